This design comes from an exercise in tuning for small area, a short achievable clock period and few clock cycles on the open sky130 flow, not from production work. RTL that was checked went through simulation tests only; none was proved equivalent to the original. The runs stand in the order in which they began. Some may have run side by side, so a run need not build on the results above it, and the first need not be the original design. Some runs may be left out. An edit can pass the tests and still lose a function that they never use. No functional check of the RTL was part of runs 2, 3 and 7 to 9.

### design/flow/design.v
module scc (
    input  wire        clk,
    input  wire        rst,           
    input  wire        cmd_valid,
    input  wire [7:0]  cmd,
    output reg         ready,
    input  wire        ofs_we,
    input  wire [31:0] ofs_wdata,
    output reg  [31:0] ofs,
    output wire [31:0] msf,           
    output reg  [31:0] edc,
    output wire [31:0] status,
    output reg         mem_en,
    output reg         mem_we,
    output reg  [11:0] mem_addr,
    output reg  [7:0]  mem_wdata,
    input  wire [7:0]  mem_rdata
);
    localparam [7:0] C_MSFENC = 8'h01, C_EDCGEN = 8'h02, C_ECCP   = 8'h03,
                     C_ECCQ   = 8'h04, C_CHKSYNC= 8'h08, C_CHKF2  = 8'h09,
                     C_CHKBLANK=8'h0A, C_CHKADDR= 8'h0B, C_CLR    = 8'h10,
                     C_WRSYNC = 8'h11, C_WRADDR = 8'h12, C_SYNTH  = 8'h20,
                     C_RST    = 8'hFF;
    function [7:0] gf_mul2;             
        input [7:0] x;
        gf_mul2 = {x[6:0], 1'b0} ^ (x[7] ? 8'h1D : 8'h00);
    endfunction
    function [7:0] gf_mul;              
        input [7:0] a;
        input [7:0] b;
        integer i;
        reg [7:0] p, t;
        begin
            p = 8'h00;
            t = a;
            for (i = 0; i < 8; i = i + 1) begin
                if (b[i]) p = p ^ t;
                t = gf_mul2(t);
            end
            gf_mul = p;
        end
    endfunction
    function [31:0] edc_lut;            
        input [7:0] idx;
        integer i;
        reg [31:0] r;
        begin
            r = {24'd0, idx};
            for (i = 0; i < 8; i = i + 1)
                r = r[0] ? ((r >> 1) ^ 32'hD8018001) : (r >> 1);
            edc_lut = r;
        end
    endfunction
    function [7:0] bcd7;                
        input [6:0] n;
        begin
            case (n)
            7'd0: bcd7 = 8'h00;
            7'd1: bcd7 = 8'h01;
            7'd2: bcd7 = 8'h02;
            7'd3: bcd7 = 8'h03;
            7'd4: bcd7 = 8'h04;
            7'd5: bcd7 = 8'h05;
            7'd6: bcd7 = 8'h06;
            7'd7: bcd7 = 8'h07;
            7'd8: bcd7 = 8'h08;
            7'd9: bcd7 = 8'h09;
            7'd10: bcd7 = 8'h10;
            7'd11: bcd7 = 8'h11;
            7'd12: bcd7 = 8'h12;
            7'd13: bcd7 = 8'h13;
            7'd14: bcd7 = 8'h14;
            7'd15: bcd7 = 8'h15;
            7'd16: bcd7 = 8'h16;
            7'd17: bcd7 = 8'h17;
            7'd18: bcd7 = 8'h18;
            7'd19: bcd7 = 8'h19;
            7'd20: bcd7 = 8'h20;
            7'd21: bcd7 = 8'h21;
            7'd22: bcd7 = 8'h22;
            7'd23: bcd7 = 8'h23;
            7'd24: bcd7 = 8'h24;
            7'd25: bcd7 = 8'h25;
            7'd26: bcd7 = 8'h26;
            7'd27: bcd7 = 8'h27;
            7'd28: bcd7 = 8'h28;
            7'd29: bcd7 = 8'h29;
            7'd30: bcd7 = 8'h30;
            7'd31: bcd7 = 8'h31;
            7'd32: bcd7 = 8'h32;
            7'd33: bcd7 = 8'h33;
            7'd34: bcd7 = 8'h34;
            7'd35: bcd7 = 8'h35;
            7'd36: bcd7 = 8'h36;
            7'd37: bcd7 = 8'h37;
            7'd38: bcd7 = 8'h38;
            7'd39: bcd7 = 8'h39;
            7'd40: bcd7 = 8'h40;
            7'd41: bcd7 = 8'h41;
            7'd42: bcd7 = 8'h42;
            7'd43: bcd7 = 8'h43;
            7'd44: bcd7 = 8'h44;
            7'd45: bcd7 = 8'h45;
            7'd46: bcd7 = 8'h46;
            7'd47: bcd7 = 8'h47;
            7'd48: bcd7 = 8'h48;
            7'd49: bcd7 = 8'h49;
            7'd50: bcd7 = 8'h50;
            7'd51: bcd7 = 8'h51;
            7'd52: bcd7 = 8'h52;
            7'd53: bcd7 = 8'h53;
            7'd54: bcd7 = 8'h54;
            7'd55: bcd7 = 8'h55;
            7'd56: bcd7 = 8'h56;
            7'd57: bcd7 = 8'h57;
            7'd58: bcd7 = 8'h58;
            7'd59: bcd7 = 8'h59;
            7'd60: bcd7 = 8'h60;
            7'd61: bcd7 = 8'h61;
            7'd62: bcd7 = 8'h62;
            7'd63: bcd7 = 8'h63;
            7'd64: bcd7 = 8'h64;
            7'd65: bcd7 = 8'h65;
            7'd66: bcd7 = 8'h66;
            7'd67: bcd7 = 8'h67;
            7'd68: bcd7 = 8'h68;
            7'd69: bcd7 = 8'h69;
            7'd70: bcd7 = 8'h70;
            7'd71: bcd7 = 8'h71;
            7'd72: bcd7 = 8'h72;
            7'd73: bcd7 = 8'h73;
            7'd74: bcd7 = 8'h74;
            7'd75: bcd7 = 8'h75;
            7'd76: bcd7 = 8'h76;
            7'd77: bcd7 = 8'h77;
            7'd78: bcd7 = 8'h78;
            7'd79: bcd7 = 8'h79;
            7'd80: bcd7 = 8'h80;
            7'd81: bcd7 = 8'h81;
            7'd82: bcd7 = 8'h82;
            7'd83: bcd7 = 8'h83;
            7'd84: bcd7 = 8'h84;
            7'd85: bcd7 = 8'h85;
            7'd86: bcd7 = 8'h86;
            7'd87: bcd7 = 8'h87;
            7'd88: bcd7 = 8'h88;
            7'd89: bcd7 = 8'h89;
            7'd90: bcd7 = 8'h90;
            7'd91: bcd7 = 8'h91;
            7'd92: bcd7 = 8'h92;
            7'd93: bcd7 = 8'h93;
            7'd94: bcd7 = 8'h94;
            7'd95: bcd7 = 8'h95;
            7'd96: bcd7 = 8'h96;
            7'd97: bcd7 = 8'h97;
            7'd98: bcd7 = 8'h98;
            7'd99: bcd7 = 8'h99;
            default: bcd7 = 8'hxx;
            endcase
        end
    endfunction
    reg [23:0] msf_lo;
    reg        msf_hi;               
    reg        sync_ok, form2, blank, addr_ok;
    reg        err;
    reg [1:0]  cause;
    reg [7:0]  fcmd;                 
    assign msf    = {6'd0, msf_hi, 1'b0, msf_lo};
    assign status = {8'd0, fcmd, 5'd0, cause, err, 4'd0, addr_ok, blank, form2, sync_ok};
    reg [6:0]  mf;
    reg [5:0]  ms;
    reg [6:0]  mm;
    reg [4:0]  mc;
    reg        mdone;
    wire [19:0] a150 = {1'b0, ofs[18:0]} + 20'd150;
    wire        abit = a150[mc];
    wire [7:0]  f2   = {mf, abit};
    wire        fge  = (f2 >= 8'd75);
    wire [7:0]  f2s  = f2 - 8'd75;
    wire [6:0]  fn   = fge ? f2s[6:0] : f2[6:0];
    wire [6:0]  s2   = {ms, fge};
    wire        sge  = (s2 >= 7'd60);
    wire [6:0]  s2s  = s2 - 7'd60;
    wire [5:0]  sn   = sge ? s2s[5:0] : s2[5:0];
    wire [6:0]  mn   = {mm[5:0], sge};
    wire        mbad = (|ofs[31:19]) | a150[19] | (mm >= 7'd100);
    localparam [3:0] S_IDLE  = 4'd0,
                     S_DISP  = 4'd1,
                     S_WAITM = 4'd2,
                     S_MSFW  = 4'd3,
                     S_CHK   = 4'd4,
                     S_EDC   = 4'd5,
                     S_EDCB  = 4'd6,
                     S_EDCW  = 4'd7,
                     S_WR    = 4'd8,
                     S_ERD   = 4'd9,
                     S_EB1   = 4'd10,
                     S_EB2   = 4'd11,
                     S_EB3   = 4'd12,
                     S_EW0   = 4'd13,
                     S_EW1   = 4'd14;
    reg [3:0]  state;
    reg        back;         
    reg        rv1, rv2;     
    reg [7:0]  rd_q;         
    reg        layer_q;      
    reg [11:0] cw_start;     
    reg [7:0]  wp;           
    reg [5:0]  minor;
    reg [7:0]  acc_a, acc_b;
    wire op_synth = (fcmd == C_SYNTH);
    wire op_clr   = (fcmd == C_CLR);
    wire [5:0]  ecc_last  = layer_q ? 6'd42    : 6'd23;
    wire [11:0] ecc_step  = layer_q ? 12'd88   : 12'd86;
    wire [11:0] ecc_lim   = layer_q ? 12'd2248 : 12'd2076;
    wire [11:0] ecc_size  = layer_q ? 12'd2236 : 12'd2064;
    wire [11:0] ecc_cnt   = layer_q ? 12'd52   : 12'd86;
    wire [7:0]  wp_end    = layer_q ? 8'hFB    : (op_synth ? 8'h1F : 8'h71);
    reg  [11:0] k_add;
    always @(*) begin
        case (state)
            S_ERD:   k_add = ecc_step;
            S_EB1:   k_add = (layer_q & cw_start[0]) ? 12'd85 : 12'd1;
            S_EW0:   k_add = ecc_cnt;
            S_EW1:   k_add = 12'd1 - ecc_cnt;
            S_CHK:   k_add = back ? 12'hFFF : 12'd1;
            default: k_add = 12'd1;
        endcase
    end
    wire [11:0] a_sum  = mem_addr + k_add;
    wire [11:0] a_wrap = (a_sum >= ecc_lim) ? a_sum - ecc_size : a_sum;
    reg  [1:0] hidx;
    always @(*) begin
        case (state)
            S_WR:    hidx = a_sum[1:0];
            S_CHK:   hidx = {~mem_addr[1], mem_addr[0]};
            S_WAITM: hidx = 2'd0;
            default: hidx = mem_addr[1:0];
        endcase
    end
    wire [6:0] hval = (hidx == 2'd0) ? mm : (hidx == 2'd1) ? {1'b0, ms} : mf;
    wire [7:0] hdr  = (hidx == 2'd3) ? 8'h02 : bcd7(hval);
    wire [7:0] wr_data = (op_clr || a_sum >= 12'd16) ? 8'h00 :
                         (a_sum >= 12'd12) ? hdr :
                         (a_sum == 12'd0 || a_sum == 12'd11) ? 8'h00 : 8'hFF;
    reg [7:0] chk_exp;
    reg       chk_last;
    always @(*) begin
        case (fcmd[1:0])
            2'd0: begin      
                chk_exp  = (mem_addr == 12'd2 || mem_addr == 12'd13) ? 8'h00 : 8'hFF;
                chk_last = (mem_addr == 12'd13);
            end
            2'd1: begin      
                chk_exp  = (mem_addr == 12'd20 || mem_addr == 12'd24) ? 8'h20 : 8'h00;
                chk_last = (mem_addr == 12'd25);
            end
            2'd2: begin      
                chk_exp  = 8'h00;
                chk_last = back && (mem_addr == 12'd22);
            end
            default: begin   
                chk_exp  = hdr;
                chk_last = (mem_addr == 12'd17);
            end
        endcase
    end
    wire [31:0] crc_next = (edc >> 8) ^ edc_lut(edc[7:0] ^ rd_q);
    wire [7:0]  ecc_p0 = gf_mul(gf_mul2(acc_a) ^ acc_b, 8'hF4);
    task finish;
        begin
            state  <= S_IDLE;
            ready  <= 1'b1;
            fcmd   <= 8'h00;
            mem_en <= 1'b0;
            mem_we <= 1'b0;
        end
    endtask
    task fault;
        input [1:0] c;
        begin
            state  <= S_IDLE;
            ready  <= 1'b1;
            err    <= 1'b1;
            cause  <= c;
            mem_en <= 1'b0;
            mem_we <= 1'b0;
        end
    endtask
    task ecc_start;
        input q;
        begin
            state    <= S_ERD;
            layer_q  <= q;
            mem_addr <= 12'd12;
            cw_start <= 12'd12;
            wp       <= q ? 8'hC8 : 8'h1C;
            minor    <= 6'd0;
            acc_a    <= 8'd0;
            acc_b    <= 8'd0;
            mem_en   <= 1'b1;
            mem_we   <= 1'b0;
        end
    endtask
    task conv_start;
        begin
            mc    <= 5'd18;
            mdone <= 1'b0;
            mf    <= 7'd0;
            ms    <= 6'd0;
            mm    <= 7'd0;
        end
    endtask
    always @(posedge clk) begin
        rd_q <= mem_rdata;
        rv1  <= mem_en & ~mem_we;
        rv2  <= rv1 & ~ready;
        if (!mdone) begin
            mf <= fn;
            ms <= sn;
            mm <= mn;
            mc <= mc - 5'd1;
            if (mc == 5'd0)
                mdone <= 1'b1;
        end
        if (rv2) begin
            acc_a <= gf_mul2(acc_a ^ rd_q);
            acc_b <= acc_b ^ rd_q;
        end
        if (rst) begin
            state   <= S_IDLE;
            ready   <= 1'b1;
            fcmd    <= 8'h00;
            ofs     <= 32'd0;
            msf_lo  <= 24'd0;
            msf_hi  <= 1'b0;
            edc     <= 32'd0;
            sync_ok <= 1'b0;
            form2   <= 1'b0;
            blank   <= 1'b0;
            addr_ok <= 1'b0;
            err     <= 1'b0;
            cause   <= 2'd0;
            mem_en  <= 1'b0;
            mem_we  <= 1'b0;
            rv1     <= 1'b0;
            rv2     <= 1'b0;
            conv_start;
        end else begin
            case (state)
            S_IDLE: begin
                if (ofs_we) begin
                    ofs <= ofs_wdata;
                    conv_start;
                end
                if (cmd_valid && (!err || cmd == C_RST)) begin
                    fcmd  <= cmd;
                    ready <= 1'b0;
                    state <= S_DISP;
                end
            end
            S_DISP: begin
                case (fcmd)
                    C_RST: begin
                        ofs     <= 32'd0;
                        msf_lo  <= 24'd0;
                        msf_hi  <= 1'b0;
                        edc     <= 32'd0;
                        sync_ok <= 1'b0;
                        form2   <= 1'b0;
                        blank   <= 1'b0;
                        addr_ok <= 1'b0;
                        err     <= 1'b0;
                        cause   <= 2'd0;
                        conv_start;
                        finish;
                    end
                    C_MSFENC, C_CHKADDR, C_WRADDR, C_SYNTH:
                        state <= S_WAITM;
                    C_EDCGEN: begin
                        state    <= S_EDC;
                        edc      <= 32'd0;
                        mem_addr <= 12'd16;
                        mem_en   <= 1'b1;
                    end
                    C_ECCP, C_ECCQ:
                        ecc_start(fcmd[2]);
                    C_CHKSYNC, C_CHKF2, C_CHKBLANK: begin
                        state    <= S_CHK;
                        back     <= 1'b0;
                        mem_addr <= (fcmd[1:0] == 2'd0) ? 12'd0 : 12'd16;
                        mem_en   <= 1'b1;
                    end
                    C_CLR, C_WRSYNC: begin
                        state     <= S_WR;
                        mem_addr  <= 12'd0;
                        mem_wdata <= 8'h00;
                        mem_en    <= 1'b1;
                        mem_we    <= 1'b1;
                    end
                    default:
                        fault(2'd2);
                endcase
            end
            S_WAITM: begin
                if (mdone) begin
                    if (mbad)
                        fault(2'd1);
                    else begin
                        case (fcmd[5:0])
                            6'h01: begin             
                                state    <= S_MSFW;
                                mem_addr <= 12'd12;
                            end
                            6'h0B: begin             
                                state    <= S_CHK;
                                back     <= 1'b0;
                                mem_addr <= 12'd12;
                                mem_en   <= 1'b1;
                            end
                            6'h12: begin             
                                state     <= S_WR;
                                mem_addr  <= 12'd12;
                                mem_wdata <= hdr;
                                mem_en    <= 1'b1;
                                mem_we    <= 1'b1;
                            end
                            default: begin           
                                state     <= S_WR;
                                mem_addr  <= 12'd0;
                                mem_wdata <= 8'h00;
                                mem_en    <= 1'b1;
                                mem_we    <= 1'b1;
                            end
                        endcase
                    end
                end
            end
            S_MSFW: begin
                msf_lo   <= {hdr, msf_lo[23:8]};
                mem_addr <= a_sum;
                if (mem_addr[1:0] == 2'd2) begin
                    msf_hi <= 1'b1;
                    finish;
                end
            end
            S_WR: begin
                mem_addr  <= a_sum;
                mem_wdata <= wr_data;
                if (mem_addr == (fcmd == C_WRSYNC ? 12'd11 : fcmd == C_WRADDR ? 12'd15 : 12'd2351)) begin
                    if (op_synth) begin
                        edc <= 32'd0;
                        ecc_start(1'b0);
                    end else
                        finish;
                end
            end
            S_CHK: begin
                mem_addr <= a_sum;
                if (!back && fcmd[1:0] == 2'd2 && mem_addr == 12'd23) begin
                    back     <= 1'b1;
                    mem_addr <= 12'd2351;
                end
                if (rv2) begin
                    if (rd_q != chk_exp || chk_last) begin
                        case (fcmd[1:0])
                            2'd0: sync_ok <= (rd_q == chk_exp);
                            2'd1: form2   <= (rd_q == chk_exp);
                            2'd2: blank   <= (rd_q == chk_exp);
                            default: addr_ok <= (rd_q == chk_exp);
                        endcase
                        finish;
                    end
                end
            end
            S_EDC: begin
                mem_addr <= a_sum;
                if (rv2)
                    edc <= crc_next;
                if (mem_addr == 12'd2073) begin
                    state  <= S_EDCB;
                    mem_en <= 1'b0;
                end
            end
            S_EDCB: begin
                state     <= S_EDCW;
                mem_addr  <= 12'd2072;
                mem_wdata <= edc[7:0];
                mem_en    <= 1'b1;
                mem_we    <= 1'b1;
            end
            S_EDCW: begin
                mem_addr  <= a_sum;
                mem_wdata <= edc[a_sum[1:0]*8 +: 8];
                if (mem_addr[1:0] == 2'd3)
                    finish;
            end
            S_ERD: begin
                if (minor == ecc_last) begin
                    state    <= S_EB1;
                    mem_en   <= 1'b0;
                    mem_addr <= cw_start;
                end else begin
                    minor    <= minor + 6'd1;
                    mem_addr <= a_wrap;
                end
            end
            S_EB1: begin
                state    <= S_EB2;
                cw_start <= (op_synth && layer_q && cw_start == 12'd13) ? 12'd1990 : a_sum;
                mem_addr <= {4'h8, wp};
            end
            S_EB2: state <= S_EB3;
            S_EB3: begin
                state     <= S_EW0;
                mem_wdata <= ecc_p0;
                mem_en    <= 1'b1;
                mem_we    <= 1'b1;
            end
            S_EW0: begin
                state     <= S_EW1;
                mem_wdata <= ecc_p0 ^ acc_b;
                mem_addr  <= a_sum;
                acc_a     <= 8'd0;
                acc_b     <= 8'd0;
            end
            S_EW1: begin
                wp <= (op_synth && layer_q && wp == 8'hC9) ? 8'hF6 : a_sum[7:0];
                if (wp == wp_end) begin
                    if (op_synth && !layer_q)
                        ecc_start(1'b1);
                    else
                        finish;
                end else begin
                    state    <= S_ERD;
                    minor    <= 6'd0;
                    mem_addr <= cw_start;
                    mem_we   <= 1'b0;
                end
            end
            default: state <= S_IDLE;
            endcase
        end
    end
endmodule
### design/flow/config.mk
export PLATFORM = sky130hd
export DESIGN_NAME = scc
export DESIGN_NICKNAME = scc
export VERILOG_FILES = /design/flow/design.v
export SDC_FILE = /design/flow/constraint.sdc
export NUM_CORES = 4
export LEC_CHECK = 0
export CAP_MARGIN = 20
export CORE_MARGIN = 2
export CORE_UTILIZATION = 40
export PLACE_DENSITY = 0.6
export SLEW_MARGIN = 20
### design/flow/run.sh
#!/bin/bash
# synth_recipe.tcl (not shown) runs the flow's synth.tcl, then flattens the netlist and writes it again
# the make line also repeats each setting of config.mk as NAME=value (left out here)
make -C /OpenROAD-flow-scripts/flow DESIGN_CONFIG=/design/flow/config.mk WORK_HOME=/design/flow/orfs CLKGATE_MAP_FILE= SYNTH_SCRIPT=/design/flow/synth_recipe.tcl finish
### design/flow/constraint.sdc
create_clock -name core_clock -period 27.0 [get_ports {clk}]
set_input_delay 5.4000 -clock core_clock [delete_from_list [all_inputs] [get_ports {clk}]]
set_output_delay 5.4000 -clock core_clock [all_outputs]
set_load 0.01 [all_outputs]
==> results.py, run 1 <==
metrics = {
    "cts": {
        "cts_root_buf": "clkbuf_16",
        "clk_pin_slew_ns": 0.06,
        "cts_hold_buf": 0,
        "cts_tree": "built",
        "clk_latency_ns": 0.54,
        "cts_made_buffers": 24,
        "cts_setup_buffers": 0,
        "cts_resized": 0,
        "clock_path_buffers": 3,
        "cts_sinks": 211,
        "cts_max_level": 1,
    },
    "logic_synthesis": {
        "ys.flop_type": "dfxtp_1",
        "synth-async-reset-ratio_pct": 0,
        "ys_types": 88,
        "synth.avg_cell_area_um2": 7.94,
        "ys_ff_latch": 211,
        "syn_inst": 1758,
        "ys_seq_area_share_pct": 33.7,
        "syn-cell-area_um2": 14000,
        "synth-edff-count": 48,
        "yosys_warnings": 1,
    },
    "timing": {
        "tns_ns": 0,
        "hold-worst-slack_ns": 0.434,
        "setup_violations": 0,
        "worstMarginPinSlew_ns": 1.13,
        "period_minus_slack_ns": 7.87,
        "rsz0062_at_grt": "no",
        "period_share_pct": 29.2,
        "clock_skew_ns": 0.0238,
        "max_freq_ghz": 0.127,
        "drv_slew": 0,
        "maxSlewHeadroom_pct": 24.8,
        "hold_violations": 0,
    },
    "final_layout": {
        "layout-drive-gt1-share_pct": 5.47,
        "diodes": 0,
        "area_delta_synth_final_pct": 19.8,
        "nets": 1945,
    },
    "worst_setup_path": {
        "cp_max_fo": 29,
        "critPathSlowestCell": "mux2i_1",
        "critPathMaxStageDelay_ns": 0.94,
        "r2r_start": "state[1]",
        "reg2reg_to": "state[3]",
        "critPathKind": "reg -> reg",
        "r2r.worst_path.cells": 22,
        "end_kind": "register",
        "crit_path_cell_trace": "buf_4 > nand2_1 > nor2_1 > a31oi_1 > nor2_1 > nand2_1 > o21ai_0 > fa_1 > nor3b_1 > o21ai_0 > nand3_1 > mux2i_1 > ha_1 > inv_1 > o311ai_0 > a221oi_1 > nor3_1 > o21ai_0 > nor2_1 > nor4_2 > a21bo_2 > mux2_1",
        "worst_setup_path_start_kind": "register",
        "required_ns": 27.41,
        "r2r_slack_ns": 19.13,
        "worstPathArrival_ns": 8.28,
    },
    "worst_hold_path": {
        "hold_end": "rv2",
        "hold_path_depth": 1,
        "min_from": "rv1",
        "hp-class": "reg -> reg",
    },
    "routing": {
        "routedWlPerCell_um": 20.8,
        "vias": 14000,
        "drt_iter0_drc": 1493,
        "drt-pass1-iter-count": 6,
        "vias_per_cell": 5.98,
        "wirelength_um": 48700,
        "drc": 0,
        "ant_nets": 0,
    },
    "placement": {
        "post-dp-hpwl_um": 36400,
        "port_buffers": 178,
        "globalplace.congestion": 1.01,
    },
    "grt": {
        "grt_pass1_wl_um": 75800,
        "track_usage_pct": 26.2,
        "grt_pass1_vias": 13200,
        "antenna_found_initial": 0,
        "grt_overflow": 0,
        "grt_max_degree": 90,
    },
    "floorplanning": {
        "core_um2": 34500,
        "chipHeight_um": 191,
        "die_width_um": 191,
        "pin_count": 203,
        "rows": 68,
        "die-area_um2": 36400,
        "start_util_pct": 40.5,
    },
    "run": {
        "max-cap-violations": 0,
    },
    "status": {
        "status": "no timing/DRC/antenna violations",
    },
}
## cells in the final DEF (no fill, tap or decap), types with 48 or more instances in the layout
| master | n |
|---|---|
| nand2_1 | 185 |
| nand3_1 | 67 |
| a21oi_1 | 154 |
| dfxtp_1 | 163 |
| clkdlybuf4s50_1 | 177 |
| nor3_1 | 49 |
| edfxtp_1 | 48 |
| nor2_1 | 195 |
| xnor2_1 | 68 |
| o21ai_0 | 96 |
## metrics by stage
stage               area, µm²  utilization, %  setup WS (ns)  cells
global route            16700            48.5          18.68   2338
floorplan               14000               -          19.70   1781
finish                  16700            48.5          19.13   2338
detailed placement      15900            46.2          19.31   2294
CTS                     16700            48.4          19.30   2338
global placement        15900            46.2          19.44   2293
## sequential cells by signal, summed over array words and instances, names as in the netlist, 5 cells and up
register,count
mem_addr,12
msf_lo,24
minor,6
fcmd,8
wp,8
acc_a,8
mf,7
cw_start,12
ofs,32
edc,32
rd_q,8
ms,6
acc_b,8
mc,5
mem_wdata,8
mm,7
## Yosys cell counts, types with 25 or more instances
| cell | instances | area [µm²] |
|---|---|---|
| nor3_1 | 49 | 245 |
| xnor2_1 | 68 | 596 |
| a21oi_1 | 157 | 786 |
| nand3_1 | 68 | 340 |
| buf_4 | 30 | 225 |
| edfxtp_1 | 48 | 1440 |
| dfxtp_1 | 163 | 3260 |
| a22o_1 | 26 | 228 |
| a31oi_1 | 25 | 156 |
| nand2_1 | 185 | 694 |
| clkbuf_1 | 91 | 342 |
| ha_1 | 26 | 325 |
| nor2_1 | 196 | 736 |
| o21ai_0 | 96 | 480 |
| mux2i_1 | 36 | 360 |
| xor2_1 | 42 | 368 |
| a211oi_1 | 32 | 240 |
| inv_1 | 36 | 135 |
## how the worst max path moves through the flow
stage	depth (start not counted)	endpoint	startpoint	slack [ns]
after floorplan	4	cw_start[0]	rst	19.70
after global placement	9	fcmd[5]	cmd[7]	19.44
after detailed placement	22	state[3]	state[1]	19.31
after CTS	22	state[3]	state[1]	19.30
after global routing	22	state[2]	state[1]	18.68
final	22	state[3]	state[1]	19.13
## layer usage
metal / part of all wire [%] / vias up / GRT usage (%)
met5: 0 / - / 0
met4: 3.6 / 0 / 9.72
met3: 6.2 / 108 / 2.76
met2: 47 / 587 / 43.1
met1: 43 / 6688 / 35.3
li1: - / 6604 / -
## cell families after synthesis
family,share of synthesized area [%]
other,0.0269
and+or+nand+nor,22.9
DFF,33.7
xor gates and xnor gates,6.91
muxes,4.44
AOI/OAI and AO/OA,23.6
adders and majority gates,2.62
buffers and inverters,5.78
## worst max-delay path: cells and delay by family (launching register included)
kind	cells	cell delay (ns)
and+or+nand+nor	9	2.36
buffers and inverters	2	0.49
DFF	1	0.82
adders and majority gates	2	1.25
muxes	2	1.27
AOI/OAI and AO/OA	7	1.53
## final cells by class
class	count	area, µm²
clock buffers	36	708
clock inverters	8	65.1
fillers	3344	17700
inverters	42	158
multi-input cells	1387	8570
flip-flops and latches	211	4700
well taps	455	569
repair buffers	199	1930
Testbench counts, summed over its fixed seeds: cycles 423,249.
Power of run 1 is not shown: the default activity estimate is doubtful for this run.
==> inputs of run 2 (changes only) <==
--- a/design/flow/design.v
+++ b/design/flow/design.v
@@ -190,13 +190,10 @@
                      S_MSFW  = 4'd3,
                      S_CHK   = 4'd4,
                      S_EDC   = 4'd5,
-                     S_EDCB  = 4'd6,
-                     S_EDCW  = 4'd7,
                      S_WR    = 4'd8,
                      S_ERD   = 4'd9,
                      S_EB1   = 4'd10,
                      S_EB2   = 4'd11,
-                     S_EB3   = 4'd12,
                      S_EW0   = 4'd13,
                      S_EW1   = 4'd14;
     reg [3:0]  state;
@@ -240,9 +237,12 @@
     end
     wire [6:0] hval = (hidx == 2'd0) ? mm : (hidx == 2'd1) ? {1'b0, ms} : mf;
     wire [7:0] hdr  = (hidx == 2'd3) ? 8'h02 : bcd7(hval);
-    wire [7:0] wr_data = (op_clr || a_sum >= 12'd16) ? 8'h00 :
-                         (a_sum >= 12'd12) ? hdr :
-                         (a_sum == 12'd0 || a_sum == 12'd11) ? 8'h00 : 8'hFF;
+    wire [7:0] wr_data = op_clr ? 8'h00 :
+                         (a_sum < 12'd12) ? ((a_sum == 12'd0 || a_sum == 12'd11) ? 8'h00 : 8'hFF) :
+                         (a_sum < 12'd16) ? hdr :
+                         (a_sum[11:2] == 10'd518) ? edc[a_sum[1:0]*8 +: 8] : 8'h00;
+    wire [11:0] wr_hi  = (fcmd == C_WRSYNC) ? 12'd11 : (fcmd == C_WRADDR) ? 12'd15 :
+                         (fcmd == C_EDCGEN) ? 12'd2075 : 12'd2351;
     reg [7:0] chk_exp;
     reg       chk_last;
     always @(*) begin
@@ -266,7 +266,9 @@
         endcase
     end
     wire [31:0] crc_next = (edc >> 8) ^ edc_lut(edc[7:0] ^ rd_q);
-    wire [7:0]  ecc_p0 = gf_mul(gf_mul2(acc_a) ^ acc_b, 8'hF4);
+    wire [7:0]  acc_a_n = gf_mul2(acc_a ^ rd_q);
+    wire [7:0]  acc_b_n = acc_b ^ rd_q;
+    wire [7:0]  ecc_p0  = gf_mul(gf_mul2(acc_a_n) ^ acc_b_n, 8'hF4);
     task finish;
         begin
             state  <= S_IDLE;
@@ -324,8 +326,8 @@
                 mdone <= 1'b1;
         end
         if (rv2) begin
-            acc_a <= gf_mul2(acc_a ^ rd_q);
-            acc_b <= acc_b ^ rd_q;
+            acc_a <= acc_a_n;
+            acc_b <= acc_b_n;
         end
         if (rst) begin
             state   <= S_IDLE;
@@ -392,11 +394,8 @@
                         mem_en   <= 1'b1;
                     end
                     C_CLR, C_WRSYNC: begin
-                        state     <= S_WR;
-                        mem_addr  <= 12'd0;
-                        mem_wdata <= 8'h00;
-                        mem_en    <= 1'b1;
-                        mem_we    <= 1'b1;
+                        state    <= S_WR;
+                        mem_addr <= 12'hFFF;
                     end
                     default:
                         fault(2'd2);
@@ -419,18 +418,13 @@
                                 mem_en   <= 1'b1;
                             end
                             6'h12: begin             
-                                state     <= S_WR;
-                                mem_addr  <= 12'd12;
-                                mem_wdata <= hdr;
-                                mem_en    <= 1'b1;
-                                mem_we    <= 1'b1;
+                                state    <= S_WR;
+                                mem_addr <= 12'd11;
                             end
                             default: begin           
-                                state     <= S_WR;
-                                mem_addr  <= 12'd0;
-                                mem_wdata <= 8'h00;
-                                mem_en    <= 1'b1;
-                                mem_we    <= 1'b1;
+                                state    <= S_WR;
+                                mem_addr <= 12'hFFF;
+                                edc      <= 32'd0;
                             end
                         endcase
                     end
@@ -445,14 +439,16 @@
                 end
             end
             S_WR: begin
-                mem_addr  <= a_sum;
-                mem_wdata <= wr_data;
-                if (mem_addr == (fcmd == C_WRSYNC ? 12'd11 : fcmd == C_WRADDR ? 12'd15 : 12'd2351)) begin
-                    if (op_synth) begin
-                        edc <= 32'd0;
+                if (mem_en && mem_addr == wr_hi) begin
+                    if (op_synth)
                         ecc_start(1'b0);
-                    end else
+                    else
                         finish;
+                end else begin
+                    mem_addr  <= a_sum;
+                    mem_wdata <= wr_data;
+                    mem_en    <= 1'b1;
+                    mem_we    <= 1'b1;
                 end
             end
             S_CHK: begin
@@ -478,23 +474,11 @@
                 if (rv2)
                     edc <= crc_next;
                 if (mem_addr == 12'd2073) begin
-                    state  <= S_EDCB;
-                    mem_en <= 1'b0;
+                    state    <= S_WR;
+                    mem_addr <= 12'd2071;
+                    mem_en   <= 1'b0;
                 end
             end
-            S_EDCB: begin
-                state     <= S_EDCW;
-                mem_addr  <= 12'd2072;
-                mem_wdata <= edc[7:0];
-                mem_en    <= 1'b1;
-                mem_we    <= 1'b1;
-            end
-            S_EDCW: begin
-                mem_addr  <= a_sum;
-                mem_wdata <= edc[a_sum[1:0]*8 +: 8];
-                if (mem_addr[1:0] == 2'd3)
-                    finish;
-            end
             S_ERD: begin
                 if (minor == ecc_last) begin
                     state    <= S_EB1;
@@ -510,8 +494,7 @@
                 cw_start <= (op_synth && layer_q && cw_start == 12'd13) ? 12'd1990 : a_sum;
                 mem_addr <= {4'h8, wp};
             end
-            S_EB2: state <= S_EB3;
-            S_EB3: begin
+            S_EB2: begin
                 state     <= S_EW0;
                 mem_wdata <= ecc_p0;
                 mem_en    <= 1'b1;
@@ -519,7 +502,7 @@
             end
             S_EW0: begin
                 state     <= S_EW1;
-                mem_wdata <= ecc_p0 ^ acc_b;
+                mem_wdata <= mem_wdata ^ acc_b;
                 mem_addr  <= a_sum;
                 acc_a     <= 8'd0;
                 acc_b     <= 8'd0;
--- a/design/flow/config.mk
+++ b/design/flow/config.mk
@@ -5,6 +5,7 @@
 export SDC_FILE = /design/flow/constraint.sdc
 export NUM_CORES = 4
 export LEC_CHECK = 0
+export ABC_AREA = 1
 export CAP_MARGIN = 20
 export CORE_MARGIN = 2
 export CORE_UTILIZATION = 40
==> run 2 against run 1 <==
  * Die area grew 0.89%
  * Still clean
  * Critical path depth fell by 21
  * Core utilization increased by 0.80 points
  * Clock skew is 0.0074 ns lower
  * Critical endpoint is now status[17]
==> results.py, run 2 <==
metrics = {
    "logic_synthesis": {
        "synth-async-reset-ratio_pct": 0,
        "synth_compound_area_share_pct": 16.1,
        "synth_comb_area_leader": "simple AND/OR/NAND/NOR gates",
        "ys.flop_type": "dfxtp_1",
        "synth-edff-count": 48,
        "ys_seq_area_share_pct": 33.4,
        "synth.area.mux_share_pct": 0.0711,
        "synth_area_leaders": "dfxtp_1 (23%), nand2_1 (12%), edfxtp_1 (10%), inv_1 (7.2%), nor2_1 (5.1%)",
        "synth_fa_ha_area_share_pct": 2.95,
        "yosys.area_share.simple_pct": 28.8,
        "yosys-top-cells-count": "nand2_1 (462), inv_1 (271), nor2_1 (192), dfxtp_1 (163), a21oi_1 (140)",
        "synth.avg_cell_area_um2": 6.87,
        "yosys.area.top_type": "dfxtp_1",
        "ys_ff_latch": 211,
        "synth-xor-area-share_pct": 7.33,
        "yosys_warnings": 1,
        "ys_types": 66,
        "syn_inst": 2049,
        "synthDominantCellAreaShare_pct": 23.2,
        "synth.most_common_cell": "nand2_1",
        "syn-cell-area_um2": 14100,
    },
    "worst_setup_path": {
        "crit_path_cell_trace": "clkdlybuf4s50_1",
        "r2r_slack_ns": 19.84,
        "end_kind": "output port",
        "r2r_start": "state[0]",
        "path_delay_family": "buffers and inverters",
        "crit_cells": 1,
        "critPathCapture": "status[17]",
        "worstPathArrival_ns": 1.85,
        "crit_path_start": "fcmd[1]",
        "critPathSlowestCell": "clkdlybuf4s50_1",
        "critPathMaxStageDelay_ns": 0.68,
        "r2r.worst_path.cells": 35,
        "cp_max_fo": 9,
        "reg2reg_to": "fcmd[0]",
        "worst_setup_path_start_kind": "register",
        "critPathBufInv": 1,
        "critPathKind": "reg -> out",
        "required_ns": 21.60,
    },
    "cts": {
        "cts_tree": "built",
        "cts_max_level": 1,
        "cts_root_buf": "clkbuf_16",
        "cts_hold_buf": 0,
        "clock_path_buffers": 3,
        "cts_sinks": 211,
        "cts_made_buffers": 26,
        "cts_resized": 0,
        "clk_pin_slew_ns": 0.06,
        "clk_latency_ns": 0.55,
        "cts_setup_buffers": 0,
    },
    "grt": {
        "track_usage_pct": 25.4,
        "grt_pass1_wl_um": 73600,
        "antenna_found_initial": 0,
        "grt_pass1_vias": 13400,
        "grt_overflow": 0,
        "grt_max_degree": 64,
    },
    "final_layout": {
        "nets": 2288,
        "final_cell_mix": "nand2_1 (462), inv_1 (270), nor2_1 (190)",
        "num-fill-cells": 3546,
        "multiInputGateArea_um2": 7930,
        "seqCellArea_um2": 4710,
        "area_delta_synth_final_pct": 21.2,
        "diodes": 0,
        "layout-drive-gt1-share_pct": 6.25,
        "largestRegisters": "edc x32, ofs x32, msf_lo x24",
        "final_common_cell": "nand2_1",
    },
    "routing": {
        "ant_nets": 0,
        "drc": 0,
        "routedWlPerCell_um": 17.7,
        "wirelength_um": 47400,
        "vias": 14200,
        "drt-pass1-iter-count": 5,
        "drt_iter0_drc": 1266,
        "vias_per_cell": 5.31,
    },
    "timing": {
        "clock_skew_ns": 0.0164,
        "period_minus_slack_ns": 7.25,
        "rsz0062_at_grt": "no",
        "tns_ns": 0,
        "setup_violations": 0,
        "drv_slew": 0,
        "maxSlewHeadroom_pct": 28.2,
        "max_freq_ghz": 0.138,
        "worstMarginPinSlew_ns": 1.07,
        "hold_violations": 0,
        "period_share_pct": 26.8,
    },
    "placement": {
        "port_buffers": 178,
        "globalplace.congestion": 0.930,
        "post-dp-hpwl_um": 36300,
    },
    "floorplanning": {
        "chipHeight_um": 192,
        "pin_count": 203,
        "start_util_pct": 40.7,
        "die-area_um2": 36700,
        "core_um2": 34600,
        "die_width_um": 192,
        "rows": 68,
    },
    "worst_hold_path": {
        "hp-class": "reg -> reg",
    },
    "status": {
        "status": "no timing/DRC/antenna violations",
    },
    "run": {
        "max-cap-violations": 0,
    },
}
-- run 2: cell types whose count changed after synthesis, moves of 26 or more --
cell / before / now
mux2i_1: 36 / 1
o211ai_1: 16 / 43
nand3_1: 68 / 111
inv_1: 36 / 271
nand2_1: 185 / 462
clkbuf_1: 91 / 49
nand4_1: 17 / 43
a22o_1: 26 / 0
-- run 2: area by class of cell --
type,count,area share [%]
clock buffers,41,4.70
flip-flops and latches,211,27.6
repair buffers,193,11.1
well taps,455,3.34
inverters,298,6.58
multi-input cells,1474,46.4
clock inverters,6,0.257
-- run 2: how the worst min path moves through the flow --
stage / start / endpoint / slack (ns) / cells after the start
detailed placement: rv1 / rv2 / 0.41 / 2
global placement: rv1 / rv2 / 0.41 / 2
global route: rv1 / rv2 / 0.44 / 2
finish: rv1 / rv2 / 0.41 / 2
floorplan: rv1 / rv2 / 0.40 / 2
CTS: rv1 / rv2 / 0.42 / 2
-- run 2: routing by layer --
metal  vias to the layer above  GRT usage, %  routed length [µm]
li1                       7025             -                   -
met1                      6596          35.3               21700
met2                       520          40.9               21300
met3                        71          4.42                3370
met4                         0          5.89                1100
met5                         -             0                   0
-- run 2: worst reg2reg max path: cells and delay by family, from the launching register on --
kind / cells / cell delay (ns)
AO/OA/AOI/OAI: 1 / 0.22
buffers and inverters: 6 / 1.33
AND/OR/NAND/NOR: 26 / 3.78
adder cells (fa/ha/maj): 2 / 1.40
flip-flops: 1 / 0.37
-- run 2: metrics by stage --
stage | utilization [%] | hold WS [ns] | instance area [µm²] | worst slack (ns) | instances
final | 49.3 | 0.414 | 17100 | 19.75 | 2678
after global routing | 49.3 | 0.440 | 17100 | 19.30 | 2678
after CTS | 49.2 | 0.421 | 17000 | 19.64 | 2677
after detailed placement | 46.7 | 0.411 | 16200 | 19.05 | 2630
after global placement | 46.7 | 0.409 | 16200 | 19.09 | 2630
after floorplan | - | 0.404 | 14200 | 19.57 | 2072
-- run 2: cells by family after synthesis --
| family | after synthesis |
|---|---|
| xor+xnor | 117 |
| fa+ha+maj | 32 |
| other cells | 1 |
| simple gates | 913 |
| flops | 211 |
| buf+inv | 387 |
| compound gates | 387 |
| mux | 1 |
Power of run 2 is not shown: the default activity estimate is doubtful for this run.
==> inputs of run 3 (changes only) <==
--- a/design/flow/config.mk
+++ b/design/flow/config.mk
@@ -5,7 +5,7 @@
 export SDC_FILE = /design/flow/constraint.sdc
 export NUM_CORES = 4
 export LEC_CHECK = 0
-export ABC_AREA = 1
+export ABC_CLOCK_PERIOD_IN_PS = 6000
 export CAP_MARGIN = 20
 export CORE_MARGIN = 2
 export CORE_UTILIZATION = 40
==> run 3 against run 2 <==
  * Register-to-register slack got worse by 0.24 ns
  * Cell count fell by 14%
  * Still clean
  * Area after synthesis fell by 0.93%
  * Critical path depth rose by 22
  * Highest routed layer unchanged
==> results.py, run 3 <==
metrics = {
    "logic_synthesis": {
        "yosys.area.top_type": "dfxtp_1",
        "synth.most_common_cell": "nor2_1",
        "ys_types": 92,
        "ys_seq_area_share_pct": 33.7,
        "syn_inst": 1717,
        "ys.flop_type": "dfxtp_1",
        "synth.avg_cell_area_um2": 8.12,
        "syn-cell-area_um2": 13900,
        "synthDominantCellAreaShare_pct": 23.4,
        "synth-edff-count": 48,
        "yosys-top-cells-count": "nor2_1 (190), nand2_1 (171), dfxtp_1 (163), a21oi_1 (129), o21ai_0 (86)",
        "yosys_warnings": 1,
        "synth-async-reset-ratio_pct": 0,
        "ys_ff_latch": 211,
        "synth_area_leaders": "dfxtp_1 (23%), edfxtp_1 (10%), nor2_1 (5.1%), a21oi_1 (4.6%), nand2_1 (4.6%)",
    },
    "grt": {
        "grt_max_degree": 86,
        "grt_overflow": 0,
        "antenna_found_initial": 0,
        "grt_pass1_vias": 12900,
        "grt_pass1_wl_um": 72400,
        "track_usage_pct": 24.8,
    },
    "routing": {
        "wirelength_um": 46200,
        "wl_met1_um": 19900,
        "drt_iter0_drc": 1313,
        "drt-pass1-iter-count": 6,
        "drc": 0,
        "dr_wl_met2_um": 22000,
        "ant_nets": 0,
        "dr.max_layer_used": "met4",
        "vias_per_cell": 5.89,
        "routedWlPerCell_um": 20.1,
        "dr_wl_met3_um": 2850,
        "vias": 13600,
    },
    "worst_setup_path": {
        "path_delay_family": "compound AO/OA/AOI/OAI gates",
        "critPathBufInv": 4,
        "worstPathArrival_ns": 7.85,
        "r2r.worst_path.cells": 23,
        "critPathSlowestCell": "nor3b_2",
        "r2r_start": "state[2]",
        "reg2reg_to": "fcmd[4]",
        "r2r_slack_ns": 19.60,
        "critPathMaxStageDelay_ns": 0.71,
        "crit_path_cell_trace": "buf_4 > nand2b_1 > nor3_1 > nand2_1 > o21a_1 > fa_1 > buf_4 > inv_1 > o221a_2 > nand2_2 > a31oi_1 > inv_1 > ha_1 > o21ai_0 > a21oi_1 > o31ai_1 > a221oi_1 > o21ai_0 > mux2i_1 > nor2b_1 > nand4_2 > nor3b_2 > mux2i_1",
        "critPathKind": "reg -> reg",
        "required_ns": 27.44,
        "worst_setup_path_start_kind": "register",
        "end_kind": "register",
        "cp_max_fo": 22,
    },
    "status": {
        "status": "no timing/DRC/antenna violations",
    },
    "timing": {
        "hold_violations": 0,
        "period_share_pct": 27.4,
        "clock_skew_ns": 0.0125,
        "period_minus_slack_ns": 7.40,
        "tns_ns": 0,
        "rsz0062_at_grt": "no",
        "worstMarginPinSlew_ns": 1.08,
        "setup_violations": 0,
        "max_freq_ghz": 0.135,
        "drv_slew": 0,
        "maxSlewHeadroom_pct": 27.7,
    },
    "cts": {
        "clock_path_buffers": 3,
        "clk_latency_ns": 0.53,
        "cts_resized": 0,
        "cts_setup_buffers": 0,
        "cts_sinks": 211,
        "cts_max_level": 1,
        "clk_pin_slew_ns": 0.06,
        "cts_made_buffers": 25,
        "cts_hold_buf": 0,
        "cts_root_buf": "clkbuf_16",
        "cts_tree": "built",
    },
    "floorplanning": {
        "pin_count": 203,
        "chipHeight_um": 191,
        "rows": 68,
        "core_um2": 34500,
        "die-area_um2": 36400,
        "die_width_um": 191,
        "start_util_pct": 40.5,
    },
    "worst_hold_path": {
        "hold_end": "rv1",
        "hold_path_depth": 1,
        "min_from": "mem_we",
        "hp-class": "reg -> reg",
    },
    "placement": {
        "globalplace.congestion": 1.00,
        "port_buffers": 178,
        "placed_area_um2": 15900,
        "post-dp-hpwl_um": 34300,
    },
    "final_layout": {
        "area_delta_synth_final_pct": 20.5,
        "stdcell_area_um2": 16800,
        "layout-drive-gt1-share_pct": 6.65,
        "seqCellArea_um2": 4700,
        "largestRegisters": "edc x32, ofs x32, msf_lo x24",
        "num-fill-cells": 3372,
        "nets": 1917,
        "diodes": 0,
        "final_common_cell": "nor2_1",
        "final_cell_mix": "nor2_1 (190), clkdlybuf4s50_1 (177), nand2_1 (170)",
        "multiInputGateArea_um2": 8490,
    },
    "run": {
        "max-cap-violations": 0,
    },
}
==> run 3: kinds of logic after synthesis <==
logic type,after synthesis,share of synthesized area (%)
other,1,0.0269
flip-flops,211,33.7
multiplexers,43,3.84
AND/OR/NAND/NOR,627,21.7
XOR/XNOR,120,7.54
adder cells (fa/ha/maj),32,2.98
buffers and inverters,192,6.25
AO/OA/AOI/OAI,491,23.9
==> run 3: worst max-delay path by stage <==
stage | cells past startpoint | endpoint | slack (ns) | startpoint
global placement | 8 | fcmd[1] | 19.50 | cmd[7]
detailed placement | 8 | fcmd[4] | 19.44 | cmd[7]
floorplan | 3 | mem_addr[0] | 18.79 | rst
finish | 23 | fcmd[4] | 19.60 | state[2]
CTS | 1 | mem_addr[1] | 19.59 | mem_addr[1]
global route | 23 | fcmd[2] | 18.96 | state[2]
==> run 3: area by class of cell <==
cell class / count / share of cell area [%]
flip-flops and latches: 211 / 28.0
multi-input cells: 1337 / 50.5
inverters: 54 / 1.21
clock inverters: 10 / 0.752
well taps: 455 / 3.39
clock buffers: 33 / 4.39
repair buffers: 204 / 11.8
==> run 3: layer usage <==
layer | track usage [%] | vias up
met5 | 0 | -
met4 | 8.56 | 0
met3 | 2.85 | 89
met2 | 41.6 | 516
met1 | 33.1 | 6522
li1 | - | 6441
==> run 3: per-stage QoR <==
step | hold slack [ns] | setup WS [ns] | utilization [%] | instances
global route | 0.486 | 18.96 | 48.8 | 2304
floorplan | 0.442 | 18.79 | - | 1740
finish | 0.443 | 19.60 | 48.8 | 2304
CTS | 0.447 | 19.59 | 48.7 | 2302
global placement | 0.444 | 19.50 | 46.1 | 2257
detailed placement | 0.439 | 19.44 | 46.2 | 2259
Power of run 3 is not shown: the default activity estimate is doubtful for this run.
==> inputs of run 4 (changes only) <==
==> design/flow/design.v (replaced) <==
module scc (
    input  wire        clk,
    input  wire        rst,           
    input  wire        cmd_valid,
    input  wire [7:0]  cmd,
    output reg         ready,
    input  wire        ofs_we,
    input  wire [31:0] ofs_wdata,
    output reg  [31:0] ofs,
    output wire [31:0] msf,           
    output reg  [31:0] edc,
    output wire [31:0] status,
    output reg         mem_en,
    output reg         mem_we,
    output reg  [11:0] mem_addr,
    output reg  [7:0]  mem_wdata,
    input  wire [7:0]  mem_rdata
);
    function [7:0] gf_mul2;             
        input [7:0] x;
        gf_mul2 = {x[6:0], 1'b0} ^ (x[7] ? 8'h1D : 8'h00);
    endfunction
    function [7:0] gf_mul;              
        input [7:0] a;
        input [7:0] b;
        integer i;
        reg [7:0] p, t;
        begin
            p = 8'h00;
            t = a;
            for (i = 0; i < 8; i = i + 1) begin
                if (b[i]) p = p ^ t;
                t = gf_mul2(t);
            end
            gf_mul = p;
        end
    endfunction
    function [31:0] edc_lut;            
        input [7:0] idx;
        integer i;
        reg [31:0] r;
        begin
            r = {24'd0, idx};
            for (i = 0; i < 8; i = i + 1)
                r = r[0] ? ((r >> 1) ^ 32'hD8018001) : (r >> 1);
            edc_lut = r;
        end
    endfunction
    function [7:0] bcd7;                
        input [6:0] n;
        begin
            case (n)
            7'd0: bcd7 = 8'h00;
            7'd1: bcd7 = 8'h01;
            7'd2: bcd7 = 8'h02;
            7'd3: bcd7 = 8'h03;
            7'd4: bcd7 = 8'h04;
            7'd5: bcd7 = 8'h05;
            7'd6: bcd7 = 8'h06;
            7'd7: bcd7 = 8'h07;
            7'd8: bcd7 = 8'h08;
            7'd9: bcd7 = 8'h09;
            7'd10: bcd7 = 8'h10;
            7'd11: bcd7 = 8'h11;
            7'd12: bcd7 = 8'h12;
            7'd13: bcd7 = 8'h13;
            7'd14: bcd7 = 8'h14;
            7'd15: bcd7 = 8'h15;
            7'd16: bcd7 = 8'h16;
            7'd17: bcd7 = 8'h17;
            7'd18: bcd7 = 8'h18;
            7'd19: bcd7 = 8'h19;
            7'd20: bcd7 = 8'h20;
            7'd21: bcd7 = 8'h21;
            7'd22: bcd7 = 8'h22;
            7'd23: bcd7 = 8'h23;
            7'd24: bcd7 = 8'h24;
            7'd25: bcd7 = 8'h25;
            7'd26: bcd7 = 8'h26;
            7'd27: bcd7 = 8'h27;
            7'd28: bcd7 = 8'h28;
            7'd29: bcd7 = 8'h29;
            7'd30: bcd7 = 8'h30;
            7'd31: bcd7 = 8'h31;
            7'd32: bcd7 = 8'h32;
            7'd33: bcd7 = 8'h33;
            7'd34: bcd7 = 8'h34;
            7'd35: bcd7 = 8'h35;
            7'd36: bcd7 = 8'h36;
            7'd37: bcd7 = 8'h37;
            7'd38: bcd7 = 8'h38;
            7'd39: bcd7 = 8'h39;
            7'd40: bcd7 = 8'h40;
            7'd41: bcd7 = 8'h41;
            7'd42: bcd7 = 8'h42;
            7'd43: bcd7 = 8'h43;
            7'd44: bcd7 = 8'h44;
            7'd45: bcd7 = 8'h45;
            7'd46: bcd7 = 8'h46;
            7'd47: bcd7 = 8'h47;
            7'd48: bcd7 = 8'h48;
            7'd49: bcd7 = 8'h49;
            7'd50: bcd7 = 8'h50;
            7'd51: bcd7 = 8'h51;
            7'd52: bcd7 = 8'h52;
            7'd53: bcd7 = 8'h53;
            7'd54: bcd7 = 8'h54;
            7'd55: bcd7 = 8'h55;
            7'd56: bcd7 = 8'h56;
            7'd57: bcd7 = 8'h57;
            7'd58: bcd7 = 8'h58;
            7'd59: bcd7 = 8'h59;
            7'd60: bcd7 = 8'h60;
            7'd61: bcd7 = 8'h61;
            7'd62: bcd7 = 8'h62;
            7'd63: bcd7 = 8'h63;
            7'd64: bcd7 = 8'h64;
            7'd65: bcd7 = 8'h65;
            7'd66: bcd7 = 8'h66;
            7'd67: bcd7 = 8'h67;
            7'd68: bcd7 = 8'h68;
            7'd69: bcd7 = 8'h69;
            7'd70: bcd7 = 8'h70;
            7'd71: bcd7 = 8'h71;
            7'd72: bcd7 = 8'h72;
            7'd73: bcd7 = 8'h73;
            7'd74: bcd7 = 8'h74;
            7'd75: bcd7 = 8'h75;
            7'd76: bcd7 = 8'h76;
            7'd77: bcd7 = 8'h77;
            7'd78: bcd7 = 8'h78;
            7'd79: bcd7 = 8'h79;
            7'd80: bcd7 = 8'h80;
            7'd81: bcd7 = 8'h81;
            7'd82: bcd7 = 8'h82;
            7'd83: bcd7 = 8'h83;
            7'd84: bcd7 = 8'h84;
            7'd85: bcd7 = 8'h85;
            7'd86: bcd7 = 8'h86;
            7'd87: bcd7 = 8'h87;
            7'd88: bcd7 = 8'h88;
            7'd89: bcd7 = 8'h89;
            7'd90: bcd7 = 8'h90;
            7'd91: bcd7 = 8'h91;
            7'd92: bcd7 = 8'h92;
            7'd93: bcd7 = 8'h93;
            7'd94: bcd7 = 8'h94;
            7'd95: bcd7 = 8'h95;
            7'd96: bcd7 = 8'h96;
            7'd97: bcd7 = 8'h97;
            7'd98: bcd7 = 8'h98;
            7'd99: bcd7 = 8'h99;
            default: bcd7 = 8'hxx;
            endcase
        end
    endfunction
    reg [23:0] msf_lo;
    reg        msf_hi;               
    reg        sync_ok, form2, blank, addr_ok;
    reg        err;
    reg [1:0]  cause;
    reg [7:0]  fcmd;                 
    assign msf    = {6'd0, msf_hi, 1'b0, msf_lo};
    assign status = {8'd0, fcmd, 5'd0, cause, err, 4'd0, addr_ok, blank, form2, sync_ok};
    reg [6:0]  mf;
    reg [5:0]  ms;
    reg [6:0]  mm;
    reg [4:0]  mc;
    reg        mbit;
    reg        mdone, mbad;
    wire [19:0] a150 = {1'b0, ofs[18:0]} + 20'd150;
    wire [7:0]  f2   = {mf, mbit};
    wire        fge  = (f2 >= 8'd75);
    wire [7:0]  f2s  = f2 - 8'd75;
    wire [6:0]  s2   = {ms, fge};
    wire        sge  = (s2 >= 7'd60);
    wire [6:0]  s2s  = s2 - 7'd60;
    reg        busy;         
    reg        st_disp, st_waitm, st_msfw, st_chk, st_edc, st_wr, st_fin;
    reg        st_erd, st_eb1, st_eb2, st_ew0, st_ew1;
    reg [7:0]  op;           
    reg        op_rst;       
    reg        back;         
    reg [11:0] ptr;          
    reg        rv1, rv2;     
    reg [7:0]  rd_q;
    reg        layer_q;      
    reg [11:0] cw_start;     
    reg [7:0]  wp;           
    reg [5:0]  minor;
    reg [7:0]  acc_a, acc_b;
    wire op_synth  = op[5];
    wire op_clr    = op[4] & ~op[1] & ~op[0];
    wire op_wrsync = op[4] & op[0];
    wire op_wraddr = op[4] & op[1];
    wire [5:0]  ecc_last = layer_q ? 6'd42 : 6'd23;
    wire        ecc_wrap = layer_q ? (ptr >= 12'd2160) : (ptr >= 12'd1990);
    wire [11:0] ecc_step = layer_q ? (ecc_wrap ? 12'd88 - 12'd2236 : 12'd88)
                                   : (ecc_wrap ? 12'd86 - 12'd2064 : 12'd86);
    wire [11:0] ecc_cnt  = layer_q ? 12'd52 : 12'd86;
    wire [7:0]  wp_end   = layer_q ? 8'hFB : (op_synth ? 8'h1F : 8'h71);
    reg  [11:0] k_add;
    always @(*) begin
        k_add = 12'd1;
        if (st_erd) k_add = ecc_step;
        if (st_eb1) k_add = (layer_q & ptr[0]) ? 12'd85 : 12'd1;
        if (st_ew0) k_add = ecc_cnt;
        if (st_ew1) k_add = 12'd1 - ecc_cnt;
        if (st_chk & back) k_add = 12'hFFF;
    end
    wire [11:0] p_sum = ptr + k_add;
    wire [1:0] hidx = st_chk ? {ptr[1] ^ ptr[0], ~ptr[0]} : ptr[1:0];
    wire [6:0] hval = (hidx == 2'd0) ? mm : (hidx == 2'd1) ? {1'b0, ms} : mf;
    wire [7:0] hdr  = (hidx == 2'd3) ? 8'h02 : bcd7(hval);
    wire [7:0] wr_data = op_clr ? 8'h00 :
                         (ptr < 12'd12) ? ((ptr == 12'd0 || ptr == 12'd11) ? 8'h00 : 8'hFF) :
                         (ptr < 12'd16) ? hdr :
                         (ptr[11:2] == 10'd518) ? edc[ptr[1:0]*8 +: 8] : 8'h00;
    wire [11:0] wr_hi  = op_wrsync ? 12'd11 : op_wraddr ? 12'd15 :
                         op_synth ? 12'd2351 : op[4] ? 12'd2351 : 12'd2075;
    reg [7:0] chk_exp;
    reg       chk_last;
    always @(*) begin
        case (op[1:0])
            2'd0: begin      
                chk_exp  = (ptr == 12'd3 || ptr == 12'd14) ? 8'h00 : 8'hFF;
                chk_last = (ptr == 12'd14);
            end
            2'd1: begin      
                chk_exp  = (ptr == 12'd21 || ptr == 12'd25) ? 8'h20 : 8'h00;
                chk_last = (ptr == 12'd26);
            end
            2'd2: begin      
                chk_exp  = 8'h00;
                chk_last = back && (ptr == 12'd21);
            end
            default: begin   
                chk_exp  = hdr;
                chk_last = (ptr == 12'd18);
            end
        endcase
    end
    wire chk_ok = (rd_q == chk_exp);
    wire [31:0] crc_next = (edc >> 8) ^ edc_lut(edc[7:0] ^ rd_q);
    wire [7:0]  acc_a_n = gf_mul2(acc_a ^ rd_q);
    wire [7:0]  acc_b_n = acc_b ^ rd_q;
    wire [7:0]  ecc_p0  = gf_mul(gf_mul2(acc_a_n) ^ acc_b_n, 8'hF4);
    task go_idle;
        begin
            busy     <= 1'b0;
            ready    <= 1'b1;
            st_disp  <= 1'b0; st_waitm <= 1'b0; st_msfw <= 1'b0; st_chk <= 1'b0;
            st_edc   <= 1'b0; st_wr    <= 1'b0; st_fin  <= 1'b0;
            st_erd   <= 1'b0; st_eb1   <= 1'b0; st_eb2  <= 1'b0; st_ew0 <= 1'b0;
            st_ew1   <= 1'b0;
        end
    endtask
    task fault;
        input [1:0] c;
        begin
            go_idle;
            err   <= 1'b1;
            cause <= c;
            fcmd  <= op;
        end
    endtask
    task ecc_start;
        input q;
        begin
            st_erd   <= 1'b1;
            layer_q  <= q;
            ptr      <= 12'd12;
            cw_start <= 12'd12;
            wp       <= q ? 8'hC8 : 8'h1C;
            minor    <= 6'd0;
            acc_a    <= 8'd0;
            acc_b    <= 8'd0;
        end
    endtask
    task conv_start;
        begin
            mc    <= 5'd18;
            mbit  <= 1'b0;
            mdone <= 1'b0;
            mf    <= 7'd0;
            ms    <= 6'd0;
            mm    <= 7'd0;
        end
    endtask
    wire iss_rd = st_chk | st_edc | st_erd;
    wire iss_wr = st_wr | st_ew0 | st_ew1;
    always @(posedge clk) begin
        mem_addr  <= ptr;
        mem_en    <= iss_rd | iss_wr;
        mem_we    <= iss_wr;
        mem_wdata <= st_ew0 ? ecc_p0 : st_ew1 ? (mem_wdata ^ acc_b) : wr_data;
        rv1       <= mem_en & ~mem_we & busy;
        rv2       <= rv1 & busy;
        rd_q      <= mem_rdata;
        if (rv2) begin
            acc_a <= acc_a_n;
            acc_b <= acc_b_n;
        end
        if (!mdone) begin
            if (mc == 5'd30) begin
                mdone <= 1'b1;
                mbad  <= (|ofs[31:19]) | a150[19] | (mm >= 7'd100);
            end else begin
                mbit <= a150[mc];
                mc   <= mc - 5'd1;
                mf   <= fge ? f2s[6:0] : f2[6:0];
                ms   <= sge ? s2s[5:0] : s2[5:0];
                mm   <= {mm[5:0], sge};
            end
        end
        if (rst) begin
            go_idle;
            ofs     <= 32'd0;
            msf_lo  <= 24'd0;
            msf_hi  <= 1'b0;
            edc     <= 32'd0;
            sync_ok <= 1'b0;
            form2   <= 1'b0;
            blank   <= 1'b0;
            addr_ok <= 1'b0;
            err     <= 1'b0;
            cause   <= 2'd0;
            fcmd    <= 8'h00;
            mem_en  <= 1'b0;
            mem_we  <= 1'b0;
            conv_start;
        end else begin
            if (!busy) begin
                if (ofs_we) begin
                    ofs <= ofs_wdata;
                    conv_start;
                end
                if (cmd_valid) begin
                    op      <= cmd;
                    op_rst  <= (cmd == 8'hFF);
                    busy    <= 1'b1;
                    ready   <= 1'b0;
                    st_disp <= 1'b1;
                end
            end
            if (st_disp) begin
                st_disp <= 1'b0;
                if (op_rst) begin
                    ofs     <= 32'd0;
                    msf_lo  <= 24'd0;
                    msf_hi  <= 1'b0;
                    edc     <= 32'd0;
                    sync_ok <= 1'b0;
                    form2   <= 1'b0;
                    blank   <= 1'b0;
                    addr_ok <= 1'b0;
                    err     <= 1'b0;
                    cause   <= 2'd0;
                    fcmd    <= 8'h00;
                    conv_start;
                    go_idle;
                end else if (err) begin
                    go_idle;                         
                end else begin
                    case (op)
                        8'h01, 8'h0B, 8'h12, 8'h20:      
                            st_waitm <= 1'b1;
                        8'h02: begin                     
                            st_edc <= 1'b1;
                            edc    <= 32'd0;
                            ptr    <= 12'd16;
                        end
                        8'h03, 8'h04:                    
                            ecc_start(op[2]);
                        8'h08, 8'h09, 8'h0A: begin       
                            st_chk <= 1'b1;
                            back   <= 1'b0;
                            ptr    <= op[1:0] == 2'd0 ? 12'd0 : 12'd16;
                        end
                        8'h10, 8'h11: begin              
                            st_wr <= 1'b1;
                            ptr   <= 12'd0;
                        end
                        default:
                            fault(2'd2);
                    endcase
                end
            end
            if (st_waitm && mdone) begin
                st_waitm <= 1'b0;
                if (mbad)
                    fault(2'd1);
                else if (op[4]) begin                    
                    st_wr <= 1'b1;
                    ptr   <= 12'd12;
                end else if (op[5]) begin                
                    st_wr <= 1'b1;
                    ptr   <= 12'd0;
                    edc   <= 32'd0;
                end else if (op[3]) begin                
                    st_chk <= 1'b1;
                    back   <= 1'b0;
                    ptr    <= 12'd12;
                end else begin                           
                    st_msfw <= 1'b1;
                    ptr     <= 12'd12;
                end
            end
            if (st_msfw) begin
                msf_lo <= {hdr, msf_lo[23:8]};
                ptr    <= p_sum;
                if (ptr[1:0] == 2'd2) begin
                    msf_hi <= 1'b1;
                    go_idle;
                end
            end
            if (st_wr) begin
                ptr <= p_sum;
                if (ptr == wr_hi) begin
                    st_wr <= 1'b0;
                    if (op_synth)
                        ecc_start(1'b0);
                    else
                        st_fin <= 1'b1;
                end
            end
            if (st_fin)
                go_idle;
            if (st_chk) begin
                ptr <= p_sum;
                if (!back && op[1:0] == 2'd2 && ptr == 12'd23) begin
                    back <= 1'b1;
                    ptr  <= 12'd2351;
                end
                if (rv2 && (!chk_ok || chk_last)) begin
                    case (op[1:0])
                        2'd0: sync_ok <= chk_ok;
                        2'd1: form2   <= chk_ok;
                        2'd2: blank   <= chk_ok;
                        default: addr_ok <= chk_ok;
                    endcase
                    go_idle;
                end
            end
            if (st_edc) begin
                ptr <= p_sum;
                if (rv2)
                    edc <= crc_next;
                if (ptr == 12'd2074) begin           
                    st_edc <= 1'b0;
                    st_wr  <= 1'b1;
                    ptr    <= 12'd2072;
                end
            end
            if (st_erd) begin
                if (minor == ecc_last) begin
                    st_erd <= 1'b0;
                    st_eb1 <= 1'b1;
                    ptr    <= cw_start;
                end else begin
                    minor <= minor + 6'd1;
                    ptr   <= p_sum;
                end
            end
            if (st_eb1) begin
                st_eb1   <= 1'b0;
                st_eb2   <= 1'b1;
                cw_start <= (op_synth && layer_q && ptr == 12'd13) ? 12'd1990 : p_sum;
                ptr      <= {4'h8, wp};
            end
            if (st_eb2) begin
                st_eb2 <= 1'b0;
                st_ew0 <= 1'b1;
            end
            if (st_ew0) begin
                st_ew0 <= 1'b0;
                st_ew1 <= 1'b1;
                ptr    <= p_sum;
            end
            if (st_ew1) begin
                st_ew1 <= 1'b0;
                acc_a  <= 8'd0;
                acc_b  <= 8'd0;
                wp     <= (op_synth && layer_q && wp == 8'hC9) ? 8'hF6 : p_sum[7:0];
                if (wp == wp_end) begin
                    if (op_synth && !layer_q)
                        ecc_start(1'b1);
                    else
                        st_fin <= 1'b1;
                end else begin
                    st_erd <= 1'b1;
                    minor  <= 6'd0;
                    ptr    <= cw_start;
                end
            end
        end
    end
endmodule
--- a/design/flow/config.mk
+++ b/design/flow/config.mk
@@ -5,7 +5,6 @@
 export SDC_FILE = /design/flow/constraint.sdc
 export NUM_CORES = 4
 export LEC_CHECK = 0
-export ABC_CLOCK_PERIOD_IN_PS = 6000
 export CAP_MARGIN = 20
 export CORE_MARGIN = 2
 export CORE_UTILIZATION = 40
==> run 4 against run 3 <==
  * Hold slack worse by 0.032 ns
  * Critical endpoint is now mc[4]
  * First-iteration DRC count is 0.61% higher
  * Non-clock buffer count decreased by 5
  * Clock skew barely moved
  * Setup slack better by 0.21 ns
  * Final area increased by 3.7%
  * Core utilization is 0.099 points higher
  * Sequential share of layout area increased by 2.8 points
==> results.py, run 4 <==
metrics = {
    "final_layout": {
        "largestRegisters": "edc x32, ofs x32, msf_lo x24",
        "final_cell_mix": "nor2_1 (223), nand2_1 (194), dfxtp_1 (193)",
        "area_delta_synth_final_pct": 19.9,
        "nets": 1970,
        "diodes": 0,
        "final_common_cell": "nor2_1",
        "layout-drive-gt1-share_pct": 6.22,
    },
    "logic_synthesis": {
        "yosys.area.top_type": "dfxtp_1",
        "ys_ff_latch": 243,
        "synthDominantCellAreaShare_pct": 26.6,
        "ys.flop_type": "dfxtp_1",
        "synth-xor-area-share_pct": 7.69,
        "syn-cell-area_um2": 14500,
        "yosys.area_share.simple_pct": 21.1,
        "syn_inst": 1790,
        "synth.most_common_cell": "nor2_1",
        "synth-async-reset-ratio_pct": 0,
        "synth-edff-count": 50,
        "yosys-top-cells-count": "nor2_1 (224), nand2_1 (195), dfxtp_1 (193), a21oi_1 (173), clkbuf_1 (96)",
        "ys_seq_area_share_pct": 36.9,
        "ys_types": 89,
        "synth_comb_area_leader": "compound AO/OA/AOI/OAI gates",
        "synth.avg_cell_area_um2": 8.12,
        "synth_fa_ha_area_share_pct": 2.38,
        "synth_compound_area_share_pct": 23.2,
        "synth.area.mux_share_pct": 2.81,
        "yosys_warnings": 1,
        "synth_area_leaders": "dfxtp_1 (27%), edfxtp_1 (10%), a21oi_1 (6.0%), nor2_1 (5.8%), nand2_1 (5.0%)",
    },
    "worst_setup_path": {
        "cp_max_fo": 33,
        "critPathMaxStageDelay_ns": 0.78,
        "crit_path_cell_trace": "clkdlybuf4s50_1 > nand2b_1 > buf_4 > nand3_1 > or3_1",
        "r2r_start": "ptr[0]",
        "r2r_slack_ns": 21.73,
        "critPathBufInv": 2,
        "critPathSlowestCell": "nand3_1",
        "end_kind": "register",
        "worstPathArrival_ns": 7.64,
        "r2r.worst_path.cells": 16,
        "reg2reg_to": "ready",
        "path_delay_family": "simple AND/OR/NAND/NOR gates",
        "crit_cells": 5,
        "critPathKind": "in -> reg",
        "required_ns": 27.45,
        "worst_setup_path_start_kind": "primary input",
    },
    "cts": {
        "cts_made_buffers": 29,
        "clock_path_buffers": 3,
        "cts_setup_buffers": 0,
        "clk_pin_slew_ns": 0.06,
        "cts_root_buf": "clkbuf_16",
        "cts_hold_buf": 0,
        "cts_max_level": 1,
        "cts_resized": 0,
        "clk_latency_ns": 0.56,
        "cts_sinks": 243,
        "cts_tree": "built",
    },
    "timing": {
        "worstMarginPinSlew_ns": 1.11,
        "tns_ns": 0,
        "drv_slew": 0,
        "hold_violations": 0,
        "max_freq_ghz": 0.139,
        "period_share_pct": 26.6,
        "clock_skew_ns": 0.0125,
        "setup_violations": 0,
        "period_minus_slack_ns": 7.19,
        "maxSlewHeadroom_pct": 25.4,
        "rsz0062_at_grt": "no",
    },
    "worst_hold_path": {
        "hold_path_depth": 1,
        "hold_end": "st_eb2",
        "min_from": "st_eb2",
        "hp-class": "reg -> reg",
    },
    "routing": {
        "drt_iter0_drc": 1321,
        "drc": 0,
        "vias": 13800,
        "ant_nets": 0,
        "wirelength_um": 45800,
        "vias_per_cell": 5.81,
        "routedWlPerCell_um": 19.3,
        "drt-pass1-iter-count": 6,
    },
    "grt": {
        "met1_usage_pct": 32.1,
        "grt_overflow": 0,
        "grt_max_degree": 55,
        "grt_pass1_wl_um": 72600,
        "busiest_layer": "met2",
        "grt_pass1_vias": 13100,
        "use_met3_pct": 3.56,
        "use_met2_pct": 38.0,
        "antenna_found_initial": 1,
        "track_usage_pct": 23.6,
    },
    "placement": {
        "post-dp-hpwl_um": 32400,
        "globalplace.congestion": 0.938,
        "port_buffers": 178,
    },
    "floorplanning": {
        "pin_count": 203,
        "die-area_um2": 37900,
        "chipHeight_um": 195,
        "die_width_um": 195,
        "core_um2": 35700,
        "start_util_pct": 40.8,
        "rows": 69,
    },
    "run": {
        "max-cap-violations": 0,
    },
    "status": {
        "status": "no timing/DRC/antenna violations",
    },
}
run 4: how the worst max path moves through the flow:
stage	startpoint	endpoint	slack, ns
3_3_place_gp	ofs_we	mc[4]	19.26
3_5_place_dp	ofs_we	mc[4]	19.25
4_1_cts	ofs_we	mc[4]	19.86
2_1_floorplan	rst	ms[0]	19.36
5_1_grt	ofs_we	mc[4]	19.64
6_report	ofs_we	mc[4]	19.81
run 4: routing by layer:
layer  vias up  share of wire, %
met1      6555                44
li1       6601                 -
met4         0               3.5
met5         -                 0
met3        99               6.7
met2       544                46
run 4: final cells by class:
type | count | area, µm²
Fill cell | 3507 | 18200
Multi-Input combinational cell | 1381 | 8450
Sequential cell | 243 | 5370
Timing Repair Buffer | 199 | 1930
Clock buffer | 43 | 850
Tap cell | 461 | 577
Inverter | 37 | 140
Clock inverter | 11 | 113
run 4: worst reg2reg max path: cells and delay by family, from the launching register on:
kind                     cells  cell delay (ns)
AO/OA/AOI/OAI                6             1.88
adder cells (fa/ha/maj)      2             1.01
multiplexers                 1             0.21
flip-flops                   1             0.32
AND/OR/NAND/NOR              4             0.85
buffers and inverters        3             0.90
run 4: kinds of logic (layout without fill, tap and decap cells):
family	Yosys count	count (layout)
flops	243	243
compound gates	514	514
buf+inv	189	290
fa+ha+maj	27	27
simple gates	662	662
mux	29	29
xor+xnor	125	125
other cells	1	24
run 4: metrics by stage:
step	area, µm²	worst slack, ns	hold slack (ns)	cells	utilization, %
finish	17400	19.81	0.411	2375	48.9
floorplan	14600	19.36	0.346	1813	-
global placement	16500	19.26	0.394	2321	46.1
global route	17400	19.64	0.436	2375	48.9
detailed placement	16500	19.25	0.398	2321	46.2
CTS	17400	19.86	0.407	2375	48.9
Testbench counts for the RTL of run 4, summed over its fixed seeds: cycles 417,718.
Power of run 4 is not shown: the default activity estimate is doubtful for this run.
==> inputs of run 5 (changes only) <==
--- a/design/flow/config.mk
+++ b/design/flow/config.mk
@@ -5,6 +5,7 @@
 export SDC_FILE = /design/flow/constraint.sdc
 export NUM_CORES = 4
 export LEC_CHECK = 0
+export ABC_AREA = 1
 export CAP_MARGIN = 20
 export CORE_MARGIN = 2
 export CORE_UTILIZATION = 40
==> run 5 against run 4 <==
  * Still clean on timing, DRC and antenna
  * Final area increased by 0.22%
  * Critical path depth increased by 6
  * Clock skew increased by 0.0035 ns
  * Cell count increased by 12%
  * Core utilization increased by 0.23 points
  * Hold slack got worse by 0.0017 ns
  * Wire length increased by 5.2%
  * Synthesized cell count increased by 13%
  * Non-clock buffer count decreased by 7
  * Register-to-register slack improved by 0.47 ns
  * First-iteration DRC count decreased by 0.30%
  * Sequential share of layout area decreased by 0.068 points
  * Critical path type unchanged
  * Largest cell class unchanged
==> results.py, run 5 <==
metrics = {
    "final_layout": {
        "final_util_pct": 49.1,
        "area_delta_synth_final_pct": 21.1,
        "layoutNonFillerInstCount": 2650,
        "final_cell_mix": "nand2_1 (415), inv_1 (219), dfxtp_1 (193)",
        "layout-drive-gt1-share_pct": 4.48,
        "final_common_cell": "nand2_1",
        "diodes": 0,
        "num-fill-cells": 3594,
        "nets": 2245,
        "largestRegisters": "edc x32, ofs x32, msf_lo x24",
    },
    "worst_setup_path": {
        "end_kind": "register",
        "required_ns": 27.49,
        "critPathSlowestCell": "clkinv_1",
        "r2r_slack_ns": 22.20,
        "critPathCapture": "mf[3]",
        "worstPathArrival_ns": 8.30,
        "crit_path_start": "ofs_we",
        "reg2reg_to": "ready",
        "cp_max_fo": 47,
        "critPathKind": "in -> reg",
        "worst_setup_path_start_kind": "primary input",
        "critPathMaxStageDelay_ns": 0.55,
        "r2r.worst_path.cells": 24,
        "crit_path_cell_trace": "clkdlybuf4s50_1 > nand2_1 > buf_4 > clkinv_1 > nor2_1 > inv_1 > nor2_1 > inv_1 > a21oi_1 > o21ai_0 > o21ai_0",
        "r2r_start": "ptr[1]",
    },
    "logic_synthesis": {
        "synth_compound_area_share_pct": 19.7,
        "yosys-top-cells-count": "nand2_1 (415), inv_1 (220), dfxtp_1 (193), nor2_1 (178), a21oi_1 (176)",
        "yosys_warnings": 1,
        "synth.avg_cell_area_um2": 7.13,
        "syn_inst": 2023,
        "ys_seq_area_share_pct": 37.2,
        "synth-xor-area-share_pct": 7.39,
        "synth.area.mux_share_pct": 0,
        "yosys.area.top_type": "dfxtp_1",
        "syn-cell-area_um2": 14400,
        "yosys.area_share.simple_pct": 23.8,
        "ys_ff_latch": 243,
        "synth_comb_area_leader": "simple AND/OR/NAND/NOR gates",
        "synth-edff-count": 50,
        "synth.most_common_cell": "nand2_1",
        "synth_fa_ha_area_share_pct": 2.40,
        "ys_types": 57,
        "ys.flop_type": "dfxtp_1",
        "synth-async-reset-ratio_pct": 0,
        "synthDominantCellAreaShare_pct": 26.8,
        "synth_area_leaders": "dfxtp_1 (27%), nand2_1 (11%), edfxtp_1 (10%), a21oi_1 (6.1%), o21ai_0 (6.0%)",
    },
    "routing": {
        "vias": 14300,
        "routedWlPerCell_um": 18.2,
        "drt_iter0_drc": 1317,
        "vias_per_cell": 5.40,
        "wirelength_um": 48200,
        "drt-pass1-iter-count": 6,
        "drc": 0,
        "ant_nets": 0,
    },
    "cts": {
        "cts_max_level": 1,
        "cts_setup_buffers": 0,
        "clk_latency_ns": 0.57,
        "cts_sinks": 243,
        "cts_tree": "built",
        "cts_hold_buf": 0,
        "cts_resized": 0,
        "cts_made_buffers": 29,
        "clock_path_buffers": 3,
        "clk_pin_slew_ns": 0.07,
        "cts_root_buf": "clkbuf_16",
    },
    "timing": {
        "maxSlewHeadroom_pct": 32.3,
        "setup_violations": 0,
        "max_freq_ghz": 0.128,
        "period_minus_slack_ns": 7.81,
        "period_share_pct": 28.9,
        "hold-worst-slack_ns": 0.409,
        "hold_violations": 0,
        "tns_ns": 0,
        "clock_skew_ns": 0.0160,
        "drv_slew": 0,
        "rsz0062_at_grt": "no",
        "worstMarginPinSlew_ns": 1.01,
    },
    "placement": {
        "post-place-cells": 2596,
        "port_buffers": 178,
        "post-dp-hpwl_um": 35500,
        "globalplace.congestion": 0.956,
    },
    "grt": {
        "antenna_found_initial": 0,
        "track_usage_pct": 24.5,
        "grt_pass1_wl_um": 74700,
        "grt_overflow": 0,
        "grt_pass1_vias": 13300,
        "grt_max_degree": 65,
    },
    "floorplanning": {
        "core_um2": 35600,
        "chipHeight_um": 194,
        "die-area_um2": 37600,
        "rows": 69,
        "pin_count": 203,
        "start_util_pct": 40.5,
        "die_width_um": 194,
    },
    "status": {
        "status": "no timing/DRC/antenna violations",
    },
    "worst_hold_path": {
        "hp-class": "reg -> reg",
    },
    "run": {
        "max-cap-violations": 0,
    },
}
## run 5: changes by cell type after synthesis, moves of 20 or more
cell	delta
and3_1	-31
nand2_1	+220
nor2b_1	-22
o21ai_0	+98
clkbuf_1	-41
inv_1	+186
nand3_1	+82
a22oi_1	-49
nor2_1	-46
nand2b_1	-23
a211oi_1	-20
## run 5: kinds of logic (layout without fill, tap and decap cells)
| kind of cell | Yosys count | after routing |
|---|---|---|
| buffers and inverters | 330 | 473 |
| AOI/OAI and AO/OA | 496 | 496 |
| DFF | 243 | 243 |
| and+or+nand+nor | 813 | 813 |
| other | 1 | 24 |
| xor gates and xnor gates | 113 | 113 |
| adders and majority gates | 27 | 27 |
## run 5: layer usage
| layer | part of all wire [%] | track usage, % | up-vias |
|---|---|---|---|
| li1 | - | - | 7045 |
| met5 | 0 | 0 | - |
| met2 | 46 | 40.4 | 543 |
| met1 | 44 | 33.1 | 6650 |
| met4 | 2.2 | 6.40 | 0 |
| met3 | 7.7 | 4.54 | 73 |
## run 5: per-stage QoR
stage	worst slack [ns]	instance area, µm²
after global placement	18.58	16400
after detailed placement	18.58	16400
after CTS	19.16	17500
final	19.19	17500
after global routing	18.84	17500
after floorplan	19.57	14500
## run 5: area by class of cell
cell class | instances | area [µm²] | area share [%]
timing repair buffer | 192 | 1880 | 10.8
inverter | 227 | 852 | 4.88
tap | 461 | 577 | 3.30
multi-input combinational | 1473 | 7780 | 44.5
clock inverter | 17 | 150 | 0.860
sequential | 243 | 5370 | 30.7
clock buffer | 37 | 861 | 4.93
## run 5: critical path: cells and delay by family
family,cells,cell delay (ns)
and+or+nand+nor,3,0.81
buffers and inverters,5,1.76
AOI/OAI and AO/OA,3,0.32
## run 5: worst min-delay path by stage
stage | from | to | slack [ns] | cells past startpoint
after detailed placement | mem_we | rv1 | 0.40 | 1
after floorplan | st_eb2 | st_eb2 | 0.39 | 1
after global placement | st_eb2 | st_eb2 | 0.40 | 1
after global routing | mem_we | rv1 | 0.43 | 1
after CTS | st_eb2 | st_eb2 | 0.41 | 1
final | st_eb2 | st_eb2 | 0.41 | 1
Power of run 5 is not shown: the default activity estimate is doubtful for this run.
==> inputs of run 6 (changes only) <==
==> design/flow/flow/run.sh (new file) <==
#!/bin/bash
cp standard.sh standard_sh_copy.log
cp config.mk config_mk_copy.log
export SETUP_SLACK_MARGIN=${SCC_SETUP_MARGIN:-20}
bash standard.sh > standard.log 2>&1
==> design/flow/standard.sh (new file) <==
#!/bin/bash
# synth_recipe.tcl (not shown) runs the flow's synth.tcl, then flattens the netlist and writes it again
# the make line also repeats each setting of config.mk as NAME=value (left out here)
make -C /OpenROAD-flow-scripts/flow DESIGN_CONFIG=/design/flow/config.mk WORK_HOME=/design/flow/orfs CLKGATE_MAP_FILE= SYNTH_SCRIPT=/design/flow/synth_recipe.tcl "${@:-finish}"
--- a/design/flow/config.mk
+++ b/design/flow/config.mk
@@ -5,7 +5,6 @@
 export SDC_FILE = /design/flow/constraint.sdc
 export NUM_CORES = 4
 export LEC_CHECK = 0
-export ABC_AREA = 1
 export CAP_MARGIN = 20
 export CORE_MARGIN = 2
 export CORE_UTILIZATION = 40
removed: design/flow/run.sh
==> run 6 against run 5 <==
  * Clock skew hardly changed
  * Synthesized cell count is 12% lower
  * Die area is 0.83% higher
  * Critical path depth is 10 lower
  * Register-to-register slack worse by 0.43 ns
  * Sequential cell count stayed put
  * Largest cell class unchanged
==> results.py, run 6 <==
metrics = {
    "final_layout": {
        "multiInputGateArea_um2": 8470,
        "nets": 1970,
        "seqCellArea_um2": 5380,
        "final_common_cell": "nor2_1",
        "final_cell_mix": "nor2_1 (224), nand2_1 (194), dfxtp_1 (178)",
        "diodes": 0,
        "num-fill-cells": 3468,
        "area_delta_synth_final_pct": 20.5,
        "layout-drive-gt1-share_pct": 7.32,
        "largestRegisters": "edc x32, ofs x32, msf_lo x24",
    },
    "logic_synthesis": {
        "synth.avg_cell_area_um2": 8.12,
        "synth_comb_area_leader": "compound AO/OA/AOI/OAI gates",
        "synthDominantCellAreaShare_pct": 26.6,
        "yosys.area_share.simple_pct": 21.1,
        "ys_types": 89,
        "synth.most_common_cell": "nor2_1",
        "synth-edff-count": 50,
        "ys_ff_latch": 243,
        "ys.flop_type": "dfxtp_1",
        "yosys.area.top_type": "dfxtp_1",
        "synth-xor-area-share_pct": 7.69,
        "synth.area.mux_share_pct": 2.81,
        "syn-cell-area_um2": 14500,
        "yosys_warnings": 1,
        "yosys-top-cells-count": "nor2_1 (224), nand2_1 (195), dfxtp_1 (193), a21oi_1 (173), clkbuf_1 (96)",
        "synth_compound_area_share_pct": 23.2,
        "synth-async-reset-ratio_pct": 0,
        "synth_area_leaders": "dfxtp_1 (27%), edfxtp_1 (10%), a21oi_1 (6.0%), nor2_1 (5.8%), nand2_1 (5.0%)",
        "ys_seq_area_share_pct": 36.9,
        "synth_fa_ha_area_share_pct": 2.38,
        "syn_inst": 1790,
    },
    "run": {
        "max-cap-violations": 0,
    },
    "timing": {
        "max_freq_ghz": 0.144,
        "rsz0062_at_grt": "no",
        "period_share_pct": 25.8,
        "maxSlewHeadroom_pct": 25.8,
        "hold_violations": 0,
        "drv_slew": 0,
        "period_minus_slack_ns": 6.95,
        "tns_ns": 0,
        "clock_skew_ns": 0.0161,
        "setup_violations": 0,
        "worstMarginPinSlew_ns": 1.11,
    },
    "worst_setup_path": {
        "crit_path_cell_trace": "clkdlybuf4s50_1",
        "critPathSlowestCell": "clkdlybuf4s50_1",
        "path_delay_family": "buffers and inverters",
        "r2r_slack_ns": 21.77,
        "worstPathArrival_ns": 1.55,
        "r2r_start": "ptr[0]",
        "critPathKind": "reg -> out",
        "worst_setup_path_start_kind": "register",
        "reg2reg_to": "ready",
        "critPathMaxStageDelay_ns": 0.58,
        "cp_max_fo": 4,
        "r2r.worst_path.cells": 16,
        "critPathBufInv": 1,
        "end_kind": "output port",
        "required_ns": 21.60,
    },
    "cts": {
        "cts_made_buffers": 29,
        "clk_pin_slew_ns": 0.07,
        "clock_path_buffers": 3,
        "cts_hold_buf": 0,
        "cts_tree": "built",
        "cts_max_level": 1,
        "cts_sinks": 243,
        "clk_latency_ns": 0.56,
        "cts_root_buf": "clkbuf_16",
    },
    "routing": {
        "drt_iter0_drc": 1211,
        "drt-pass1-iter-count": 6,
        "vias": 13800,
        "drc": 0,
        "routedWlPerCell_um": 19.5,
        "vias_per_cell": 5.83,
        "wirelength_um": 46200,
        "ant_nets": 0,
    },
    "floorplanning": {
        "core_um2": 35700,
        "die_width_um": 195,
        "chipHeight_um": 195,
        "die-area_um2": 37900,
        "start_util_pct": 40.8,
        "pin_count": 203,
        "rows": 69,
    },
    "status": {
        "status": "no timing/DRC/antenna violations",
    },
    "worst_hold_path": {
        "hp-class": "reg -> reg",
        "hold_path_depth": 1,
        "hold_end": "st_eb2",
        "min_from": "st_eb2",
    },
    "grt": {
        "use_met3_pct": 3.68,
        "busiest_layer": "met2",
        "antenna_found_initial": 0,
        "grt_pass1_wl_um": 73600,
        "use_met2_pct": 38.5,
        "met1_usage_pct": 32.4,
        "grt_pass1_vias": 13100,
        "track_usage_pct": 23.9,
        "grt_overflow": 0,
        "grt_max_degree": 51,
    },
    "placement": {
        "post-dp-hpwl_um": 32500,
        "globalplace.congestion": 0.942,
        "port_buffers": 178,
    },
}
-- run 6: changes by cell type after synthesis, moves of 16 or more --
cell      previous run  this run
a211oi_1            26        46
a22oi_1              8        57
and3_1               0        31
clkbuf_1            55        96
inv_1              220        34
mux2i_1              0        16
nand2_1            415       195
nand2b_1             1        24
nand3_1            122        40
nand4_1             31        13
nor2_1             178       224
nor2b_1              0        22
o21ai_0            173        75
xnor2_1             43        61
-- run 6: metal layers --
| metal | wire (µm) | vias to the layer above |
|---|---|---|
| li1 | - | 6587 |
| met1 | 20200 | 6606 |
| met2 | 21300 | 538 |
| met3 | 3170 | 99 |
| met4 | 1510 | 0 |
| met5 | 0 | - |
-- run 6: cell type report --
cell class	instances	share of cell area, %
clock buffers	41	5.04
clock inverters	12	0.707
inverters	37	0.828
multi-input cells	1381	48.3
flip-flops and latches	243	30.7
well taps	461	3.29
repair buffers	199	11.1
-- run 6: metrics by stage --
step | utilization, % | setup WS [ns] | instances | area (µm²) | hold slack, ns
finish | 49.2 | 20.05 | 2374 | 17500 | 0.409
detailed placement | 46.2 | 19.07 | 2321 | 16500 | 0.398
floorplan | - | 20.16 | 1813 | 14600 | 0.346
global route | 49.2 | 20.01 | 2374 | 17500 | 0.421
CTS | 49.1 | 20.00 | 2374 | 17500 | 0.411
global placement | 46.1 | 19.14 | 2320 | 16400 | 0.394
-- run 6: what timing repair did --
item / in CTS / in global routing
setup buffers: 0 / 0
cloned: 0 / 0
gates resized for setup: 10 / 10
setup endpoints to repair: 68 / 44
-- run 6: kinds of logic (layout without fill, tap and decap cells) --
group / count (synthesis) / count (layout)
AO/OA/AOI/OAI: 514 / 514
XOR/XNOR: 125 / 125
adder cells (fa/ha/maj): 27 / 27
buffers and inverters: 189 / 289
flip-flops: 243 / 243
multiplexers: 29 / 29
other: 1 / 24
AND/OR/NAND/NOR: 662 / 662
-- run 6: worst max-delay path by stage --
stage	endpoint	slack, ns	from	depth (start not counted)
after floorplan	op[0]	20.16	rst	4
after global routing	edc[6]	20.01	edc[6]	1
after CTS	ofs[4]	20.00	ofs[4]	1
final	edc[4]	20.05	edc[4]	1
after global placement	cause[1]	19.14	rst	5
after detailed placement	cause[1]	19.07	rst	5
Power of run 6 is not shown: the default activity estimate is doubtful for this run.
==> inputs of run 7 (changes only) <==
--- a/design/flow/design.v
+++ b/design/flow/design.v
@@ -168,6 +168,7 @@
     reg [4:0]  mc;
     reg        mbit;
     reg        mdone, mbad;
+    reg        conv_req;     
     wire [19:0] a150 = {1'b0, ofs[18:0]} + 20'd150;
     wire [7:0]  f2   = {mf, mbit};
     wire        fge  = (f2 >= 8'd75);
@@ -313,31 +314,27 @@
                 mm   <= {mm[5:0], sge};
             end
         end
+        conv_req <= 1'b0;
+        if (conv_req)
+            conv_start;
+        if (ofs_we)                              
+            ofs <= ofs_wdata;
         if (rst) begin
             go_idle;
-            ofs     <= 32'd0;
-            msf_lo  <= 24'd0;
-            msf_hi  <= 1'b0;
-            edc     <= 32'd0;
-            sync_ok <= 1'b0;
-            form2   <= 1'b0;
-            blank   <= 1'b0;
-            addr_ok <= 1'b0;
-            err     <= 1'b0;
-            cause   <= 2'd0;
-            fcmd    <= 8'h00;
-            mem_en  <= 1'b0;
-            mem_we  <= 1'b0;
-            conv_start;
+            busy     <= 1'b1;
+            ready    <= 1'b0;
+            st_disp  <= 1'b1;
+            op_rst   <= 1'b1;
+            mem_en   <= 1'b0;
+            mem_we   <= 1'b0;
+            conv_req <= 1'b1;
         end else begin
             if (!busy) begin
-                if (ofs_we) begin
-                    ofs <= ofs_wdata;
-                    conv_start;
-                end
+                if (ofs_we)
+                    conv_req <= 1'b1;
+                op     <= cmd;
+                op_rst <= (cmd == 8'hFF);
                 if (cmd_valid) begin
-                    op      <= cmd;
-                    op_rst  <= (cmd == 8'hFF);
                     busy    <= 1'b1;
                     ready   <= 1'b0;
                     st_disp <= 1'b1;
@@ -357,7 +354,7 @@
                     err     <= 1'b0;
                     cause   <= 2'd0;
                     fcmd    <= 8'h00;
-                    conv_start;
+                    conv_req <= 1'b1;
                     go_idle;
                 end else if (err) begin
                     go_idle;                         
==> design/flow/flow/run.sh (replaced) <==
#!/bin/bash
# The standard layout (standard.sh), with the timing repair asked to aim
# for a period well below the clock's: a setup margin, sizing not restricted
# to cells of the same footprint, and only the worst endpoint repaired.
# ORFS writes each step's full log under orfs/logs; make's own output goes to
# flow_make.log here.
set -o pipefail
bash standard.sh SETUP_SLACK_MARGIN=${SCC_SETUP_MARGIN:-20} MATCH_CELL_FOOTPRINT=0 \
    TNS_END_PERCENT=0 finish > flow_make.log 2>&1
==> run 7 against run 6 <==
  * Fmax down 1.4%
  * Synthesized cell count down 9.8%
  * Critical path depth unchanged
  * Setup slack worse by 0.10 ns
  * Clock skew down 0.0028 ns
  * Highest routed layer unchanged
  * Core utilization down 0.64 points
  * Largest cell class unchanged
  * Via count down 6.2%
  * Hold slack worse by 0.00072 ns
  * Critical endpoint is now ofs[16]
  * Final area up 0.61%
  * Non-clock buffer count down 5
==> results.py, run 7 <==
metrics = {
    "worst_setup_path": {
        "critPathSlowestCell": "clkdlybuf4s50_1",
        "critPathKind": "reg -> out",
        "crit_path_cell_trace": "clkdlybuf4s50_1",
        "required_ns": 21.60,
        "end_kind": "output port",
        "r2r_start": "ptr[0]",
        "path_delay_family": "buffers and inverters",
        "cp_max_fo": 6,
        "reg2reg_to": "st_fin",
        "critPathBufInv": 1,
        "worst_setup_path_start_kind": "register",
        "critPathMaxStageDelay_ns": 0.62,
        "r2r_slack_ns": 21.79,
        "worstPathArrival_ns": 1.65,
        "r2r.worst_path.cells": 16,
    },
    "logic_synthesis": {
        "ys.flop_type": "dfxtp_1",
        "synth-edff-count": 121,
        "synthDominantCellAreaShare_pct": 24.8,
        "synth_area_leaders": "edfxtp_1 (25%), dfxtp_1 (17%), xnor2_1 (4.3%), nor2_1 (4.0%), a21oi_1 (3.8%)",
        "ys_ff_latch": 244,
        "ys_types": 87,
        "synth.most_common_cell": "nor2_1",
        "synth.avg_cell_area_um2": 9.09,
        "syn_inst": 1614,
        "yosys.area.top_type": "edfxtp_1",
        "synth-async-reset-ratio_pct": 0,
        "yosys-top-cells-count": "nor2_1 (155), nand2_1 (143), dfxtp_1 (123), edfxtp_1 (121), a21oi_1 (112)",
        "yosys_warnings": 1,
        "syn-cell-area_um2": 14700,
        "ys_seq_area_share_pct": 41.6,
    },
    "final_layout": {
        "area_delta_synth_final_pct": 20.2,
        "num-fill-cells": 3436,
        "multiInputGateArea_um2": 7920,
        "layout-drive-gt1-share_pct": 6.05,
        "nets": 1809,
        "largestRegisters": "edc x32, ofs x32, msf_lo x24",
        "final_common_cell": "clkdlybuf4s50_1",
        "seqCellArea_um2": 6100,
        "final_cell_mix": "clkdlybuf4s50_1 (177), nor2_1 (153), nand2_1 (143)",
    },
    "grt": {
        "grt_pass1_vias": 12200,
        "grt_overflow": 0,
        "antenna_found_initial": 0,
        "grt_max_degree": 83,
        "track_usage_pct": 23.3,
        "grt_pass1_wl_um": 70800,
    },
    "run": {
        "max-cap-violations": 0,
    },
    "timing": {
        "max_freq_ghz": 0.142,
        "period_minus_slack_ns": 7.05,
        "drv_slew": 0,
        "tns_ns": 0,
        "period_share_pct": 26.1,
        "maxSlewHeadroom_pct": 24.7,
        "setup_violations": 0,
        "rsz0062_at_grt": "yes",
        "clock_skew_ns": 0.0133,
        "worstMarginPinSlew_ns": 1.13,
        "hold_violations": 0,
    },
    "floorplanning": {
        "rows": 70,
        "chipHeight_um": 196,
        "core_um2": 36300,
        "die_width_um": 196,
        "pin_count": 203,
        "start_util_pct": 40.4,
        "die-area_um2": 38200,
    },
    "worst_hold_path": {
        "hp-class": "reg -> reg",
        "hold_end": "st_eb2",
        "min_from": "st_eb2",
        "hold_path_depth": 1,
    },
    "cts": {
        "clock_path_buffers": 3,
        "cts_sinks": 244,
        "cts_setup_buffers": 0,
        "cts_root_buf": "clkbuf_16",
        "cts_tree": "built",
        "cts_made_buffers": 29,
        "cts_max_level": 1,
        "clk_latency_ns": 0.57,
        "clk_pin_slew_ns": 0.06,
    },
    "routing": {
        "ant_nets": 0,
        "vias_per_cell": 5.84,
        "vias": 13000,
        "drt-pass1-iter-count": 5,
        "routedWlPerCell_um": 20.5,
        "drc": 0,
        "drt_iter0_drc": 1330,
        "wirelength_um": 45500,
    },
    "status": {
        "status": "no timing/DRC/antenna violations",
    },
    "placement": {
        "port_buffers": 178,
        "post-dp-hpwl_um": 32400,
        "globalplace.congestion": 0.954,
    },
}
run 7: changes by cell type in the layout (fill, tap and decap cells not counted), moves of 30 or more:
cell	previous run	this run
a21oi_1	173	112
dfxtp_1	178	120
edfxtp_1	50	121
mux2i_1	16	46
nand2_1	194	143
nor2_1	224	153
o21ai_0	74	104
run 7: cells by family after synthesis:
logic type / after synthesis / synth area share [%]
other cells: 1 / 0.0256
fa+ha+maj: 27 / 2.35
xor+xnor: 127 / 7.58
mux: 59 / 4.85
buf+inv: 169 / 5.22
compound gates: 460 / 21.0
simple gates: 527 / 17.4
flops: 244 / 41.6
run 7: what timing repair did:
| item | CTS | global route |
|---|---|---|
| endpoints found under the setup margin | 130 | 74 |
| gates resized for setup | 4 | 3 |
| hold buffers | 0 | 0 |
run 7: final cells by class:
type                            count  share of cell area (%)
Multi-Input combinational cell   1224                    44.9
Clock inverter                     15                   0.773
Tap cell                          468                    3.32
Timing Repair Buffer              194                    10.8
Inverter                           37                   0.809
Antenna cell                        1                  0.0142
Sequential cell                   244                    34.6
Clock buffer                       39                    4.73
run 7: per-stage QoR:
step / hold WS, ns / cells / setup slack, ns / utilization, % / cell area [µm²]
detailed placement: 0.399 / 2167 / 18.94 / 45.8 / 16600
finish: 0.408 / 2222 / 19.95 / 48.5 / 17600
floorplan: 0.375 / 1637 / 19.57 / - / 14800
CTS: 0.409 / 2221 / 19.90 / 48.5 / 17600
global placement: 0.392 / 2167 / 18.97 / 45.7 / 16600
global route: 0.418 / 2221 / 19.90 / 48.5 / 17600
run 7: worst max path at each step:
stage                     startpoint          to  slack, ns  cells after the start
after floorplan                  rst   msf_lo[0]      19.57                      3
after global placement           rst  msf_lo[16]      18.97                      5
after detailed placement         rst  msf_lo[16]      18.94                      5
after CTS                     ofs[5]      ofs[5]      19.90                      1
after global routing         ofs[16]     ofs[16]      19.90                      1
final                        ofs[16]     ofs[16]      19.95                      1
run 7: metal layers:
metal,global-route usage (%),vias to the layer above,share of wire [%],wire length (µm)
met1,33.0,6199,45,20700
met2,36.2,579,44,20000
li1,-,6124,-,-
met4,6.90,0,2.4,1090
met3,4.39,74,8.3,3760
met5,0,-,0,0
Power of run 7 is not shown: the default activity estimate is doubtful for this run.
==> inputs of run 8 (changes only) <==
==> design/flow/flow/run.sh (replaced) <==
#!/bin/bash
# The standard layout (standard.sh) with these changes:
# - port buffers are buf_2 cells instead of the default delay buffers;
# - the timing repair aims for a period well below the clock's (a setup
#   margin), may size cells to other footprints, and repairs the worst
#   endpoint only.
# ORFS writes each step's full log under orfs/logs; make's own output goes to
# flow_make.log here.
set -o pipefail
bash standard.sh SETUP_SLACK_MARGIN=${SCC_SETUP_MARGIN:-20.5} MATCH_CELL_FOOTPRINT=0 \
    TNS_END_PERCENT=0 "BUFFER_PORTS_ARGS=-buffer_cell sky130_fd_sc_hd__buf_2" \
    finish > flow_make.log 2>&1
==> run 8 against run 7 <==
  * Setup slack improved by 0.44 ns
  * Core utilization decreased by 2.5 points
  * Critical path depth unchanged
  * Wire length decreased by 1.0%
  * Via count increased by 0.70%
==> results.py, run 8 <==
metrics = {
    "timing": {
        "worstMarginPinSlew_ns": 1.02,
        "period_minus_slack_ns": 6.62,
        "drv_slew": 0,
        "clock_skew_ns": 0.0240,
        "maxSlewHeadroom_pct": 31.9,
        "hold_violations": 0,
        "setup_violations": 0,
        "hold-worst-slack_ns": 0.402,
        "max_freq_ghz": 0.151,
        "tns_ns": 0,
        "period_share_pct": 24.5,
        "rsz0062_at_grt": "yes",
    },
    "logic_synthesis": {
        "synthDominantCellAreaShare_pct": 24.8,
        "syn-cell-area_um2": 14700,
        "synth-async-reset-ratio_pct": 0,
        "yosys_warnings": 1,
        "yosys.area.top_type": "edfxtp_1",
        "syn_inst": 1614,
        "ys_types": 87,
        "synth.most_common_cell": "nor2_1",
        "synth-edff-count": 121,
        "ys_ff_latch": 244,
        "yosys-top-cells-count": "nor2_1 (155), nand2_1 (143), dfxtp_1 (123), edfxtp_1 (121), a21oi_1 (112)",
        "synth_area_leaders": "edfxtp_1 (25%), dfxtp_1 (17%), xnor2_1 (4.3%), nor2_1 (4.0%), a21oi_1 (3.8%)",
        "ys_seq_area_share_pct": 41.6,
        "ys.flop_type": "dfxtp_1",
        "synth.avg_cell_area_um2": 9.09,
    },
    "cts": {
        "cts_max_level": 1,
        "cts_sinks": 244,
        "clk_pin_slew_ns": 0.07,
        "clk_latency_ns": 0.57,
        "clock_path_buffers": 3,
        "cts_root_buf": "clkbuf_16",
        "cts_made_buffers": 29,
        "cts_tree": "built",
    },
    "grt": {
        "grt_pass1_wl_um": 70700,
        "use_met3_pct": 5.25,
        "grt_max_degree": 62,
        "busiest_layer": "met2",
        "grt_pass1_vias": 12400,
        "use_met2_pct": 36.6,
        "grt_overflow": 0,
        "track_usage_pct": 23.1,
        "antenna_found_initial": 0,
        "met1_usage_pct": 32.1,
    },
    "routing": {
        "routedWlPerCell_um": 20.3,
        "ant_nets": 0,
        "wirelength_um": 45100,
        "vias": 13100,
        "vias_per_cell": 5.88,
        "drt-pass1-iter-count": 6,
        "drc": 0,
        "drt_iter0_drc": 1228,
    },
    "worst_setup_path": {
        "end_kind": "output port",
        "worstPathArrival_ns": 1.22,
        "critPathBufInv": 1,
        "critPathMaxStageDelay_ns": 0.46,
        "cp_max_fo": 2,
        "crit_cells": 1,
        "crit_path_cell_trace": "buf_2",
        "path_delay_family": "flip-flops",
        "r2r.worst_path.cells": 17,
        "critPathKind": "reg -> out",
        "critPathSlowestCell": "edfxtp_1",
        "worst_setup_path_start_kind": "register",
        "required_ns": 21.60,
    },
    "worst_hold_path": {
        "hp-class": "reg -> reg",
        "hold_path_depth": 1,
    },
    "floorplanning": {
        "core_um2": 36300,
        "rows": 70,
        "chipHeight_um": 196,
        "pin_count": 203,
        "die-area_um2": 38200,
        "die_width_um": 196,
        "start_util_pct": 40.4,
    },
    "status": {
        "status": "no timing/DRC/antenna violations",
    },
    "final_layout": {
        "largestRegisters": "edc x32, ofs x32, msf_lo x24",
        "num-fill-cells": 3466,
        "diodes": 0,
        "final_common_cell": "buf_2",
        "final_cell_mix": "buf_2 (178), nor2_1 (154), nand2_1 (143)",
        "final_util_pct": 46.0,
        "nets": 1811,
        "area_delta_synth_final_pct": 14.0,
        "stdcell_area_um2": 16700,
        "layout-drive-gt1-share_pct": 16.1,
    },
    "placement": {
        "post-dp-hpwl_um": 32200,
        "globalplace.congestion": 0.921,
        "placed_area_um2": 15700,
        "port_buffers": 178,
    },
    "run": {
        "max-cap-violations": 0,
    },
}
run 8: cell counts after synthesis:
No cell type changed its count.
run 8: worst paths after layout:
kind                               from   endpoint  slack [ns]
worst max register to register   ptr[1]     st_fin       21.39
worst min register to register   st_eb2     st_eb2        0.40
worst min-delay path             st_eb2     st_eb2        0.40
worst max-delay path            addr_ok  status[3]       20.38
run 8: repair_timing:
action,in CTS,in global routing
hold buffers,0,0
endpoints found under the setup margin,178,143
setup buffers,1,1
gates cloned,1,0
gates resized for setup,2,4
pin swaps,0,0
run 8: layout make-up:
type	count	area [µm²]	area share, %
clock buffer	45	871	5.21
clock inverter	9	82.6	0.494
inverter	37	143	0.853
multi-input combinational	1224	7910	47.3
sequential	244	6100	36.5
tap	468	586	3.50
timing repair buffer	195	1020	6.13
timing repair inverter	1	7.51	0.0449
run 8: cell families after synthesis:
| kind of cell | Yosys count | share of synthesized area, % |
|---|---|---|
| other | 1 | 0.0256 |
| flip-flops | 244 | 41.6 |
| AND/OR/NAND/NOR | 527 | 17.4 |
| AO/OA/AOI/OAI | 460 | 21.0 |
| adder cells (fa/ha/maj) | 27 | 2.35 |
| XOR/XNOR | 127 | 7.58 |
| multiplexers | 59 | 4.85 |
| buffers and inverters | 169 | 5.22 |
run 8: per-stage QoR:
step | setup WS (ns) | std cells
5_1_grt | 20.33 | 2223
6_report | 20.38 | 2223
4_1_cts | 20.30 | 2222
3_5_place_dp | 19.13 | 2166
2_1_floorplan | 19.57 | 1637
3_3_place_gp | 19.21 | 2166
run 8: per-layer routing:
layer,routed length [µm],share of wire (%)
met1,20200,45
met2,20000,44
met3,4030,8.9
met4,831,1.8
met5,0,0
Power of run 8 is not shown: the default activity estimate is doubtful for this run.
==> inputs of run 9 (changes only) <==
--- a/design/flow/config.mk
+++ b/design/flow/config.mk
@@ -7,6 +7,6 @@
 export LEC_CHECK = 0
 export CAP_MARGIN = 20
 export CORE_MARGIN = 2
-export CORE_UTILIZATION = 40
-export PLACE_DENSITY = 0.6
+export CORE_UTILIZATION = 65
+export PLACE_DENSITY = 0.8
 export SLEW_MARGIN = 20
==> run 9 against run 8 <==
  * Still clean
  * Die area fell by 38%
  * Final area fell by 1.8%
  * Fmax fell by 0.29%
  * Area after synthesis stayed put
  * Register-to-register slack improved by 0.41 ns
  * Cell count shrank 8.8%
  * Clock skew decreased by 0.0044 ns
  * Critical path type unchanged
  * Largest cell class unchanged
==> results.py, run 9 <==
metrics = {
    "final_layout": {
        "final_util_pct": 74.8,
        "nets": 1805,
        "layout-drive-gt1-share_pct": 15.5,
        "largestRegisters": "edc x32, ofs x32, msf_lo x24",
        "final_cell_mix": "buf_2 (178), nor2_1 (153), nand2_1 (143)",
        "stdcell_area_um2": 16400,
        "final_common_cell": "buf_2",
        "area_delta_synth_final_pct": 12.0,
    },
    "cts": {
        "clk_latency_ns": 0.55,
        "clk_pin_slew_ns": 0.06,
        "cts_sinks": 244,
        "cts_root_buf": "clkbuf_16",
        "clock_path_buffers": 3,
        "cts_tree": "built",
        "cts_max_level": 1,
        "cts_made_buffers": 26,
    },
    "worst_setup_path": {
        "path_delay_family": "flip-flops",
        "critPathKind": "reg -> out",
        "crit_path_cell_trace": "buf_2",
        "worst_setup_path_start_kind": "register",
        "critPathMaxStageDelay_ns": 0.50,
        "end_kind": "output port",
        "critPathBufInv": 1,
        "worstPathArrival_ns": 1.24,
        "critPathSlowestCell": "dfxtp_1",
        "cp_max_fo": 10,
        "required_ns": 21.60,
    },
    "routing": {
        "routedWlPerCell_um": 20.7,
        "drt_iter0_drc": 1616,
        "vias_per_cell": 6.61,
        "wirelength_um": 41900,
        "drt-pass1-iter-count": 6,
        "ant_nets": 0,
        "drc": 0,
        "vias": 13400,
    },
    "placement": {
        "globalplace.congestion": 1.00,
        "post-dp-hpwl_um": 28700,
        "placed_area_um2": 15500,
        "port_buffers": 178,
        "place_ws_ns": 19.01,
    },
    "grt": {
        "grt_pass1_vias": 12300,
        "grt_overflow": 0,
        "grt_pass1_wl_um": 65600,
        "track_usage_pct": 34.0,
        "grt_max_degree": 48,
        "antenna_found_initial": 1,
    },
    "logic_synthesis": {
        "ys_seq_area_share_pct": 41.6,
        "synth-edff-count": 121,
        "yosys.area_share.simple_pct": 17.4,
        "synth_fa_ha_area_share_pct": 2.35,
        "synth_area_leaders": "edfxtp_1 (25%), dfxtp_1 (17%), xnor2_1 (4.3%), nor2_1 (4.0%), a21oi_1 (3.8%)",
        "synth-async-reset-ratio_pct": 0,
        "syn_inst": 1614,
        "synth.avg_cell_area_um2": 9.09,
        "yosys_warnings": 1,
        "ys_types": 87,
        "ys.flop_type": "dfxtp_1",
        "synth.most_common_cell": "nor2_1",
        "synth_compound_area_share_pct": 21.0,
        "synth-xor-area-share_pct": 7.58,
        "yosys-top-cells-count": "nor2_1 (155), nand2_1 (143), dfxtp_1 (123), edfxtp_1 (121), a21oi_1 (112)",
        "synthDominantCellAreaShare_pct": 24.8,
        "synth.area.mux_share_pct": 4.85,
        "syn-cell-area_um2": 14700,
        "synth_comb_area_leader": "compound AO/OA/AOI/OAI gates",
        "yosys.area.top_type": "edfxtp_1",
        "ys_ff_latch": 244,
    },
    "timing": {
        "period_share_pct": 24.6,
        "max_freq_ghz": 0.151,
        "hold_violations": 0,
        "rsz0062_at_grt": "yes",
        "setup_ws_ns": 20.36,
        "tns_ns": 0,
        "drv_slew": 0,
        "worstMarginPinSlew_ns": 1.08,
        "clock_skew_ns": 0.0196,
        "period_minus_slack_ns": 6.64,
        "maxSlewHeadroom_pct": 27.5,
        "setup_violations": 0,
    },
    "floorplanning": {
        "rows": 54,
        "start_util_pct": 66.8,
        "chipHeight_um": 154,
        "pin_count": 203,
        "core_um2": 22000,
        "die_width_um": 154,
        "die-area_um2": 23800,
    },
    "status": {
        "status": "no timing/DRC/antenna violations",
    },
    "worst_hold_path": {
        "hp-class": "reg -> reg",
    },
    "run": {
        "max-cap-violations": 0,
    },
}
-- run 9: cell counts after synthesis --
Identical to the previous run, type by type.
-- run 9: cell families after synthesis --
group	after synthesis
compound gates	460
buf+inv	169
fa+ha+maj	27
other cells	1
mux	59
simple gates	527
flops	244
xor+xnor	127
-- run 9: routing by layer --
metal | track usage [%] | wire [µm] | vias up
met5 | 0 | 0 | -
li1 | - | - | 6121
met1 | 46.2 | 16400 | 6260
met4 | 13.4 | 1590 | 0
met2 | 55.5 | 19700 | 875
met3 | 4.82 | 4290 | 146
-- run 9: area by class of cell --
cell class / instances / area [µm²]
Inverter: 37 / 143
Timing Repair Buffer: 191 / 992
Antenna cell: 1 / 2.50
Clock inverter: 13 / 161
Tap cell: 280 / 350
Clock buffer: 35 / 758
Fill cell: 1598 / 5530
Timing Repair inverter: 2 / 12.5
Sequential cell: 244 / 6100
Multi-Input combinational cell: 1224 / 7920
-- run 9: path summary, 6_finish.rpt --
kind               start      to  slack [ns]  depth (start not counted)
setup / recovery  ofs[5]  ofs[5]       20.36                          1
hold / removal    mem_we     rv1        0.42                          1
setup reg to reg  ptr[1]  st_fin       21.80                         13
hold reg to reg   mem_we     rv1        0.42                          1
-- run 9: stage by stage --
step	hold slack, ns	cells
after floorplan	0.375	1637
after global placement	0.392	1975
after detailed placement	0.409	1975
after CTS	0.423	2025
after global routing	0.431	2027
final	0.421	2027
-- run 9: timing repair --
item / CTS / global route
hold buffers: 0 / 0
setup buffers: 0 / 1
resized for setup: 1 / 1
gates cloned: 2 / 0
endpoints found under the setup margin: 181 / 143
Power of run 9 is not shown: the default activity estimate is doubtful for this run.
==> inputs of run 10 (changes only) <==
--- a/design/flow/design.v
+++ b/design/flow/design.v
@@ -319,16 +319,7 @@
             conv_start;
         if (ofs_we)                              
             ofs <= ofs_wdata;
-        if (rst) begin
-            go_idle;
-            busy     <= 1'b1;
-            ready    <= 1'b0;
-            st_disp  <= 1'b1;
-            op_rst   <= 1'b1;
-            mem_en   <= 1'b0;
-            mem_we   <= 1'b0;
-            conv_req <= 1'b1;
-        end else begin
+        begin
             if (!busy) begin
                 if (ofs_we)
                     conv_req <= 1'b1;
@@ -491,5 +482,15 @@
                 end
             end
         end
+        if (rst) begin
+            go_idle;
+            busy     <= 1'b1;
+            ready    <= 1'b0;
+            st_disp  <= 1'b1;
+            op_rst   <= 1'b1;
+            mem_en   <= 1'b0;
+            mem_we   <= 1'b0;
+            conv_req <= 1'b1;
+        end
     end
 endmodule
--- a/design/flow/config.mk
+++ b/design/flow/config.mk
@@ -7,6 +7,6 @@
 export LEC_CHECK = 0
 export CAP_MARGIN = 20
 export CORE_MARGIN = 2
-export CORE_UTILIZATION = 65
-export PLACE_DENSITY = 0.8
+export CORE_UTILIZATION = 40
+export PLACE_DENSITY = 0.6
 export SLEW_MARGIN = 20
==> run 10 against run 9 <==
  * Still clean on timing, DRC and antenna
  * Non-clock buffer count up 3
  * Clock skew up 0.0020 ns
  * Fmax up 1.3%
  * Via count down 4.5%
  * First-iteration DRC count down 22%
  * Sequential share of layout area down 4.3 points
  * Largest cell class unchanged
  * Highest routed layer unchanged
==> results.py, run 10 <==
metrics = {
    "final_layout": {
        "nets": 1819,
        "final_common_cell": "dfxtp_1",
        "layout-drive-gt1-share_pct": 17.2,
        "area_delta_synth_final_pct": 14.9,
        "num-fill-cells": 3437,
        "diodes": 0,
        "seqCellArea_um2": 5240,
        "layoutNonFillerInstCount": 2217,
        "multiInputGateArea_um2": 8000,
        "largestRegisters": "edc x32, ofs x32, msf_lo x24",
        "final_cell_mix": "dfxtp_1 (197), buf_2 (178), nand2_1 (162), nor2_1 (162), o21ai_0 (116)",
    },
    "routing": {
        "ant_nets": 0,
        "routedWlPerCell_um": 19.3,
        "wirelength_um": 42700,
        "vias_per_cell": 5.77,
        "vias": 12800,
        "drt_iter0_drc": 1265,
        "drc": 0,
        "drt-pass1-iter-count": 6,
    },
    "placement": {
        "post-dp-hpwl_um": 30300,
        "globalplace.congestion": 0.928,
        "port_buffers": 178,
        "post-place-cells": 2165,
    },
    "logic_synthesis": {
        "synth.most_common_cell": "dfxtp_1",
        "synthDominantCellAreaShare_pct": 30.4,
        "yosys-top-cells-count": "dfxtp_1 (211), nand2_1 (162), nor2_1 (162), o21ai_0 (116), a21oi_1 (89)",
        "ys_ff_latch": 244,
        "synth.avg_cell_area_um2": 8.55,
        "syn-cell-area_um2": 13900,
        "synth_area_leaders": "dfxtp_1 (30%), edfxtp_1 (7.1%), xnor2_1 (4.4%), nand2_1 (4.4%), nor2_1 (4.4%)",
        "syn_inst": 1626,
        "yosys.area.top_type": "dfxtp_1",
        "synth-edff-count": 33,
        "ys_seq_area_share_pct": 37.5,
        "ys_types": 100,
        "synth-async-reset-ratio_pct": 0,
        "yosys_warnings": 1,
        "ys.flop_type": "dfxtp_1",
    },
    "cts": {
        "cts_made_buffers": 28,
        "cts_root_buf": "clkbuf_16",
        "cts_sinks": 244,
        "cts_max_level": 1,
        "cts_hold_buf": 0,
        "clock_path_buffers": 3,
        "cts_tree": "built",
        "cts_resized": 7,
        "cts_setup_buffers": 0,
        "clk_latency_ns": 0.55,
        "clk_pin_slew_ns": 0.06,
    },
    "timing": {
        "tns_ns": 0,
        "max_freq_ghz": 0.153,
        "worstMarginPinSlew_ns": 1.09,
        "rsz0062_at_grt": "yes",
        "clock_skew_ns": 0.0217,
        "period_minus_slack_ns": 6.55,
        "hold_violations": 0,
        "hold-worst-slack_ns": 0.409,
        "drv_slew": 0,
        "setup_violations": 0,
        "period_share_pct": 24.3,
        "maxSlewHeadroom_pct": 27.1,
    },
    "status": {
        "status": "no timing/DRC/antenna violations",
    },
    "grt": {
        "antenna_found_initial": 0,
        "track_usage_pct": 22.8,
        "grt_overflow": 0,
        "grt_pass1_wl_um": 66500,
        "grt_pass1_vias": 11900,
        "grt_max_degree": 36,
    },
    "worst_setup_path": {
        "crit_path_cell_trace": "buf_2",
        "critPathKind": "reg -> out",
        "cp_max_fo": 2,
        "required_ns": 21.60,
        "critPathBufInv": 1,
        "end_kind": "output port",
        "worst_setup_path_start_kind": "register",
        "critPathSlowestCell": "dfxtp_1",
        "worstPathArrival_ns": 1.15,
        "path_delay_family": "flip-flops",
        "critPathMaxStageDelay_ns": 0.43,
    },
    "floorplanning": {
        "pin_count": 203,
        "rows": 68,
        "die-area_um2": 36300,
        "core_um2": 34400,
        "start_util_pct": 40.5,
        "chipHeight_um": 190,
        "die_width_um": 190,
    },
    "worst_hold_path": {
        "hp-class": "reg -> reg",
    },
    "run": {
        "max-cap-violations": 0,
    },
}
run 10: cell types whose count changed in the layout (fill, tap and decap cells not counted), sizes merged, moves of 9 or more:
cell	before	now
edfxtp	121	33
a21oi	112	90
a211oi	38	29
dfxtp	123	211
o21ai	107	116
nand2	143	164
run 10: final timing paths:
kind	startpoint	cells after the start	end	slack (ns)
setup reg to reg	ptr[1]	16	st_disp	22.36
hold / removal	mem_we	1	rv1	0.41
setup / recovery	addr_ok	1	status[3]	20.45
hold reg to reg	mem_we	1	rv1	0.41
run 10: cells by family (layout without fill, tap and decap cells):
family | count (synthesis) | count (layout) | share of synthesized area [%]
AOI/OAI and AO/OA | 443 | 443 | 21.8
and+or+nand+nor | 563 | 563 | 19.7
muxes | 58 | 58 | 5.14
other | 1 | 24 | 0.0270
DFF | 244 | 244 | 37.5
adders and majority gates | 28 | 28 | 2.56
xor gates and xnor gates | 119 | 119 | 7.55
buffers and inverters | 170 | 283 | 5.68
run 10: cell type report:
| class | instances | share of cell area, % |
|---|---|---|
| Clock buffer | 40 | 5.25 |
| Timing Repair Buffer | 194 | 6.35 |
| Multi-Input combinational cell | 1235 | 50.1 |
| Sequential cell | 244 | 32.8 |
| Inverter | 37 | 0.869 |
| Clock inverter | 12 | 1.08 |
| Tap cell | 455 | 3.56 |
run 10: per-stage QoR:
step,setup WS [ns],cell area [µm²],util (%)
2_1_floorplan,20.50,14000,-
3_3_place_gp,20.41,14900,43.4
3_5_place_dp,20.37,14900,43.5
4_1_cts,20.43,16000,46.4
5_1_grt,20.43,16000,46.5
6_report,20.45,16000,46.5
run 10: metal layers:
metal | track usage (%) | up-vias | part of all wire, %
li1 | - | 6075 | -
met1 | 31.7 | 6127 | 45
met2 | 36.2 | 505 | 45
met3 | 3.44 | 96 | 7.2
met4 | 7.48 | 0 | 3.1
met5 | 0 | - | 0
Testbench counts for the RTL of run 10, summed over its fixed seeds: cycles 417,729.
Power of run 10 is not shown: the default activity estimate is doubtful for this run.
==> inputs of run 11 (changes only) <==
--- a/design/flow/config.mk
+++ b/design/flow/config.mk
@@ -8,5 +8,7 @@
 export CAP_MARGIN = 20
 export CORE_MARGIN = 2
 export CORE_UTILIZATION = 40
+export CTS_CLUSTER_DIAMETER = 100
+export CTS_CLUSTER_SIZE = 24
 export PLACE_DENSITY = 0.6
 export SLEW_MARGIN = 20
==> run 11 against run 10 <==
  * Global-route usage decreased by 0.15 points
  * Area after synthesis unchanged
  * Critical endpoint is now ofs[6]
  * Hold slack improved by 0.0099 ns
  * Wire length decreased by 0.84%
  * Die area unchanged
  * Non-clock buffer count unchanged
  * Final area decreased by 3.6%
  * Cell count decreased by 1.2%
  * Synthesized cell count unchanged
==> results.py, run 11 <==
metrics = {
    "status": {
        "status": "no timing/DRC/antenna violations",
    },
    "logic_synthesis": {
        "synth-edff-count": 33,
        "synth.most_common_cell": "dfxtp_1",
        "ys.flop_type": "dfxtp_1",
        "yosys_warnings": 1,
        "syn_inst": 1626,
        "ys_ff_latch": 244,
        "synth.avg_cell_area_um2": 8.55,
        "yosys.area.top_type": "dfxtp_1",
        "synth_area_leaders": "dfxtp_1 (30%), edfxtp_1 (7.1%), xnor2_1 (4.4%), nand2_1 (4.4%), nor2_1 (4.4%)",
        "synth-async-reset-ratio_pct": 0,
        "yosys-top-cells-count": "dfxtp_1 (211), nand2_1 (162), nor2_1 (162), o21ai_0 (116), a21oi_1 (89)",
        "ys_types": 100,
        "ys_seq_area_share_pct": 37.5,
        "syn-cell-area_um2": 13900,
        "synthDominantCellAreaShare_pct": 30.4,
    },
    "worst_setup_path": {
        "worstPathArrival_ns": 1.13,
        "critPathMaxStageDelay_ns": 0.44,
        "path_delay_family": "flip-flops",
        "critPathBufInv": 1,
        "crit_path_cell_trace": "buf_2",
        "end_kind": "output port",
        "critPathKind": "reg -> out",
        "required_ns": 21.60,
        "critPathSlowestCell": "dfxtp_1",
        "worst_setup_path_start_kind": "register",
        "cp_max_fo": 5,
    },
    "cts": {
        "cts_tree": "built",
        "clk_latency_ns": 0.52,
        "cts_setup_buffers": 0,
        "cts_sinks": 244,
        "cts_root_buf": "clkbuf_16",
        "clock_path_buffers": 3,
        "cts_made_buffers": 15,
        "cts_max_level": 1,
        "clk_pin_slew_ns": 0.10,
        "cts_hold_buf": 0,
    },
    "placement": {
        "globalplace.congestion": 0.928,
        "post-dp-hpwl_um": 30300,
        "place_ws_ns": 20.37,
        "port_buffers": 178,
        "placed_area_um2": 14900,
    },
    "floorplanning": {
        "chipHeight_um": 190,
        "core_um2": 34400,
        "die-area_um2": 36300,
        "pin_count": 203,
        "die_width_um": 190,
        "start_util_pct": 40.5,
        "rows": 68,
    },
    "final_layout": {
        "largestRegisters": "edc x32, ofs x32, msf_lo x24",
        "stdcell_area_um2": 15400,
        "layout-drive-gt1-share_pct": 15.5,
        "final_common_cell": "dfxtp_1",
        "diodes": 0,
        "multiInputGateArea_um2": 8000,
        "num-fill-cells": 3484,
        "seqCellArea_um2": 5220,
        "final_util_pct": 44.8,
        "area_delta_synth_final_pct": 10.8,
        "nets": 1806,
        "final_cell_mix": "dfxtp_1 (204), buf_2 (178), nand2_1 (162), nor2_1 (162), o21ai_0 (116)",
    },
    "run": {
        "max-cap-violations": 0,
    },
    "timing": {
        "rsz0062_at_grt": "yes",
        "period_minus_slack_ns": 6.53,
        "clock_skew_ns": 0.0371,
        "setup_ws_ns": 20.47,
        "period_share_pct": 24.2,
        "maxSlewHeadroom_pct": 26.4,
        "max_freq_ghz": 0.153,
        "drv_slew": 0,
        "tns_ns": 0,
        "worstMarginPinSlew_ns": 1.10,
        "setup_violations": 0,
        "hold_violations": 0,
    },
    "worst_hold_path": {
        "hp-class": "reg -> reg",
    },
    "routing": {
        "vias": 12700,
        "wirelength_um": 42300,
        "drt_iter0_drc": 1112,
        "routedWlPerCell_um": 19.3,
        "drt-pass1-iter-count": 6,
        "drc": 0,
        "ant_nets": 0,
        "vias_per_cell": 5.80,
    },
    "grt": {
        "grt_pass1_wl_um": 66000,
        "antenna_found_initial": 0,
        "grt_max_degree": 36,
        "grt_overflow": 0,
        "grt_pass1_vias": 11800,
        "track_usage_pct": 22.7,
    },
}
[run 11: cell counts after synthesis]
Identical to the previous run, type by type.
[run 11: metrics by stage]
stage | hold slack, ns | std cells
5_1_grt | 0.435 | 2190
2_1_floorplan | 0.329 | 1649
3_3_place_gp | 0.392 | 2164
6_report | 0.419 | 2190
3_5_place_dp | 0.400 | 2165
4_1_cts | 0.416 | 2190
[run 11: cell type report]
cell class | count | share of cell area (%)
Inverter | 37 | 0.902
Timing Repair Buffer | 194 | 6.59
Clock inverter | 5 | 0.382
Clock buffer | 20 | 2.56
Multi-Input combinational cell | 1235 | 52.0
Sequential cell | 244 | 33.9
Tap cell | 455 | 3.70
[run 11: path summary, 6_finish.rpt]
check,to,cells past startpoint,startpoint,slack [ns]
max,ofs[6],1,ofs[6],20.47
min,st_eb2,1,st_eb2,0.42
max reg2reg,st_disp,16,ptr[1],22.33
min reg2reg,st_eb2,1,st_eb2,0.42
[run 11: per-layer routing]
layer  global-route usage (%)  part of all wire [%]
met1                     31.7                    45
met2                     35.9                    45
met3                     3.55                   6.9
met4                     6.80                   2.8
met5                        0                     0
[run 11: cells by family (layout without fill, tap and decap cells)]
| group | Yosys count | in the layout | share of synthesized area [%] |
|---|---|---|---|
| AO/OA/AOI/OAI | 443 | 443 | 21.8 |
| flip-flops | 244 | 244 | 37.5 |
| AND/OR/NAND/NOR | 563 | 563 | 19.7 |
| other | 1 | 24 | 0.0270 |
| XOR/XNOR | 119 | 119 | 7.55 |
| multiplexers | 58 | 58 | 5.14 |
| adder cells (fa/ha/maj) | 28 | 28 | 2.56 |
| buffers and inverters | 170 | 256 | 5.68 |
[run 11: timing repair]
| action | 4_1_cts | 5_1_grt |
|---|---|---|
| pin swaps | 0 | 0 |
| setup endpoints to repair | 22 | 52 |
| resized for setup | 2 | 5 |
Power of run 11 is not shown: the default activity estimate is doubtful for this run.
==> inputs of run 12 (changes only) <==
--- a/design/flow/design.v
+++ b/design/flow/design.v
@@ -178,7 +178,7 @@
     wire [6:0]  s2s  = s2 - 7'd60;
     reg        busy;         
     reg        st_disp, st_waitm, st_msfw, st_chk, st_edc, st_wr, st_fin;
-    reg        st_erd, st_eb1, st_eb2, st_ew0, st_ew1;
+    reg        st_erd;       
     reg [7:0]  op;           
     reg        op_rst;       
     reg        back;         
@@ -186,9 +186,11 @@
     reg        rv1, rv2;     
     reg [7:0]  rd_q;
     reg        layer_q;      
-    reg [11:0] cw_start;     
     reg [7:0]  wp;           
-    reg [5:0]  minor;
+    reg [5:0]  minor;        
+    reg        drain;        
+    reg [3:0]  wpend;        
+    reg        fresh;        
     reg [7:0]  acc_a, acc_b;
     wire op_synth  = op[5];
     wire op_clr    = op[4] & ~op[1] & ~op[0];
@@ -199,14 +201,15 @@
     wire [11:0] ecc_step = layer_q ? (ecc_wrap ? 12'd88 - 12'd2236 : 12'd88)
                                    : (ecc_wrap ? 12'd86 - 12'd2064 : 12'd86);
     wire [11:0] ecc_cnt  = layer_q ? 12'd52 : 12'd86;
+    wire [11:0] ecc_next = !layer_q ? -12'd1977 :
+                           (ptr >= 12'd1472) ? (ptr[0] ? -12'd1375 : -12'd1459)
+                                             : (ptr[0] ?  12'd861  :  12'd777);
+    wire        ecc_lastrd = (minor == ecc_last);
     wire [7:0]  wp_end   = layer_q ? 8'hFB : (op_synth ? 8'h1F : 8'h71);
     reg  [11:0] k_add;
     always @(*) begin
         k_add = 12'd1;
-        if (st_erd) k_add = ecc_step;
-        if (st_eb1) k_add = (layer_q & ptr[0]) ? 12'd85 : 12'd1;
-        if (st_ew0) k_add = ecc_cnt;
-        if (st_ew1) k_add = 12'd1 - ecc_cnt;
+        if (st_erd) k_add = ecc_lastrd ? ecc_next : ecc_step;
         if (st_chk & back) k_add = 12'hFFF;
     end
     wire [11:0] p_sum = ptr + k_add;
@@ -243,8 +246,12 @@
     end
     wire chk_ok = (rd_q == chk_exp);
     wire [31:0] crc_next = (edc >> 8) ^ edc_lut(edc[7:0] ^ rd_q);
-    wire [7:0]  acc_a_n = gf_mul2(acc_a ^ rd_q);
-    wire [7:0]  acc_b_n = acc_b ^ rd_q;
+    wire [7:0]  acc_a_n = gf_mul2((fresh ? 8'h00 : acc_a) ^ rd_q);
+    wire [7:0]  acc_b_n = (fresh ? 8'h00 : acc_b) ^ rd_q;
+    wire        wslot0 = st_erd & wpend[2];
+    wire        wslot1 = st_erd & wpend[3];
+    wire [11:0] wa0    = {4'h8, wp};
+    wire [11:0] wa1    = wa0 + ecc_cnt;
     wire [7:0]  ecc_p0  = gf_mul(gf_mul2(acc_a_n) ^ acc_b_n, 8'hF4);
     task go_idle;
         begin
@@ -252,8 +259,7 @@
             ready    <= 1'b1;
             st_disp  <= 1'b0; st_waitm <= 1'b0; st_msfw <= 1'b0; st_chk <= 1'b0;
             st_edc   <= 1'b0; st_wr    <= 1'b0; st_fin  <= 1'b0;
-            st_erd   <= 1'b0; st_eb1   <= 1'b0; st_eb2  <= 1'b0; st_ew0 <= 1'b0;
-            st_ew1   <= 1'b0;
+            st_erd   <= 1'b0;
         end
     endtask
     task fault;
@@ -271,11 +277,11 @@
             st_erd   <= 1'b1;
             layer_q  <= q;
             ptr      <= 12'd12;
-            cw_start <= 12'd12;
             wp       <= q ? 8'hC8 : 8'h1C;
             minor    <= 6'd0;
-            acc_a    <= 8'd0;
-            acc_b    <= 8'd0;
+            drain    <= 1'b0;
+            wpend    <= 4'd0;
+            fresh    <= 1'b1;
         end
     endtask
     task conv_start;
@@ -288,20 +294,24 @@
             mm    <= 7'd0;
         end
     endtask
-    wire iss_rd = st_chk | st_edc | st_erd;
-    wire iss_wr = st_wr | st_ew0 | st_ew1;
+    wire ecc_rd = st_erd & ~drain & ~wpend[2] & ~wpend[3];
+    wire iss_rd = st_chk | st_edc | ecc_rd;
+    wire iss_wr = st_wr | wslot0 | wslot1;
     always @(posedge clk) begin
-        mem_addr  <= ptr;
+        mem_addr  <= wslot0 ? wa0 : wslot1 ? wa1 : ptr;
         mem_en    <= iss_rd | iss_wr;
         mem_we    <= iss_wr;
-        mem_wdata <= st_ew0 ? ecc_p0 : st_ew1 ? (mem_wdata ^ acc_b) : wr_data;
+        mem_wdata <= wslot0 ? ecc_p0 : wslot1 ? (mem_wdata ^ acc_b) : wr_data;
         rv1       <= mem_en & ~mem_we & busy;
         rv2       <= rv1 & busy;
         rd_q      <= mem_rdata;
         if (rv2) begin
             acc_a <= acc_a_n;
             acc_b <= acc_b_n;
+            fresh <= 1'b0;
         end
+        if (wslot0)
+            fresh <= 1'b1;
         if (!mdone) begin
             if (mc == 5'd30) begin
                 mdone <= 1'b1;
@@ -441,44 +451,28 @@
                 end
             end
             if (st_erd) begin
-                if (minor == ecc_last) begin
-                    st_erd <= 1'b0;
-                    st_eb1 <= 1'b1;
-                    ptr    <= cw_start;
-                end else begin
-                    minor <= minor + 6'd1;
-                    ptr   <= p_sum;
+                wpend <= {wpend[2:0], 1'b0};
+                if (ecc_rd) begin
+                    ptr <= p_sum;
+                    if (ecc_lastrd) begin
+                        wpend[0] <= 1'b1;
+                        minor    <= 6'd0;
+                        if (wp == wp_end)
+                            drain <= 1'b1;
+                        if (op_synth && layer_q && wp == 8'hC9)
+                            ptr <= 12'd1990;         
+                    end else
+                        minor <= minor + 6'd1;
                 end
-            end
-            if (st_eb1) begin
-                st_eb1   <= 1'b0;
-                st_eb2   <= 1'b1;
-                cw_start <= (op_synth && layer_q && ptr == 12'd13) ? 12'd1990 : p_sum;
-                ptr      <= {4'h8, wp};
-            end
-            if (st_eb2) begin
-                st_eb2 <= 1'b0;
-                st_ew0 <= 1'b1;
-            end
-            if (st_ew0) begin
-                st_ew0 <= 1'b0;
-                st_ew1 <= 1'b1;
-                ptr    <= p_sum;
-            end
-            if (st_ew1) begin
-                st_ew1 <= 1'b0;
-                acc_a  <= 8'd0;
-                acc_b  <= 8'd0;
-                wp     <= (op_synth && layer_q && wp == 8'hC9) ? 8'hF6 : p_sum[7:0];
-                if (wp == wp_end) begin
-                    if (op_synth && !layer_q)
-                        ecc_start(1'b1);
-                    else
-                        st_fin <= 1'b1;
-                end else begin
-                    st_erd <= 1'b1;
-                    minor  <= 6'd0;
-                    ptr    <= cw_start;
+                if (wslot1) begin
+                    wp <= (op_synth && layer_q && wp == 8'hC9) ? 8'hF6 : wp + 8'd1;
+                    if (drain) begin
+                        st_erd <= 1'b0;
+                        if (op_synth && !layer_q)
+                            ecc_start(1'b1);
+                        else
+                            st_fin <= 1'b1;
+                    end
                 end
             end
         end
==> design/flow/flow/run.sh (replaced) <==
#!/bin/bash
# The standard layout (standard.sh) with these changes:
# - port buffers are buf_1 cells instead of the default delay buffers;
# - the timing repair aims for a period well below the clock's (a setup
#   margin) and may size cells to other footprints.
# ORFS writes each step's full log under orfs/logs; make's own output goes to
# flow_make.log here.
set -o pipefail
bash standard.sh SETUP_SLACK_MARGIN=${SCC_SETUP_MARGIN:-20.6} MATCH_CELL_FOOTPRINT=0 \
    TNS_END_PERCENT=100 "BUFFER_PORTS_ARGS=-buffer_cell sky130_fd_sc_hd__buf_1" \
    finish > flow_make.log 2>&1
==> run 12 against run 11 <==
  * Global-route usage fell by 1.1 points
  * Wire length decreased by 7.5%
  * Highest routed layer unchanged
  * Fmax rose by 0.71%
  * Still clean
  * Largest cell class unchanged
==> results.py, run 12 <==
metrics = {
    "floorplanning": {
        "rows": 67,
        "chipHeight_um": 187,
        "die_width_um": 187,
        "start_util_pct": 40.4,
        "die-area_um2": 35100,
        "core_um2": 33300,
        "pin_count": 203,
    },
    "timing": {
        "period_minus_slack_ns": 6.48,
        "tns_ns": 0,
        "drv_slew": 0,
        "clock_skew_ns": 0.0256,
        "worstMarginPinSlew_ns": 1.08,
        "max_freq_ghz": 0.154,
        "setup_violations": 0,
        "rsz0062_at_grt": "yes",
        "maxSlewHeadroom_pct": 26.0,
        "setup_ws_ns": 20.52,
        "period_share_pct": 24.0,
        "hold_violations": 0,
    },
    "final_layout": {
        "final_common_cell": "nand2_1",
        "diodes": 0,
        "layout-drive-gt1-share_pct": 19.6,
        "nets": 1822,
        "area_delta_synth_final_pct": 18.7,
        "final_cell_mix": "nand2_1 (186), nor2_1 (129), o21ai_0 (108)",
        "layoutNonFillerInstCount": 2191,
        "largestRegisters": "edc x32, ofs x32, msf_lo x24",
        "num-fill-cells": 3229,
        "final_util_pct": 48.0,
    },
    "cts": {
        "cts_hold_buf": 0,
        "cts_root_buf": "clkbuf_16",
        "cts_tree": "built",
        "clk_pin_slew_ns": 0.09,
        "clock_path_buffers": 3,
        "cts_made_buffers": 14,
        "cts_max_level": 1,
        "clk_latency_ns": 0.51,
        "cts_sinks": 234,
    },
    "worst_setup_path": {
        "critPathBufInv": 1,
        "critPathMaxStageDelay_ns": 0.43,
        "path_delay_family": "flip-flops",
        "critPathKind": "reg -> out",
        "end_kind": "output port",
        "worst_setup_path_start_kind": "register",
        "worstPathArrival_ns": 1.08,
        "cp_max_fo": 2,
        "crit_path_cell_trace": "clkbuf_2",
        "critPathSlowestCell": "edfxtp_1",
        "required_ns": 21.60,
    },
    "placement": {
        "globalplace.congestion": 0.893,
        "post-dp-hpwl_um": 27400,
        "port_buffers": 178,
        "post-place-cells": 2098,
        "place_ws_ns": 20.31,
    },
    "logic_synthesis": {
        "syn-cell-area_um2": 13400,
        "ys_ff_latch": 234,
        "yosys_warnings": 1,
        "synth.avg_cell_area_um2": 8.60,
        "synth_area_leaders": "dfxtp_1 (28%), edfxtp_1 (11%), nand2_1 (5.2%), xnor2_1 (5.0%), o21ai_0 (4.0%)",
        "synth-edff-count": 49,
        "yosys-top-cells-count": "nand2_1 (186), dfxtp_1 (185), nor2_1 (129), o21ai_0 (108), a21oi_1 (101)",
        "ys.flop_type": "dfxtp_1",
        "synth-async-reset-ratio_pct": 0,
        "ys_types": 85,
        "syn_inst": 1564,
        "yosys.area.top_type": "dfxtp_1",
        "synthDominantCellAreaShare_pct": 27.6,
        "ys_seq_area_share_pct": 38.5,
        "synth.most_common_cell": "nand2_1",
    },
    "grt": {
        "grt_pass1_vias": 11700,
        "antenna_found_initial": 0,
        "grt_pass1_wl_um": 62600,
        "track_usage_pct": 21.6,
        "grt_max_degree": 35,
        "grt_overflow": 0,
    },
    "routing": {
        "vias_per_cell": 5.60,
        "ant_nets": 0,
        "drt-pass1-iter-count": 5,
        "drt_iter0_drc": 912,
        "vias": 12300,
        "drc": 0,
        "wirelength_um": 39200,
        "routedWlPerCell_um": 17.9,
    },
    "run": {
        "max-cap-violations": 0,
    },
    "status": {
        "status": "no timing/DRC/antenna violations",
    },
    "worst_hold_path": {
        "hp-class": "reg -> reg",
    },
}
## run 12: metal layers
layer / wire length (µm) / vias to the layer above / GRT usage (%) / part of all wire, %
li1: - / 5903 / - / -
met1: 18000 / 5823 / 30.6 / 46
met2: 17200 / 491 / 34.0 / 44
met3: 3220 / 52 / 3.73 / 8.2
met4: 745 / 0 / 5.46 / 1.9
met5: 0 / - / 0 / 0
## run 12: cell type report
class | instances | area [µm²] | area share [%]
Clock inverter | 4 | 61.3 | 0.384
Timing Repair Buffer | 256 | 1830 | 11.5
Inverter | 41 | 154 | 0.964
Clock buffer | 20 | 394 | 2.47
Sequential cell | 234 | 5340 | 33.5
Tap cell | 448 | 561 | 3.51
Multi-Input combinational cell | 1188 | 7620 | 47.7
## run 12: metrics by stage
step / instance area [µm²] / hold slack (ns)
6_report: 16000 / 0.432
3_5_place_dp: 14200 / 0.426
5_1_grt: 16000 / 0.465
2_1_floorplan: 13500 / 0.412
4_1_cts: 15600 / 0.430
3_3_place_gp: 14200 / 0.419
## run 12: repair_timing
action / CTS / global route
endpoints found under the hold margin: 0 / 0
setup buffers: 57 / 12
endpoints found under the setup margin: 117 / 100
gates resized for setup: 285 / 101
## run 12: final timing paths
kind	endpoint	slack, ns	cells past startpoint	start
max	msf[21]	20.52	1	msf_lo[21]
min	rv1	0.43	1	mem_we
max reg2reg	st_fin	21.36	15	ptr[1]
min reg2reg	rv1	0.43	1	mem_we
## run 12: kinds of logic after synthesis
logic type,count (synthesis),share of synthesized area [%]
AO/OA/AOI/OAI,413,20.3
XOR/XNOR,118,7.80
adder cells (fa/ha/maj),36,3.39
buffers and inverters,165,5.56
flip-flops,234,38.5
multiplexers,58,5.20
other,1,0.0279
AND/OR/NAND/NOR,539,19.2
Testbench counts for the RTL of run 12, summed over its fixed seeds: cycles 406,049.
Power of run 12 is not shown: the default activity estimate is doubtful for this run.
==> inputs of run 13 (changes only) <==
==> design/flow/flow/run.sh (replaced) <==
#!/bin/bash
# The standard layout (standard.sh) with these changes:
# - port buffers are buf_2 cells instead of the default delay buffers;
# - the timing repair aims for a period well below the clock's (a setup
#   margin), may size cells to other footprints, and repairs the worst
#   endpoint only.
# ORFS writes each step's full log under orfs/logs; make's own output goes to
# flow_make.log here.
set -o pipefail
bash standard.sh SETUP_SLACK_MARGIN=${SCC_SETUP_MARGIN:-20.5} MATCH_CELL_FOOTPRINT=0 \
    TNS_END_PERCENT=0 "BUFFER_PORTS_ARGS=-buffer_cell sky130_fd_sc_hd__buf_2" \
    finish > flow_make.log 2>&1
==> run 13 against run 12 <==
  * Still clean on timing, DRC and antenna
  * Sequential share of layout area up 1.2 points
  * First-iteration DRC count down 0.88%
  * Fmax down 0.79%
  * Cell count down 3.1%
  * Clock-buffer cell count down 3
  * Core utilization down 3.1 points
  * Wire length down 3.0%
  * Synthesized cell count unchanged
  * Final area down 6.4%
  * Via count down 3.2%
  * Highest routed layer unchanged
==> results.py, run 13 <==
metrics = {
    "cts": {
        "cts_max_level": 1,
        "cts_root_buf": "clkbuf_16",
        "cts_hold_buf": 0,
        "cts_made_buffers": 15,
        "cts_sinks": 234,
        "cts_setup_buffers": 0,
        "clock_path_buffers": 3,
        "clk_pin_slew_ns": 0.10,
        "cts_tree": "built",
        "clk_latency_ns": 0.50,
    },
    "worst_setup_path": {
        "cp_max_fo": 4,
        "critPathSlowestCell": "dfxtp_1",
        "r2r_slack_ns": 21.47,
        "path_delay_family": "flip-flops",
        "crit_path_cell_trace": "buf_2",
        "crit_cells": 1,
        "r2r_start": "ptr[1]",
        "critPathKind": "reg -> out",
        "critPathBufInv": 1,
        "crit_path_start": "edc[31]",
        "required_ns": 21.60,
        "end_kind": "output port",
        "r2r.worst_path.cells": 16,
        "reg2reg_to": "st_fin",
        "worst_setup_path_start_kind": "register",
        "worstPathArrival_ns": 1.13,
        "critPathMaxStageDelay_ns": 0.46,
    },
    "logic_synthesis": {
        "synth.avg_cell_area_um2": 8.60,
        "yosys_warnings": 1,
        "yosys.area.top_type": "dfxtp_1",
        "ys_seq_area_share_pct": 38.5,
        "ys.flop_type": "dfxtp_1",
        "syn-cell-area_um2": 13400,
        "ys_ff_latch": 234,
        "syn_inst": 1564,
        "synthDominantCellAreaShare_pct": 27.6,
        "synth_area_leaders": "dfxtp_1 (28%), edfxtp_1 (11%), nand2_1 (5.2%), xnor2_1 (5.0%), o21ai_0 (4.0%)",
        "yosys-top-cells-count": "nand2_1 (186), dfxtp_1 (185), nor2_1 (129), o21ai_0 (108), a21oi_1 (101)",
        "synth.most_common_cell": "nand2_1",
        "synth-async-reset-ratio_pct": 0,
        "synth-edff-count": 49,
        "ys_types": 85,
    },
    "status": {
        "status": "no timing/DRC/antenna violations",
    },
    "routing": {
        "ant_nets": 0,
        "drt_iter0_drc": 904,
        "vias": 11900,
        "routedWlPerCell_um": 17.9,
        "drc": 0,
        "drt-pass1-iter-count": 6,
        "wirelength_um": 38000,
        "vias_per_cell": 5.60,
    },
    "timing": {
        "max_freq_ghz": 0.153,
        "maxSlewHeadroom_pct": 29.1,
        "worstMarginPinSlew_ns": 1.06,
        "tns_ns": 0,
        "setup_violations": 0,
        "drv_slew": 0,
        "rsz0062_at_grt": "yes",
        "period_minus_slack_ns": 6.53,
        "clock_skew_ns": 0.0306,
        "hold_violations": 0,
        "period_share_pct": 24.2,
    },
    "grt": {
        "antenna_found_initial": 0,
        "grt_pass1_vias": 11000,
        "grt_pass1_wl_um": 60900,
        "track_usage_pct": 21.1,
        "grt_overflow": 0,
        "grt_max_degree": 35,
    },
    "floorplanning": {
        "die-area_um2": 35100,
        "chipHeight_um": 187,
        "die_width_um": 187,
        "start_util_pct": 40.4,
        "core_um2": 33300,
        "pin_count": 203,
        "rows": 67,
    },
    "worst_hold_path": {
        "hold_path_depth": 1,
        "hold_end": "rv2",
        "hp-class": "reg -> reg",
        "min_from": "rv1",
    },
    "final_layout": {
        "diodes": 0,
        "largestRegisters": "edc x32, ofs x32, msf_lo x24",
        "num-fill-cells": 3354,
        "nets": 1755,
        "final_cell_mix": "nand2_1 (186), dfxtp_1 (183), buf_2 (178)",
        "final_common_cell": "nand2_1",
        "area_delta_synth_final_pct": 11.1,
        "layout-drive-gt1-share_pct": 14.8,
        "final_util_pct": 44.9,
    },
    "run": {
        "max-cap-violations": 0,
    },
    "placement": {
        "port_buffers": 178,
        "post-dp-hpwl_um": 27700,
        "globalplace.congestion": 0.893,
    },
}
==> run 13: cell counts after synthesis <==
No cell type changed its count.
==> run 13: final cells by class <==
type	count	area, µm²	share of cell area (%)
well taps	448	561	3.75
flip-flops and latches	234	5180	34.7
clock inverters	6	72.6	0.486
clock buffers	17	383	2.56
repair buffers	188	966	6.47
inverters	41	154	1.03
multi-input cells	1188	7620	51.0
==> run 13: cells by family (layout without fill, tap and decap cells) <==
kind of cell             count (synthesis)  in the layout  synth area share, %
AND/OR/NAND/NOR                        539            539                 19.2
AO/OA/AOI/OAI                          413            413                 20.3
flip-flops                             234            234                 38.5
buffers and inverters                  165            252                 5.56
XOR/XNOR                               118            118                 7.80
multiplexers                            58             58                 5.20
adder cells (fa/ha/maj)                 36             36                 3.39
other                                    1             24               0.0279
==> run 13: worst max-delay path by stage <==
stage / slack, ns / endpoint
floorplan: 20.50 / ofs[10]
global placement: 20.39 / ofs[3]
detailed placement: 20.33 / ofs[25]
CTS: 20.46 / ofs[13]
global route: 20.43 / ofs[18]
finish: 20.47 / edc[31]
==> run 13: routing by layer <==
metal | share of wire, % | vias to the layer above | GRT usage [%]
li1 | - | 5760 | -
met1 | 47 | 5587 | 31.0
met2 | 43 | 480 | 32.4
met3 | 8.1 | 48 | 3.53
met4 | 2.0 | 0 | 4.58
met5 | 0 | - | 0
==> run 13: timing repair <==
| item | in CTS | in global routing |
|---|---|---|
| hold endpoints to repair | 0 | 0 |
| cloned | 0 | 0 |
| setup endpoints to repair | 10 | 33 |
| gates resized for setup | 1 | 1 |
==> run 13: stage by stage <==
| stage | setup WS (ns) | hold WS (ns) | instances | area [µm²] |
|---|---|---|---|---|
| final | 20.47 | 0.443 | 2122 | 14900 |
| after global routing | 20.43 | 0.468 | 2122 | 14900 |
| after CTS | 20.46 | 0.445 | 2122 | 14900 |
| after detailed placement | 20.33 | 0.423 | 2099 | 14500 |
| after global placement | 20.39 | 0.419 | 2099 | 14500 |
| after floorplan | 20.50 | 0.412 | 1587 | 13500 |
Power of run 13 is not shown: the default activity estimate is doubtful for this run.
==> inputs of run 14 (changes only) <==
==> design/flow/flow/run.sh (replaced) <==
#!/bin/bash
# The standard layout (standard.sh) with these changes:
# - port buffers are buf_1 cells instead of the default delay buffers;
# - the timing repair aims for a period well below the clock's (a setup
#   margin), may size cells to other footprints, and repairs the worst
#   endpoint only.
# ORFS writes each step's full log under orfs/logs; make's own output goes to
# flow_make.log here.
set -o pipefail
bash standard.sh SETUP_SLACK_MARGIN=${SCC_SETUP_MARGIN:-20.5} MATCH_CELL_FOOTPRINT=0 \
    TNS_END_PERCENT=0 "BUFFER_PORTS_ARGS=-buffer_cell sky130_fd_sc_hd__buf_1" \
    finish > flow_make.log 2>&1
==> run 14 against run 13 <==
  * Sequential cell count did not move
  * Non-clock buffer count is 1 lower
  * First-iteration DRC count is 2.7% lower
  * Wire length is 0.72% lower
  * Hold slack better by 0.0012 ns
  * Cell count stayed put
  * Die area unchanged
  * Critical path depth unchanged
  * Synthesized cell count unchanged
  * Setup slack improved by 0.0021 ns
  * Critical path type unchanged
  * Critical endpoint is now edc[4]
  * Largest cell class unchanged
==> results.py, run 14 <==
metrics = {
    "status": {
        "status": "no timing/DRC/antenna violations",
    },
    "timing": {
        "period_share_pct": 24.2,
        "maxSlewHeadroom_pct": 29.1,
        "worstMarginPinSlew_ns": 1.06,
        "drv_slew": 0,
        "tns_ns": 0,
        "hold_violations": 0,
        "clock_skew_ns": 0.0263,
        "period_minus_slack_ns": 6.53,
        "rsz0062_at_grt": "yes",
        "setup_violations": 0,
        "max_freq_ghz": 0.153,
    },
    "floorplanning": {
        "core_um2": 33300,
        "pin_count": 203,
        "start_util_pct": 40.4,
        "rows": 67,
        "die_width_um": 187,
        "chipHeight_um": 187,
        "die-area_um2": 35100,
    },
    "worst_setup_path": {
        "crit_path_cell_trace": "buf_1",
        "end_kind": "output port",
        "critPathMaxStageDelay_ns": 0.44,
        "required_ns": 21.60,
        "r2r_slack_ns": 21.37,
        "r2r.worst_path.cells": 15,
        "worst_setup_path_start_kind": "register",
        "critPathBufInv": 1,
        "worstPathArrival_ns": 1.13,
        "critPathKind": "reg -> out",
        "reg2reg_to": "st_fin",
        "critPathSlowestCell": "dfxtp_1",
        "path_delay_family": "flip-flops",
        "r2r_start": "ptr[1]",
        "cp_max_fo": 4,
    },
    "grt": {
        "grt_overflow": 0,
        "grt_pass1_vias": 11300,
        "grt_max_degree": 35,
        "grt_pass1_wl_um": 60900,
        "antenna_found_initial": 0,
        "track_usage_pct": 21.0,
    },
    "logic_synthesis": {
        "ys_seq_area_share_pct": 38.5,
        "yosys.area.top_type": "dfxtp_1",
        "yosys_warnings": 1,
        "syn-cell-area_um2": 13400,
        "synth-async-reset-ratio_pct": 0,
        "ys_types": 85,
        "ys_ff_latch": 234,
        "synth.avg_cell_area_um2": 8.60,
        "synth.most_common_cell": "nand2_1",
        "ys.flop_type": "dfxtp_1",
        "synthDominantCellAreaShare_pct": 27.6,
        "yosys-top-cells-count": "nand2_1 (186), dfxtp_1 (185), nor2_1 (129), o21ai_0 (108), a21oi_1 (101)",
        "synth_area_leaders": "dfxtp_1 (28%), edfxtp_1 (11%), nand2_1 (5.2%), xnor2_1 (5.0%), o21ai_0 (4.0%)",
        "syn_inst": 1564,
        "synth-edff-count": 49,
    },
    "cts": {
        "cts_tree": "built",
        "clk_latency_ns": 0.52,
        "clock_path_buffers": 3,
        "cts_root_buf": "clkbuf_16",
        "cts_sinks": 234,
        "cts_made_buffers": 14,
        "cts_max_level": 1,
        "clk_pin_slew_ns": 0.11,
        "cts_hold_buf": 0,
    },
    "worst_hold_path": {
        "hp-class": "reg -> reg",
        "hold_path_depth": 1,
        "min_from": "rv1",
        "hold_end": "rv2",
    },
    "placement": {
        "globalplace.congestion": 0.893,
        "post-dp-hpwl_um": 27400,
        "port_buffers": 178,
    },
    "routing": {
        "drt_iter0_drc": 880,
        "routedWlPerCell_um": 17.8,
        "vias": 12000,
        "drt-pass1-iter-count": 6,
        "vias_per_cell": 5.65,
        "ant_nets": 0,
        "drc": 0,
        "wirelength_um": 37700,
    },
    "final_layout": {
        "nets": 1753,
        "final_cell_mix": "nand2_1 (186), dfxtp_1 (181), buf_1 (173)",
        "area_delta_synth_final_pct": 9.42,
        "diodes": 0,
        "final_common_cell": "nand2_1",
        "layout-drive-gt1-share_pct": 4.36,
        "largestRegisters": "edc x32, ofs x32, msf_lo x24",
    },
    "run": {
        "max-cap-violations": 0,
    },
}
run 14: layout make-up:
cell class	instances	area, µm²
multi-input cells	1188	7620
flip-flops and latches	234	5180
clock inverters	4	61.3
well taps	448	561
fillers	3352	18600
inverters	41	154
repair buffers	187	742
clock buffers	20	394
run 14: layer usage:
layer	share of wire [%]	vias up	GRT usage (%)
li1	-	5764	-
met1	47	5677	29.9
met2	43	497	32.7
met3	8.0	53	3.85
met4	1.9	0	5.25
met5	0	-	0
run 14: cells by family after synthesis:
kind of cell | share of synthesized area, %
and+or+nand+nor | 19.2
AOI/OAI and AO/OA | 20.3
DFF | 38.5
buffers and inverters | 5.56
xor gates and xnor gates | 7.80
muxes | 5.20
adders and majority gates | 3.39
other | 0.0279
run 14: repair_timing:
action                                  in CTS  in global routing
setup buffers                                0                  0
hold endpoints to repair                     0                  0
resized for setup                            1                  7
endpoints found under the setup margin      39                 74
run 14: worst max-delay path by stage:
stage                       start      end  slack, ns  cells after the start
final                      edc[4]   edc[4]      20.47                      1
after global routing      ofs[16]  ofs[16]      20.43                      1
after CTS                 edc[23]  edc[23]      20.44                      1
after detailed placement   ofs_we   ofs[1]      20.31                      3
after global placement     ofs_we   ofs[6]      20.32                      3
after floorplan            ofs_we  ofs[10]      20.50                      4
run 14: worst reg2reg max path, stage by stage, from the launching register on:
cell      delay, ns
dfxtp_1        0.33
buf_4          0.34
inv_1          0.23
ha_1           0.40
mux2i_1        0.50
nand2_1        0.16
o221ai_2       0.58
ha_1           0.39
a21oi_1        0.10
a311o_1        0.35
a31oi_1        0.42
mux2i_1        0.25
nand4b_1       0.19
o41ai_2        0.67
or3b_1         0.46
o31ai_2        0.17
run 14: through the flow:
| stage | instance area (µm²) | cells | setup WS (ns) | hold slack [ns] | utilization, % |
|---|---|---|---|---|---|
| 6_report | 14700 | 2122 | 20.47 | 0.444 | 44.2 |
| 5_1_grt | 14700 | 2122 | 20.43 | 0.480 | 44.2 |
| 3_3_place_gp | 14200 | 2098 | 20.32 | 0.419 | 42.8 |
| 2_1_floorplan | 13500 | 1587 | 20.50 | 0.412 | - |
| 3_5_place_dp | 14200 | 2098 | 20.31 | 0.426 | 42.8 |
| 4_1_cts | 14700 | 2122 | 20.44 | 0.449 | 44.2 |
Power of run 14 is not shown: the default activity estimate is doubtful for this run.
==> inputs of run 15 (changes only) <==
==> design/flow/flow/run.sh (replaced) <==
#!/bin/bash
# The standard layout (standard.sh) with these changes:
# - port buffers are buf_1 cells instead of the default delay buffers;
# - the clock tree uses larger sink clusters and no dummy loads;
# - the timing repair aims for a period well below the clock's (a setup
#   margin), may size cells to other footprints, and repairs the worst
#   endpoint only.
# ORFS writes each step's full log under orfs/logs; make's own output goes to
# flow_make.log here.
set -o pipefail
bash standard.sh SETUP_SLACK_MARGIN=${SCC_SETUP_MARGIN:-20.5} MATCH_CELL_FOOTPRINT=0 \
    TNS_END_PERCENT=0 "BUFFER_PORTS_ARGS=-buffer_cell sky130_fd_sc_hd__buf_1" \
    "CTS_ARGS=-sink_clustering_enable -repair_clock_nets -sink_clustering_size 24 -sink_clustering_max_diameter 100 -dont_use_dummy_load" \
    finish > flow_make.log 2>&1
--- a/design/flow/config.mk
+++ b/design/flow/config.mk
@@ -8,7 +8,5 @@
 export CAP_MARGIN = 20
 export CORE_MARGIN = 2
 export CORE_UTILIZATION = 40
-export CTS_CLUSTER_DIAMETER = 100
-export CTS_CLUSTER_SIZE = 24
 export PLACE_DENSITY = 0.6
 export SLEW_MARGIN = 20
==> run 15 against run 14 <==
  * Fmax is 0.20% higher
  * Global-route usage decreased by 0.057 points
  * Register-to-register slack better by 0.02 ns
  * Clock skew rose by 0.012 ns
  * Sequential cell count unchanged
  * First-iteration DRC count rose by 2.0%
  * Hold slack got worse by 0.00062 ns
  * Via count fell by 0.57%
==> results.py, run 15 <==
metrics = {
    "status": {
        "status": "no timing/DRC/antenna violations",
    },
    "worst_setup_path": {
        "critPathKind": "reg -> out",
        "worst_setup_path_start_kind": "register",
        "critPathBufInv": 1,
        "path_delay_family": "flip-flops",
        "critPathSlowestCell": "dfxtp_1",
        "worstPathArrival_ns": 1.12,
        "critPathMaxStageDelay_ns": 0.44,
        "required_ns": 21.60,
        "end_kind": "output port",
        "cp_max_fo": 4,
        "crit_path_cell_trace": "buf_1",
    },
    "grt": {
        "use_met2_pct": 32.6,
        "grt_overflow": 0,
        "use_met3_pct": 3.90,
        "track_usage_pct": 20.9,
        "grt_pass1_vias": 11300,
        "grt_pass1_wl_um": 60900,
        "met1_usage_pct": 29.8,
        "antenna_found_initial": 0,
        "busiest_layer": "met2",
        "grt_max_degree": 35,
    },
    "timing": {
        "clock_skew_ns": 0.0381,
        "hold_violations": 0,
        "maxSlewHeadroom_pct": 30.1,
        "tns_ns": 0,
        "worstMarginPinSlew_ns": 1.05,
        "max_freq_ghz": 0.153,
        "setup_violations": 0,
        "period_minus_slack_ns": 6.52,
        "drv_slew": 0,
        "rsz0062_at_grt": "yes",
        "period_share_pct": 24.1,
    },
    "cts": {
        "cts_root_buf": "clkbuf_16",
        "cts_hold_buf": 0,
        "cts_max_level": 1,
        "clk_pin_slew_ns": 0.11,
        "cts_made_buffers": 14,
        "clk_latency_ns": 0.50,
        "cts_setup_buffers": 0,
        "cts_sinks": 234,
        "clock_path_buffers": 3,
        "cts_tree": "built",
    },
    "routing": {
        "vias": 11900,
        "drt_iter0_drc": 898,
        "drt-pass1-iter-count": 5,
        "vias_per_cell": 5.65,
        "ant_nets": 0,
        "routedWlPerCell_um": 17.9,
        "wirelength_um": 37700,
        "drc": 0,
    },
    "floorplanning": {
        "start_util_pct": 40.4,
        "core_um2": 33300,
        "die-area_um2": 35100,
        "chipHeight_um": 187,
        "rows": 67,
        "pin_count": 203,
        "die_width_um": 187,
    },
    "run": {
        "max-cap-violations": 0,
    },
    "final_layout": {
        "area_delta_synth_final_pct": 8.63,
        "seqCellArea_um2": 5180,
        "layout-drive-gt1-share_pct": 4.03,
        "diodes": 0,
        "final_common_cell": "nand2_1",
        "largestRegisters": "edc x32, ofs x32, msf_lo x24",
        "stdcell_area_um2": 14600,
        "multiInputGateArea_um2": 7620,
        "nets": 1753,
        "num-fill-cells": 3365,
        "final_cell_mix": "nand2_1 (186), dfxtp_1 (182), buf_1 (173)",
    },
    "logic_synthesis": {
        "synthDominantCellAreaShare_pct": 27.6,
        "synth_area_leaders": "dfxtp_1 (28%), edfxtp_1 (11%), nand2_1 (5.2%), xnor2_1 (5.0%), o21ai_0 (4.0%)",
        "yosys_warnings": 1,
        "synth.most_common_cell": "nand2_1",
        "yosys-top-cells-count": "nand2_1 (186), dfxtp_1 (185), nor2_1 (129), o21ai_0 (108), a21oi_1 (101)",
        "synth-edff-count": 49,
        "synth.avg_cell_area_um2": 8.60,
        "syn-cell-area_um2": 13400,
        "ys.flop_type": "dfxtp_1",
        "yosys.area.top_type": "dfxtp_1",
        "synth-async-reset-ratio_pct": 0,
        "syn_inst": 1564,
        "ys_ff_latch": 234,
        "ys_seq_area_share_pct": 38.5,
        "ys_types": 85,
    },
    "placement": {
        "port_buffers": 178,
        "post-dp-hpwl_um": 27400,
        "globalplace.congestion": 0.893,
        "placed_area_um2": 14200,
    },
    "worst_hold_path": {
        "hp-class": "reg -> reg",
    },
}
## run 15: layout make-up
class,count,share of cell area [%]
clock buffer,14,2.40
inverter,41,1.05
multi-input combinational,1188,52.2
sequential,234,35.5
tap,448,3.84
timing repair buffer,187,5.08
## run 15: path summary, 6_finish.rpt
check | startpoint | endpoint | slack [ns] | depth (start not counted)
worst max-delay path | edc[4] | edc[4] | 20.48 | 1
worst min-delay path | rv1 | rv2 | 0.44 | 1
worst max register to register | ptr[1] | busy | 21.39 | 15
worst min register to register | rv1 | rv2 | 0.44 | 1
## run 15: repair_timing
item | CTS | global route
hold endpoints to repair | 0 | 0
setup endpoints to repair | 21 | 61
resized for setup | 1 | 6
## run 15: cells by family after synthesis
| family | synth area share [%] |
|---|---|
| other | 0.0279 |
| adders and majority gates | 3.39 |
| DFF | 38.5 |
| AOI/OAI and AO/OA | 20.3 |
| buffers and inverters | 5.56 |
| muxes | 5.20 |
| xor gates and xnor gates | 7.80 |
| and+or+nand+nor | 19.2 |
## run 15: routing by layer
metal | routed length, µm | vias to the layer above
li1 | - | 5753
met1 | 17500 | 5608
met2 | 16300 | 507
met3 | 3170 | 55
met4 | 758 | 0
met5 | 0 | -
## run 15: stage by stage
step	hold WS (ns)	setup slack (ns)	util, %	cells
2_1_floorplan	0.412	20.50	-	1587
3_3_place_gp	0.419	20.32	42.8	2098
3_5_place_dp	0.426	20.31	42.8	2098
4_1_cts	0.448	20.46	43.9	2112
5_1_grt	0.480	20.43	43.9	2112
6_report	0.443	20.48	43.9	2112
Power of run 15 is not shown: the default activity estimate is doubtful for this run.
==> inputs of run 16 (changes only) <==
--- a/design/flow/flow/run.sh
+++ b/design/flow/flow/run.sh
@@ -10,5 +10,5 @@
 set -o pipefail
 bash standard.sh SETUP_SLACK_MARGIN=${SCC_SETUP_MARGIN:-20.5} MATCH_CELL_FOOTPRINT=0 \
     TNS_END_PERCENT=0 "BUFFER_PORTS_ARGS=-buffer_cell sky130_fd_sc_hd__buf_1" \
-    "CTS_ARGS=-sink_clustering_enable -repair_clock_nets -sink_clustering_size 24 -sink_clustering_max_diameter 100 -dont_use_dummy_load" \
+    "CTS_ARGS=-sink_clustering_enable -repair_clock_nets -sink_clustering_size 30 -sink_clustering_max_diameter 110 -dont_use_dummy_load" \
     finish > flow_make.log 2>&1
==> run 16 against run 15 <==
  * Still clean on timing, DRC and antenna
  * Critical path depth is the same
  * Non-clock buffer count is the same
  * Via count shrank 0.49%
  * Cell count is essentially flat
  * Global-route usage shrank 0.060 points
  * Hold slack gained 0.0050 ns
  * Sequential share of layout area grew 0.13 points
  * Critical endpoint unchanged
==> results.py, run 16 <==
metrics = {
    "logic_synthesis": {
        "synth_area_leaders": "dfxtp_1 (28%), edfxtp_1 (11%), nand2_1 (5.2%), xnor2_1 (5.0%), o21ai_0 (4.0%)",
        "ys_seq_area_share_pct": 38.5,
        "synth-async-reset-ratio_pct": 0,
        "syn_inst": 1564,
        "syn-cell-area_um2": 13400,
        "yosys.area.top_type": "dfxtp_1",
        "yosys-top-cells-count": "nand2_1 (186), dfxtp_1 (185), nor2_1 (129), o21ai_0 (108), a21oi_1 (101)",
        "synthDominantCellAreaShare_pct": 27.6,
        "synth.avg_cell_area_um2": 8.60,
        "synth-edff-count": 49,
        "synth.most_common_cell": "nand2_1",
        "yosys_warnings": 1,
        "ys_types": 85,
        "ys_ff_latch": 234,
        "ys.flop_type": "dfxtp_1",
    },
    "floorplanning": {
        "rows": 67,
        "die_width_um": 187,
        "start_util_pct": 40.4,
        "pin_count": 203,
        "core_um2": 33300,
        "die-area_um2": 35100,
        "chipHeight_um": 187,
    },
    "final_layout": {
        "nets": 1751,
        "multiInputGateArea_um2": 7620,
        "largestRegisters": "edc x32, ofs x32, msf_lo x24",
        "seqCellArea_um2": 5180,
        "final_common_cell": "nand2_1",
        "final_cell_mix": "nand2_1 (186), dfxtp_1 (180), buf_1 (173)",
        "area_delta_synth_final_pct": 8.27,
        "diodes": 0,
        "layout-drive-gt1-share_pct": 4.03,
        "num-fill-cells": 3362,
    },
    "worst_setup_path": {
        "critPathKind": "reg -> out",
        "required_ns": 21.60,
        "worstPathArrival_ns": 1.12,
        "critPathMaxStageDelay_ns": 0.44,
        "critPathSlowestCell": "dfxtp_1",
        "cp_max_fo": 4,
        "critPathBufInv": 1,
        "end_kind": "output port",
        "worst_setup_path_start_kind": "register",
        "path_delay_family": "flip-flops",
        "crit_path_cell_trace": "buf_1",
        "r2r_slack_ns": 21.34,
    },
    "timing": {
        "max_freq_ghz": 0.153,
        "rsz0062_at_grt": "yes",
        "period_minus_slack_ns": 6.52,
        "tns_ns": 0,
        "setup_violations": 0,
        "hold_violations": 0,
        "worstMarginPinSlew_ns": 1.06,
        "maxSlewHeadroom_pct": 29.5,
        "clock_skew_ns": 0.0602,
        "drv_slew": 0,
        "period_share_pct": 24.1,
    },
    "cts": {
        "cts_made_buffers": 12,
        "cts_sinks": 234,
        "cts_hold_buf": 0,
        "clk_latency_ns": 0.51,
        "cts_resized": 4,
        "cts_setup_buffers": 0,
        "clock_path_buffers": 3,
        "clk_pin_slew_ns": 0.11,
        "cts_root_buf": "clkbuf_16",
        "cts_tree": "built",
        "cts_max_level": 1,
    },
    "run": {
        "max-cap-violations": 0,
    },
    "grt": {
        "grt_pass1_wl_um": 60600,
        "grt_pass1_vias": 11300,
        "antenna_found_initial": 0,
        "track_usage_pct": 20.9,
        "grt_overflow": 0,
        "grt_max_degree": 35,
    },
    "routing": {
        "vias": 11900,
        "routedWlPerCell_um": 17.9,
        "drt-pass1-iter-count": 5,
        "drt_iter0_drc": 892,
        "vias_per_cell": 5.62,
        "ant_nets": 0,
        "drc": 0,
        "wirelength_um": 37700,
    },
    "status": {
        "status": "no timing/DRC/antenna violations",
    },
    "placement": {
        "port_buffers": 178,
        "globalplace.congestion": 0.893,
        "post-dp-hpwl_um": 27400,
    },
    "worst_hold_path": {
        "hp-class": "reg -> reg",
    },
}
-- run 16: cell types whose count changed in the layout (fill, tap and decap cells not counted), sizes merged --
cell / change
clkbuf: -2
-- run 16: final cells by class --
class	count	share of cell area (%)
Tap cell	448	3.85
Sequential cell	234	35.6
Timing Repair Buffer	187	5.10
Inverter	41	1.06
Multi-Input combinational cell	1188	52.3
Clock buffer	12	2.06
-- run 16: final timing paths --
path               start      to  cells past startpoint
hold / removal       rv1     rv2                      1
setup reg to reg  ptr[1]  st_fin                     15
hold reg to reg      rv1     rv2                      1
setup / recovery  edc[4]  edc[4]                      1
-- run 16: routing by layer --
layer	wire length, µm	part of all wire (%)	track usage [%]
met5	0	0	0
met1	17700	47	29.7
met3	2830	7.5	3.47
met2	16400	43	32.7
met4	788	2.1	5.59
-- run 16: cell families (layout without fill, tap and decap cells) --
kind of cell,Yosys count,after routing,share of synthesized area [%]
AO/OA/AOI/OAI,413,413,20.3
XOR/XNOR,118,118,7.80
adder cells (fa/ha/maj),36,36,3.39
buffers and inverters,165,240,5.56
flip-flops,234,234,38.5
multiplexers,58,58,5.20
other,1,24,0.0279
AND/OR/NAND/NOR,539,539,19.2
-- run 16: through the flow --
| step | utilization, % | hold slack [ns] | area, µm² | setup WS [ns] | instances |
|---|---|---|---|---|---|
| floorplan | - | 0.412 | 13500 | 20.50 | 1587 |
| finish | 43.7 | 0.448 | 14600 | 20.48 | 2110 |
| CTS | 43.7 | 0.453 | 14500 | 20.47 | 2110 |
| global route | 43.7 | 0.480 | 14600 | 20.44 | 2110 |
| detailed placement | 42.8 | 0.426 | 14200 | 20.31 | 2098 |
| global placement | 42.8 | 0.419 | 14200 | 20.32 | 2098 |
Power of run 16 is not shown: the default activity estimate is doubtful for this run.
==> inputs of run 17 (changes only) <==
--- a/design/flow/flow/run.sh
+++ b/design/flow/flow/run.sh
@@ -10,5 +10,5 @@
 set -o pipefail
 bash standard.sh SETUP_SLACK_MARGIN=${SCC_SETUP_MARGIN:-20.5} MATCH_CELL_FOOTPRINT=0 \
     TNS_END_PERCENT=0 "BUFFER_PORTS_ARGS=-buffer_cell sky130_fd_sc_hd__buf_1" \
-    "CTS_ARGS=-sink_clustering_enable -repair_clock_nets -sink_clustering_size 30 -sink_clustering_max_diameter 110 -dont_use_dummy_load" \
+    "CTS_ARGS=-sink_clustering_enable -repair_clock_nets -sink_clustering_size 24 -sink_clustering_max_diameter 100 -dont_use_dummy_load" \
     finish > flow_make.log 2>&1
--- a/design/flow/config.mk
+++ b/design/flow/config.mk
@@ -8,5 +8,5 @@
 export CAP_MARGIN = 20
 export CORE_MARGIN = 2
 export CORE_UTILIZATION = 40
-export PLACE_DENSITY = 0.6
+export PLACE_DENSITY = 0.75
 export SLEW_MARGIN = 20
==> run 17 against run 16 <==
  * First-iteration DRC count grew 20%
  * Cell count is the same
  * Global-route usage shrank 0.43 points
  * Synthesized cell count is the same
  * Still clean
  * Critical path type unchanged
  * Clock skew shrank 0.050 ns
  * Register-to-register slack gained 0.09 ns
  * Sequential cell count is the same
  * Sequential share of layout area shrank 0.056 points
  * Wire length shrank 1.5%
  * Critical path depth is the same
  * Area after synthesis is the same
  * Via count grew 1.0%
  * Critical endpoint is now status[17]
==> results.py, run 17 <==
metrics = {
    "status": {
        "status": "no timing/DRC/antenna violations",
    },
    "worst_setup_path": {
        "critPathKind": "reg -> out",
        "critPathCapture": "status[17]",
        "worstPathArrival_ns": 1.11,
        "required_ns": 21.60,
        "crit_path_start": "fcmd[1]",
        "cp_max_fo": 3,
        "crit_cells": 1,
        "r2r_slack_ns": 21.43,
        "reg2reg_to": "busy",
        "critPathBufInv": 1,
        "critPathSlowestCell": "dfxtp_1",
        "worst_setup_path_start_kind": "register",
        "r2r.worst_path.cells": 17,
        "path_delay_family": "flip-flops",
        "end_kind": "output port",
        "crit_path_cell_trace": "buf_1",
        "r2r_start": "ptr[1]",
        "critPathMaxStageDelay_ns": 0.39,
    },
    "routing": {
        "ant_nets": 0,
        "routedWlPerCell_um": 17.6,
        "vias_per_cell": 5.68,
        "drt_iter0_drc": 1070,
        "vias": 12000,
        "drc": 0,
        "drt-pass1-iter-count": 8,
        "wirelength_um": 37100,
    },
    "final_layout": {
        "final_common_cell": "nand2_1",
        "nets": 1751,
        "final_cell_mix": "nand2_1 (186), dfxtp_1 (183), buf_1 (176)",
        "stdcell_area_um2": 14600,
        "diodes": 0,
        "area_delta_synth_final_pct": 8.37,
        "largestRegisters": "edc x32, ofs x32, msf_lo x24",
        "layout-drive-gt1-share_pct": 3.73,
    },
    "cts": {
        "cts_sinks": 234,
        "clk_pin_slew_ns": 0.10,
        "cts_made_buffers": 13,
        "cts_setup_buffers": 0,
        "cts_max_level": 1,
        "clk_latency_ns": 0.48,
        "cts_tree": "built",
        "cts_root_buf": "clkbuf_16",
        "clock_path_buffers": 3,
    },
    "logic_synthesis": {
        "ys_types": 85,
        "synth_area_leaders": "dfxtp_1 (28%), edfxtp_1 (11%), nand2_1 (5.2%), xnor2_1 (5.0%), o21ai_0 (4.0%)",
        "synthDominantCellAreaShare_pct": 27.6,
        "synth-async-reset-ratio_pct": 0,
        "yosys-top-cells-count": "nand2_1 (186), dfxtp_1 (185), nor2_1 (129), o21ai_0 (108), a21oi_1 (101)",
        "syn_inst": 1564,
        "yosys_warnings": 1,
        "synth.avg_cell_area_um2": 8.60,
        "ys_seq_area_share_pct": 38.5,
        "ys_ff_latch": 234,
        "ys.flop_type": "dfxtp_1",
        "syn-cell-area_um2": 13400,
        "yosys.area.top_type": "dfxtp_1",
        "synth-edff-count": 49,
        "synth.most_common_cell": "nand2_1",
    },
    "floorplanning": {
        "die-area_um2": 35100,
        "chipHeight_um": 187,
        "rows": 67,
        "pin_count": 203,
        "start_util_pct": 40.4,
        "core_um2": 33300,
        "die_width_um": 187,
    },
    "timing": {
        "drv_slew": 0,
        "worstMarginPinSlew_ns": 1.06,
        "hold_violations": 0,
        "period_minus_slack_ns": 6.51,
        "maxSlewHeadroom_pct": 29.4,
        "setup_violations": 0,
        "tns_ns": 0,
        "max_freq_ghz": 0.154,
        "rsz0062_at_grt": "yes",
        "hold-worst-slack_ns": 0.446,
        "period_share_pct": 24.1,
        "clock_skew_ns": 0.00989,
    },
    "placement": {
        "post-dp-hpwl_um": 27500,
        "globalplace.congestion": 0.912,
        "placed_area_um2": 14200,
        "port_buffers": 178,
    },
    "grt": {
        "grt_max_degree": 35,
        "grt_pass1_vias": 11200,
        "grt_overflow": 0,
        "track_usage_pct": 20.5,
        "antenna_found_initial": 0,
        "grt_pass1_wl_um": 59400,
    },
    "worst_hold_path": {
        "min_from": "rv1",
        "hp-class": "reg -> reg",
    },
    "run": {
        "max-cap-violations": 0,
    },
}
run 17: how the worst min path moves through the flow:
stage                     endpoint  slack, ns  depth (start not counted)
after floorplan                rv2       0.41                          1
after global placement         rv2       0.42                          1
after detailed placement       rv2       0.43                          1
after CTS                      rv2       0.45                          1
after global routing           rv2       0.46                          1
final                          rv2       0.45                          1
run 17: layer usage:
layer / up-vias / global-route usage, % / share of wire [%] / wire (µm)
met5: - / 0 / 0 / 0
met4: 0 / 4.98 / 2.0 / 750
met3: 52 / 4.78 / 9.5 / 3540
met2: 528 / 32.5 / 44 / 16400
met1: 5655 / 28.1 / 44 / 16400
li1: 5752 / - / - / -
run 17: through the flow:
stage	setup slack, ns	instances	util [%]
after floorplan	20.50	1587	-
after global placement	20.36	2097	42.8
after detailed placement	20.30	2097	42.8
after CTS	20.48	2110	43.8
after global routing	20.45	2110	43.8
final	20.49	2110	43.8
run 17: layout make-up:
type	instances	area (µm²)
clock buffers	13	325
fillers	3270	18700
inverters	41	154
multi-input cells	1188	7620
flip-flops and latches	234	5180
well taps	448	561
repair buffers	186	731
run 17: kinds of logic (layout without fill, tap and decap cells):
| kind of cell | after synthesis | count (layout) | share of synthesized area (%) |
|---|---|---|---|
| adder cells (fa/ha/maj) | 36 | 36 | 3.39 |
| XOR/XNOR | 118 | 118 | 7.80 |
| AO/OA/AOI/OAI | 413 | 413 | 20.3 |
| other | 1 | 24 | 0.0279 |
| buffers and inverters | 165 | 240 | 5.56 |
| multiplexers | 58 | 58 | 5.20 |
| flip-flops | 234 | 234 | 38.5 |
| AND/OR/NAND/NOR | 539 | 539 | 19.2 |
run 17: worst register-to-register path, cell delays in order (launching register included):
cell and delay, ns:
dfxtp_1 0.32, buf_4 0.34, inv_1 0.22, ha_1 0.40, mux2i_1 0.47, nand2_1 0.16, o221ai_2 0.59, inv_1 0.15
ha_1 0.37, nand3_1 0.12, o211a_1 0.17, nor3_1 0.05, or4_4 0.47, o211ai_2 0.17, o31ai_1 0.13, o41ai_2 0.67
nor3b_1 0.49, a31o_2 0.23
run 17: what timing repair did:
| action | in CTS | in global routing |
|---|---|---|
| hold buffers | 0 | 0 |
| cloned | 0 | 0 |
| endpoints found under the setup margin | 4 | 46 |
| gates resized for setup | 1 | 2 |
Power of run 17 is not shown: the default activity estimate is doubtful for this run.
==> inputs of run 18 (changes only) <==
--- a/design/flow/config.mk
+++ b/design/flow/config.mk
@@ -7,6 +7,6 @@
 export LEC_CHECK = 0
 export CAP_MARGIN = 20
 export CORE_MARGIN = 2
-export CORE_UTILIZATION = 40
-export PLACE_DENSITY = 0.75
+export CORE_UTILIZATION = 50
+export PLACE_DENSITY = 0.7
 export SLEW_MARGIN = 20
==> run 18 against run 17 <==
  * Still clean
  * Sequential cell count unchanged
  * Via count shrank 0.38%
  * Area after synthesis unchanged
  * Register-to-register slack improved by 0.41 ns
  * Non-clock buffer count grew 3
  * Critical path type unchanged
  * Largest cell class unchanged
==> results.py, run 18 <==
metrics = {
    "logic_synthesis": {
        "synth-async-reset-ratio_pct": 0,
        "ys_ff_latch": 234,
        "synth_area_leaders": "dfxtp_1 (28%), edfxtp_1 (11%), nand2_1 (5.2%), xnor2_1 (5.0%), o21ai_0 (4.0%)",
        "ys.flop_type": "dfxtp_1",
        "syn_inst": 1564,
        "synth-edff-count": 49,
        "ys_seq_area_share_pct": 38.5,
        "ys_types": 85,
        "synthDominantCellAreaShare_pct": 27.6,
        "yosys-top-cells-count": "nand2_1 (186), dfxtp_1 (185), nor2_1 (129), o21ai_0 (108), a21oi_1 (101)",
        "yosys.area.top_type": "dfxtp_1",
        "syn-cell-area_um2": 13400,
        "yosys_warnings": 1,
        "synth.avg_cell_area_um2": 8.60,
        "synth.most_common_cell": "nand2_1",
    },
    "floorplanning": {
        "start_util_pct": 50.4,
        "rows": 60,
        "die_width_um": 168,
        "core_um2": 26700,
        "chipHeight_um": 168,
        "die-area_um2": 28200,
        "pin_count": 203,
    },
    "run": {
        "max-cap-violations": 0,
    },
    "grt": {
        "grt_pass1_vias": 11200,
        "grt_overflow": 0,
        "track_usage_pct": 25.2,
        "grt_pass1_wl_um": 58600,
        "antenna_found_initial": 0,
        "grt_max_degree": 35,
    },
    "worst_hold_path": {
        "hold_path_depth": 1,
        "hp-class": "reg -> reg",
    },
    "routing": {
        "routedWlPerCell_um": 18.2,
        "drt_iter0_drc": 1082,
        "vias": 11900,
        "wirelength_um": 36500,
        "drt-pass1-iter-count": 5,
        "vias_per_cell": 5.95,
        "drc": 0,
        "ant_nets": 0,
    },
    "worst_setup_path": {
        "critPathSlowestCell": "dfxtp_1",
        "crit_cells": 1,
        "cp_max_fo": 4,
        "end_kind": "output port",
        "critPathBufInv": 1,
        "path_delay_family": "flip-flops",
        "critPathKind": "reg -> out",
        "crit_path_cell_trace": "buf_1",
        "critPathMaxStageDelay_ns": 0.43,
        "worstPathArrival_ns": 1.14,
        "worst_setup_path_start_kind": "register",
        "r2r.worst_path.cells": 14,
        "required_ns": 21.60,
    },
    "cts": {
        "cts_made_buffers": 14,
        "cts_setup_buffers": 0,
        "cts_max_level": 1,
        "clock_path_buffers": 3,
        "cts_root_buf": "clkbuf_16",
        "clk_pin_slew_ns": 0.10,
        "cts_sinks": 234,
        "clk_latency_ns": 0.51,
        "cts_tree": "built",
    },
    "final_layout": {
        "layout-drive-gt1-share_pct": 3.84,
        "area_delta_synth_final_pct": 7.84,
        "nets": 1755,
        "final_util_pct": 54.4,
        "diodes": 0,
        "final_common_cell": "nand2_1",
        "final_cell_mix": "nand2_1 (186), dfxtp_1 (183), buf_1 (177)",
        "largestRegisters": "edc x32, ofs x32, msf_lo x24",
    },
    "timing": {
        "hold-worst-slack_ns": 0.455,
        "tns_ns": 0,
        "hold_violations": 0,
        "worstMarginPinSlew_ns": 1.06,
        "max_freq_ghz": 0.153,
        "period_minus_slack_ns": 6.54,
        "clock_skew_ns": 0.0727,
        "period_share_pct": 24.2,
        "maxSlewHeadroom_pct": 29.7,
        "drv_slew": 0,
        "rsz0062_at_grt": "yes",
        "setup_violations": 0,
    },
    "placement": {
        "post-dp-hpwl_um": 26600,
        "globalplace.congestion": 0.944,
        "port_buffers": 178,
    },
    "status": {
        "status": "no timing/DRC/antenna violations",
    },
}
-- run 18: per-stage QoR --
step | area (µm²) | instances | setup slack [ns]
floorplan | 13500 | 1587 | 20.50
global placement | 14100 | 1992 | 20.35
detailed placement | 14100 | 1993 | 20.32
CTS | 14500 | 2007 | 20.46
global route | 14500 | 2007 | 20.43
finish | 14500 | 2007 | 20.46
-- run 18: timing repair --
| action | 4_1_cts | 5_1_grt |
|---|---|---|
| gates resized for setup | 1 | 1 |
| hold endpoints to repair | 0 | 0 |
| hold buffers | 0 | 0 |
| endpoints found under the setup margin | 16 | 49 |
| pin swaps | 0 | 0 |
-- run 18: path summary, 6_finish.rpt --
path / from / to / slack, ns
hold reg to reg: rv1 / rv2 / 0.45
setup / recovery: edc[6] / edc[6] / 20.46
hold / removal: rv1 / rv2 / 0.45
setup reg to reg: ptr[1] / st_fin / 21.84
-- run 18: logic make-up after synthesis --
logic type	Yosys count	share of synthesized area, %
muxes	58	5.20
AOI/OAI and AO/OA	413	20.3
buffers and inverters	165	5.56
adders and majority gates	36	3.39
DFF	234	38.5
and+or+nand+nor	539	19.2
xor gates and xnor gates	118	7.80
other	1	0.0279
-- run 18: final cells by class --
type	instances	area [µm²]
clock buffers	14	350
fillers	2509	12200
inverters	41	154
multi-input cells	1188	7630
well taps	341	427
flip-flops and latches	234	5180
repair buffers	189	759
-- run 18: layer usage --
layer  wire length, µm  vias up  track usage, %  part of all wire [%]
met1             16700     5623            35.0                    46
met3              3050       57            4.98                   8.4
li1                  -     5767               -                     -
met4               817        0            6.28                   2.2
met5                 0        -               0                     0
met2             16000      494            40.5                    44
Power of run 18 is not shown: the default activity estimate is doubtful for this run.
==> inputs of run 19 (changes only) <==
--- a/design/flow/design.v
+++ b/design/flow/design.v
@@ -257,6 +257,7 @@
         begin
             busy     <= 1'b0;
             ready    <= 1'b1;
+            mem_en   <= 1'b0;            
             st_disp  <= 1'b0; st_waitm <= 1'b0; st_msfw <= 1'b0; st_chk <= 1'b0;
             st_edc   <= 1'b0; st_wr    <= 1'b0; st_fin  <= 1'b0;
             st_erd   <= 1'b0;
--- a/design/flow/config.mk
+++ b/design/flow/config.mk
@@ -7,6 +7,6 @@
 export LEC_CHECK = 0
 export CAP_MARGIN = 20
 export CORE_MARGIN = 2
-export CORE_UTILIZATION = 50
-export PLACE_DENSITY = 0.7
+export CORE_UTILIZATION = 40
+export PLACE_DENSITY = 0.6
 export SLEW_MARGIN = 20
==> run 19 against run 18 <==
  * Global-route usage fell by 3.8 points
  * Final area rose by 3.5%
  * Register-to-register slack improved by 0.48 ns
  * Critical path depth did not move
  * Sequential cell count is the same
  * Cell count grew 7.4%
  * Via count rose by 2.5%
  * Die area up 28%
  * Largest cell class unchanged
==> results.py, run 19 <==
metrics = {
    "logic_synthesis": {
        "syn_inst": 1596,
        "ys_seq_area_share_pct": 37.5,
        "synth.most_common_cell": "dfxtp_1",
        "syn-cell-area_um2": 13800,
        "yosys_warnings": 1,
        "yosys-top-cells-count": "dfxtp_1 (185), nand2_1 (176), nor2_1 (134), o21ai_0 (114), a21oi_1 (81)",
        "synth_area_leaders": "dfxtp_1 (27%), edfxtp_1 (11%), xnor2_1 (5.0%), nand2_1 (4.8%), o21ai_0 (4.1%)",
        "synth-edff-count": 49,
        "synth.avg_cell_area_um2": 8.64,
        "synthDominantCellAreaShare_pct": 26.8,
        "yosys.area.top_type": "dfxtp_1",
        "ys.flop_type": "dfxtp_1",
        "ys_ff_latch": 234,
        "ys_types": 97,
        "synth-async-reset-ratio_pct": 0,
    },
    "placement": {
        "post-dp-hpwl_um": 29200,
        "placed_area_um2": 14600,
        "globalplace.congestion": 0.881,
        "port_buffers": 178,
    },
    "timing": {
        "max_freq_ghz": 0.153,
        "period_share_pct": 24.2,
        "rsz0062_at_grt": "yes",
        "setup_violations": 0,
        "worstMarginPinSlew_ns": 1.06,
        "period_minus_slack_ns": 6.52,
        "clock_skew_ns": 0.0576,
        "hold_violations": 0,
        "tns_ns": 0,
        "hold-worst-slack_ns": 0.457,
        "drv_slew": 0,
        "maxSlewHeadroom_pct": 29.1,
    },
    "floorplanning": {
        "chipHeight_um": 190,
        "core_um2": 34300,
        "die_width_um": 190,
        "start_util_pct": 40.2,
        "pin_count": 203,
        "die-area_um2": 36000,
        "rows": 68,
    },
    "routing": {
        "drt_iter0_drc": 956,
        "ant_nets": 0,
        "vias": 12200,
        "vias_per_cell": 5.68,
        "wirelength_um": 39700,
        "drt-pass1-iter-count": 6,
        "routedWlPerCell_um": 18.4,
        "drc": 0,
    },
    "final_layout": {
        "stdcell_area_um2": 15000,
        "layout-drive-gt1-share_pct": 4.82,
        "num-fill-cells": 3443,
        "diodes": 0,
        "largestRegisters": "edc x32, ofs x32, msf_lo x24",
        "nets": 1790,
        "final_cell_mix": "dfxtp_1 (178), nand2_1 (176), buf_1 (175)",
        "area_delta_synth_final_pct": 8.72,
        "final_common_cell": "dfxtp_1",
    },
    "cts": {
        "cts_root_buf": "clkbuf_16",
        "clk_latency_ns": 0.51,
        "cts_max_level": 1,
        "clock_path_buffers": 3,
        "cts_sinks": 234,
        "cts_made_buffers": 14,
        "clk_pin_slew_ns": 0.10,
        "cts_tree": "built",
    },
    "worst_setup_path": {
        "path_delay_family": "flip-flops",
        "worstPathArrival_ns": 1.12,
        "cp_max_fo": 4,
        "r2r_slack_ns": 22.32,
        "critPathBufInv": 1,
        "crit_cells": 1,
        "critPathCapture": "edc[21]",
        "worst_setup_path_start_kind": "register",
        "critPathMaxStageDelay_ns": 0.42,
        "critPathKind": "reg -> out",
        "r2r_start": "ptr[0]",
        "required_ns": 21.60,
        "r2r.worst_path.cells": 16,
        "end_kind": "output port",
        "critPathSlowestCell": "dfxtp_1",
        "reg2reg_to": "ready",
        "crit_path_start": "edc[21]",
        "crit_path_cell_trace": "buf_1",
    },
    "grt": {
        "grt_pass1_wl_um": 62800,
        "antenna_found_initial": 0,
        "use_met2_pct": 33.9,
        "track_usage_pct": 21.4,
        "grt_pass1_vias": 11500,
        "busiest_layer": "met2",
        "met1_usage_pct": 30.4,
        "grt_overflow": 0,
        "grt_max_degree": 38,
        "use_met3_pct": 3.28,
    },
    "status": {
        "status": "no timing/DRC/antenna violations",
    },
    "worst_hold_path": {
        "hp-class": "reg -> reg",
    },
    "run": {
        "max-cap-violations": 0,
    },
}
-- run 19: cell types whose count changed after synthesis, sizes merged, moves of 9 or more --
cell / previous run / this run
a22oi: 16 / 29
a21oi: 101 / 81
mux2i: 47 / 38
nand2: 187 / 176
nor3: 23 / 32
a211oi: 27 / 15
-- run 19: worst register-to-register path, stage by stage, from the launching register on --
cell and delay (ns):
dfxtp_1 0.34, inv_1 0.15, ha_1 0.46, nor2b_1 0.47, buf_4 0.27, a221o_1 0.28
nor2_1 0.14, inv_1 0.19, ha_1 0.26, o21ai_0 0.15, a21o_1 0.20, a32o_1 0.25
or2_4 0.26, a221oi_2 0.32, and4_4 0.32, a31oi_4 0.17, o31a_1 0.36
-- run 19: cell type report --
cell class | count | area, µm² | area share [%]
sequential | 234 | 5180 | 34.6
timing repair buffer | 190 | 762 | 5.08
multi-input combinational | 1219 | 7970 | 53.1
tap | 455 | 569 | 3.80
clock buffer | 14 | 350 | 2.34
inverter | 44 | 165 | 1.10
-- run 19: how the worst min path moves through the flow --
stage	startpoint	to	slack, ns	cells after the start
global route	wpend[0]	wpend[0]	0.49	2
global placement	rv1	rv2	0.42	1
finish	wpend[0]	wpend[0]	0.46	2
CTS	wpend[0]	wpend[0]	0.45	2
floorplan	rv1	rv2	0.41	1
detailed placement	wpend[0]	wpend[0]	0.44	2
-- run 19: metal layers --
metal  part of all wire [%]  wire length, µm  up-vias
li1                       -                -     5943
met1                     46            18500     5762
met2                     44            17500      482
met3                    7.1             2830       55
met4                    2.3              908        2
met5                  0.068               27        -
-- run 19: through the flow --
step	util (%)	cells	worst slack, ns
after floorplan	-	1619	20.50
after CTS	43.7	2155	20.43
after global placement	42.7	2141	20.36
after global routing	43.7	2156	20.44
after detailed placement	42.7	2141	20.31
final	43.7	2156	20.48
-- run 19: cell families after synthesis --
kind of cell	Yosys count	share of synthesized area [%]
simple gates	551	19.4
compound gates	443	22.4
flops	234	37.5
buf+inv	166	5.44
xor+xnor	117	7.54
mux	49	4.42
fa+ha+maj	35	3.23
other cells	1	0.0272
-- run 19: repair_timing --
| action | 4_1_cts | 5_1_grt |
|---|---|---|
| hold endpoints to repair | 0 | 0 |
| setup buffers | 0 | 0 |
| pin swaps | 0 | 0 |
| resized for setup | 4 | 5 |
| hold buffers | 0 | 0 |
| setup endpoints to repair | 27 | 48 |
| cloned | 0 | 0 |
Testbench counts for the RTL of run 19, summed over its fixed seeds: cycles 406,049.
Power of run 19 is not shown: the default activity estimate is doubtful for this run.
==> inputs of run 20 (changes only) <==
--- a/design/flow/design.v
+++ b/design/flow/design.v
@@ -328,7 +328,7 @@
         conv_req <= 1'b0;
         if (conv_req)
             conv_start;
-        if (ofs_we)                              
+        if (ofs_we && !busy)                     
             ofs <= ofs_wdata;
         begin
             if (!busy) begin
--- a/design/flow/config.mk
+++ b/design/flow/config.mk
@@ -8,5 +8,5 @@
 export CAP_MARGIN = 20
 export CORE_MARGIN = 2
 export CORE_UTILIZATION = 40
-export PLACE_DENSITY = 0.6
+export PLACE_DENSITY = 0.75
 export SLEW_MARGIN = 20
==> run 20 against run 19 <==
  * Largest cell class unchanged
  * Still clean on timing, DRC and antenna
  * Global-route usage barely moved
  * Clock-buffer cell count unchanged
  * Hold slack worse by 0.031 ns
  * Area after synthesis down 2.1%
  * First-iteration DRC count grew 24%
==> results.py, run 20 <==
metrics = {
    "status": {
        "status": "no timing/DRC/antenna violations",
    },
    "routing": {
        "vias_per_cell": 5.72,
        "wirelength_um": 39300,
        "routedWlPerCell_um": 18.2,
        "drt-pass1-iter-count": 6,
        "vias": 12400,
        "dr.max_layer_used": "met4",
        "wl_met1_um": 17300,
        "ant_nets": 0,
        "dr_wl_met2_um": 17300,
        "dr_wl_met3_um": 3450,
        "drt_iter0_drc": 1189,
        "drc": 0,
    },
    "cts": {
        "cts_setup_buffers": 0,
        "cts_sinks": 234,
        "cts_hold_buf": 0,
        "cts_max_level": 1,
        "cts_tree": "built",
        "cts_made_buffers": 14,
        "clk_pin_slew_ns": 0.10,
        "clk_latency_ns": 0.51,
        "cts_root_buf": "clkbuf_16",
        "clock_path_buffers": 3,
    },
    "worst_setup_path": {
        "worst_setup_path_start_kind": "register",
        "critPathBufInv": 1,
        "worstPathArrival_ns": 1.16,
        "critPathSlowestCell": "dfxtp_1",
        "required_ns": 21.60,
        "r2r.worst_path.cells": 20,
        "critPathKind": "reg -> out",
        "crit_path_cell_trace": "buf_1",
        "path_delay_family": "flip-flops",
        "crit_cells": 1,
        "critPathMaxStageDelay_ns": 0.42,
        "end_kind": "output port",
        "cp_max_fo": 4,
    },
    "floorplanning": {
        "die_width_um": 188,
        "die-area_um2": 35300,
        "chipHeight_um": 188,
        "rows": 67,
        "core_um2": 33400,
        "start_util_pct": 40.5,
        "pin_count": 203,
    },
    "timing": {
        "rsz0062_at_grt": "yes",
        "drv_slew": 0,
        "worstMarginPinSlew_ns": 1.14,
        "maxSlewHeadroom_pct": 23.6,
        "period_share_pct": 24.3,
        "max_freq_ghz": 0.152,
        "tns_ns": 0,
        "clock_skew_ns": 0.0432,
        "hold_violations": 0,
        "setup_violations": 0,
        "period_minus_slack_ns": 6.56,
    },
    "placement": {
        "globalplace.congestion": 0.938,
        "port_buffers": 178,
        "post-dp-hpwl_um": 28400,
        "post-place-cells": 2146,
    },
    "grt": {
        "grt_overflow": 0,
        "grt_pass1_wl_um": 62100,
        "antenna_found_initial": 0,
        "track_usage_pct": 21.4,
        "grt_pass1_vias": 11600,
        "grt_max_degree": 36,
    },
    "logic_synthesis": {
        "synth-async-reset-ratio_pct": 0,
        "ys_types": 98,
        "syn_inst": 1616,
        "synth_area_leaders": "dfxtp_1 (27%), edfxtp_1 (11%), nand2_1 (6.8%), xnor2_1 (5.5%), a21oi_1 (4.4%)",
        "yosys-top-cells-count": "nand2_1 (243), dfxtp_1 (185), a21oi_1 (120), nor2_1 (116), o21ai_0 (102)",
        "ys_ff_latch": 234,
        "synth-edff-count": 49,
        "yosys.area.top_type": "dfxtp_1",
        "synth.avg_cell_area_um2": 8.36,
        "ys.flop_type": "dfxtp_1",
        "synth.most_common_cell": "nand2_1",
        "syn-cell-area_um2": 13500,
        "yosys_warnings": 1,
        "synthDominantCellAreaShare_pct": 27.4,
        "ys_seq_area_share_pct": 38.3,
    },
    "final_layout": {
        "num-fill-cells": 3363,
        "nets": 1802,
        "layout-drive-gt1-share_pct": 4.50,
        "multiInputGateArea_um2": 7620,
        "final_cell_mix": "nand2_1 (243), dfxtp_1 (182), buf_1 (178)",
        "diodes": 0,
        "final_common_cell": "nand2_1",
        "largestRegisters": "edc x32, ofs x32, msf_lo x24",
        "area_delta_synth_final_pct": 8.50,
        "layoutNonFillerInstCount": 2161,
        "seqCellArea_um2": 5180,
    },
    "run": {
        "max-cap-violations": 0,
    },
    "worst_hold_path": {
        "hp-class": "reg -> reg",
        "hold_path_depth": 1,
    },
}
run 20: kinds of logic (layout without fill, tap and decap cells):
logic type                 after synthesis  count (layout)  synth area share, %
AOI/OAI and AO/OA                      433             433                 21.2
DFF                                    234             234                 38.3
and+or+nand+nor                        592             592                 20.7
xor gates and xnor gates               118             118                 7.86
adders and majority gates               35              35                 3.30
other                                    1              24               0.0278
muxes                                   21              21                 2.44
buffers and inverters                  182             256                 6.13
run 20: layer usage:
layer  up-vias  GRT usage, %
li1       5880             -
met1      5819          29.5
met2       585          33.9
met3        81          4.04
met4         0          7.12
met5         -             0
run 20: what timing repair did:
action,4_1_cts,5_1_grt
endpoints found under the setup margin,36,62
endpoints found under the hold margin,0,0
gates cloned,0,0
resized for setup,1,2
run 20: final cells by class:
| type | instances | share of cell area (%) |
|---|---|---|
| inverter | 54 | 1.38 |
| tap | 448 | 3.82 |
| timing repair buffer | 188 | 5.12 |
| multi-input combinational | 1223 | 52.0 |
| sequential | 234 | 35.3 |
| clock buffer | 14 | 2.39 |
run 20: worst paths after layout:
kind	from	slack [ns]	endpoint
hold / removal	mem_we	0.43	rv1
setup / recovery	edc[19]	20.44	edc[19]
setup reg to reg	layer_q	22.24	ptr[10]
hold reg to reg	mem_we	0.43	rv1
run 20: stage by stage:
step	hold WS, ns	area (µm²)	setup WS (ns)	util (%)
after detailed placement	0.416	14300	20.19	42.8
after CTS	0.427	14600	20.44	43.9
after global placement	0.407	14300	20.27	42.8
final	0.425	14700	20.44	43.9
after global routing	0.447	14700	20.41	43.9
after floorplan	0.412	13600	20.81	-
Testbench counts for the RTL of run 20, summed over its fixed seeds: cycles 406,049.
Power of run 20 is not shown: the default activity estimate is doubtful for this run.
==> inputs of run 21 (changes only) <==
==> design/flow/flow/run.sh (replaced) <==
#!/bin/bash
# The standard layout (standard.sh) with these changes:
# - port buffers are buf_1 cells instead of the default delay buffers;
# - the clock tree uses larger sink clusters and no dummy loads;
# - the timing repair aims for a period well below the clock's (a setup
#   margin), may size cells to other footprints, and repairs the worst
#   quarter of the failing endpoints.
# ORFS writes each step's full log under orfs/logs; make's own output goes to
# flow_make.log here.
set -o pipefail
bash standard.sh SETUP_SLACK_MARGIN=${SCC_SETUP_MARGIN:-20.5} MATCH_CELL_FOOTPRINT=0 \
    TNS_END_PERCENT=25 "BUFFER_PORTS_ARGS=-buffer_cell sky130_fd_sc_hd__buf_1" \
    "CTS_ARGS=-sink_clustering_enable -repair_clock_nets -sink_clustering_size 24 -sink_clustering_max_diameter 100 -dont_use_dummy_load" \
    finish > flow_make.log 2>&1
==> run 21 against run 20 <==
  * Still clean
  * Hold slack about the same
  * Area after synthesis is the same
  * Wire length barely moved
  * Die area did not move
  * Setup slack improved by 0.030 ns
  * Clock-buffer cell count unchanged
  * Global-route usage about the same
==> results.py, run 21 <==
metrics = {
    "logic_synthesis": {
        "synth_fa_ha_area_share_pct": 3.30,
        "synth.area.mux_share_pct": 2.44,
        "ys_types": 98,
        "ys.flop_type": "dfxtp_1",
        "yosys.area_share.simple_pct": 20.7,
        "ys_seq_area_share_pct": 38.3,
        "syn-cell-area_um2": 13500,
        "syn_inst": 1616,
        "synth_compound_area_share_pct": 21.2,
        "ys_ff_latch": 234,
        "synth_area_leaders": "dfxtp_1 (27%), edfxtp_1 (11%), nand2_1 (6.8%), xnor2_1 (5.5%), a21oi_1 (4.4%)",
        "synth.avg_cell_area_um2": 8.36,
        "synth-xor-area-share_pct": 7.86,
        "yosys_warnings": 1,
        "synth-edff-count": 49,
        "synth.most_common_cell": "nand2_1",
        "synth-async-reset-ratio_pct": 0,
        "synthDominantCellAreaShare_pct": 27.4,
        "synth_comb_area_leader": "compound AO/OA/AOI/OAI gates",
        "yosys.area.top_type": "dfxtp_1",
        "yosys-top-cells-count": "nand2_1 (243), dfxtp_1 (185), a21oi_1 (120), nor2_1 (116), o21ai_0 (102)",
    },
    "routing": {
        "drc": 0,
        "drt-pass1-iter-count": 5,
        "drt_iter0_drc": 1273,
        "wirelength_um": 39300,
        "vias": 12400,
        "ant_nets": 0,
        "vias_per_cell": 5.72,
        "routedWlPerCell_um": 18.2,
    },
    "cts": {
        "clk_pin_slew_ns": 0.10,
        "cts_hold_buf": 0,
        "clock_path_buffers": 3,
        "cts_made_buffers": 14,
        "clk_latency_ns": 0.52,
        "cts_setup_buffers": 0,
        "cts_sinks": 234,
        "cts_root_buf": "clkbuf_16",
        "cts_tree": "built",
        "cts_max_level": 1,
    },
    "grt": {
        "grt_overflow": 0,
        "grt_pass1_wl_um": 62100,
        "grt_max_degree": 36,
        "track_usage_pct": 21.4,
        "antenna_found_initial": 0,
        "grt_pass1_vias": 11600,
    },
    "floorplanning": {
        "rows": 67,
        "pin_count": 203,
        "start_util_pct": 40.5,
        "die-area_um2": 35300,
        "core_um2": 33400,
        "die_width_um": 188,
        "chipHeight_um": 188,
    },
    "timing": {
        "hold_violations": 0,
        "clock_skew_ns": 0.0456,
        "rsz0062_at_grt": "yes",
        "drv_slew": 0,
        "tns_ns": 0,
        "max_freq_ghz": 0.153,
        "maxSlewHeadroom_pct": 27.4,
        "period_share_pct": 24.2,
        "worstMarginPinSlew_ns": 1.08,
        "period_minus_slack_ns": 6.53,
        "hold-worst-slack_ns": 0.426,
        "setup_violations": 0,
    },
    "worst_setup_path": {
        "critPathSlowestCell": "dfxtp_1",
        "r2r_slack_ns": 22.28,
        "r2r.worst_path.cells": 20,
        "cp_max_fo": 2,
        "critPathKind": "reg -> out",
        "end_kind": "output port",
        "critPathBufInv": 1,
        "critPathMaxStageDelay_ns": 0.40,
        "worstPathArrival_ns": 1.13,
        "worst_setup_path_start_kind": "register",
        "required_ns": 21.60,
        "crit_cells": 1,
        "crit_path_cell_trace": "buf_1",
        "path_delay_family": "flip-flops",
    },
    "status": {
        "status": "no timing/DRC/antenna violations",
    },
    "worst_hold_path": {
        "hold_path_depth": 1,
        "hp-class": "reg -> reg",
    },
    "final_layout": {
        "area_delta_synth_final_pct": 8.77,
        "layout-drive-gt1-share_pct": 6.19,
        "nets": 1802,
        "largestRegisters": "edc x32, ofs x32, msf_lo x24",
        "diodes": 0,
        "final_common_cell": "nand2_1",
        "final_cell_mix": "nand2_1 (243), buf_1 (168), dfxtp_1 (163)",
        "num-fill-cells": 3360,
        "final_util_pct": 44.0,
    },
    "placement": {
        "post-dp-hpwl_um": 28400,
        "globalplace.congestion": 0.938,
        "port_buffers": 178,
    },
    "run": {
        "max-cap-violations": 0,
    },
}
## run 21: cell families (layout without fill, tap and decap cells)
group	count (synthesis)	count (layout)
compound gates	433	433
xor+xnor	118	118
fa+ha+maj	35	35
buf+inv	182	256
flops	234	234
mux	21	21
other cells	1	24
simple gates	592	592
## run 21: final timing paths
| check | startpoint | to |
|---|---|---|
| worst max-delay path | blank | status[2] |
| worst max register to register | layer_q | ptr[10] |
| worst min-delay path | mem_we | rv1 |
| worst min register to register | mem_we | rv1 |
## run 21: stage by stage
stage	cells	setup WS (ns)	area, µm²
after floorplan	1639	20.81	13600
after global placement	2146	20.27	14300
after detailed placement	2146	20.19	14300
after CTS	2160	20.47	14700
after global routing	2161	20.45	14700
final	2161	20.47	14700
## run 21: layout make-up
cell class                 instances  area, µm²  area share (%)
multi-input combinational       1223       7620            51.8
sequential                       234       5200            35.4
timing repair buffer             188        763            5.19
tap                              448        561            3.81
clock buffer                      14        350            2.38
inverter                          54        203            1.38
## run 21: repair_timing
action                     4_1_cts  5_1_grt
hold endpoints to repair         0        0
gates resized for setup         11       21
setup endpoints to repair       36       55
## run 21: per-layer routing
metal | up-vias | share of wire, % | global-route usage (%)
li1 | 5881 | - | -
met5 | - | 0 | 0
met1 | 5878 | 44 | 29.5
met3 | 77 | 8.3 | 4.04
met2 | 523 | 44 | 33.9
met4 | 0 | 3.0 | 7.12
Power of run 21 is not shown: the default activity estimate is doubtful for this run.
==> inputs of run 22 (changes only) <==
==> design/flow/flow/run.sh (replaced) <==
#!/bin/bash
# The standard layout (standard.sh) with these changes:
# - port buffers are buf_1 cells instead of the default delay buffers;
# - the clock tree uses larger sink clusters and no dummy loads;
# - the timing repair aims for a period well below the clock's (a setup
#   margin), may size cells to other footprints, and repairs the worst
#   endpoint only.
# ORFS writes each step's full log under orfs/logs; make's own output goes to
# flow_make.log here.
set -o pipefail
bash standard.sh SETUP_SLACK_MARGIN=${SCC_SETUP_MARGIN:-20.5} MATCH_CELL_FOOTPRINT=0 \
    TNS_END_PERCENT=0 "BUFFER_PORTS_ARGS=-buffer_cell sky130_fd_sc_hd__buf_1" \
    "CTS_ARGS=-sink_clustering_enable -repair_clock_nets -sink_clustering_size 24 -sink_clustering_max_diameter 100 -dont_use_dummy_load -no_insertion_delay" \
    finish > flow_make.log 2>&1
==> run 22 against run 21 <==
  * First-iteration DRC count fell by 6.6%
  * Die area unchanged
  * Core utilization down 0.11 points
  * Setup slack worse by 0.030 ns
  * Clock skew fell by 0.0024 ns
  * Via count about the same
==> results.py, run 22 <==
metrics = {
    "worst_setup_path": {
        "worstPathArrival_ns": 1.16,
        "critPathKind": "reg -> out",
        "critPathSlowestCell": "dfxtp_1",
        "end_kind": "output port",
        "critPathBufInv": 1,
        "crit_cells": 1,
        "crit_path_cell_trace": "buf_1",
        "worst_setup_path_start_kind": "register",
        "cp_max_fo": 4,
        "r2r_slack_ns": 22.24,
        "path_delay_family": "flip-flops",
        "reg2reg_to": "ptr[10]",
        "r2r.worst_path.cells": 20,
        "required_ns": 21.60,
        "r2r_start": "layer_q",
        "critPathMaxStageDelay_ns": 0.42,
    },
    "final_layout": {
        "largestRegisters": "edc x32, ofs x32, msf_lo x24",
        "layout-drive-gt1-share_pct": 4.50,
        "final_common_cell": "nand2_1",
        "nets": 1802,
        "area_delta_synth_final_pct": 8.50,
        "diodes": 0,
        "final_cell_mix": "nand2_1 (243), dfxtp_1 (182), buf_1 (178)",
        "num-fill-cells": 3363,
    },
    "routing": {
        "wirelength_um": 39300,
        "vias_per_cell": 5.72,
        "drt_iter0_drc": 1189,
        "drt-pass1-iter-count": 6,
        "vias": 12400,
        "routedWlPerCell_um": 18.2,
        "ant_nets": 0,
        "drc": 0,
    },
    "worst_hold_path": {
        "hold_path_depth": 1,
        "min_from": "mem_we",
        "hp-class": "reg -> reg",
        "hold_end": "rv1",
    },
    "floorplanning": {
        "chipHeight_um": 188,
        "die_width_um": 188,
        "start_util_pct": 40.5,
        "pin_count": 203,
        "die-area_um2": 35300,
        "core_um2": 33400,
        "rows": 67,
    },
    "timing": {
        "rsz0062_at_grt": "yes",
        "clock_skew_ns": 0.0432,
        "setup_violations": 0,
        "hold-worst-slack_ns": 0.425,
        "tns_ns": 0,
        "period_minus_slack_ns": 6.56,
        "hold_violations": 0,
        "period_share_pct": 24.3,
        "max_freq_ghz": 0.152,
        "drv_slew": 0,
        "maxSlewHeadroom_pct": 23.6,
        "worstMarginPinSlew_ns": 1.14,
        "setup_ws_ns": 20.44,
    },
    "grt": {
        "grt_pass1_vias": 11600,
        "track_usage_pct": 21.4,
        "grt_overflow": 0,
        "antenna_found_initial": 0,
        "grt_pass1_wl_um": 62100,
        "grt_max_degree": 36,
    },
    "logic_synthesis": {
        "synth-edff-count": 49,
        "ys_types": 98,
        "synth_comb_area_leader": "compound AO/OA/AOI/OAI gates",
        "yosys.area_share.simple_pct": 20.7,
        "yosys-top-cells-count": "nand2_1 (243), dfxtp_1 (185), a21oi_1 (120), nor2_1 (116), o21ai_0 (102)",
        "yosys_warnings": 1,
        "synth-xor-area-share_pct": 7.86,
        "syn_inst": 1616,
        "synth-async-reset-ratio_pct": 0,
        "synth_compound_area_share_pct": 21.2,
        "synth.most_common_cell": "nand2_1",
        "synth_area_leaders": "dfxtp_1 (27%), edfxtp_1 (11%), nand2_1 (6.8%), xnor2_1 (5.5%), a21oi_1 (4.4%)",
        "syn-cell-area_um2": 13500,
        "ys.flop_type": "dfxtp_1",
        "synthDominantCellAreaShare_pct": 27.4,
        "ys_ff_latch": 234,
        "ys_seq_area_share_pct": 38.3,
        "synth_fa_ha_area_share_pct": 3.30,
        "synth.area.mux_share_pct": 2.44,
        "synth.avg_cell_area_um2": 8.36,
        "yosys.area.top_type": "dfxtp_1",
    },
    "cts": {
        "cts_setup_buffers": 0,
        "cts_hold_buf": 0,
        "cts_sinks": 234,
        "cts_max_level": 1,
        "clk_pin_slew_ns": 0.10,
        "cts_made_buffers": 14,
        "clk_latency_ns": 0.51,
        "cts_root_buf": "clkbuf_16",
        "cts_tree": "built",
        "clock_path_buffers": 3,
    },
    "run": {
        "max-cap-violations": 0,
    },
    "status": {
        "status": "no timing/DRC/antenna violations",
    },
    "placement": {
        "post-dp-hpwl_um": 28400,
        "port_buffers": 178,
        "place_ws_ns": 20.19,
        "globalplace.congestion": 0.938,
    },
}
==> run 22: area by class of cell <==
| cell class | instances | area (µm²) | share of cell area [%] |
|---|---|---|---|
| Inverter | 54 | 203 | 1.38 |
| Multi-Input combinational cell | 1223 | 7620 | 52.0 |
| Timing Repair Buffer | 188 | 751 | 5.12 |
| Clock buffer | 14 | 350 | 2.39 |
| Sequential cell | 234 | 5180 | 35.3 |
| Tap cell | 448 | 561 | 3.82 |
==> run 22: kinds of logic after synthesis <==
kind of cell,count (synthesis)
mux,21
simple gates,592
compound gates,433
buf+inv,182
other cells,1
flops,234
fa+ha+maj,35
xor+xnor,118
==> run 22: worst max path at each step <==
stage	start	end	slack, ns
after global placement	ofs_we	ofs[1]	20.27
final	edc[19]	edc[19]	20.44
after global routing	ofs[10]	ofs[10]	20.41
after detailed placement	ofs_we	ofs[6]	20.19
after floorplan	ofs_we	ofs[10]	20.81
after CTS	edc[19]	edc[19]	20.44
==> run 22: stage by stage <==
step	util (%)	std cells	cell area, µm²
global route	43.9	2161	14700
finish	43.9	2161	14700
CTS	43.9	2160	14600
detailed placement	42.8	2146	14300
global placement	42.8	2146	14300
floorplan	-	1639	13600
==> run 22: layer usage <==
metal  vias up  routed length [µm]  share of wire, %  track usage (%)
met2       585               17300                44             33.9
met4         0                1200               3.1             7.12
met1      5819               17300                44             29.5
met3        81                3450               8.8             4.04
met5         -                   0                 0                0
li1       5880                   -                 -                -
==> run 22: repair_timing <==
item,in CTS,in global routing
cloned,0,0
resized for setup,1,2
pin swaps,0,0
endpoints found under the setup margin,36,62
Power of run 22 is not shown: the default activity estimate is doubtful for this run.
==> inputs of run 23 (changes only) <==
--- a/design/flow/flow/run.sh
+++ b/design/flow/flow/run.sh
@@ -10,5 +10,5 @@
 set -o pipefail
 bash standard.sh SETUP_SLACK_MARGIN=${SCC_SETUP_MARGIN:-20.5} MATCH_CELL_FOOTPRINT=0 \
     TNS_END_PERCENT=0 "BUFFER_PORTS_ARGS=-buffer_cell sky130_fd_sc_hd__buf_1" \
-    "CTS_ARGS=-sink_clustering_enable -repair_clock_nets -sink_clustering_size 24 -sink_clustering_max_diameter 100 -dont_use_dummy_load -no_insertion_delay" \
+    "CTS_ARGS=-sink_clustering_enable -repair_clock_nets -sink_clustering_size 24 -sink_clustering_max_diameter 100 -dont_use_dummy_load -sink_clustering_levels 1" \
     finish > flow_make.log 2>&1
==> run 23 against run 22 <==
  * Fmax unchanged
  * Hold slack stayed put
  * Register-to-register slack is essentially flat
  * Highest routed layer unchanged
==> results.py, run 23 <==
metrics = {
    "cts": {
        "cts_made_buffers": 14,
        "cts_tree": "built",
        "clk_pin_slew_ns": 0.10,
        "cts_hold_buf": 0,
        "cts_max_level": 1,
        "cts_sinks": 234,
        "clk_latency_ns": 0.51,
        "cts_root_buf": "clkbuf_16",
        "clock_path_buffers": 3,
    },
    "status": {
        "status": "no timing/DRC/antenna violations",
    },
    "worst_setup_path": {
        "critPathBufInv": 1,
        "critPathSlowestCell": "dfxtp_1",
        "end_kind": "output port",
        "required_ns": 21.60,
        "cp_max_fo": 4,
        "critPathKind": "reg -> out",
        "critPathMaxStageDelay_ns": 0.42,
        "worstPathArrival_ns": 1.16,
        "path_delay_family": "flip-flops",
        "worst_setup_path_start_kind": "register",
        "crit_path_cell_trace": "buf_1",
    },
    "final_layout": {
        "seqCellArea_um2": 5180,
        "final_cell_mix": "nand2_1 (243), dfxtp_1 (182), buf_1 (178)",
        "final_util_pct": 43.9,
        "area_delta_synth_final_pct": 8.50,
        "num-fill-cells": 3363,
        "diodes": 0,
        "final_common_cell": "nand2_1",
        "multiInputGateArea_um2": 7620,
        "largestRegisters": "edc x32, ofs x32, msf_lo x24",
        "nets": 1802,
        "stdcell_area_um2": 14700,
        "layout-drive-gt1-share_pct": 4.50,
    },
    "grt": {
        "grt_pass1_wl_um": 62100,
        "grt_pass1_vias": 11600,
        "grt_overflow": 0,
        "antenna_found_initial": 0,
        "grt_max_degree": 36,
        "track_usage_pct": 21.4,
    },
    "timing": {
        "max_freq_ghz": 0.152,
        "maxSlewHeadroom_pct": 23.6,
        "worstMarginPinSlew_ns": 1.14,
        "rsz0062_at_grt": "yes",
        "tns_ns": 0,
        "clock_skew_ns": 0.0432,
        "drv_slew": 0,
        "hold_violations": 0,
        "setup_ws_ns": 20.44,
        "period_minus_slack_ns": 6.56,
        "period_share_pct": 24.3,
        "setup_violations": 0,
    },
    "placement": {
        "port_buffers": 178,
        "placed_area_um2": 14300,
        "globalplace.congestion": 0.938,
        "post-dp-hpwl_um": 28400,
        "place_ws_ns": 20.19,
    },
    "routing": {
        "wirelength_um": 39300,
        "vias_per_cell": 5.72,
        "ant_nets": 0,
        "routedWlPerCell_um": 18.2,
        "drt_iter0_drc": 1189,
        "vias": 12400,
        "drc": 0,
        "drt-pass1-iter-count": 6,
    },
    "floorplanning": {
        "die-area_um2": 35300,
        "chipHeight_um": 188,
        "die_width_um": 188,
        "start_util_pct": 40.5,
        "pin_count": 203,
        "core_um2": 33400,
        "rows": 67,
    },
    "run": {
        "max-cap-violations": 0,
    },
    "worst_hold_path": {
        "hp-class": "reg -> reg",
    },
    "logic_synthesis": {
        "ys_ff_latch": 234,
        "synth_area_leaders": "dfxtp_1 (27%), edfxtp_1 (11%), nand2_1 (6.8%), xnor2_1 (5.5%), a21oi_1 (4.4%)",
        "yosys-top-cells-count": "nand2_1 (243), dfxtp_1 (185), a21oi_1 (120), nor2_1 (116), o21ai_0 (102)",
        "synth-async-reset-ratio_pct": 0,
        "synth.most_common_cell": "nand2_1",
        "yosys.area.top_type": "dfxtp_1",
        "ys_types": 98,
        "syn_inst": 1616,
        "synthDominantCellAreaShare_pct": 27.4,
        "syn-cell-area_um2": 13500,
        "ys_seq_area_share_pct": 38.3,
        "ys.flop_type": "dfxtp_1",
        "synth-edff-count": 49,
        "synth.avg_cell_area_um2": 8.36,
        "yosys_warnings": 1,
    },
}
run 23: cell counts after synthesis:
Identical to the previous run, type by type.
run 23: path summary, 6_finish.rpt:
check / start / to / slack (ns) / depth (start not counted)
worst min-delay path: mem_we / rv1 / 0.43 / 1
worst min register to register: mem_we / rv1 / 0.43 / 1
worst max register to register: layer_q / ptr[10] / 22.24 / 20
worst max-delay path: edc[19] / edc[19] / 20.44 / 1
run 23: cell type report:
class | count | area share, %
sequential | 234 | 35.3
tap | 448 | 3.82
multi-input combinational | 1223 | 52.0
inverter | 54 | 1.38
timing repair buffer | 188 | 5.12
clock buffer | 14 | 2.39
run 23: what timing repair did:
action | CTS | global route
resized for setup | 1 | 2
setup buffers | 0 | 0
setup endpoints to repair | 36 | 62
run 23: through the flow:
step	hold slack [ns]	cells
3_5_place_dp	0.416	2146
6_report	0.425	2161
5_1_grt	0.447	2161
4_1_cts	0.427	2160
2_1_floorplan	0.412	1639
3_3_place_gp	0.407	2146
run 23: logic make-up after synthesis:
kind of cell / synth area share, %
other: 0.0278
buffers and inverters: 6.13
adders and majority gates: 3.30
muxes: 2.44
xor gates and xnor gates: 7.86
and+or+nand+nor: 20.7
DFF: 38.3
AOI/OAI and AO/OA: 21.2
run 23: routing by layer:
layer	vias to the layer above	wire length (µm)	global-route usage, %
met5	-	0	0
met4	0	1200	7.12
met3	81	3450	4.04
met2	585	17300	33.9
met1	5819	17300	29.5
li1	5880	-	-
Power of run 23 is not shown: the default activity estimate is doubtful for this run.

-- re-timing with driven ports --
The results above use ideal ports. As a check the final layouts listed here were re-extracted and re-timed, cells and wires unchanged. Step 1: set_driving_cell puts a clkbuf_16 on clk and a buf_2 on each other input, an assumption about the parent block. Step 2 also shifts input and output timing later by t, the mid clock arrival at the registers, as if the neighbouring blocks saw the same clock. a / b / c = ideal / step 1 / step 2; a / b = the first two.
run | shift t [ns] | setup WS [ns] | worst hold slack (ns)
run 1 | 0.585 | 19.128 / 19.128 / 19.128 | 0.434 / 0.434 / 0.434
run 2 | 0.597 | 19.751 / 19.699 / 19.204 | 0.414 / 0.414 / 0.414
run 3 | 0.573 | 19.596 / 19.549 / 19.445 | 0.443 / 0.443 / 0.443
run 4 | 0.615 | 19.807 / 19.839 / 19.224 | 0.411 / 0.411 / 0.411
run 5 | 0.613 | 19.189 / 19.222 / 18.609 | 0.409 / 0.409 / 0.409
run 6 | 0.607 | 20.047 / 19.994 / 19.701 | 0.409 / 0.409 / 0.409
run 7 | 0.615 | 19.945 / 19.895 / 19.520 | 0.408 / 0.408 / 0.408
run 8 | 0.608 | 20.382 / 20.331 / 19.904 | 0.402 / 0.402 / 0.402
run 9 | 0.587 | 20.362 / 20.311 / 19.937 | 0.421 / 0.421 / 0.421
run 10 | 0.593 | 20.446 / 20.397 / 20.340 | 0.409 / 0.409 / 0.409
run 11 | 0.555 | 20.473 / 20.419 / 20.362 | 0.419 / 0.419 / 0.419
run 12 | 0.547 | 20.518 / 20.469 / 20.255 | 0.432 / 0.432 / 0.432
run 13 | 0.544 | 20.467 / 20.412 / 20.363 | 0.443 / 0.443 / 0.443
run 14 | 0.548 | 20.469 / 20.420 / 20.302 | 0.444 / 0.444 / 0.444
run 15 | 0.530 | 20.482 / 20.433 / 20.295 | 0.443 / 0.443 / 0.443
run 16 | 0.534 | 20.481 / 20.428 / 20.289 | 0.448 / 0.448 / 0.448
run 17 | 0.523 | 20.492 / 20.442 / 20.317 | 0.446 / 0.446 / 0.446
run 18 | 0.522 | 20.460 / 20.413 / 20.291 | 0.455 / 0.455 / 0.455
run 19 | 0.533 | 20.477 / 20.424 / 20.334 | 0.457 / 0.457 / 0.457
run 20 | 0.542 | 20.442 / 20.391 / 20.512 | 0.425 / 0.425 / 0.425
run 21 | 0.544 | 20.472 / 20.421 / 20.502 | 0.426 / 0.426 / 0.426
run 22 | 0.542 | 20.442 / 20.391 / 20.512 | 0.425 / 0.425 / 0.425
run 23 | 0.542 | 20.442 / 20.391 / 20.512 | 0.425 / 0.425 / 0.425
After both steps every run listed still meets setup and hold. The setup slack of run 4, which loses most, moves by +0.032 ns with the drivers and by -0.583 ns with both steps.
